Context: an optimization exercise on an open-source flow, tuned for small area. The choices shown serve that exercise and are no tape-out recipe.
Function was checked by simulation only, so behaviour that the tests miss may differ from the original.
Runs are listed by start time; runs that overlapped did not see each other's results, and the first one shown may already differ from the original design.
Some runs may be left out. An edit can pass the tests and still lose a function that they never use.

$ cat run.sh
#!/bin/bash
# synth_recipe.tcl (not shown) runs the flow's synth.tcl, then flattens the netlist and writes it again
# the make line also repeats each setting of config.mk as NAME=value (left out here)
make -C /OpenROAD-flow-scripts/flow DESIGN_CONFIG=/design/flow/config.mk WORK_HOME=/design/flow/orfs CLKGATE_MAP_FILE= SYNTH_SCRIPT=/design/flow/synth_recipe.tcl finish
$ cat config.mk
export PLATFORM = sky130hd
export DESIGN_NAME = wr2_mfd
export DESIGN_NICKNAME = wr2_mfd
export VERILOG_FILES = /design/flow/design.v
export SDC_FILE = /design/flow/constraint.sdc
export NUM_CORES = 4
export LEC_CHECK = 0
export CAP_MARGIN = 20
export CORE_MARGIN = 2
export CORE_UTILIZATION = 40
export PLACE_DENSITY = 0.6
export SLEW_MARGIN = 20
$ cat constraint.sdc
create_clock -name core_clock -period 20.0 [get_ports {clk}]
set_input_delay 4.0000 -clock core_clock [delete_from_list [all_inputs] [get_ports {clk}]]
set_output_delay 4.0000 -clock core_clock [all_outputs]
set_load 0.01 [all_outputs]
$ cat design.v
module wr2_mfd #(
    parameter [63:0] P_SHORT_DELAY_US   = 64'd250,
    parameter [63:0] P_LONG_DELAY_US    = 64'd500,
    parameter [7:0]  P_HEADER_THRESHOLD = 8'd8,
    parameter [7:0]  P_SHORT_SIG        = 8'h45,
    parameter [7:0]  P_LONG_SIG         = 8'hA1,
    parameter [7:0]  P_CHK_MASK_SEED    = 8'h64,
    parameter [7:0]  P_CHK_ACC_SEED     = 8'h5E,
    parameter [7:0]  P_CHK_TAP          = 8'h18,
    parameter [7:0]  P_HUM_MAX          = 8'd100,
    parameter [7:0]  P_CRC_SEED         = 8'hC0,
    parameter [7:0]  P_CRC_POLY_REFL    = 8'h8C
) (
    input  wire        clk,
    input  wire        rst,
    input  wire        rx,
    input  wire [63:0] now_us,
    input  wire        bus_req,
    input  wire        bus_we,
    input  wire [5:0]  bus_addr,
    input  wire [2:0]  bus_size,
    input  wire [31:0] bus_wdata,
    output reg  [31:0] bus_rdata,
    output wire        bus_err,
    output wire        done
);
    localparam [2:0] ST_IDLE = 3'd0, ST_SEARCH = 3'd1, ST_RECV = 3'd2,
                     ST_DECODE = 3'd3, ST_DONE = 3'd4;
    localparam [1:0] PH_LEVEL = 2'd0, PH_SHORT = 2'd1, PH_LONG = 2'd2;
    localparam [3:0] RK_NONE = 4'd0, RK_THERMO = 4'd1, RK_WEATHER = 4'd2,
                     RK_TIMEOUT = 4'd4, RK_MISUSE = 4'd5;
    localparam [3:0] OP_NOP = 4'h0, OP_START = 4'h1, OP_DECODE = 4'h2,
                     OP_SNAP = 4'h3, OP_REINIT = 4'h4;
    reg [31:0] deadline_reg;    
    reg        cfg_valid, acc_short, acc_long, pol;
    reg [31:0] dl_ms;           
    reg [2:0]  state;
    reg [3:0]  res_kind;
    reg [3:0]  misuse_cause;
    reg        cmd_rej;
    reg [63:0] t_call;
    reg [31:0] res_seq, res_short0, res_short1;
    reg [31:0] res_long0, res_long1, res_long2, res_long3;
    reg [31:0] cnt_h, cnt_s, cnt_l;         
    reg [31:0] snap_h, snap_s, snap_l;      
    reg        exp_bit;                     
    reg [1:0]  ph;
    reg [63:0] t_ref;
    reg [7:0]  run;
    reg        saw0;
    reg [7:0]  raw [0:15];
    reg [4:0]  filled;
    reg [7:0]  acc;
    reg [2:0]  nb;
    reg        target_long;                 
    reg        fam_decided;
    wire busy = (state == ST_SEARCH) || (state == ST_RECV) || (state == ST_DECODE);
    assign done = (state == ST_DONE);
    wire legal   = (bus_size == 3'd4) && (bus_addr[1:0] == 2'b00);
    wire [3:0] reg_idx = bus_addr[5:2];
    assign bus_err = bus_req && !legal;
    wire host_wr = bus_req && bus_we && legal;
    wire cmd_wr  = host_wr && (reg_idx == 4'd0);
    wire dl_wr   = host_wr && (reg_idx == 4'd1);
    wire [3:0] op = bus_wdata[3:0];
    reg cmd_accept;
    always @(*) begin
        case (op)
            OP_NOP, OP_SNAP:             cmd_accept = 1'b1;
            OP_START, OP_DECODE, OP_REINIT: cmd_accept = !busy;
            default:                     cmd_accept = 1'b0;
        endcase
    end
    wire [31:0] status_word = {16'd0, misuse_cause, 3'd0, cmd_rej, res_kind, busy, state};
    wire [31:0] session_word = {21'd0, pol, acc_long, acc_short, 7'd0, cfg_valid};
    always @(*) begin
        bus_rdata = 32'd0;
        if (bus_req && !bus_we && legal) begin
            case (reg_idx)
                4'd1:  bus_rdata = deadline_reg;
                4'd2:  bus_rdata = session_word;
                4'd3:  bus_rdata = dl_ms;
                4'd4:  bus_rdata = status_word;
                4'd5:  bus_rdata = res_seq;
                4'd6:  bus_rdata = res_short0;
                4'd7:  bus_rdata = res_short1;
                4'd8:  bus_rdata = res_long0;
                4'd9:  bus_rdata = res_long1;
                4'd10: bus_rdata = res_long2;
                4'd11: bus_rdata = res_long3;
                4'd12: bus_rdata = snap_h;
                4'd13: bus_rdata = snap_s;
                4'd14: bus_rdata = snap_l;
                default: bus_rdata = 32'd0;
            endcase
        end
    end
    function [7:0] checksum_short;
        input [39:0] d;             
        integer k;
        reg [7:0] mask, sum;
        reg out;
        begin
            mask = P_CHK_MASK_SEED;
            sum  = P_CHK_ACC_SEED;
            for (k = 39; k >= 0; k = k - 1) begin
                out  = mask[0];
                mask = {mask[0], mask[7:1]};
                if (out) mask = mask ^ P_CHK_TAP;
                if (d[k]) sum = sum ^ mask;
            end
            checksum_short = sum;
        end
    endfunction
    function [7:0] crc_table;
        input [7:0] idx;
        integer k;
        reg [7:0] c;
        begin
            c = idx;
            for (k = 0; k < 8; k = k + 1)
                c = c[0] ? ((c >> 1) ^ P_CRC_POLY_REFL) : (c >> 1);
            crc_table = c;
        end
    endfunction
    wire [7:0] pay [0:13];
    genvar gj;
    generate
        for (gj = 0; gj < 14; gj = gj + 1) begin : g_realign
            assign pay[gj] = {raw[gj+1][3:0], raw[gj+2][7:4]};
        end
    endgenerate
    reg [7:0] crc_calc;
    integer ci;
    always @(*) begin
        crc_calc = P_CRC_SEED;
        for (ci = 0; ci < 13; ci = ci + 1)
            crc_calc = crc_table(crc_calc ^ pay[ci]);
    end
    wire [7:0]  chk_calc  = checksum_short({raw[1], raw[2], raw[3], raw[4], raw[5]});
    wire [11:0] temp_raw  = {raw[3][3:0], raw[4]};
    wire [15:0] temp_f10  = {4'd0, temp_raw} - 16'd400;
    wire [3:0]  channel   = {1'b0, raw[3][6:4]} + 4'd1;
    wire        short_ok  = acc_short && (raw[1] == P_SHORT_SIG) &&
                            (chk_calc == raw[6]) && (raw[5] <= P_HUM_MAX);
    wire        long_ok   = (crc_calc == pay[13]);
    wire [63:0] since_ref  = now_us - t_ref;
    wire [63:0] since_call = now_us - t_call;
    wire [63:0] dl_us      = {32'd0, dl_ms} * 64'd1000;
    wire        dl_expired = (since_call >= dl_us);
    wire exp_next = (rx == exp_bit) ? ~exp_bit : exp_bit;
    wire bit_val  = exp_next ^ pol;
    wire [7:0] acc_shift = {acc[6:0], bit_val};
    integer i;
    always @(posedge clk) begin
        if (rst || (cmd_wr && cmd_accept && op == OP_REINIT)) begin
            deadline_reg <= 32'd0;
            cfg_valid    <= 1'b0;
            acc_short    <= 1'b0;
            acc_long     <= 1'b0;
            pol          <= 1'b0;
            dl_ms        <= 32'd0;
            state        <= ST_IDLE;
            res_kind     <= RK_NONE;
            misuse_cause <= 4'd0;
            cmd_rej      <= 1'b0;
            t_call       <= 64'd0;
            res_seq      <= 32'd0;
            res_short0   <= 32'd0;
            res_short1   <= 32'd0;
            res_long0    <= 32'd0;
            res_long1    <= 32'd0;
            res_long2    <= 32'd0;
            res_long3    <= 32'd0;
            cnt_h        <= 32'd0;
            cnt_s        <= 32'd0;
            cnt_l        <= 32'd0;
            snap_h       <= 32'd0;
            snap_s       <= 32'd0;
            snap_l       <= 32'd0;
            exp_bit      <= 1'b1;
            ph           <= PH_LEVEL;
            t_ref        <= 64'd0;
            run          <= 8'd0;
            saw0         <= 1'b0;
            for (i = 0; i < 16; i = i + 1) raw[i] <= 8'd0;
            filled       <= 5'd0;
            acc          <= 8'd0;
            nb           <= 3'd0;
            target_long  <= 1'b0;
            fam_decided  <= 1'b0;
        end else begin
            if (dl_wr)
                deadline_reg <= bus_wdata;
            if (cmd_wr) begin
                cmd_rej <= !cmd_accept;
                if (cmd_accept) begin
                    case (op)
                        OP_START: begin
                            cfg_valid <= 1'b1;
                            acc_short <= bus_wdata[8];
                            acc_long  <= bus_wdata[9];
                            pol       <= bus_wdata[10];
                            dl_ms     <= deadline_reg;
                        end
                        OP_DECODE: begin
                            res_seq    <= 32'd0;
                            res_short0 <= 32'd0;
                            res_short1 <= 32'd0;
                            res_long0  <= 32'd0;
                            res_long1  <= 32'd0;
                            res_long2  <= 32'd0;
                            res_long3  <= 32'd0;
                            if (!cfg_valid) begin
                                res_kind     <= RK_MISUSE;
                                misuse_cause <= 4'd1;
                                state        <= ST_DONE;
                            end else if (!acc_short && !acc_long) begin
                                res_kind     <= RK_MISUSE;
                                misuse_cause <= 4'd2;
                                state        <= ST_DONE;
                            end else begin
                                res_kind     <= RK_NONE;
                                misuse_cause <= 4'd0;
                                t_call       <= now_us;
                                state        <= ST_SEARCH;
                            end
                        end
                        OP_SNAP: begin
                            snap_h <= cnt_h;
                            snap_s <= cnt_s;
                            snap_l <= cnt_l;
                        end
                        default: ;
                    endcase
                end
            end
            case (state)
                ST_SEARCH: begin
                    if (dl_expired) begin
                        res_kind <= RK_TIMEOUT;
                        state    <= ST_DONE;
                    end else begin
                        exp_bit     <= ~pol;
                        ph          <= PH_LEVEL;
                        t_ref       <= 64'd0;
                        run         <= 8'd0;
                        saw0        <= 1'b0;
                        for (i = 0; i < 16; i = i + 1) raw[i] <= 8'd0;
                        filled      <= 5'd0;
                        acc         <= 8'd0;
                        nb          <= 3'd0;
                        target_long <= 1'b0;
                        fam_decided <= 1'b0;
                        state       <= ST_RECV;
                    end
                end
                ST_RECV: begin
                    case (ph)
                        PH_LEVEL: begin
                            if (rx == exp_bit) begin
                                t_ref <= now_us;
                                ph    <= PH_SHORT;
                            end
                        end
                        PH_SHORT: begin
                            if (since_ref >= P_SHORT_DELAY_US) begin
                                if (rx != exp_bit) begin
                                    state <= ST_SEARCH;       
                                end else begin
                                    t_ref <= now_us;
                                    ph    <= PH_LONG;
                                end
                            end
                        end
                        PH_LONG: begin
                            if (since_ref >= P_LONG_DELAY_US) begin
                                exp_bit <= exp_next;
                                ph      <= PH_LEVEL;
                                if (!saw0) begin
                                    if (bit_val) begin
                                        if (run < P_HEADER_THRESHOLD) begin
                                            run <= run + 8'd1;
                                            if (run + 8'd1 == P_HEADER_THRESHOLD)
                                                cnt_h <= cnt_h + 32'd1;
                                        end
                                    end else if (run < P_HEADER_THRESHOLD) begin
                                        state <= ST_SEARCH;   
                                    end else begin
                                        saw0 <= 1'b1;         
                                    end
                                end else begin
                                    if (nb != 3'd7) begin
                                        acc <= acc_shift;
                                        nb  <= nb + 3'd1;
                                    end else begin
                                        raw[filled[3:0]] <= acc_shift;
                                        filled <= filled + 5'd1;
                                        acc    <= 8'd0;
                                        nb     <= 3'd0;
                                        if (filled == 5'd1 && !fam_decided) begin
                                            fam_decided <= 1'b1;
                                            if (acc_long && acc_shift == P_LONG_SIG)
                                                target_long <= 1'b1;
                                        end
                                        if (filled + 5'd1 == (target_long ? 5'd16 : 5'd7))
                                            state <= ST_DECODE;
                                    end
                                end
                            end
                        end
                        default: ph <= PH_LEVEL;
                    endcase
                end
                ST_DECODE: begin
                    if (target_long) begin
                        if (long_ok) begin
                            cnt_l     <= cnt_l + 32'd1;
                            res_seq   <= cnt_s + cnt_l + 32'd1;
                            res_long0 <= {pay[3],  pay[2],  pay[1],  pay[0]};
                            res_long1 <= {pay[7],  pay[6],  pay[5],  pay[4]};
                            res_long2 <= {pay[11], pay[10], pay[9],  pay[8]};
                            res_long3 <= {16'd0,   pay[13], pay[12]};
                            res_kind  <= RK_WEATHER;
                            state     <= ST_DONE;
                        end else begin
                            state <= ST_SEARCH;
                        end
                    end else begin
                        if (short_ok) begin
                            cnt_s      <= cnt_s + 32'd1;
                            res_seq    <= cnt_s + cnt_l + 32'd1;
                            res_short0 <= {4'd0, temp_raw, raw[2], raw[3][7], 3'd0, channel};
                            res_short1 <= {raw[6], raw[5], temp_f10};
                            res_kind   <= RK_THERMO;
                            state      <= ST_DONE;
                        end else begin
                            state <= ST_SEARCH;
                        end
                    end
                end
                default: ;
            endcase
        end
    end
endmodule
==> results of run 1 <==
[cell usage after synthesis, types with 81 or more instances]
cell type                  instances
sky130_fd_sc_hd__nand2_1         897
sky130_fd_sc_hd__dfxtp_1         651
sky130_fd_sc_hd__a21oi_1         568
sky130_fd_sc_hd__nor2_1          395
sky130_fd_sc_hd__clkbuf_1        309
sky130_fd_sc_hd__ha_1            298
sky130_fd_sc_hd__inv_1           282
sky130_fd_sc_hd__xnor2_1         274
sky130_fd_sc_hd__nand3_1         207
sky130_fd_sc_hd__xor2_1          186
sky130_fd_sc_hd__o21ai_0         166
sky130_fd_sc_hd__and3_1          161
sky130_fd_sc_hd__fa_1            121
sky130_fd_sc_hd__edfxtp_1        116
sky130_fd_sc_hd__a221oi_1         88
sky130_fd_sc_hd__a22o_1           81
[per-layer routing]
layer  global-route usage (%)  up-vias
li1                         -    20170
met1                    35.46    20570
met2                    39.45     1735
met3                    5.547      334
met4                    10.22        4
met5                        0        -
[worst min-delay path: stages (launching register included)]
cell and delay (ps):
sky130_fd_sc_hd__dfxtp_1 330, sky130_fd_sc_hd__nand2_1 70, sky130_fd_sc_hd__a21oi_1 50
[layout make-up]
type                       instances  area [um2]  area share, %
tap                             1637        2048          3.671
clock buffer                     126        2623          4.700
antenna                            2       5.005       0.008970
inverter                         282        1059          1.897
clock inverter                    38       511.7         0.9172
sequential                       767       16520          29.61
timing repair buffer             199        1864          3.341
multi-input combinational       4413       31160          55.86
[metrics by stage]
step / hold WS (ps) / setup slack [ps] / util, % / instance area (um2) / std cells
after floorplan: 429.4 / 8061 / - / 50070 / 5818
after global placement: 440.9 / 6253 / 42.48 / 52650 / 7298
after detailed placement: 444.8 / 5968 / 42.48 / 52650 / 7298
after CTS: 451.4 / 6619 / 45.00 / 55790 / 7462
after global routing: 471.9 / 5551 / 45.01 / 55790 / 7462
final: 453.0 / 6656 / 45.01 / 55790 / 7464
[kinds of logic (layout without fill, tap and decap cells)]
family	Yosys count	in the layout	share of synthesized area, %
other	0	2	0
xor gates and xnor gates	558	558	12.42
DFF	767	767	32.99
buffers and inverters	638	645	5.053
AOI/OAI and AO/OA	1289	1289	16.19
muxes	88	88	1.927
adders and majority gates	420	420	12.30
and+or+nand+nor	2058	2058	19.11
[path summary, 6_finish.rpt]
kind                   from          to  cells after the start
setup / recovery  now_us[1]   t_ref[52]                     44
hold / removal    cnt_h[23]  snap_h[23]                      2
setup reg to reg   dl_ms[1]   t_ref[52]                     52
hold reg to reg   cnt_h[23]  snap_h[23]                      2
==> summary.txt, run 1 <==
In the final layout, the registers with the most flip-flops are raw (116), t_call (64), t_ref (64). The filler cells instantiated in the layout total about 12000. The length of routed wiring on met1 is about 74 mm.

The post-route netlist has roughly 6.5% of its cells at a drive strength greater than 1. The post-CTS setup-driven buffer insertion count came out at 0. The DRC violations left is 0. The library cells used most frequently in the layout, excluding fill and tap cells, are sky130_fd_sc_hd__nand2_1 (897), sky130_fd_sc_hd__dfxtp_1 (649), sky130_fd_sc_hd__a21oi_1 (568), sky130_fd_sc_hd__nor2_1 (385), sky130_fd_sc_hd__ha_1 (298).

The top routing layer in use is met5. The number of global-route vias before repair came to about 40000. In the finished design, the share of the clock period the worst path needs comes to between 60% and 70%. The width of the die came out at ~360 um.

The maximum level of the CTS H-tree is 3. The cell taking the most area after synthesis is sky130_fd_sc_hd__dfxtp_1. The total number of clock tree sinks is between 700 and 800. The required time at the endpoint of the critical path came out at a little over 20000 ps. The number of input and output port buffers inserted came out at ~140. Dividing the detail-routed wire length by the instance count gives about 23 um. The routed design could run at a clock period as short as about 13000 ps. The flop and latch count out of synthesis is 767.

The die area came out at around 130000 um2. The biggest fanout along the worst timing path came out at 64. The setup path with the least slack is of type in2reg. The total wire length came out at about 170 mm.

The worst pin sits at a relative slew slack of about 26%. The global router's overall resource usage came out at between 20 and 30%. After legalization and detailed placement, the total HPWL measured between 100 and 150 mm.

The count of flip-flops with a built-in enable after synthesis came out at around 120. The number of top-level design ports is 144. The number of buffers added by the clock tree synthesis step is 90.

After clock tree synthesis, the clock-pin slew on the worst setup and hold paths is 60 ps. The startpoint type of the worst setup path is an input pin. The floorplan step set the die height to around 360 um. The count of different cell masters after synthesis came out at 95. For the final routed database, the setup TNS stands at 0 ps. The number of DRC markers after the initial detailed-route iteration is about 4700.

The number of antenna-violating nets in the routed design is 0. The clock passes through at most 3 buffers. Setup violations remaining at the end of the flow were counted as 0.

The number of warnings issued by yosys is 1. Once the floorplan was initialized, standard cells occupied 40.39% of the core. The synthesized netlist net count is between 6000 and 7000. By area the synthesized netlist is led by sky130_fd_sc_hd__dfxtp_1 (26%), sky130_fd_sc_hd__ha_1 (7.4%), sky130_fd_sc_hd__edfxtp_1 (7.0%). Using the TritonRoute via totals, the vias-per-cell ratio works out to approximately 5.7. The max capacitance violation total came out at 0. The number of pins exceeding their max-slew limit in the final report was 0. For the worst setup path, the data arrival time is roughly 14000 ps. The latest clock arrival within the worst-skew pair is just over 700 ps. The final weighted congestion in routability-driven placement came out at between 0.9 and 1.

The area share of the largest cell type after synthesis came out at a little over a quarter. TritonCTS built the clock tree. The register with the most flip-flops is raw.

For the final database, setup skew stands at slightly above 50 ps. STA classifies the critical path endpoint as a flip-flop. The most used flip-flop cell after synthesis is sky130_fd_sc_hd__dfxtp_1. The routed length on met2 came out at 72.89 mm. The area overhead of the layout relative to synthesis is 11.43%. The row count is about 130. Leaving out fill and tap cells, the most frequent cell in the layout is sky130_fd_sc_hd__nand2_1. The flow ran to the end and the layout has no timing, DRC or antenna violations. The first-pass detailed-route iteration total came out at 7. The share of synthesized area occupied by flip-flops and latches came out at approximately a third. The largest single stage delay on the critical path is approximately 600 ps. The first-pass GRT wire length came out at ~250 mm. The summed instance area of the synthesized netlist is between 50000 and 60000 um2. The number of instances in the synthesized netlist came out at 5818. The average footprint of a synthesized cell is about 8.6 um2. The placeable core region is 124000 um2.

Of all flip-flops after synthesis, the portion carrying an async set or reset was 0%. The slew at the pin closest to its max-slew limit is around 1100 ps. The slowest library cell on the worst path is sky130_fd_sc_hd__clkdlybuf4s50_1. The total count of hold-check failures in the final report is 0. The tree is rooted in a sky130_fd_sc_hd__clkbuf_16.

The routed layout has ~43000 vias. Setup repair after global routing left no endpoint under its margin. The worst register-to-register path has a setup slack of approximately 7400 ps. The hold-fix buffer count after cts came out at 0. The flip-flop count of the largest register after layout came out at around 120. The number of antenna violations at the first check in global routing is 7. The net count of the finished layout came out at approximately 6300. The wire length on met3 came out at 15.24 mm.

The maximum clock frequency came out at ~75 MHz. The total congestion overflow after global routing came out at 0. The path class of the tightest hold or removal check is reg2reg. The post-cts repair resize count came out at 0. The sum of buffers and inverters on the critical path is 4. Among cell families on the critical path, the largest total delay comes from compound AO/OA/AOI/OAI gates. Entering global routing, the biggest net connects 195 pins.

Among the stages of the critical path, the cell type that occurs most often is sky130_fd_sc_hd__o21ai_0.
Power of run 1 is not shown: default switching activity piles up to over one toggle a cycle in this logic, so the estimate is an artifact.
==> run 2, diff against run 1 <==
==> design.v (replaced) <==
module wr2_mfd #(
    parameter [63:0] P_SHORT_DELAY_US   = 64'd250,
    parameter [63:0] P_LONG_DELAY_US    = 64'd500,
    parameter [7:0]  P_HEADER_THRESHOLD = 8'd8,
    parameter [7:0]  P_SHORT_SIG        = 8'h45,
    parameter [7:0]  P_LONG_SIG         = 8'hA1,
    parameter [7:0]  P_CHK_MASK_SEED    = 8'h64,
    parameter [7:0]  P_CHK_ACC_SEED     = 8'h5E,
    parameter [7:0]  P_CHK_TAP          = 8'h18,
    parameter [7:0]  P_HUM_MAX          = 8'd100,
    parameter [7:0]  P_CRC_SEED         = 8'hC0,
    parameter [7:0]  P_CRC_POLY_REFL    = 8'h8C
) (
    input  wire        clk,
    input  wire        rst,
    input  wire        rx,
    input  wire [63:0] now_us,
    input  wire        bus_req,
    input  wire        bus_we,
    input  wire [5:0]  bus_addr,
    input  wire [2:0]  bus_size,
    input  wire [31:0] bus_wdata,
    output reg  [31:0] bus_rdata,
    output wire        bus_err,
    output wire        done
);
    localparam [2:0] ST_IDLE = 3'd0, ST_SEARCH = 3'd1, ST_RECV = 3'd2,
                     ST_DECODE = 3'd3, ST_DONE = 3'd4;
    localparam [1:0] PH_LEVEL = 2'd0, PH_SHORT = 2'd1, PH_LONG = 2'd2;
    localparam [2:0] RK_NONE = 3'd0, RK_THERMO = 3'd1, RK_WEATHER = 3'd2,
                     RK_TIMEOUT = 3'd4, RK_MISUSE = 3'd5;
    localparam [3:0] OP_NOP = 4'h0, OP_START = 4'h1, OP_DECODE = 4'h2,
                     OP_SNAP = 4'h3, OP_REINIT = 4'h4;
    localparam [7:0] MASK_PRE = 8'h7F;
    reg [31:0] deadline_reg;
    reg        cfg_valid, acc_short, acc_long, pol;
    reg [31:0] dl_ms;
    reg [2:0]  state;
    reg [2:0]  res_kind;
    reg [1:0]  misuse_cause;
    reg        cmd_rej;
    reg [63:0] t_call;
    reg [31:0] cnt_h, cnt_s, cnt_l;
    reg [31:0] snap_h, snap_s, snap_l;
    reg         exp_bit;
    reg [1:0]   ph;
    reg [63:0]  t_ref;
    reg         saw0;
    reg [6:0]   nbit;        
    reg [111:0] sr;          
    reg         target_long;
    reg [7:0]   chk;         
    reg [7:0]   mask;        
    wire busy = (state == ST_SEARCH) || (state == ST_RECV) || (state == ST_DECODE);
    assign done = (state == ST_DONE);
    wire legal   = (bus_size == 3'd4) && (bus_addr[1:0] == 2'b00);
    wire [3:0] reg_idx = bus_addr[5:2];
    assign bus_err = bus_req && !legal;
    wire host_wr = bus_req && bus_we && legal;
    wire cmd_wr  = host_wr && (reg_idx == 4'd0);
    wire dl_wr   = host_wr && (reg_idx == 4'd1);
    wire [3:0] op = bus_wdata[3:0];
    reg cmd_accept;
    always @(*) begin
        case (op)
            OP_NOP, OP_SNAP:                cmd_accept = 1'b1;
            OP_START, OP_DECODE, OP_REINIT: cmd_accept = !busy;
            default:                        cmd_accept = 1'b0;
        endcase
    end
    function [31:0] inc32;
        input [31:0] a;
        integer k;
        reg c;
        begin
            c = 1'b1;
            for (k = 0; k < 32; k = k + 1) begin
                inc32[k] = a[k] ^ c;
                c = a[k] & c;
            end
        end
    endfunction
    function [31:0] add32;
        input [31:0] a, b;
        integer k;
        reg c;
        begin
            c = 1'b0;
            for (k = 0; k < 32; k = k + 1) begin
                add32[k] = a[k] ^ b[k] ^ c;
                c = (a[k] & b[k]) | (c & (a[k] ^ b[k]));
            end
        end
    endfunction
    wire [7:0] raw1 = sr[47:40];
    wire [7:0] raw2 = sr[39:32];
    wire [7:0] raw3 = sr[31:24];
    wire [7:0] raw4 = sr[23:16];
    wire [7:0] raw5 = sr[15:8];
    wire [7:0] raw6 = sr[7:0];
    wire        is_short = (res_kind == RK_THERMO);
    wire        is_long  = (res_kind == RK_WEATHER);
    wire [11:0] temp_raw = {raw3[3:0], raw4};
    wire [15:0] temp_f10 = {4'd0, temp_raw} - 16'd400;
    wire [3:0]  channel  = {1'b0, raw3[6:4]} + 4'd1;
    wire [31:0] res_seq    = (is_short || is_long) ? add32(cnt_s, cnt_l) : 32'd0;
    wire [31:0] res_short0 = is_short ? {4'd0, temp_raw, raw2, raw3[7], 3'd0, channel} : 32'd0;
    wire [31:0] res_short1 = is_short ? {raw6, raw5, temp_f10} : 32'd0;
    wire [31:0] res_long0  = is_long ? {sr[87:80], sr[95:88], sr[103:96], sr[111:104]} : 32'd0;
    wire [31:0] res_long1  = is_long ? {sr[55:48], sr[63:56], sr[71:64], sr[79:72]} : 32'd0;
    wire [31:0] res_long2  = is_long ? {sr[23:16], sr[31:24], sr[39:32], sr[47:40]} : 32'd0;
    wire [31:0] res_long3  = is_long ? {16'd0, sr[7:0], sr[15:8]} : 32'd0;
    wire [31:0] status_word  = {16'd0, 2'd0, misuse_cause, 3'd0, cmd_rej, 1'b0, res_kind, busy, state};
    wire [31:0] session_word = {21'd0, pol, acc_long, acc_short, 7'd0, cfg_valid};
    always @(*) begin
        bus_rdata = 32'd0;
        if (bus_req && !bus_we && legal) begin
            case (reg_idx)
                4'd1:  bus_rdata = deadline_reg;
                4'd2:  bus_rdata = session_word;
                4'd3:  bus_rdata = dl_ms;
                4'd4:  bus_rdata = status_word;
                4'd5:  bus_rdata = res_seq;
                4'd6:  bus_rdata = res_short0;
                4'd7:  bus_rdata = res_short1;
                4'd8:  bus_rdata = res_long0;
                4'd9:  bus_rdata = res_long1;
                4'd10: bus_rdata = res_long2;
                4'd11: bus_rdata = res_long3;
                4'd12: bus_rdata = snap_h;
                4'd13: bus_rdata = snap_s;
                4'd14: bus_rdata = snap_l;
                default: bus_rdata = 32'd0;
            endcase
        end
    end
    function [7:0] crc_table;
        input [7:0] idx;
        integer k;
        reg [7:0] c;
        begin
            c = idx;
            for (k = 0; k < 8; k = k + 1)
                c = c[0] ? ((c >> 1) ^ P_CRC_POLY_REFL) : (c >> 1);
            crc_table = c;
        end
    endfunction
    wire [7:0] mask_next = {mask[0], mask[7:1]} ^ (mask[0] ? P_CHK_TAP : 8'd0);
    function [42:0] add42;               
        input [41:0] a, b;
        integer k;
        reg c;
        begin
            c = 1'b0;
            for (k = 0; k < 42; k = k + 1) begin
                add42[k] = a[k] ^ b[k] ^ c;
                c = (a[k] & b[k]) | (c & (a[k] ^ b[k]));
            end
            add42[42] = c;
        end
    endfunction
    function ge42;                       
        input [41:0] a, b;
        integer k;
        reg c;
        begin
            c = 1'b1;
            for (k = 0; k < 42; k = k + 1)
                c = (a[k] & ~b[k]) | (c & ~(a[k] ^ b[k]));
            ge42 = c;
        end
    endfunction
    wire [41:0] d_a  = {dl_ms, 10'd0};
    wire [41:0] d_b  = {7'd0, dl_ms, 3'd0};
    wire [42:0] d_ab = add42(d_a, d_b);
    wire [41:0] d_c  = ~{5'd0, dl_ms, 5'd0};
    function [41:0] sub42;
        input [41:0] a, nb;
        integer k;
        reg c;
        begin
            c = 1'b1;
            for (k = 0; k < 42; k = k + 1) begin
                sub42[k] = a[k] ^ nb[k] ^ c;
                c = (a[k] & nb[k]) | (c & (a[k] ^ nb[k]));
            end
        end
    endfunction
    wire [41:0] dl_us = sub42(d_ab[41:0], d_c);
    wire [54:0] rh_x = now_us[63:9] ^ t_ref[63:9];
    reg  [54:0] rh_m;
    integer mi;
    always @(*) begin
        rh_m[0] = 1'b1;
        for (mi = 1; mi < 55; mi = mi + 1)
            rh_m[mi] = rh_m[mi-1] & t_ref[9+mi-1];
    end
    wire rh_eq0 = ~|rh_x;
    wire rh_eq1 = ~|(rh_x ^ rh_m);
    wire [9:0] rl_d = {rh_eq1, now_us[8:0]} - {1'b0, t_ref[8:0]};
    wire since_ref_250 = !(rh_eq0 || rh_eq1) || (rl_d >= 10'd250);
    wire since_ref_500 = !(rh_eq0 || rh_eq1) || (rl_d >= 10'd500);
    wire [21:0] ch_x = now_us[63:42] ^ t_call[63:42];
    reg  [21:0] ch_m;
    always @(*) begin
        ch_m[0] = 1'b1;
        for (mi = 1; mi < 22; mi = mi + 1)
            ch_m[mi] = ch_m[mi-1] & t_call[42+mi-1];
    end
    wire ch_eq0 = ~|ch_x;
    wire ch_eq1 = ~|(ch_x ^ ch_m);
    wire [42:0] dl_s  = add42(t_call[41:0], dl_us);
    wire        dl_ge = ge42(now_us[41:0], dl_s[41:0]);
    wire dl_expired = ch_eq0 ? (!dl_s[42] && dl_ge) :
                      ch_eq1 ? (!dl_s[42] || dl_ge) : 1'b1;
    wire exp_next = (rx == exp_bit) ? ~exp_bit : exp_bit;
    wire bit_val  = exp_next ^ pol;
    wire [7:0] byte_new = {sr[6:0], bit_val};
    wire do_reset = rst || (cmd_wr && cmd_accept && op == OP_REINIT);
    always @(posedge clk) begin
        if (do_reset) begin
            deadline_reg <= 32'd0;
            cfg_valid    <= 1'b0;
            acc_short    <= 1'b0;
            acc_long     <= 1'b0;
            pol          <= 1'b0;
            dl_ms        <= 32'd0;
            state        <= ST_IDLE;
            res_kind     <= RK_NONE;
            misuse_cause <= 2'd0;
            cmd_rej      <= 1'b0;
            cnt_h        <= 32'd0;
            cnt_s        <= 32'd0;
            cnt_l        <= 32'd0;
            snap_h       <= 32'd0;
            snap_s       <= 32'd0;
            snap_l       <= 32'd0;
        end else begin
            if (dl_wr)
                deadline_reg <= bus_wdata;
            if (cmd_wr) begin
                cmd_rej <= !cmd_accept;
                if (cmd_accept) begin
                    case (op)
                        OP_START: begin
                            cfg_valid <= 1'b1;
                            acc_short <= bus_wdata[8];
                            acc_long  <= bus_wdata[9];
                            pol       <= bus_wdata[10];
                            dl_ms     <= deadline_reg;
                        end
                        OP_DECODE: begin
                            if (!cfg_valid) begin
                                res_kind     <= RK_MISUSE;
                                misuse_cause <= 2'd1;
                                state        <= ST_DONE;
                            end else if (!acc_short && !acc_long) begin
                                res_kind     <= RK_MISUSE;
                                misuse_cause <= 2'd2;
                                state        <= ST_DONE;
                            end else begin
                                res_kind     <= RK_NONE;
                                misuse_cause <= 2'd0;
                                state        <= ST_SEARCH;
                            end
                        end
                        OP_SNAP: begin
                            snap_h <= cnt_h;
                            snap_s <= cnt_s;
                            snap_l <= cnt_l;
                        end
                        default: ;
                    endcase
                end
            end
            case (state)
                ST_SEARCH: begin
                    if (dl_expired) begin
                        res_kind <= RK_TIMEOUT;
                        state    <= ST_DONE;
                    end else begin
                        state    <= ST_RECV;
                    end
                end
                ST_RECV: begin
                    if (ph == PH_SHORT) begin
                        if (since_ref_250 && rx != exp_bit)
                            state <= ST_SEARCH;
                    end else if (ph == PH_LONG) begin
                        if (since_ref_500) begin
                            if (!saw0) begin
                                if (bit_val) begin
                                    if (nbit == 7'd7)
                                        cnt_h <= inc32(cnt_h);
                                end else if (!nbit[3]) begin
                                    state <= ST_SEARCH;
                                end
                            end else if (nbit[2:0] == 3'd7 &&
                                         nbit[6:3] == (target_long ? 4'd15 : 4'd6)) begin
                                state <= ST_DECODE;
                            end
                        end
                    end
                end
                ST_DECODE: begin
                    if (target_long) begin
                        if (chk == sr[7:0]) begin
                            cnt_l    <= inc32(cnt_l);
                            res_kind <= RK_WEATHER;
                            state    <= ST_DONE;
                        end else begin
                            state <= ST_SEARCH;
                        end
                    end else begin
                        if (acc_short && raw1 == P_SHORT_SIG && chk == raw6 &&
                            raw5 <= P_HUM_MAX) begin
                            cnt_s    <= inc32(cnt_s);
                            res_kind <= RK_THERMO;
                            state    <= ST_DONE;
                        end else begin
                            state <= ST_SEARCH;
                        end
                    end
                end
                default: ;
            endcase
        end
    end
    always @(posedge clk) begin
        if (cmd_wr && cmd_accept && op == OP_DECODE)
            t_call <= now_us;
        if (state == ST_SEARCH) begin
            exp_bit     <= ~pol;
            ph          <= PH_LEVEL;
            saw0        <= 1'b0;
            nbit        <= 7'd0;
            target_long <= 1'b0;
            chk         <= P_CHK_ACC_SEED;
            mask        <= MASK_PRE;
        end else if (state == ST_RECV) begin
            case (ph)
                PH_LEVEL: begin
                    if (rx == exp_bit) begin
                        t_ref <= now_us;
                        ph    <= PH_SHORT;
                    end
                end
                PH_SHORT: begin
                    if (since_ref_250) begin
                        t_ref <= now_us;
                        ph    <= PH_LONG;
                    end
                end
                PH_LONG: begin
                    if (since_ref_500) begin
                        exp_bit <= exp_next;
                        ph      <= PH_LEVEL;
                        if (!saw0) begin
                            if (bit_val) begin
                                if (!nbit[3])
                                    nbit <= nbit + 7'd1;
                            end else begin
                                saw0 <= 1'b1;
                                nbit <= 7'd0;
                            end
                        end else begin
                            nbit <= nbit + 7'd1;
                            if (nbit[6:2] != 5'b11111)
                                sr <= {sr[110:0], bit_val};
                            mask <= mask_next;
                            if (nbit == 7'd15 && acc_long && byte_new == P_LONG_SIG) begin
                                target_long <= 1'b1;
                                chk         <= P_CRC_SEED;
                            end else if (target_long) begin
                                if (nbit[2:0] == 3'd3 && nbit[6:3] >= 4'd2 && nbit[6:3] <= 4'd14)
                                    chk <= crc_table(chk ^ byte_new);
                            end else begin
                                if (bit_val && nbit[6:3] >= 4'd1 && nbit[6:3] <= 4'd5)
                                    chk <= chk ^ mask_next;
                            end
                        end
                    end
                end
                default: ph <= PH_LEVEL;
            endcase
        end
    end
endmodule
==> run 2 against run 1 <==
Core utilization up 1.7 points. Worst setup slack worse by 5300 ps. Flip-flop and latch count down 230. First-iteration DRC count down 51%. Global-route usage down 2.4 points. Register-to-register slack worse by 6000 ps. Non-clock buffer count down 12. Critical endpoint is now res_kind[2]. Still clean on timing, DRC and antenna.
==> summary.txt, run 2 <==
The most used flip-flop cell after synthesis is sky130_fd_sc_hd__dfxtp_1. Yosys instantiated no cell more often than sky130_fd_sc_hd__nand2_1. A synthesized cell averages about 9.7 um2. The row count is 100. The number of buffers added by the clock tree synthesis step is 59. Derived from the worst setup path, the maximum achievable clock frequency is between 50 and 60 MHz. The DRC violations left came out at 0. The final critical-path required period came out at around 19000 ps. The number of instances in the synthesized netlist is around 3100. The first global-routing pass estimated 140.3 mm of wire. The slew at the pin closest to its max-slew limit is between 1000 and 1500 ps. Summing all flip-flop and latch instances after layout gives 13160 um2. The count of flip-flops with a built-in enable after synthesis came out at roughly 240. The number of DRC markers after the initial detailed-route iteration is 2306. The cell sitting at the root of the clock tree is a sky130_fd_sc_hd__clkbuf_16. Between clock sinks in the finished design, the worst skew comes to 53.67 ps. The largest registers in the layout are sr (112), t_call (64), t_ref (64).

The fraction of final layout cells with drive strength greater than 1 came out at under 10%. Synthesis produced a netlist with a net count of 3518. The congestion estimate from routability-driven global placement came to 0.9274. The number of pins exceeding their max-slew limit in the final report came out at 0. The final cycle utilization of the critical path came out at between 90 and 100%.

Across every metal layer, demand over resource in global routing totals between 20% and 30%. After synthesis, the cell types taking the most area are sky130_fd_sc_hd__edfxtp_1 (24%), sky130_fd_sc_hd__dfxtp_1 (20%), sky130_fd_sc_hd__fa_1 (8.2%). The area share of the largest cell type after synthesis is a little under a quarter.

The placeable core region is roughly 75000 um2. The number of antenna violations at the first check in global routing was 2. The number of top-level design ports is 144. The minimum hold slack came out at 436.8 ps. The flip-flop count of the largest register after layout is 112. The startpoint type of the worst setup path is a flip-flop. The clock tree from TritonCTS is done. For this run, the number of Yosys warnings is 1.

The floorplan step set the die height to 279.1 um. The placed instance area came out at 32730 um2. In the layout the commonest cells are sky130_fd_sc_hd__nand2_1 (560), sky130_fd_sc_hd__a21oi_1 (303), sky130_fd_sc_hd__dfxtp_1 (296), sky130_fd_sc_hd__edfxtp_1 (241), sky130_fd_sc_hd__inv_1 (219). The library cell used most frequently in the layout, excluding fill and tap cells, is sky130_fd_sc_hd__nand2_1. The filler cells instantiated in the layout total about 7100. The share of synthesized area occupied by flip-flops and latches is a little over two fifths.

The die area came out at 77890 um2. STA puts the critical path data arrival time at 19170 ps. Counting stages on the worst path, the most repeated cell is sky130_fd_sc_hd__fa_1. The total count of hold-check failures in the final report is 0.

Global routing consumed, on the met3 layer, roughly 3.6% of the routing resources. The relative max-transition margin is around 15%. Entering global routing, the biggest net connects between 200 and 250 pins. The total number of clock tree sinks came out at between 500 and 600. The number of input and output port buffers inserted is ~140.

The count of nets left with antenna violations once routing finished came out at 0. The summed instance area of the synthesized netlist is roughly 30000 um2. The latest clock arrival within the worst-skew pair is between 600 and 700 ps. The average via count per standard cell is between 5 and 6.

The cell taking the most area after synthesis is sky130_fd_sc_hd__edfxtp_1. The required time at the endpoint of the critical path is about 21000 ps. The net count of the finished layout is about 3600. The clock-pin slew reported for the worst setup and hold paths after clock tree synthesis came out at roughly 70 ps. For this run, global-route usage on met2 was measured as 36.60%. The global routing stage identified its most utilized layer as met2.

The routing usage on met1 came out at 31.84%. The worst setup path is captured at a flip-flop. Counting flops and latches in the post-synthesis netlist gives ~540. By startpoint and endpoint, the worst setup path is classified as reg2reg.

The max capacitance violation total is 0. The total congestion overflow after global routing came out at 0. The placed cell count is ~4100. Summing all multi-input logic gate instances after layout gives 15770 um2. The commonest cells after synthesis are sky130_fd_sc_hd__nand2_1 (560), sky130_fd_sc_hd__a21oi_1 (303), sky130_fd_sc_hd__dfxtp_1 (296). The worst hold path class is reg2reg. The number of vias in the routed layout came out at ~24000. The initial core utilization is about two fifths. The number of global-route vias before repair came out at 22980. The filler-free cell count of the finished design is between 4000 and 5000. The register with the most flip-flops is sr. After routing, the total negative slack on setup checks comes to 0 ps. Buffers inserted to repair hold after CTS numbered 0.

The flow ran to the end and the layout has no timing, DRC or antenna violations. The slowest library cell on the worst path is sky130_fd_sc_hd__fa_1. The post-layout instance area is ~35000 um2. The HPWL reported at the end of detailed placement is roughly 67 mm.

The routed length per instance is between 20 and 25 um. The maximum clock path buffer count came out at 3. The first-pass detailed-route iteration total came out at 8.

The area overhead of the layout relative to synthesis is 15.22%. Setup repair after global routing left no endpoint under its margin. Along the worst path, the maximum fanout reaches 4. The post-cts repair resize count is 0. The share of synthesized flip-flops with an asynchronous set or reset is 0%. The count of different cell masters after synthesis is 97. Summed over all layers, the routed wires come to 92.79 mm. The maximum level of the CTS H-tree is 2.

The width of the die came out at approximately 280 um. The delay of the slowest cell on the worst path came out at approximately 530 ps. Setup violations remaining at the end of the flow were counted as 0. The post-CTS setup-driven buffer insertion count came out at 0.
## run 2: path summary, 6_finish.rpt
check,from,endpoint,slack (ps),cells past startpoint
max reg2reg,dl_ms[2],res_kind[2],1360,47
min,cnt_h[21],snap_h[21],440,2
max,dl_ms[2],res_kind[2],1360,47
min reg2reg,cnt_h[21],snap_h[21],440,2
## run 2: worst max-delay path: cells and delay by family, from the launching register on
family	cells	cell delay, ps
flip-flops	1	320
adder cells (fa/ha/maj)	38	16250
AO/OA/AOI/OAI	3	1050
buffers and inverters	2	200
AND/OR/NAND/NOR	4	740
## run 2: final cells by class
cell class / instances / share of cell area [%]
Multi-Input combinational cell: 2214 / 45.22
Sequential cell: 537 / 37.74
Timing Repair Buffer: 187 / 5.123
Clock buffer: 88 / 5.102
Tap cell: 969 / 3.476
Inverter: 219 / 2.357
Clock inverter: 24 / 0.9686
Antenna cell: 2 / 0.01435
## run 2: kinds of logic (layout without fill, tap and decap cells)
| kind of cell | after synthesis | in the layout | share of synthesized area, % |
|---|---|---|---|
| and+or+nand+nor | 1054 | 1054 | 16.15 |
| AOI/OAI and AO/OA | 680 | 680 | 14.93 |
| DFF | 537 | 537 | 43.49 |
| buffers and inverters | 373 | 518 | 4.737 |
| adders and majority gates | 284 | 284 | 14.82 |
| xor gates and xnor gates | 151 | 151 | 4.369 |
| muxes | 45 | 45 | 1.505 |
| other | 0 | 2 | 0 |
## run 2: metal layers
layer  up-vias  wire length, um  part of all wire, %
li1      11280                -                    -
met3       188             6711                  7.2
met2       914            41490                   45
met1     11700            39920                   43
met5         -               13                0.014
met4         2             4664                  5.0
## run 2: metrics by stage
stage	setup slack [ps]	utilization, %
final	1363	46.69
after global routing	569.5	46.68
after CTS	1217	46.65
after detailed placement	1199	43.81
after global placement	1363	43.81
after floorplan	639.1	-
Power of run 2 is not shown: the default activity estimate is doubtful for this run.
==> run 3, diff against run 2 <==
--- a/design.v
+++ b/design.v
@@ -43,4 +43,5 @@
     reg [31:0] cnt_h, cnt_s, cnt_l;
     reg [31:0] snap_h, snap_s, snap_l;
+    reg        dl_set, sdl_set, snap_set;
     reg         exp_bit;
     reg [1:0]   ph;
@@ -71,8 +72,9 @@
     function [31:0] inc32;
         input [31:0] a;
+        input        ci;
         integer k;
         reg c;
         begin
-            c = 1'b1;
+            c = ci;
             for (k = 0; k < 32; k = k + 1) begin
                 inc32[k] = a[k] ^ c;
@@ -117,7 +119,7 @@
         if (bus_req && !bus_we && legal) begin
             case (reg_idx)
-                4'd1:  bus_rdata = deadline_reg;
+                4'd1:  bus_rdata = dl_set ? deadline_reg : 32'd0;
                 4'd2:  bus_rdata = session_word;
-                4'd3:  bus_rdata = dl_ms;
+                4'd3:  bus_rdata = sdl_set ? dl_ms : 32'd0;
                 4'd4:  bus_rdata = status_word;
                 4'd5:  bus_rdata = res_seq;
@@ -128,7 +130,7 @@
                 4'd10: bus_rdata = res_long2;
                 4'd11: bus_rdata = res_long3;
-                4'd12: bus_rdata = snap_h;
-                4'd13: bus_rdata = snap_s;
-                4'd14: bus_rdata = snap_l;
+                4'd12: bus_rdata = snap_set ? snap_h : 32'd0;
+                4'd13: bus_rdata = snap_set ? snap_s : 32'd0;
+                4'd14: bus_rdata = snap_set ? snap_l : 32'd0;
                 default: bus_rdata = 32'd0;
             endcase
@@ -189,28 +191,19 @@
     wire [41:0] dl_us = sub42(d_ab[41:0], d_c);
     wire [54:0] rh_x = now_us[63:9] ^ t_ref[63:9];
-    reg  [54:0] rh_m;
-    integer mi;
-    always @(*) begin
-        rh_m[0] = 1'b1;
-        for (mi = 1; mi < 55; mi = mi + 1)
-            rh_m[mi] = rh_m[mi-1] & t_ref[9+mi-1];
-    end
     wire rh_eq0 = ~|rh_x;
-    wire rh_eq1 = ~|(rh_x ^ rh_m);
+    wire [54:0] rh_a = now_us[63:9], rh_b = ~t_ref[63:9];
+    wire [54:0] rh_cin = {rh_a[53:0] | rh_b[53:0], 1'b0};
+    wire rh_eq1 = ~|(rh_a ^ rh_b ^ rh_cin);
     wire [9:0] rl_d = {rh_eq1, now_us[8:0]} - {1'b0, t_ref[8:0]};
     wire since_ref_250 = !(rh_eq0 || rh_eq1) || (rl_d >= 10'd250);
     wire since_ref_500 = !(rh_eq0 || rh_eq1) || (rl_d >= 10'd500);
     wire [21:0] ch_x = now_us[63:42] ^ t_call[63:42];
-    reg  [21:0] ch_m;
-    always @(*) begin
-        ch_m[0] = 1'b1;
-        for (mi = 1; mi < 22; mi = mi + 1)
-            ch_m[mi] = ch_m[mi-1] & t_call[42+mi-1];
-    end
     wire ch_eq0 = ~|ch_x;
-    wire ch_eq1 = ~|(ch_x ^ ch_m);
+    wire [21:0] ch_a = now_us[63:42], ch_b = ~t_call[63:42];
+    wire [21:0] ch_cin = {ch_a[20:0] | ch_b[20:0], 1'b0};
+    wire ch_eq1 = ~|(ch_a ^ ch_b ^ ch_cin);
     wire [42:0] dl_s  = add42(t_call[41:0], dl_us);
     wire        dl_ge = ge42(now_us[41:0], dl_s[41:0]);
-    wire dl_expired = ch_eq0 ? (!dl_s[42] && dl_ge) :
+    wire dl_expired = !sdl_set ? 1'b1 : ch_eq0 ? (!dl_s[42] && dl_ge) :
                       ch_eq1 ? (!dl_s[42] || dl_ge) : 1'b1;
     wire exp_next = (rx == exp_bit) ? ~exp_bit : exp_bit;
@@ -218,25 +211,42 @@
     wire [7:0] byte_new = {sr[6:0], bit_val};
     wire do_reset = rst || (cmd_wr && cmd_accept && op == OP_REINIT);
+    wire short_ok = acc_short && raw1 == P_SHORT_SIG && chk == raw6 && raw5 <= P_HUM_MAX;
+    wire long_ok  = (chk == sr[7:0]);
+    wire inc_h = (state == ST_RECV) && (ph == PH_LONG) && since_ref_500 && !saw0 &&
+                 bit_val && (nbit == 7'd7);
+    wire inc_s = (state == ST_DECODE) && !target_long && short_ok;
+    wire inc_l = (state == ST_DECODE) && target_long && long_ok;
+    always @(posedge clk) begin
+        if (dl_wr)
+            deadline_reg <= bus_wdata;
+        if (cmd_wr && cmd_accept && op == OP_START)
+            dl_ms <= deadline_reg;
+        if (cmd_wr && op == OP_SNAP) begin
+            snap_h <= cnt_h;
+            snap_s <= cnt_s;
+            snap_l <= cnt_l;
+        end
+    end
+    always @(posedge clk) begin
+        cnt_h <= do_reset ? 32'd0 : inc32(cnt_h, inc_h);
+        cnt_s <= do_reset ? 32'd0 : inc32(cnt_s, inc_s);
+        cnt_l <= do_reset ? 32'd0 : inc32(cnt_l, inc_l);
+    end
     always @(posedge clk) begin
         if (do_reset) begin
-            deadline_reg <= 32'd0;
+            dl_set       <= 1'b0;
+            sdl_set      <= 1'b0;
+            snap_set     <= 1'b0;
             cfg_valid    <= 1'b0;
             acc_short    <= 1'b0;
             acc_long     <= 1'b0;
             pol          <= 1'b0;
-            dl_ms        <= 32'd0;
             state        <= ST_IDLE;
             res_kind     <= RK_NONE;
             misuse_cause <= 2'd0;
             cmd_rej      <= 1'b0;
-            cnt_h        <= 32'd0;
-            cnt_s        <= 32'd0;
-            cnt_l        <= 32'd0;
-            snap_h       <= 32'd0;
-            snap_s       <= 32'd0;
-            snap_l       <= 32'd0;
         end else begin
             if (dl_wr)
-                deadline_reg <= bus_wdata;
+                dl_set <= 1'b1;
             if (cmd_wr) begin
                 cmd_rej <= !cmd_accept;
@@ -248,5 +258,5 @@
                             acc_long  <= bus_wdata[9];
                             pol       <= bus_wdata[10];
-                            dl_ms     <= deadline_reg;
+                            sdl_set   <= dl_set;
                         end
                         OP_DECODE: begin
@@ -265,9 +275,5 @@
                             end
                         end
-                        OP_SNAP: begin
-                            snap_h <= cnt_h;
-                            snap_s <= cnt_s;
-                            snap_l <= cnt_l;
-                        end
+                        OP_SNAP: snap_set <= 1'b1;
                         default: ;
                     endcase
@@ -290,8 +296,5 @@
                         if (since_ref_500) begin
                             if (!saw0) begin
-                                if (bit_val) begin
-                                    if (nbit == 7'd7)
-                                        cnt_h <= inc32(cnt_h);
-                                end else if (!nbit[3]) begin
+                                if (!bit_val && !nbit[3]) begin
                                     state <= ST_SEARCH;
                                 end
@@ -305,6 +308,5 @@
                 ST_DECODE: begin
                     if (target_long) begin
-                        if (chk == sr[7:0]) begin
-                            cnt_l    <= inc32(cnt_l);
+                        if (long_ok) begin
                             res_kind <= RK_WEATHER;
                             state    <= ST_DONE;
@@ -313,7 +315,5 @@
                         end
                     end else begin
-                        if (acc_short && raw1 == P_SHORT_SIG && chk == raw6 &&
-                            raw5 <= P_HUM_MAX) begin
-                            cnt_s    <= inc32(cnt_s);
+                        if (short_ok) begin
                             res_kind <= RK_THERMO;
                             state    <= ST_DONE;
--- a/config.mk
+++ b/config.mk
@@ -9,4 +9,5 @@
 export CORE_MARGIN = 2
 export CORE_UTILIZATION = 40
+export CTS_BUF_LIST = sky130_fd_sc_hd__clkbuf_4
 export PLACE_DENSITY = 0.6
 export SLEW_MARGIN = 20
==> run 3 against run 2 <==
Via count shrank 23%. Synthesized area shrank 8.6%. Critical path depth grew 1. Maximum frequency grew 0.22%. Routed wire length shrank 16%. Critical path type unchanged. Largest cell class is now sequential cells.
==> summary.txt, run 3 <==
The relative max-transition margin is 18.83%. STA classifies the critical path endpoint as a flip-flop. The number of antenna violations at the first check in global routing came to 5. The number of pins exceeding their max-slew limit in the final report came out at 0.

The area share of the largest cell type after synthesis came out at 43.55%. The placeable core region is 68470 um2. Global routing finished with a remaining overflow of 0. The maximum clock path buffer count came out at 3. Clock latency on the worst-skew pair, taken at its later pin, is 1030 ps. The total wire length came out at 77.52 mm. In this run the horizontal extent of the chip is 266.9 um. The register with the most flip-flops in the final layout is sr. The flow ran to the end and the layout has no timing, DRC or antenna violations. The floorplan die height came out at between 200 and 300 um.

The net count of the finished layout came out at 2846. The synthesized netlist net count is between 2000 and 3000. The tree is rooted in a sky130_fd_sc_hd__clkbuf_4. At the end of the flow the core is filled with cells to between 40% and 50%. Using the TritonRoute via totals, the vias-per-cell ratio works out to 5.510. The total negative slack came out at 0 ps. The maximum clock frequency came out at approximately 54 MHz. The biggest fanout along the worst timing path came out at 5. The number of vias in the routed layout came out at about 19000. The share of synthesized flip-flops with an asynchronous set or reset is 0%. In the synthesized netlist the dominant register cell turns out to be sky130_fd_sc_hd__edfxtp_1. The finished layout holds approximately 3400 standard cells, fillers aside.

For this run, the number of Yosys warnings is 1. The number of input and output port buffers inserted came out at roughly 140. The post-CTS setup-driven buffer insertion count is 0. The number of instances in the synthesized netlist came out at roughly 2100. In the final layout, the registers with the most flip-flops are sr (112), t_call (64), t_ref (64). Leaving out fill and tap cells, the most frequent cells in the layout are sky130_fd_sc_hd__edfxtp_1 (401), sky130_fd_sc_hd__inv_1 (259), sky130_fd_sc_hd__ha_1 (238), sky130_fd_sc_hd__clkbuf_4 (225), sky130_fd_sc_hd__clkdlybuf4s50_1 (143). The cell with the most instances on the worst path is sky130_fd_sc_hd__fa_1. The slew at the pin closest to its max-slew limit is approximately 1200 ps. STA puts the critical path data arrival time at roughly 19000 ps. The cell area that synthesis handed to floorplanning was 27650 um2. The clock skew after layout is 76.59 ps. The share of synthesized area occupied by flip-flops and latches is a little over half. The HPWL reported at the end of detailed placement is 56.97 mm. The synthesized design contains 401 enable-type register cells.

The number of placed instances, taps included, is between 3000 and 4000. Counting I/O delays and the setup requirement, the final critical path takes about 19000 ps. Once placement finished, the instance area stood at 30190 um2. The final weighted congestion in routability-driven placement is a little over 0.9. Yosys instantiated no cell more often than sky130_fd_sc_hd__edfxtp_1. The register with the most flip-flops in the layout has approximately 110 of them. The delay of the slowest cell on the worst path came out at just over 500 ps. The first global-routing pass estimated 116.0 mm of wire. The die area came out at 71250 um2. After synthesis the netlist holds a flip-flop and latch count of 540. The post-cts repair resize count is 0. The pin count of the biggest net entering global routing came out at between 90 and 100.

The library cell used most frequently in the layout, excluding fill and tap cells, is sky130_fd_sc_hd__edfxtp_1. In this run the number of H-tree levels came out at 4. Yosys attributes the largest share of cell area to sky130_fd_sc_hd__edfxtp_1 (44%), sky130_fd_sc_hd__ha_1 (11%), sky130_fd_sc_hd__dfxtp_1 (10%). The routed length per instance came out at between 20 and 25 um. The count of endpoints failing setup in the final report came out at 0.

The total count of hold-check failures in the final report came out at 0. Clock-pin slew was measured on the worst setup and hold paths at roughly 80 ps. The area overhead of the layout relative to synthesis is 16.66%.

After synthesis, the most frequently instantiated cells are sky130_fd_sc_hd__edfxtp_1 (401), sky130_fd_sc_hd__inv_1 (260), sky130_fd_sc_hd__ha_1 (238). In this run the worst hold path is classified as reg2reg. The post-layout instance area is 32260 um2. The number of global-route vias before repair came to approximately 19000.

The global router's overall resource usage came out at 22.15%. The DRC violations left came out at 0. The average footprint of a synthesized cell came out at 13.00 um2. The number of top-level design ports came out at about 140. The number of antenna-violating nets in the routed design is 0. The hold-fix buffer count after cts came out at 0. Across the run, the number of max-cap violations was 0. Setup repair after global routing left no endpoint under its margin. STA classifies the critical path startpoint as a flip-flop. By startpoint and endpoint, the worst setup path is classified as reg2reg. The fraction of final layout cells with drive strength greater than 1 came out at about an eighth. The first-pass detailed-route iteration total came out at 8.

The row count came out at 96. The initial core utilization is between 40% and 50%. The clock tree from TritonCTS is done.

The total number of clock tree sinks is 540. The final cycle utilization of the critical path came out at 92.99%. The synthesized netlist contains 74 unique library cells. The number of DRC markers after the initial detailed-route iteration came out at ~2200. The synthesized design spends more area on one cell type than any other, namely sky130_fd_sc_hd__edfxtp_1. Counting the buffers created by CTS gives 149.

The slowest stage of the critical path belongs to the cell sky130_fd_sc_hd__fa_1. The required time at the endpoint of the critical path is 20900 ps.
## run 3: metrics by stage
stage / setup WS (ps) / hold slack, ps
global route: 719.7 / 421.8
CTS: 1307 / 403.0
detailed placement: 1340 / 423.2
finish: 1403 / 422.6
floorplan: 2419 / 414.8
global placement: 1644 / 419.8
## run 3: cells by family (layout without fill, tap and decap cells)
group	after synthesis	in the layout	synth area share, %
multiplexers	5	5	0.1810
AO/OA/AOI/OAI	367	367	10.23
other	0	6	0
buffers and inverters	331	699	4.543
AND/OR/NAND/NOR	393	393	7.552
flip-flops	540	540	53.61
adder cells (fa/ha/maj)	362	362	19.75
XOR/XNOR	129	129	4.136
## run 3: path summary, 6_finish.rpt
path | start | to | slack, ps | cells after the start
min | sr[92] | sr[93] | 420 | 0
min reg2reg | sr[92] | sr[93] | 420 | 0
max reg2reg | dl_ms[2] | res_kind[1] | 1400 | 48
max | dl_ms[2] | res_kind[1] | 1400 | 48
## run 3: critical path, delay by kind of cell (launching register included)
family / cells / cell delay (ps)
flip-flops: 1 / 410
AND/OR/NAND/NOR: 2 / 240
AO/OA/AOI/OAI: 4 / 1230
adder cells (fa/ha/maj): 39 / 16370
buffers and inverters: 3 / 260
## run 3: layout make-up
| type | instances | area, um2 |
|---|---|---|
| timing repair buffer | 167 | 1627 |
| clock buffer | 225 | 1689 |
| antenna | 6 | 15.01 |
| tap | 882 | 1104 |
| multi-input combinational | 1256 | 11670 |
| fill | 6166 | 36210 |
| inverter | 260 | 975.9 |
| clock inverter | 47 | 350.3 |
| sequential | 540 | 14820 |
## run 3: per-layer routing
metal	up-vias	part of all wire [%]	GRT usage, %
met5	-	0.048	0
met1	9128	41	28.47
met4	6	3.4	9.353
met2	917	45	33.75
met3	150	11	7.962
li1	8441	-	-
Power of run 3 is not shown: the default activity estimate is doubtful for this run.
==> run 4, diff against run 3 <==
--- a/config.mk
+++ b/config.mk
@@ -9,5 +9,5 @@
 export CORE_MARGIN = 2
 export CORE_UTILIZATION = 40
-export CTS_BUF_LIST = sky130_fd_sc_hd__clkbuf_4
+export CTS_BUF_LIST = sky130_fd_sc_hd__clkbuf_2
 export PLACE_DENSITY = 0.6
 export SLEW_MARGIN = 20
==> run 4 against run 3 <==
Sequential share of layout area is 0.92 points higher. Die area did not move. Clock skew is 41 ps higher. Critical path depth decreased by 12. Hold slack gained 15 ps. Global-route usage about the same. Register-to-register slack got worse by 30 ps. Still clean. Maximum frequency is 1.5% lower. Synthesized cell count unchanged. Critical path type is now reg2out. Via count about the same. Cell area down 2.0%. Synthesized area did not move.
==> summary.txt, run 4 <==
Counting every instance in the synthesized netlist gives 2127. The initial core utilization is around 40%. The latest clock arrival within the worst-skew pair is 1390 ps.

Dividing the detail-routed wire length by the instance count gives ~23 um. The setup slack of the worst register-to-register path is 1370 ps. The pin count of the biggest net entering global routing is 97.

The synthesized netlist devotes between 10% and 20% of its cell area to compound gates. Once the clock tree was built, the setup fixing pass inserted 0 buffers. The summed instance area of the synthesized netlist came out at 27650 um2. The first-pass detailed-route iteration total came out at 7.

The average footprint of a synthesized cell is roughly 13 um2. The length of routed wiring on met1 is between 30 and 40 mm. The number of DRC markers after the initial detailed-route iteration came out at between 2000 and 2500. The number of top-level design ports is 144.

Dividing the final minimum period by the clock period gives 94.42%. The length in cells of the worst reg-to-reg path came out at 48. The biggest fanout along the worst timing path came out at 3. The floorplan die height is 266.9 um.

The count of flip-flops with a built-in enable after synthesis is 401. Setup repair after global routing left no endpoint under its margin. The worst setup path is launched from a flip-flop. The number of input and output port buffers inserted is between 100 and 150.

The share of synthesized flip-flops with an asynchronous set or reset is 0%. The average via count per standard cell came out at 5.528. By count the netlist is led by sky130_fd_sc_hd__edfxtp_1 (401), sky130_fd_sc_hd__inv_1 (260), sky130_fd_sc_hd__ha_1 (238). Summing the areas of all fa, ha and maj instances in the mapped netlist gives 19.75% of the synthesized area. The total congestion overflow after global routing came out at 0. The commonest non-fill, non-tap cell in the layout is sky130_fd_sc_hd__edfxtp_1. The maximum level of the CTS H-tree came out at 4.

The area overhead of the layout relative to synthesis came out at 14.36%. In this run the deepest clock path goes through 3 buffers. The share of synthesized area occupied by flip-flops and latches came out at between 50% and 60%.

By area the synthesized netlist is led by sky130_fd_sc_hd__edfxtp_1 (44%), sky130_fd_sc_hd__ha_1 (11%), sky130_fd_sc_hd__dfxtp_1 (10%). The final critical-path required period is about 19000 ps. After synthesis, the largest area contributor takes up a little over two fifths of total cell area. The final weighted congestion in routability-driven placement came out at between 0.9 and 1. The multiplexer share of the synthesized area came out at less than 1%. The worst setup path is captured at an output pin. After detailed routing, the number of remaining DRC violations is 0.

The number of pins exceeding their max-slew limit in the final report came out at 0. The largest registers in the layout are sr (112), t_call (64), t_ref (64). sr holds more flip-flops than any other register. The logic depth of the worst setup path including buffers is 36.

The most critical setup path has its endpoint at bus_rdata[30]. The most numerous cell type found on the critical path is sky130_fd_sc_hd__fa_1. The floorplan has 96 rows. The final route contains 18650 vias. The HPWL reported at the end of detailed placement came out at about 57 mm. Wire segments on met2 add up to 34.81 mm in the final route. The total wire length came out at 77.68 mm. The clock-pin slew reported for the worst setup and hold paths after clock tree synthesis came out at approximately 100 ps. The hold-fix buffer count after cts came out at 0.

The max capacitance violation total is 0. The slowest library cell on the worst path is sky130_fd_sc_hd__clkdlybuf4s50_1. The synthesized netlist net count came out at about 2600. The floorplan step set the die width to 266.9 um. The post-cts repair resize count is 0. The sum of buffers and inverters on the critical path is 3. In this run, distinct cell masters in the synthesized netlist total 74.

Summing the areas of all and, or, nand and nor instances in the mapped netlist gives around 7.6% of the synthesized area. Once detail routing completed, the nets flagged for antenna violations numbered 0. The number of antenna violations at the first check in global routing came out at 5. Data on the critical path is required at its endpoint by approximately 16000 ps.

The worst flop-to-flop path startpoint is dl_ms[2]. Among all cell types in the netlist, the one instantiated most often is sky130_fd_sc_hd__edfxtp_1. The wire length on met3 came out at roughly 8 mm.

The worst hold path class is reg2reg. The number of global-route vias before repair is about 19000. The synthesized design contains 540 register bits.

The critical path class is reg2out. The first global-routing pass estimated 115.9 mm of wire. Setup violations remaining at the end of the flow were counted as 0. The relative max-transition margin came out at 22.28%.

TritonCTS created ~150 clock buffers. The die area is ~71000 um2. The net count of the finished layout is ~2800. For the pin with the worst max-slew slack, the measured transition is 1157 ps. For this run, the total global-route usage over all layers was measured as ~22%. The terminus of the critical flop-to-flop path is res_kind[1]. The maximum clock frequency is 52.95 MHz.

Of all cell types, the one taking the most synthesized area is sky130_fd_sc_hd__edfxtp_1. The clock skew after layout came out at between 100 and 150 ps. The delay of the slowest cell on the worst path came out at 520 ps. The most used flip-flop cell after synthesis is sky130_fd_sc_hd__edfxtp_1. The total number of clock tree sinks is 540. The region available for standard cell placement spans 68470 um2. For the final routed database, the setup TNS stands at 0 ps. The total count of hold-check failures in the final report came out at 0.

After detailed routing, no signal wire sits above met5. The cell type group with the largest total delay on the critical path is adder cells. The synthesized netlist devotes 4.136% of its cell area to XOR and XNOR gates. For this run, the number of Yosys warnings is 1.

In the final layout, the share of cells above drive strength 1 is around an eighth. The cell sitting at the root of the clock tree is a sky130_fd_sc_hd__clkbuf_2. The flow ran to the end and the layout has no timing, DRC or antenna violations. After synthesis, the largest family of logic cells by area is adder cells.

In the layout the commonest cells are sky130_fd_sc_hd__edfxtp_1 (401), sky130_fd_sc_hd__inv_1 (259), sky130_fd_sc_hd__ha_1 (238), sky130_fd_sc_hd__clkbuf_2 (211), sky130_fd_sc_hd__clkdlybuf4s50_1 (143). The flip-flop count of the largest register after layout came out at approximately 110. The most critical setup path has its startpoint at cnt_l[0].

The data arrival at the endpoint of the critical path is between 10000 and 15000 ps. TritonCTS built the clock tree.
[run 4: cell counts after synthesis]
No cell type changed its count.
[run 4: logic make-up (layout without fill, tap and decap cells)]
logic type                 count (synthesis)  in the layout
xor gates and xnor gates                 129            129
and+or+nand+nor                          393            393
other                                      0              3
AOI/OAI and AO/OA                        367            367
buffers and inverters                    331            693
adders and majority gates                362            362
DFF                                      540            540
muxes                                      5              5
[run 4: final cells by class]
type | instances | area (um2)
Antenna cell | 3 | 7.507
Clock buffer | 211 | 1056
Clock inverter | 55 | 359.1
Fill cell | 6254 | 36840
Inverter | 260 | 975.9
Multi-Input combinational cell | 1256 | 11670
Sequential cell | 540 | 14820
Tap cell | 882 | 1104
Timing Repair Buffer | 167 | 1623
[run 4: worst min-delay path by stage]
stage / from / endpoint / slack [ps] / cells past startpoint
after global routing: cnt_s[11] / snap_s[11] / 410 / 0
after CTS: cnt_s[11] / snap_s[11] / 400 / 0
after detailed placement: cnt_h[19] / snap_h[19] / 420 / 0
final: cnt_h[29] / snap_h[29] / 440 / 0
after floorplan: cnt_h[0] / snap_h[0] / 410 / 0
after global placement: cnt_h[15] / snap_h[15] / 420 / 0
[run 4: worst register-to-register path: cells and delay by family, from the launching register on]
kind,cells,cell delay (ps)
adders and majority gates,39,16370
AOI/OAI and AO/OA,4,1200
DFF,1,420
and+or+nand+nor,2,290
buffers and inverters,3,260
[run 4: per-layer routing]
metal / up-vias / global-route usage (%)
li1: 8417 / -
met1: 9129 / 28.66
met2: 946 / 33.57
met3: 152 / 8.017
met4: 6 / 9.004
met5: - / 0
[run 4: stage by stage]
stage	util (%)	setup WS (ps)	hold slack, ps	cells	cell area (um2)
6_report	46.19	1115	437.3	3374	31620
5_1_grt	46.19	512.9	406.5	3373	31620
4_1_cts	46.16	916.9	402.3	3370	31600
3_5_place_dp	44.09	1340	423.2	3104	30190
3_3_place_gp	44.07	1644	419.8	3103	30170
2_1_floorplan	-	2419	414.8	2127	27650
Power of run 4 is not shown: the default activity estimate is doubtful for this run.
==> run 5, diff against run 4 <==
--- a/config.mk
+++ b/config.mk
@@ -9,5 +9,5 @@
 export CORE_MARGIN = 2
 export CORE_UTILIZATION = 40
-export CTS_BUF_LIST = sky130_fd_sc_hd__clkbuf_2
+export CTS_BUF_LIST = sky130_fd_sc_hd__clkbuf_8
 export PLACE_DENSITY = 0.6
 export SLEW_MARGIN = 20
==> run 5 against run 4 <==
Core utilization grew 0.78 points. Non-clock buffer count is the same. Cell area grew 1.7%. Routed wire length shrank 0.52%. Register-to-register slack gained 30 ps. Global-route usage shrank 0.24 points. Critical path depth grew 12. Die area is the same. Critical endpoint is now res_kind[1]. Maximum frequency grew 1.5%. First-iteration DRC count grew 0.33%. Hold slack lost 2.8 ps.
==> summary.txt, run 5 <==
Adding up every negative setup slack in the final design gives 0 ps. The startpoint type of the worst setup path is a flip-flop. The final critical-path required period is about 19000 ps. The number of gates resized after CTS was 0.

For this block, the via count after detailed routing is 18180. For this run, the slowest stage of the critical path takes just over 500 ps. Yosys instantiated no cell more often than sky130_fd_sc_hd__edfxtp_1. The synthesized netlist net count is roughly 2600. The number of different library cells used by synthesis comes to 74.

Yosys attributes the largest share of cell area to sky130_fd_sc_hd__edfxtp_1 (44%), sky130_fd_sc_hd__ha_1 (11%), sky130_fd_sc_hd__dfxtp_1 (10%). The setup path with the least slack is of type reg2reg. The number of pins exceeding their max-slew limit in the final report is 0.

The first-pass detailed-route iteration total came out at 10. The worst path uses roughly 93% of the clock period. The HPWL reported at the end of detailed placement is about 57 mm.

The total congestion overflow after global routing came out at 0. The number of instances in the synthesized netlist is between 2000 and 2500. The total wire length is 77.27 mm. The total count of hold-check failures in the final report is 0. The share of synthesized flip-flops with an asynchronous set or reset is 0%. The count of endpoints failing setup in the final report came out at 0. Counting stages on the worst path, the most repeated cell is sky130_fd_sc_hd__fa_1. For this run, design rule violations remaining after detail routing come to 0. The clock skew after layout came out at approximately 65 ps. The number of top-level design ports came out at between 100 and 150. The top cell types in the final layout, fill and taps aside, are sky130_fd_sc_hd__edfxtp_1 (401), sky130_fd_sc_hd__inv_1 (288), sky130_fd_sc_hd__ha_1 (238), sky130_fd_sc_hd__clkdlybuf4s50_1 (143), sky130_fd_sc_hd__dfxtp_1 (139). The net count of the finished layout is around 2800. The library cell used most frequently in the layout, excluding fill and tap cells, is sky130_fd_sc_hd__edfxtp_1.

The maximum clock frequency is approximately 54 MHz. The pin count of the biggest net entering global routing is 97. Dividing the detail-routed via count by the number of cells gives about 5.5. The average footprint of a synthesized cell is between 10 and 15 um2. The floorplan die height is ~270 um. The summed instance area of the synthesized netlist came out at about 28000 um2. The slowest stage of the critical path is the sky130_fd_sc_hd__fa_1 cell.

The initial core utilization is between 40 and 50%. Global routing consumed, over all layers together, a little over a fifth of the routing resources. The maximum clock path buffer count came out at 3. The number of antenna violations at the first check in global routing came out at 4. Setup repair after global routing left no endpoint under its margin. The number of buffers added by the clock tree synthesis step came out at 95. The die area is about 71000 um2. Of the cells placed in the final design, the portion with a size suffix greater than 1 is around 8.5%. Once detail routing completed, the nets flagged for antenna violations numbered 0. The total area inside the core boundary comes to between 60000 and 70000 um2. The data arrival at the endpoint of the critical path came out at 19210 ps. The count of flip-flops with a built-in enable after synthesis came out at 401. Clock-pin slew was measured on the worst setup and hold paths at 60 ps. The required time at the endpoint of the critical path came out at about 21000 ps. The most used flip-flop cell after synthesis is sky130_fd_sc_hd__edfxtp_1.

The clock tree from TritonCTS is done. The slew at the pin closest to its max-slew limit is around 1100 ps. The path class of the tightest hold or removal check is reg2reg.

The width of the die came out at between 200 and 300 um. The number of global-route vias before repair was ~19000. The area growth from synthesis to layout is 16.30%. Summed over all instances, the cell type with the most area after synthesis is sky130_fd_sc_hd__edfxtp_1. The total number of clock tree sinks came out at between 500 and 600. The first routing iteration left around 2100 violations. After synthesis the netlist holds a flip-flop and latch count of 540. In this run the tool buffered the top-level ports with between 100 and 150 buffer cells.

The smallest setup slack after layout came out at between 1000 and 1500 ps. The relative max-transition margin is ~26%. The H-tree was split into 3 levels. The latest clock arrival within the worst-skew pair is around 740 ps.

At the end of routability-driven placement, the weighted congestion stood at roughly 0.92. The row count is between 90 and 100. For this run, the number of Yosys warnings is 1. The flow ran to the end and the layout has no timing, DRC or antenna violations. Hold repair after CTS inserted 0 buffers. More flip-flops sit in one register than any other, and that register is sr.

The root buffer cell chosen for the clock tree is sky130_fd_sc_hd__clkbuf_8. The largest registers in the layout are sr (112), t_call (64), t_ref (64). The flip-flop count of the largest register after layout is 112. The area share of the largest cell type after synthesis is between 40% and 50%.

The first-pass GRT wire length is between 100 and 150 mm. The max capacitance violation total came out at 0. Dividing the detail-routed wire length by the instance count gives around 24 um. In the synthesized netlist, the cells that appear most often are sky130_fd_sc_hd__edfxtp_1 (401), sky130_fd_sc_hd__inv_1 (260), sky130_fd_sc_hd__ha_1 (238). The share of synthesized area occupied by flip-flops and latches is 53.61%. The biggest fanout along the worst timing path is 5.

The endpoint kind of the worst setup timing path is a flip-flop. In this run the post-CTS setup repair buffer count came out at 0. Before CTS, the worst setup slack after placement is roughly 1300 ps.
==> run 5: cell types whose count changed in the layout (fill, tap and decap cells not counted), sizes merged <==
cell	change
clkbuf	-101
clkinv	-18
inv	+28
clkinvlp	-1
diode	-1
bufinv	+2
==> run 5: cell families (layout without fill, tap and decap cells) <==
| kind of cell | Yosys count | count (layout) | synth area share [%] |
|---|---|---|---|
| flops | 540 | 540 | 53.61 |
| simple gates | 393 | 393 | 7.552 |
| compound gates | 367 | 367 | 10.23 |
| fa+ha+maj | 362 | 362 | 19.75 |
| buf+inv | 331 | 603 | 4.543 |
| xor+xnor | 129 | 129 | 4.136 |
| mux | 5 | 5 | 0.1810 |
| other cells | 0 | 2 | 0 |
==> run 5: worst max-delay path: cells and delay by family (launching register included) <==
family,cells,cell delay (ps)
AO/OA/AOI/OAI,4,1200
buffers and inverters,3,270
flip-flops,1,410
adder cells (fa/ha/maj),39,16370
AND/OR/NAND/NOR,2,240
==> run 5: final timing paths <==
kind | slack (ps) | cells past startpoint | to | from
setup / recovery | 1400 | 48 | res_kind[1] | dl_ms[2]
hold / removal | 430 | 0 | snap_h[19] | cnt_h[19]
setup reg to reg | 1400 | 48 | res_kind[1] | dl_ms[2]
hold reg to reg | 430 | 0 | snap_h[19] | cnt_h[19]
==> run 5: final cells by class <==
type	instances	area, um2
clock inverter	66	427.9
antenna	2	5.005
timing repair buffer	167	1623
inverter	260	975.9
clock buffer	110	1514
fill	6100	36300
tap	882	1104
multi-input combinational	1256	11690
sequential	540	14820
==> run 5: metrics by stage <==
step	area [um2]	instances	hold slack (ps)	util (%)
after floorplan	27650	2127	414.8	-
after global placement	30170	3103	419.8	44.07
after detailed placement	30190	3104	423.2	44.09
after CTS	32130	3280	433.8	46.93
after global routing	32160	3283	429.2	46.97
final	32160	3283	434.5	46.97
==> run 5: metal layers <==
metal / share of wire (%) / track usage [%]
met5: 0.29 / 1.940
met4: 3.8 / 8.336
met1: 42 / 29.21
met2: 45 / 33.83
met3: 9.5 / 5.886
Power of run 5 is not shown: the default activity estimate is doubtful for this run.
==> run 6, diff against run 5 <==
--- a/design.v
+++ b/design.v
@@ -40,5 +40,6 @@
     reg [1:0]  misuse_cause;
     reg        cmd_rej;
-    reg [63:0] t_call;
+    reg [63:0] t_call;          
+    reg        dl_past;         
     reg [31:0] cnt_h, cnt_s, cnt_l;
     reg [31:0] snap_h, snap_s, snap_l;
@@ -46,5 +47,6 @@
     reg         exp_bit;
     reg [1:0]   ph;
-    reg [63:0]  t_ref;
+    reg [41:0]  t_ref;       
+    reg         ref_c;       
     reg         saw0;
     reg [6:0]   nbit;        
@@ -190,21 +192,27 @@
     endfunction
     wire [41:0] dl_us = sub42(d_ab[41:0], d_c);
-    wire [54:0] rh_x = now_us[63:9] ^ t_ref[63:9];
-    wire rh_eq0 = ~|rh_x;
-    wire [54:0] rh_a = now_us[63:9], rh_b = ~t_ref[63:9];
-    wire [54:0] rh_cin = {rh_a[53:0] | rh_b[53:0], 1'b0};
-    wire rh_eq1 = ~|(rh_a ^ rh_b ^ rh_cin);
-    wire [9:0] rl_d = {rh_eq1, now_us[8:0]} - {1'b0, t_ref[8:0]};
+    wire [21:0] ch_a = now_us[63:42], ch_b = ~t_call[63:42];
+    wire [21:0] ch_s = ch_a ^ ch_b;
+    wire        ch_eq0 = &ch_s;                                  
+    wire        ch_zh  = ~|(ch_s[21:2] ^ (ch_a[20:1] | ch_b[20:1]));
+    wire        ch_eq1 = ch_zh & ~ch_s[0] & ~(ch_s[1] ^ (ch_a[0] | ch_b[0]));   
+    wire        ch_eq2 = ch_zh &  ch_s[0] & ~(ch_s[1] ^ (ch_a[0] & ch_b[0]));   
+    wire [32:0] rm_a = now_us[41:9], rm_b = ~t_ref[41:9];
+    wire [32:0] rm_s = rm_a ^ rm_b;
+    wire        rm_eq0 = &rm_s;
+    wire        rm_eq1 = ~|(rm_s ^ {rm_a[31:0] | rm_b[31:0], 1'b0});
+    wire        rm_wrap = ~|rm_a;
+    wire        top_d0 = ref_c ? ch_eq1 : ch_eq0;
+    wire        top_d1 = ref_c ? ch_eq2 : ch_eq1;
+    wire        rh_eq0 = rm_eq0 & top_d0;                       
+    wire        rh_eq1 = rm_eq1 & (rm_wrap ? top_d1 : top_d0);  
+    wire [9:0]  rl_d = {rh_eq1, now_us[8:0]} - {1'b0, t_ref[8:0]};
     wire since_ref_250 = !(rh_eq0 || rh_eq1) || (rl_d >= 10'd250);
     wire since_ref_500 = !(rh_eq0 || rh_eq1) || (rl_d >= 10'd500);
-    wire [21:0] ch_x = now_us[63:42] ^ t_call[63:42];
-    wire ch_eq0 = ~|ch_x;
-    wire [21:0] ch_a = now_us[63:42], ch_b = ~t_call[63:42];
-    wire [21:0] ch_cin = {ch_a[20:0] | ch_b[20:0], 1'b0};
-    wire ch_eq1 = ~|(ch_a ^ ch_b ^ ch_cin);
     wire [42:0] dl_s  = add42(t_call[41:0], dl_us);
     wire        dl_ge = ge42(now_us[41:0], dl_s[41:0]);
-    wire dl_expired = !sdl_set ? 1'b1 : ch_eq0 ? (!dl_s[42] && dl_ge) :
-                      ch_eq1 ? (!dl_s[42] || dl_ge) : 1'b1;
+    wire dl_expired = !sdl_set || dl_past ||
+                      (ch_eq0 ? (!dl_s[42] && dl_ge) : ch_eq1 ? (!dl_s[42] || dl_ge) : 1'b1);
+    wire ref_far = !ch_eq0 && !ch_eq1;
     wire exp_next = (rx == exp_bit) ? ~exp_bit : exp_bit;
     wire bit_val  = exp_next ^ pol;
@@ -328,6 +336,8 @@
     end
     always @(posedge clk) begin
-        if (cmd_wr && cmd_accept && op == OP_DECODE)
-            t_call <= now_us;
+        if (cmd_wr && cmd_accept && op == OP_DECODE) begin
+            t_call  <= now_us;
+            dl_past <= 1'b0;
+        end
         if (state == ST_SEARCH) begin
             exp_bit     <= ~pol;
@@ -342,5 +352,10 @@
                 PH_LEVEL: begin
                     if (rx == exp_bit) begin
-                        t_ref <= now_us;
+                        t_ref <= now_us[41:0];
+                        ref_c <= ch_eq1;
+                        if (ref_far) begin
+                            dl_past       <= 1'b1;
+                            t_call[63:42] <= now_us[63:42];
+                        end
                         ph    <= PH_SHORT;
                     end
@@ -348,5 +363,10 @@
                 PH_SHORT: begin
                     if (since_ref_250) begin
-                        t_ref <= now_us;
+                        t_ref <= now_us[41:0];
+                        ref_c <= ch_eq1;
+                        if (ref_far) begin
+                            dl_past       <= 1'b1;
+                            t_call[63:42] <= now_us[63:42];
+                        end
                         ph    <= PH_LONG;
                     end
==> flow/run.sh (new file) <==
#!/bin/bash
set -uo pipefail
export BUFFER_PORTS_ARGS="-buffer_cell sky130_fd_sc_hd__buf_1"
bash standard.sh finish > standard_flow.log 2>&1
==> standard.sh (new file) <==
#!/bin/bash
# synth_recipe.tcl (not shown) runs the flow's synth.tcl, then flattens the netlist and writes it again
# the make line also repeats each setting of config.mk as NAME=value (left out here)
make -C /OpenROAD-flow-scripts/flow DESIGN_CONFIG=/design/flow/config.mk WORK_HOME=/design/flow/orfs CLKGATE_MAP_FILE= SYNTH_SCRIPT=/design/flow/synth_recipe.tcl "${@:-finish}"
--- a/config.mk
+++ b/config.mk
@@ -10,4 +10,6 @@
 export CORE_UTILIZATION = 40
 export CTS_BUF_LIST = sky130_fd_sc_hd__clkbuf_8
+export CTS_CLUSTER_DIAMETER = 50
+export CTS_CLUSTER_SIZE = 14
 export PLACE_DENSITY = 0.6
 export SLEW_MARGIN = 20
removed: run.sh
==> run 6 against run 5 <==
Still clean. Worst setup slack gained 460 ps. Sequential share of layout area up 0.33 points. Count of clock-buffer cells in the layout is 41 lower. Core utilization decreased by 2.0 points. Non-clock buffer count grew 1. Cell count down 2.3%. Synthesized area decreased by 2.2%. Largest cell class unchanged. Highest routed layer unchanged.
==> summary.txt, run 6 <==
The flow ran to the end and the layout has no timing, DRC or antenna violations. The die area came out at about 70000 um2. The maximum level of the CTS H-tree is 3. The total number of clock tree sinks is 520.

In the layout the commonest cells are sky130_fd_sc_hd__edfxtp_1 (358), sky130_fd_sc_hd__inv_1 (259), sky130_fd_sc_hd__ha_1 (217), sky130_fd_sc_hd__dfxtp_1 (162), sky130_fd_sc_hd__buf_1 (143). The net count of the finished layout came out at ~2700. The hold-fix buffer count after cts is 0. Detailed routing inserted a total of about 18000 vias.

The routed length per instance came out at 22.65 um. The summed instance area of the synthesized netlist came out at approximately 27000 um2. In this run the horizontal extent of the chip is between 200 and 300 um. The final cycle utilization of the critical path came out at 90.73%.

The worst setup slack after placement came out at 1788 ps. The critical path class is reg2reg. The largest registers in the layout are sr (112), t_call (64), t_ref (42).

Sorting the synthesized cells by how often they occur yields sky130_fd_sc_hd__edfxtp_1 (358), sky130_fd_sc_hd__inv_1 (250), sky130_fd_sc_hd__ha_1 (217). The HPWL reported at the end of detailed placement is 53.67 mm. The routed length on met2 is about 34 mm. The post-CTS setup-driven buffer insertion count is 0. The endpoint kind of the worst setup timing path is a flip-flop. The number of top-level design ports is about 140.

Across the routed clock network, the largest skew measured is approximately 70 ps. The number of instances in the synthesized netlist came out at approximately 2100. The max capacitance violation total is 0.

The number of DRC markers after the initial detailed-route iteration is roughly 1800. The fraction of final layout cells with drive strength greater than 1 came out at 8.141%. The final weighted congestion in routability-driven placement came out at roughly 0.9.

The routed design uses around 5.9 mm of met3 wire. The top routing layer in use is met5. The placeable core region is 67040 um2. Global routing used 20.78% of the available tracks. The start point of the critical path is dl_ms[2]. The first-pass detailed-route iteration total is 9.

The slew at the pin closest to its max-slew limit came out at approximately 1200 ps. The average footprint of a synthesized cell is around 13 um2. The critical path ends at res_kind[1]. Relative to the synthesized area, the layout overhead comes to 11.46%.

The min-delay analysis places its worst path in the category reg2reg. The cell with the most instances on the worst path is sky130_fd_sc_hd__fa_1. The total negative slack came out at 0 ps. The critical hold path startpoint is deadline_reg[15]. The maximum clock path buffer count came out at 3. The number of buffers added by the clock tree synthesis step is between 60 and 70. The count of flip-flops with a built-in enable after synthesis is 358. Using the TritonRoute via totals, the vias-per-cell ratio works out to approximately 5.5. The total count of hold-check failures in the final report came out at 0. Counting flops with an async set or reset pin after synthesis yields a share of 0%. The worst register-to-register path ends at res_kind[1]. The placed instance area is between 20000 and 30000 um2. The worst flop-to-flop path startpoint is dl_ms[2]. The count of different cell masters after synthesis is 86. Setup violations remaining at the end of the flow were counted as 0. The final layout contains routed wiring with a total length of 72.68 mm. The DRC violations left is 0. The floorplan die height is 264.0 um.

The detail route stage leaves a number of antenna-violating nets equal to 0. For this run, the number of Yosys warnings is 1. Setup repair after global routing left no endpoint under its margin.

The post-cts repair resize count came out at 0. The startpoint type of the worst setup path is a flip-flop. The number of global-route vias before repair is 18010. Ranked by total cell area, the synthesized netlist is headed by sky130_fd_sc_hd__edfxtp_1 (40%), sky130_fd_sc_hd__dfxtp_1 (12%), sky130_fd_sc_hd__ha_1 (10%). After clock tree synthesis, the clock-pin slew on the worst setup and hold paths is about 90 ps.

By instance count, the leading cell after synthesis is sky130_fd_sc_hd__edfxtp_1. The first-pass GRT wire length came out at 109.7 mm. Port buffering added ~140 buffers. The synthesized netlist net count is ~2600. The required time at the endpoint of the critical path came out at 20550 ps. The biggest fanout along the worst timing path is 3.

Summed over all layers, the global routing overflow is 0. Among all flip-flop cells after synthesis, the most frequent one is sky130_fd_sc_hd__edfxtp_1. The row count came out at 95. More flip-flops sit in one register than any other, and that register is sr. For this run, the slowest stage of the critical path takes just over 500 ps. TritonCTS built the clock tree. The final critical-path required period came out at roughly 18000 ps. The synthesized design contains 520 register bits. The number of antenna violations at the first check in global routing is 9. The area share of the largest cell type after synthesis came out at between 30% and 40%. The latest clock arrival within the worst-skew pair came out at a little over 700 ps. The length in cells of the worst reg-to-reg path is 48. The relative max-transition margin is 19.63%. The smallest setup slack after layout is about 1900 ps. On the critical path, the stage with the largest delay is an instance of sky130_fd_sc_hd__fa_1. The length of routed wiring on met1 came out at slightly above 30 mm.

The share of synthesized area occupied by flip-flops and latches came out at roughly 52%. The post-layout instance area came out at 30140 um2. Counting the fill cells in the layout gives around 6200. The library cell used most frequently in the layout, excluding fill and tap cells, is sky130_fd_sc_hd__edfxtp_1.

The register with the most flip-flops in the layout has ~110 of them. The pin count of the biggest net entering global routing came out at 92. The number of pins exceeding their max-slew limit in the final report is 0. The maximum clock frequency came out at 55.11 MHz.

Once the floorplan was initialized, standard cells occupied roughly two fifths of the core. The tree is rooted in a sky130_fd_sc_hd__clkbuf_8. The synthesized design spends more area on one cell type than any other, namely sky130_fd_sc_hd__edfxtp_1. At the worst endpoint, the arrival time is approximately 19000 ps. The setup slack of the worst register-to-register path is 1850 ps.
==> run 6: cell count changes after synthesis, moves of 10 or more <==
cell,before,now
sky130_fd_sc_hd__mux2_4,0,19
sky130_fd_sc_hd__o221a_2,12,2
sky130_fd_sc_hd__inv_1,260,250
sky130_fd_sc_hd__ha_1,238,217
sky130_fd_sc_hd__dfxtp_1,139,162
sky130_fd_sc_hd__a21oi_1,69,56
sky130_fd_sc_hd__mux2i_1,5,25
sky130_fd_sc_hd__xnor2_1,83,70
sky130_fd_sc_hd__nand2_1,44,66
sky130_fd_sc_hd__a221oi_1,27,14
sky130_fd_sc_hd__edfxtp_1,401,358
==> run 6: area by class of cell <==
type / instances / area (um2) / area share [%]
tap: 873 / 1092 / 3.624
clock buffer: 69 / 949.7 / 3.151
clock inverter: 51 / 536.8 / 1.781
inverter: 251 / 942.2 / 3.126
multi-input combinational: 1275 / 11880 / 39.40
sequential: 520 / 13990 / 46.43
antenna: 2 / 5.005 / 0.01661
timing repair buffer: 168 / 744.5 / 2.470
==> run 6: logic make-up (layout without fill, tap and decap cells) <==
logic type / Yosys count / in the layout / share of synthesized area, %
multiplexers: 45 / 45 / 2.022
flip-flops: 520 / 520 / 51.75
other: 0 / 2 / 0
adder cells (fa/ha/maj): 341 / 341 / 19.22
XOR/XNOR: 117 / 117 / 3.790
AO/OA/AOI/OAI: 344 / 344 / 9.981
buffers and inverters: 325 / 539 / 4.664
AND/OR/NAND/NOR: 428 / 428 / 8.574
==> run 6: how the worst min path moves through the flow <==
stage / end / slack (ps) / depth (start not counted)
after detailed placement: snap_h[7] / 420 / 0
after global routing: snap_h[5] / 450 / 0
after floorplan: snap_h[0] / 410 / 0
after global placement: snap_h[9] / 420 / 0
after CTS: dl_ms[15] / 420 / 0
final: dl_ms[15] / 420 / 0
==> run 6: stage by stage <==
stage	util (%)	instances	hold WS, ps
floorplan	-	2120	414.8
global placement	42.69	3086	419.1
detailed placement	42.69	3086	420.8
CTS	44.91	3206	417.7
global route	44.96	3208	448.5
finish	44.96	3209	420.9
==> run 6: routing by layer <==
metal / vias up / global-route usage, %
met5: - / 0
met4: 8 / 7.110
met3: 135 / 5.006
met2: 705 / 33.46
met1: 8771 / 27.50
li1: 8042 / -
==> run 6: worst max-delay path: cells and delay by family (launching register included) <==
family	cells	cell delay [ps]
flops	1	390
buf+inv	3	240
simple gates	1	100
compound gates	5	980
fa+ha+maj	39	16310
Power of run 6 is not shown: the default activity estimate is doubtful for this run.
==> run 7, diff against run 6 <==
--- a/config.mk
+++ b/config.mk
@@ -9,7 +9,7 @@
 export CORE_MARGIN = 2
 export CORE_UTILIZATION = 40
-export CTS_BUF_LIST = sky130_fd_sc_hd__clkbuf_8
+export CTS_BUF_LIST = sky130_fd_sc_hd__clkbuf_4
 export CTS_CLUSTER_DIAMETER = 50
-export CTS_CLUSTER_SIZE = 14
+export CTS_CLUSTER_SIZE = 8
 export PLACE_DENSITY = 0.6
 export SLEW_MARGIN = 20
==> run 7 against run 6 <==
Still clean. Critical path depth is the same. Via count is essentially flat. Synthesized cell count is the same. Register-to-register slack gained 40 ps. Non-clock buffer count is the same. Hold slack lost 4.5 ps. Count of clock-buffer cells in the layout grew 56. Routed wire length shrank 0.14%. First-iteration DRC count grew 6.2%. Critical endpoint unchanged. Largest cell class unchanged. Highest routed layer unchanged.
==> summary.txt, run 7 <==
The flow ran to the end and the layout has no timing, DRC or antenna violations. The total congestion overflow after global routing is 0. The library cells used most frequently in the layout, excluding fill and tap cells, are sky130_fd_sc_hd__edfxtp_1 (358), sky130_fd_sc_hd__inv_1 (250), sky130_fd_sc_hd__ha_1 (217), sky130_fd_sc_hd__dfxtp_1 (162), sky130_fd_sc_hd__buf_1 (143). The tightest min-delay check is of the reg2reg type.

The worst pin sits at a relative slew slack of 23.79%. Clock tree synthesis inserted a total of just over 80 buffers. The post-layout instance area came out at 29820 um2.

The number of antenna-violating nets in the routed design is 0. The routed length per instance is about 22 um. The clock net in this run drives a total of 520 sinks.

The area share of the largest cell type after synthesis came out at 39.76%. Summed over all layers, the routed wires come to 72.57 mm. In the final layout, the registers with the most flip-flops are sr (112), t_call (64), t_ref (42). Entering global routing, the biggest net connects 92 pins.

The fraction of final layout cells with drive strength greater than 1 is just under 10%. At the worst endpoint, the required time is between 20000 and 25000 ps. The worst setup path is captured at a flip-flop.

The first-pass detailed-route iteration total is 9. The post-CTS setup-driven buffer insertion count is 0. In this design, the stage delay of the slowest critical-path cell is roughly 510 ps. The flip-flop count of the largest register after layout is between 100 and 150. The number of DRC markers after the initial detailed-route iteration came out at between 1500 and 2000. The number of top-level design ports is around 140. Across the routed clock network, the largest skew measured is roughly 66 ps. In the post-synthesis netlist, the biggest area contributors are sky130_fd_sc_hd__edfxtp_1 (40%), sky130_fd_sc_hd__dfxtp_1 (12%), sky130_fd_sc_hd__ha_1 (10%). The number of vias in the routed layout is 17660. The final cycle utilization of the critical path is around 91%. The DRC violations left is 0. STA classifies the critical path startpoint as a flip-flop. The commonest cells after synthesis are sky130_fd_sc_hd__edfxtp_1 (358), sky130_fd_sc_hd__inv_1 (250), sky130_fd_sc_hd__ha_1 (217). The data arrival at the endpoint of the critical path came out at approximately 19000 ps. Among all stages on the critical path, the largest delay is contributed by sky130_fd_sc_hd__fa_1. The count of fill cells added during filler insertion is ~6300. The H-tree generated during clock tree synthesis spans 3 levels. The post-cts repair resize count is 0.

The average footprint of a synthesized cell is approximately 13 um2. The clock-pin slew reported for the worst setup and hold paths after clock tree synthesis came out at 100 ps. The most used flip-flop cell after synthesis is sky130_fd_sc_hd__edfxtp_1. The initial utilization of the core area, before any placement, comes to about two fifths. The width of the die is 264.0 um. The maximum clock path buffer count is 3. Summing the sequential cell areas from Yosys gives between 50% and 60% of the chip area. The count of flip-flops with a built-in enable after synthesis came out at between 300 and 400. The minimum hold slack is 416.4 ps. The number of warnings issued by yosys came out at 1. TritonCTS built the clock tree.

Of all cell types, the one taking the most synthesized area is sky130_fd_sc_hd__edfxtp_1. The register with the most flip-flops is sr. The placeable core region is between 60000 and 70000 um2. In the post-synthesis netlist, the cell with the most instances is sky130_fd_sc_hd__edfxtp_1. The first-pass GRT wire length came out at between 100 and 150 mm. The placed instances occupy a cell area of roughly 29000 um2.

For this run, the total global-route usage over all layers was measured as ~21%. Along the worst path, the maximum fanout reaches 3. The share of synthesized flip-flops with an asynchronous set or reset came out at 0%. In this run, post-CTS hold repair placed 0 buffers. The synthesized netlist contains 86 unique library cells. The floorplan die height is 264.0 um.

By startpoint and endpoint, the worst setup path is classified as reg2reg. The latest clock arrival within the worst-skew pair came out at 870 ps. Cells fill between 40% and 50% of the core in the end.

The cell sitting at the root of the clock tree is a sky130_fd_sc_hd__clkbuf_4. The area used by multi-input combinational logic came out at ~12000 um2. Once detailed placement completed, the half-perimeter wirelength came to between 50 and 60 mm.

The number of input and output port buffers inserted is about 140. The net count of the finished layout is approximately 2800. The maximum clock frequency came out at around 55 MHz. The storage element area came out at about 14000 um2. The flop and latch count out of synthesis is between 500 and 600. The synthesized netlist net count came out at between 2000 and 3000. The number of global-route vias before repair is 17990. The slew at the pin closest to its max-slew limit came out at around 1100 ps. The number of instances in the synthesized netlist is approximately 2100. The tool flagged a number of max-cap violations equal to 0.

The row count is 95. Setup repair after global routing left no endpoint under its margin. The final weighted congestion in routability-driven placement came out at approximately 0.90. The area overhead of the layout relative to synthesis is 10.29%.

The total negative slack came out at 0 ps. The average via count per standard cell is approximately 5.4. The number of pins exceeding their max-slew limit in the final report came out at 0. Leaving out fill and tap cells, the most frequent cell in the layout is sky130_fd_sc_hd__edfxtp_1. The count of endpoints failing setup in the final report is 0. The die area came out at approximately 70000 um2. The total count of hold-check failures in the final report is 0. The cell with the most instances on the worst path is sky130_fd_sc_hd__fa_1. The number of antenna violations at the first check in global routing came out at 10. The smallest clock period supported by the final layout is computed as between 15000 and 20000 ps.

The summed instance area of the synthesized netlist is roughly 27000 um2.
==> run 7: worst paths after layout <==
kind                       to  cells past startpoint        startpoint  slack (ps)
setup / recovery  res_kind[1]                     48          dl_ms[2]        1900
hold / removal      dl_ms[15]                      0  deadline_reg[15]         420
setup reg to reg  res_kind[1]                     48          dl_ms[2]        1900
hold reg to reg     dl_ms[15]                      0  deadline_reg[15]         420
==> run 7: cells by family (layout without fill, tap and decap cells) <==
family	after synthesis	count (layout)	share of synthesized area (%)
flops	520	520	51.75
simple gates	428	428	8.574
compound gates	344	344	9.981
fa+ha+maj	341	341	19.22
buf+inv	325	569	4.664
xor+xnor	117	117	3.790
mux	45	45	2.022
other cells	0	5	0
==> run 7: cell type report <==
type	instances	share of cell area (%)
flip-flops and latches	520	46.92
multi-input cells	1275	39.82
well taps	873	3.663
inverters	251	3.159
clock buffers	125	3.147
repair buffers	168	2.496
clock inverters	25	0.7468
diodes	5	0.04196
==> run 7: worst max-delay path, delay by kind of cell, from the launching register on <==
| family | cells | cell delay [ps] |
|---|---|---|
| DFF | 1 | 410 |
| and+or+nand+nor | 1 | 80 |
| AOI/OAI and AO/OA | 5 | 970 |
| adders and majority gates | 39 | 16310 |
| buffers and inverters | 3 | 240 |
==> run 7: metal layers <==
layer	global-route usage, %	up-vias	share of wire (%)
met5	0	-	0.048
met2	33.72	665	47
met4	5.928	6	2.4
met3	4.409	115	7.9
met1	28.16	8756	43
li1	-	8120	-
==> run 7: stage by stage <==
stage	worst slack, ps	instances
floorplan	2585	2120
global placement	1995	3086
detailed placement	1788	3086
CTS	1723	3236
global route	1146	3239
finish	1897	3242
Power of run 7 is not shown: the default activity estimate is doubtful for this run.
==> run 8, diff against run 7 <==
==> flow/run.sh (replaced) <==
#!/bin/bash
set -uo pipefail
export BUFFER_PORTS_ARGS="-buffer_cell sky130_fd_sc_hd__buf_1"
export CTS_ARGS="-sink_clustering_enable -repair_clock_nets -buf_list sky130_fd_sc_hd__clkbuf_4 -sink_clustering_size 8 -sink_clustering_max_diameter 50 -dont_use_dummy_load"
bash standard.sh finish > standard_flow.log 2>&1
--- a/config.mk
+++ b/config.mk
@@ -8,8 +8,8 @@
 export CAP_MARGIN = 20
 export CORE_MARGIN = 2
-export CORE_UTILIZATION = 40
+export CORE_UTILIZATION = 60
 export CTS_BUF_LIST = sky130_fd_sc_hd__clkbuf_4
 export CTS_CLUSTER_DIAMETER = 50
 export CTS_CLUSTER_SIZE = 8
-export PLACE_DENSITY = 0.6
+export PLACE_DENSITY = 0.75
 export SLEW_MARGIN = 20
==> run 8 against run 7 <==
Still clean. Non-clock buffer count shrank 1. First-iteration DRC count grew 12%. Routed wire length shrank 8.8%. Critical path type unchanged.
==> summary.txt, run 8 <==
The flow ran to the end and the layout has no timing, DRC or antenna violations. The placeable core region came out at about 44000 um2. Measured in cells, the most critical reg-to-reg path has a length of between 40 and 50.

By area the synthesized netlist is led by sky130_fd_sc_hd__edfxtp_1 (40%), sky130_fd_sc_hd__dfxtp_1 (12%), sky130_fd_sc_hd__ha_1 (10%). TritonCTS built the clock tree. The start point of the critical path is dl_ms[2]. The first-pass GRT wire length is 102.9 mm. The data arrival at the endpoint of the critical path came out at around 19000 ps. The count of fill cells added during filler insertion is 3450. The number of input and output port buffers inserted is around 140. The tree is rooted in a sky130_fd_sc_hd__clkbuf_4.

The number of warnings issued by yosys is 1. The maximum clock frequency is roughly 55 MHz. The max capacitance violation total came out at 0. The number of clock buffers added by TritonCTS is 76. The width of the die is 216.3 um. The global router's overall resource usage is roughly 29%.

Together, buffers and inverters on the worst path number 3. The worst setup path is of the reg2reg kind. The number of top-level design ports came out at between 100 and 150. Synthesis produced a netlist with a net count of about 2600. In this design, the critical path's most frequently occurring cell is sky130_fd_sc_hd__fa_1. Between clock sinks in the finished design, the worst skew comes to 91.94 ps. The delay of the slowest cell on the worst path came out at around 510 ps.

The number of gates resized after CTS was 0. The tightest min-delay check is of the reg2reg type. The library cell used most frequently in the layout, excluding fill and tap cells, is sky130_fd_sc_hd__edfxtp_1. The number of instances in the synthesized netlist came out at 2120. In the finished design, the share of the clock period the worst path needs comes to approximately nine tenths. From synthesis to final layout, the design area changed by 6.719%.

The average footprint of a synthesized cell came out at 12.76 um2. The number of antenna violations at the first check in global routing came out at 6. In this run, synthesis produced a sequential element count of 520. The setup slack of the worst register-to-register path is approximately 2000 ps. The fraction of final layout cells with drive strength greater than 1 is 6.903%. The share of synthesized area in the top cell type comes to roughly two fifths. After global routing the overflow that remains totals 0. The HPWL reported at the end of detailed placement came out at 48.89 mm.

The worst setup path is captured at a flip-flop. Entering global routing, the biggest net connects between 90 and 100 pins. The initial core utilization came out at around 61%. The clock passes through at most 3 buffers. The count of different cell masters after synthesis came out at 86. Dividing the detail-routed via count by the number of cells gives roughly 6.2. The worst setup path is launched from a flip-flop. The slew at the pin closest to its max-slew limit is about 1100 ps.

The area used by multi-input combinational logic is 11880 um2. The total wire length is ~66 mm. The final critical-path required period is between 15000 and 20000 ps.

The logic depth of the worst setup path including buffers came out at 48. The clock net in this run drives a total of between 500 and 600 sinks. In the final layout, the registers with the most flip-flops are sr (112), t_call (64), t_ref (42). Summed over all failing endpoints, the final setup total negative slack is 0 ps. The total count of hold-check failures in the final report is 0. In this design, the largest share of critical-path delay is due to adder cells. The number of pins exceeding their max-slew limit in the final report is 0. On the critical path, the stage with the largest delay is an instance of sky130_fd_sc_hd__fa_1.

The flip-flop count of the largest register after layout came out at between 100 and 150. The startpoint identified for the worst register-to-register timing path is dl_ms[2]. The hold-fix buffer count after cts is 0. The H-tree was split into 3 levels. The latest clock arrival within the worst-skew pair came out at 860 ps. The summed instance area of the synthesized netlist came out at around 27000 um2.

After synthesis, flip-flops and latches occupy about half of the total area. The detailed router placed 17770 vias in this run. The worst hold path stage count is 0. STA puts the critical path data required time at approximately 21000 ps. The number of DRC markers after the initial detailed-route iteration is around 2200. In the layout the commonest cells are sky130_fd_sc_hd__edfxtp_1 (358), sky130_fd_sc_hd__inv_1 (250), sky130_fd_sc_hd__ha_1 (217), sky130_fd_sc_hd__dfxtp_1 (162), sky130_fd_sc_hd__buf_1 (143). The relative max-transition margin is roughly 25%. In this run the vertical extent of the chip is 216.3 um. In the synthesized netlist the dominant register cell turns out to be sky130_fd_sc_hd__edfxtp_1. The routed length per instance is 22.92 um.

The first detailed-routing pass took 7 iterations. The final weighted congestion in routability-driven placement is roughly 0.94. The storage element area came out at approximately 14000 um2. The number of global-route vias before repair is roughly 18000.

The count of flip-flops with a built-in enable after synthesis is around 360. The count of endpoints failing setup in the final report is 0. Setup repair after global routing left no endpoint under its margin.

Post-CTS timing repair inserted 0 buffers for setup. The cell taking the most area after synthesis is sky130_fd_sc_hd__edfxtp_1. The die area is between 40000 and 50000 um2.

The biggest fanout along the worst timing path is 3. The net count of the finished layout is around 2700. The most used standard cell by instance count after synthesis is sky130_fd_sc_hd__edfxtp_1. The most critical setup path has its endpoint at res_kind[1]. By count the netlist is led by sky130_fd_sc_hd__edfxtp_1 (358), sky130_fd_sc_hd__inv_1 (250), sky130_fd_sc_hd__ha_1 (217). The DRC violations left came out at 0. The share of synthesized flip-flops with an asynchronous set or reset came out at 0%. Once detail routing completed, the nets flagged for antenna violations numbered 0.

The row count is 77. sr holds more flip-flops than any other register. The clock-pin slew reported for the worst setup and hold paths after clock tree synthesis came out at about 100 ps.

The terminus of the critical flop-to-flop path is res_kind[1].
==> run 8: cell counts after synthesis <==
Identical to the previous run, type by type.
==> run 8: cells by family after synthesis <==
kind of cell	synth area share [%]
xor+xnor	3.790
compound gates	9.981
fa+ha+maj	19.22
simple gates	8.574
flops	51.75
buf+inv	4.664
mux	2.022
==> run 8: metrics by stage <==
| step | worst slack (ps) | hold WS [ps] | instances | instance area [um2] | utilization, % |
|---|---|---|---|---|---|
| 2_1_floorplan | 2585 | 414.8 | 2120 | 27040 | - |
| 6_report | 1952 | 417.3 | 2888 | 28860 | 65.12 |
| 4_1_cts | 1772 | 411.4 | 2881 | 28830 | 65.05 |
| 3_5_place_dp | 1786 | 421.6 | 2805 | 28260 | 63.77 |
| 5_1_grt | 1259 | 433.4 | 2886 | 28850 | 65.10 |
| 3_3_place_gp | 2021 | 416.7 | 2805 | 28260 | 63.77 |
==> run 8: cell type report <==
cell class	count	area share [%]
inverters	251	3.265
repair buffers	167	2.484
diodes	7	0.06070
well taps	592	2.567
multi-input cells	1275	41.16
clock buffers	76	1.977
flip-flops and latches	520	48.49
==> run 8: routing by layer <==
metal,GRT usage [%],wire length [um],up-vias
met3,6.246,5690,164
met1,37.48,25960,8712
met4,11.16,2551,4
met5,0,19,-
met2,47.72,31980,840
li1,-,-,8047
==> run 8: how the worst min path moves through the flow <==
stage,from,end,slack (ps)
2_1_floorplan,cnt_h[0],snap_h[0],410
6_report,sr[68],sr[69],420
3_5_place_dp,cnt_h[16],snap_h[16],420
4_1_cts,sr[68],sr[69],410
5_1_grt,sr[68],sr[69],430
3_3_place_gp,cnt_h[7],snap_h[7],420
==> run 8: worst reg2reg max path: cells and delay by family, from the launching register on <==
kind,cells,cell delay [ps]
DFF,1,410
and+or+nand+nor,1,90
AOI/OAI and AO/OA,5,930
buffers and inverters,3,260
adders and majority gates,39,16290
Power of run 8 is not shown: the default activity estimate is doubtful for this run.
==> run 9, diff against run 8 <==
--- a/config.mk
+++ b/config.mk
@@ -8,8 +8,8 @@
 export CAP_MARGIN = 20
 export CORE_MARGIN = 2
-export CORE_UTILIZATION = 60
+export CORE_UTILIZATION = 40
 export CTS_BUF_LIST = sky130_fd_sc_hd__clkbuf_4
 export CTS_CLUSTER_DIAMETER = 50
 export CTS_CLUSTER_SIZE = 8
-export PLACE_DENSITY = 0.75
+export PLACE_DENSITY = 0.6
 export SLEW_MARGIN = 20
==> run 9 against run 8 <==
Synthesized cell count is the same. Via count shrank 0.84%. Die area grew 49%. First-iteration DRC count shrank 21%. Core utilization shrank 21 points. Hold slack lost 40 ps. Cell count grew 9.9%. Clock skew grew 24 ps. Flip-flop and latch count is the same. Critical path depth is the same. Non-clock buffer count grew 1. Count of clock-buffer cells in the layout grew 7. Critical path type unchanged. Largest cell class unchanged.
==> summary.txt, run 9 <==
The die area is ~70000 um2. The average via count per standard cell is 5.550. Setup repair after global routing left no endpoint under its margin. The number of pins exceeding their max-slew limit in the final report came to 0. The number of global-route vias before repair was 17890. The flip-flop count of the largest register after layout is around 110.

The largest registers in the layout are sr (112), t_call (64), t_ref (42). The worst flop-to-flop path startpoint is dl_ms[2]. The worst hold path class is reg2reg.

The library cell used most frequently in the layout, excluding fill and tap cells, is sky130_fd_sc_hd__edfxtp_1. Counting instances in the post-synthesis netlist gives the leading cell types as sky130_fd_sc_hd__edfxtp_1 (358), sky130_fd_sc_hd__inv_1 (250), sky130_fd_sc_hd__ha_1 (217). The length in cells of the worst reg-to-reg path is 48. The first-pass GRT wire length came out at 109.6 mm. Counting I/O delays and the setup requirement, the final critical path takes between 15000 and 20000 ps. The number of warnings issued by yosys is 1.

The synthesized netlist net count is between 2000 and 3000. The total number of clock tree sinks came out at 520. The row count is 95. The biggest fanout along the worst timing path is 3. The startpoint type of the worst setup path is a flip-flop.

The routed length per instance is between 20 and 25 um. The maximum clock frequency is between 50 and 60 MHz. The HPWL reported at the end of detailed placement came out at 53.67 mm. The tree is rooted in a sky130_fd_sc_hd__clkbuf_4. The count of flip-flops with a built-in enable after synthesis came out at around 360. The required time at the endpoint of the critical path came out at ~21000 ps. The number of DRC markers after the initial detailed-route iteration came out at 1718. The final cycle utilization of the critical path came out at ~90%. The share of synthesized flip-flops with an asynchronous set or reset came out at 0%.

The floorplan step set the die width to 264.0 um. The number of buffers added by the clock tree synthesis step is 83. The data arrival at the endpoint of the critical path is about 19000 ps. The first-pass detailed-route iteration total came out at 6. The initial core utilization is around two fifths. The total wire length came out at 72.22 mm.

The critical path in this run is classified as reg2reg. Among all cell types in the netlist, the one instantiated most often is sky130_fd_sc_hd__edfxtp_1. The area share of the largest cell type after synthesis came out at between 30% and 40%.

The hold-fix buffer count after cts came out at 0. The number of instances in the synthesized netlist came out at ~2100. In this run the critical register-to-register path is captured at res_kind[1]. After the last flow step, the layout net total stands at 2750. The count of endpoints failing setup in the final report is 0. The latest clock arrival within the worst-skew pair is 860 ps. The clock tree from TritonCTS is done.

In the layout the commonest cells are sky130_fd_sc_hd__edfxtp_1 (358), sky130_fd_sc_hd__inv_1 (250), sky130_fd_sc_hd__ha_1 (217), sky130_fd_sc_hd__dfxtp_1 (162), sky130_fd_sc_hd__buf_1 (143). The total count of hold-check failures in the final report came out at 0. The share of synthesized area occupied by flip-flops and latches came out at between 50% and 60%. The count of different cell masters after synthesis came out at between 80 and 90.

Summing over every cut layer, the via total after detailed routing is ~18000. The biggest area contributor in the post-synthesis netlist is sky130_fd_sc_hd__edfxtp_1. The summed instance area of the synthesized netlist is about 27000 um2. The slowest stage of the critical path belongs to the cell sky130_fd_sc_hd__fa_1.

The number of input and output port buffers inserted is between 100 and 150. Averaged over all synthesized cells, the footprint is around 13 um2. The number of top-level design ports is between 100 and 150.

The global router's overall resource usage came out at 20.69%. The clock-pin slew reported for the worst setup and hold paths after clock tree synthesis came out at 100 ps. The total negative slack is 0 ps. For the pin with the worst max-slew slack, the measured transition is between 1000 and 1500 ps. The delay of the slowest cell on the worst path came out at slightly above 500 ps. The maximum clock path buffer count is 3. The setup slack of the worst register-to-register path came out at approximately 1900 ps.

The multi-input combinational cells in the finished layout cover a total of approximately 12000 um2. The placeable core region came out at ~67000 um2. The flop and latch count out of synthesis is 520.

The max capacitance violation total is 0. The count of fill cells added during filler insertion came out at ~6300. Post-CTS timing repair inserted 0 buffers for setup. The total congestion overflow after global routing came out at 0. The register with the most flip-flops is sr. Among all flip-flop cells after synthesis, the most frequent one is sky130_fd_sc_hd__edfxtp_1. The fraction of final layout cells with drive strength greater than 1 is ~7%. Tracing the worst setup path back leads to its startpoint at dl_ms[2]. The area growth from synthesis to layout is 8.287%.

The storage element area is about 14000 um2. The maximum level of the CTS H-tree came out at 3. The number of antenna violations at the first check in global routing came out at 10. The end point of the critical path is res_kind[1].

The pin count of the biggest net entering global routing is 92. The number of antenna-violating nets in the routed design is 0. The final weighted congestion in routability-driven placement is 0.9041.

The run finished with no timing, DRC or antenna violations. The most numerous cell type found on the critical path is sky130_fd_sc_hd__fa_1. The clock skew after layout came out at about 120 ps. The endpoint kind of the worst setup timing path is a flip-flop. Measured along the y axis, the die boundary spans ~260 um.

The DRC violations left came out at 0. Sorting the synthesized cells by area gives the leading types as sky130_fd_sc_hd__edfxtp_1 (40%), sky130_fd_sc_hd__dfxtp_1 (12%), sky130_fd_sc_hd__ha_1 (10%). The post-cts repair resize count is 0.

The relative max-transition margin is 18.46%.
==> run 9: cell counts after synthesis <==
No cell type changed its count.
==> run 9: routing by layer <==
metal | track usage, % | wire length [um] | vias to the layer above
met4 | 5.697 | 1649 | 6
met2 | 33.75 | 33760 | 696
met3 | 4.223 | 5552 | 117
li1 | - | - | 8066
met1 | 28.03 | 31230 | 8732
met5 | 0 | 32 | -
==> run 9: area by class of cell <==
| cell class | count | area share (%) |
|---|---|---|
| sequential | 520 | 47.79 |
| clock buffer | 83 | 2.128 |
| timing repair buffer | 168 | 2.542 |
| inverter | 251 | 3.218 |
| antenna | 4 | 0.03418 |
| tap | 873 | 3.730 |
| multi-input combinational | 1275 | 40.56 |
==> run 9: cells by family after synthesis <==
logic type | share of synthesized area (%)
mux | 2.022
simple gates | 8.574
xor+xnor | 3.790
compound gates | 9.981
buf+inv | 4.664
flops | 51.75
fa+ha+maj | 19.22
==> run 9: how the worst min path moves through the flow <==
stage	startpoint	endpoint	slack [ps]	cells after the start
after detailed placement	cnt_h[7]	snap_h[7]	420	0
after floorplan	cnt_h[0]	snap_h[0]	410	0
final	deadline_reg[22]	dl_ms[22]	380	0
after CTS	deadline_reg[22]	dl_ms[22]	390	0
after global routing	deadline_reg[22]	dl_ms[22]	390	0
after global placement	cnt_h[9]	snap_h[9]	420	0
==> run 9: stage by stage <==
stage,util [%],cells,setup WS [ps],hold slack [ps],cell area [um2]
finish,43.68,3174,1921,377.5,29280
global route,43.67,3171,1155,392.6,29270
CTS,43.62,3169,1730,391.3,29240
detailed placement,42.69,3086,1788,420.8,28620
global placement,42.69,3086,1995,419.1,28620
floorplan,-,2120,2585,414.8,27040
==> run 9: critical path: cells and delay by family (launching register included) <==
kind / cells / cell delay (ps)
simple gates: 1 / 80
flops: 1 / 400
fa+ha+maj: 39 / 16290
buf+inv: 3 / 240
compound gates: 5 / 960
Power of run 9 is not shown: the default activity estimate is doubtful for this run.
==> run 10, diff against run 9 <==
--- a/config.mk
+++ b/config.mk
@@ -6,10 +6,10 @@
 export NUM_CORES = 4
 export LEC_CHECK = 0
-export CAP_MARGIN = 20
+export CAP_MARGIN = 5
 export CORE_MARGIN = 2
-export CORE_UTILIZATION = 40
+export CORE_UTILIZATION = 60
 export CTS_BUF_LIST = sky130_fd_sc_hd__clkbuf_4
 export CTS_CLUSTER_DIAMETER = 50
 export CTS_CLUSTER_SIZE = 8
-export PLACE_DENSITY = 0.6
-export SLEW_MARGIN = 20
+export PLACE_DENSITY = 0.75
+export SLEW_MARGIN = 5
==> run 10 against run 9 <==
Still clean. Worst setup slack better by 37 ps. Cell area is 1.5% lower. Non-clock buffer count decreased by 1. Flip-flop and latch count is the same. Routed wire length fell by 8.4%. Count of clock-buffer cells in the layout decreased by 7. Global-route usage increased by 8.2 points. Clock skew down 25 ps. Register-to-register slack better by 40 ps. Largest cell class unchanged. Highest routed layer unchanged.
==> summary.txt, run 10 <==
In the final layout, the multi-input gates occupy ~12000 um2. The total negative slack came out at 0 ps. Among the stages of the critical path, the cell type that occurs most often is sky130_fd_sc_hd__fa_1. The relative max-transition margin is approximately 13%. Max-cap violations in this run came to 0.

The congestion estimate from routability-driven global placement came to between 0.9 and 1. STA classifies the critical path endpoint as a flip-flop. The average footprint of a synthesized cell is roughly 13 um2. In this run the horizontal extent of the chip is 216.3 um. The data arrival at the endpoint of the critical path is between 15000 and 20000 ps. The register with the most flip-flops in the layout has 112 of them. The share of synthesized area occupied by flip-flops and latches is about 52%.

Summed over all nets, wire length on met3 after detailed routing comes to approximately 5.5 mm. The summed instance area of the synthesized netlist came out at ~27000 um2. Setup repair after global routing left no endpoint under its margin. After filler insertion, the fill cell instance count of the layout stands at roughly 3500. The worst hold path begins at sr[68]. TritonCTS built the clock tree. The slew at the pin closest to its max-slew limit came out at 1296 ps.

The floorplan die height came out at 216.3 um. In this run the worst path has a maximum fanout of 3. The fraction of final layout cells with drive strength greater than 1 came out at under 10%. The required time at the endpoint of the critical path is ~21000 ps. The placed instance area came out at about 28000 um2. The initial core utilization is between 60% and 70%. The most used flip-flop cell after synthesis is sky130_fd_sc_hd__edfxtp_1. The average via count per standard cell came out at about 6.2.

The area share of the largest cell type after synthesis is between 30% and 40%. The number of DRC markers after the initial detailed-route iteration is about 2200. The maximum clock path buffer count is 3.

The number of input and output port buffers inserted is ~140. In this run, post-CTS hold repair placed 0 buffers. The minimum hold slack came out at approximately 420 ps. Cells fill ~65% of the core in the end. The count of different cell masters after synthesis came out at 86. The number of antenna violations at the first check in global routing is 6.

The placeable core region is between 40000 and 50000 um2. The first-pass detailed-route iteration total came out at 9. The cell count after synthesis came out at about 2100. In this run the number of H-tree levels came out at 3.

The global router's overall resource usage came out at roughly 29%. The net count of the finished layout came out at around 2700. The number of global-route vias before repair is 18080. The flow ran to the end and the layout has no timing, DRC or antenna violations. The largest registers in the layout are sr (112), t_call (64), t_ref (42).

The clock-pin slew reported for the worst setup and hold paths after clock tree synthesis came out at 100 ps. The synthesized netlist net count is around 2600. The total wire length came out at around 66 mm. The number of vias in the routed layout came out at around 18000.

The number of antenna-violating nets in the routed design came out at 0. By area the synthesized netlist is led by sky130_fd_sc_hd__edfxtp_1 (40%), sky130_fd_sc_hd__dfxtp_1 (12%), sky130_fd_sc_hd__ha_1 (10%). On the final layout, the worst clock skew is approximately 91 ps.

The flop and latch count out of synthesis is 520. The first global-routing pass estimated between 100 and 150 mm of wire. The routed length per instance is ~23 um. CTS placed an instance of sky130_fd_sc_hd__clkbuf_4 at the clock tree root. The worst setup path is of the reg2reg kind. The delay of the slowest cell on the worst path is between 500 and 600 ps. Ranked by instance count, the synthesized netlist is headed by sky130_fd_sc_hd__edfxtp_1 (358), sky130_fd_sc_hd__inv_1 (250), sky130_fd_sc_hd__ha_1 (217). The total congestion overflow after global routing is 0.

The total number of clock tree sinks is 520. The commonest non-fill, non-tap cell in the layout is sky130_fd_sc_hd__edfxtp_1. Ranked by flip-flop count, first place goes to sr. The worst hold path class is reg2reg. The HPWL reported at the end of detailed placement came out at 48.89 mm.

The most used standard cell by instance count after synthesis is sky130_fd_sc_hd__edfxtp_1. The count of endpoints failing setup in the final report is 0. Of all cell types, the one taking the most synthesized area is sky130_fd_sc_hd__edfxtp_1. The die covers roughly 47000 um2.

Registers take around 14000 um2. The length of routed wiring on met1 came out at roughly 26 mm. The worst register-to-register path begins at dl_ms[2]. The top routing layer in use is met5. Among all stages on the critical path, the largest delay is contributed by sky130_fd_sc_hd__fa_1. The DRC violations left is 0.

The final critical path takes up 90.21% of the cycle. The most critical setup path has its startpoint at dl_ms[2]. The latest clock arrival within the worst-skew pair came out at 870 ps. The count of flip-flops with a built-in enable after synthesis came out at 358. The total count of hold-check failures in the final report is 0. The routed design uses ~32 mm of met2 wire. The number of buffers added by the clock tree synthesis step is between 70 and 80. The number of pins exceeding their max-slew limit in the final report came out at 0. Counting flops with an async set or reset pin after synthesis yields a share of 0%. The number of warnings issued by yosys is 1. Gates resized during post-CTS repair numbered 0. The top cell types in the final layout, fill and taps aside, are sky130_fd_sc_hd__edfxtp_1 (358), sky130_fd_sc_hd__inv_1 (250), sky130_fd_sc_hd__ha_1 (217), sky130_fd_sc_hd__dfxtp_1 (162), sky130_fd_sc_hd__buf_1 (143). The number of top-level design ports is 144. For the finished layout, the period the worst path requires is between 15000 and 20000 ps. The maximum clock frequency came out at 55.43 MHz. Post-CTS timing repair inserted 0 buffers for setup. The row count came out at 77.

The pin count of the biggest net entering global routing came out at 96. The post-layout instance area is between 20000 and 30000 um2. The worst setup path is launched from a flip-flop. The area overhead of the layout relative to synthesis is 6.682%.
run 10: logic make-up after synthesis:
logic type | after synthesis | share of synthesized area, %
simple gates | 428 | 8.574
flops | 520 | 51.75
fa+ha+maj | 341 | 19.22
compound gates | 344 | 9.981
buf+inv | 325 | 4.664
mux | 45 | 2.022
xor+xnor | 117 | 3.790
run 10: metrics by stage:
step / setup slack, ps / instances
floorplan: 2585 / 2120
global route: 1259 / 2886
global placement: 2021 / 2805
CTS: 1772 / 2881
finish: 1958 / 2888
detailed placement: 1786 / 2805
run 10: worst paths after layout:
check | depth (start not counted) | slack, ps | endpoint
worst max register to register | 48 | 1960 | res_kind[1]
worst min register to register | 0 | 420 | sr[69]
worst max-delay path | 48 | 1960 | res_kind[1]
worst min-delay path | 0 | 420 | sr[69]
run 10: per-layer routing:
metal	GRT usage, %	up-vias
li1	-	8048
met1	37.48	8741
met2	47.72	830
met3	6.246	155
met4	11.16	4
met5	0	-
run 10: final cells by class:
type | instances | share of cell area [%]
inverter | 251 | 3.266
antenna | 7 | 0.06072
sequential | 520 | 48.51
tap | 592 | 2.568
multi-input combinational | 1275 | 41.13
clock buffer | 76 | 1.978
timing repair buffer | 167 | 2.485
run 10: critical path, delay by kind of cell (launching register included):
family                   cells  cell delay, ps
flip-flops                   1             410
AO/OA/AOI/OAI                5             940
adder cells (fa/ha/maj)     39           16280
buffers and inverters        3             260
AND/OR/NAND/NOR              1              80
Power of run 10 is not shown: the default activity estimate is doubtful for this run.
==> run 11, diff against run 10 <==
==> flow/run.sh (replaced) <==
#!/bin/bash
set -uo pipefail
here=$(pwd)
mkdir -p "$here/scripts_abc"
for f in "$FLOW_HOME"/scripts/*; do ln -sf "$f" "$here/scripts_abc/"; done
rm -f "$here/scripts_abc/abc_speed.script"
cp "$here/flow/abc_map.script" "$here/scripts_abc/abc_speed.script"
export BUFFER_PORTS_ARGS="-buffer_cell sky130_fd_sc_hd__buf_1"
export CTS_ARGS="-sink_clustering_enable -repair_clock_nets -buf_list sky130_fd_sc_hd__clkbuf_4 -sink_clustering_size 8 -sink_clustering_max_diameter 50 -dont_use_dummy_load"
bash standard.sh SCRIPTS_DIR="$here/scripts_abc" finish > standard_flow.log 2>&1
==> flow/abc_map.script (new file) <==
&get -n
&st
&dch
&nf
&st
&syn2
&dch
&nf
&st
&dch
&nf
&put
buffer -c
topo
stime -c
upsize -c
dnsize -c
--- a/config.mk
+++ b/config.mk
@@ -6,5 +6,5 @@
 export NUM_CORES = 4
 export LEC_CHECK = 0
-export CAP_MARGIN = 5
+export CAP_MARGIN = 20
 export CORE_MARGIN = 2
 export CORE_UTILIZATION = 60
@@ -13,3 +13,3 @@
 export CTS_CLUSTER_SIZE = 8
 export PLACE_DENSITY = 0.75
-export SLEW_MARGIN = 5
+export SLEW_MARGIN = 20
==> run 11 against run 10 <==
Synthesized cell count is 7.8% higher. Clock skew is 37 ps higher. First-iteration DRC count is 5.1% higher. Global-route usage is 1.7 points higher. Non-clock buffer count is 8 higher. Die area is 0.77% higher. Critical path type unchanged. Critical endpoint is now res_kind[2].
==> summary.txt, run 11 <==
The run finished with no timing, DRC or antenna violations. In the synthesized netlist, the cells that appear most often are sky130_fd_sc_hd__edfxtp_1 (358), sky130_fd_sc_hd__inv_1 (260), sky130_fd_sc_hd__ha_1 (217). Across the run, the number of max-cap violations was 0. The average via count per standard cell came out at approximately 6.2.

The latest clock arrival within the worst-skew pair is around 900 ps. The global router's overall resource usage came out at between 30 and 40%. The most used flip-flop cell after synthesis is sky130_fd_sc_hd__edfxtp_1. The synthesized design contains around 360 enable-type register cells. The data arrival at the endpoint of the critical path is around 19000 ps. The number of global-route vias before repair is about 19000.

The pin count of the biggest net entering global routing is 94. The slew at the pin closest to its max-slew limit came out at between 1000 and 1500 ps. The H-tree generated during clock tree synthesis spans 3 levels.

In this run, post-CTS hold repair placed 0 buffers. The synthesized netlist net count is around 2700. The placed instance area is 28570 um2. The number of pins exceeding their max-slew limit in the final report came out at 0. Of all flip-flops after synthesis, the portion carrying an async set or reset was 0%. The tree is rooted in a sky130_fd_sc_hd__clkbuf_4.

The row count is 78. In this run the biggest area consumer among cell types represents 39.45% of the synthesized area. Setup repair after global routing left no endpoint under its margin. At the end of routability-driven placement, the weighted congestion stood at around 0.95. The average instance in the mapped netlist occupies between 10 and 15 um2.

The number of warnings issued by yosys came out at 1. The top cell types in the final layout, fill and taps aside, are sky130_fd_sc_hd__edfxtp_1 (358), sky130_fd_sc_hd__inv_1 (260), sky130_fd_sc_hd__ha_1 (217), sky130_fd_sc_hd__dfxtp_1 (162), sky130_fd_sc_hd__nor2_1 (150). The initial utilization of the core area, before any placement, comes to between 60% and 70%. The number of buffers added by the clock tree synthesis step came out at 80. The startpoint type of the worst setup path is a flip-flop. The commonest non-fill, non-tap cell in the layout is sky130_fd_sc_hd__edfxtp_1. The post-CTS setup-driven buffer insertion count is 0.

The final cycle utilization of the critical path is 89.81%. The total count of hold-check failures in the final report is 0. The largest registers in the layout are sr (112), t_call (64), t_ref (42).

The number of antenna violations at the first check in global routing was 2. After synthesis the netlist holds a flip-flop and latch count of 520. The total negative slack is 0 ps. The die area is 47140 um2. Pin placement for this block handled 144 I/O pins. The maximum clock frequency came out at 55.67 MHz. The register with the most flip-flops is sr. Ranked by total cell area, the synthesized netlist is headed by sky130_fd_sc_hd__edfxtp_1 (39%), sky130_fd_sc_hd__dfxtp_1 (12%), sky130_fd_sc_hd__ha_1 (10%). By instance count, the leading cell after synthesis is sky130_fd_sc_hd__edfxtp_1. The number of DRC markers after the initial detailed-route iteration came out at ~2300.

The most numerous cell type found on the critical path is sky130_fd_sc_hd__fa_1. The total wire length came out at ~70 mm. The width of the die came out at between 200 and 250 um.

The relative max-transition margin came out at between 30% and 40%. The min-delay analysis places its worst path in the category reg2reg. The number of input and output port buffers inserted came out at about 140.

The flip-flop count of the largest register after layout came out at 112. Once layout is done, the placed cells without fillers occupy between 20000 and 30000 um2. Clock skew on the completed layout was measured at roughly 130 ps.

The delay of the slowest cell on the worst path came out at between 500 and 600 ps. The floorplan die height came out at between 200 and 250 um. The fraction of final layout cells with drive strength greater than 1 is under 10%. The first global-routing pass estimated ~110 mm of wire. The clock-pin slew reported for the worst setup and hold paths after clock tree synthesis came out at ~110 ps. Of all nets on the critical path, the largest fanout is 3. The worst setup path is captured at a flip-flop.

The worst path in the final design needs a cycle of around 18000 ps, including I/O delays and setup. The total overflow left after global routing is 0. Setup violations remaining at the end of the flow were counted as 0. Counting distinct cell types in the post-synthesis netlist gives 66. The number of instances in the synthesized netlist came out at roughly 2300. The clock tree from TritonCTS is done. The area overhead of the layout relative to synthesis came out at 7.143%. The worst setup path is of the reg2reg kind. The required time at the endpoint of the critical path came out at 20750 ps. For this block, the via count after detailed routing is between 15000 and 20000.

The first-pass detailed-route iteration total came out at 10. The count of nets left with antenna violations once routing finished came out at 0. The placeable core region came out at ~45000 um2. The cell taking the most area after synthesis is sky130_fd_sc_hd__edfxtp_1. The HPWL reported at the end of detailed placement came out at 52.38 mm. For this run, design rule violations remaining after detail routing come to 0. The post-cts repair resize count came out at 0. The net count of the finished layout came out at roughly 3000.

Among all stages on the critical path, the largest delay is contributed by sky130_fd_sc_hd__fa_1. The routed length per instance is roughly 23 um. The summed instance area of the synthesized netlist came out at about 27000 um2. The maximum clock path buffer count came out at 3.

The share of synthesized area occupied by flip-flops and latches came out at approximately 51%. The total number of clock tree sinks came out at 520.
## run 11: cell families after synthesis
kind of cell,share of synthesized area (%)
flops,51.35
simple gates,9.232
compound gates,12.17
buf+inv,4.697
fa+ha+maj,19.07
xor+xnor,2.603
mux,0.8860
## run 11: worst paths after layout
check	from	to	slack, ps	cells after the start
setup / recovery	dl_ms[2]	res_kind[2]	2040	47
hold / removal	sr[103]	sr[104]	390	0
setup reg to reg	dl_ms[2]	res_kind[2]	2040	47
hold reg to reg	sr[103]	sr[104]	390	0
## run 11: critical path: cells and delay by family (launching register included)
family                     cells  cell delay (ps)
adders and majority gates     39            16390
AOI/OAI and AO/OA              3              610
DFF                            1              410
buffers and inverters          4              300
and+or+nand+nor                1              140
## run 11: cell type report
cell class | count | area (um2)
inverter | 260 | 975.9
timing repair buffer | 175 | 780.7
clock buffer | 80 | 600.6
antenna | 6 | 15.01
fill | 3515 | 15890
tap | 600 | 750.7
multi-input combinational | 1425 | 12080
sequential | 520 | 13990
## run 11: per-stage QoR
stage / utilization, % / hold WS (ps) / std cells / setup slack [ps]
floorplan: - / 414.8 / 2286 / 2610
global placement: 63.37 / 416.2 / 2979 / 2045
detailed placement: 63.37 / 423.5 / 2979 / 1883
CTS: 64.70 / 413.3 / 3059 / 1869
global route: 64.76 / 427.3 / 3065 / 1310
finish: 64.76 / 388.3 / 3066 / 2037
## run 11: per-layer routing
metal | part of all wire [%] | up-vias | track usage, %
li1 | - | 8629 | -
met2 | 47 | 1006 | 48.82
met3 | 9.0 | 208 | 6.681
met4 | 4.3 | 0 | 12.21
met1 | 40 | 9176 | 40.93
met5 | 0 | - | 0
Power of run 11 is not shown: the default activity estimate is doubtful for this run.
==> run 12, diff against run 11 <==
==> flow/abc_map.script (replaced) <==
&get -n
&st
&syn2
&dch
&nf
&st
&syn2
&dch
&nf
&st
&syn2
&dch
&nf
&st
&dch
&nf
&put
==> run 12 against run 11 <==
Core utilization up 1.2 points. Critical endpoint is now state[2]. Die area down 3.1%. Routed wire length down 0.61%. Still clean on timing, DRC and antenna.
==> summary.txt, run 12 <==
Of the cells placed in the final design, the portion with a size suffix greater than 1 is roughly 5.2%. For this configuration, the core starts out at a cell density of between 60% and 70%. The placeable core region came out at approximately 43000 um2.

The worst hold path belongs to the class reg2reg. The delay of the slowest cell on the worst path is around 540 ps. After detailed routing, the average wire length per cell comes to between 20 and 25 um. The share of synthesized area occupied by flip-flops and latches is around 53%. The buffer type at the clock tree root is sky130_fd_sc_hd__clkbuf_4.

The die area is roughly 46000 um2. The biggest fanout along the worst timing path is 4. The clock-pin slew reported for the worst setup and hold paths after clock tree synthesis came out at approximately 100 ps. Counting stages on the worst path, the most repeated cell is sky130_fd_sc_hd__fa_1. The average footprint of a synthesized cell came out at between 10 and 15 um2.

The slew at the pin closest to its max-slew limit came out at slightly below 1000 ps. By area the synthesized netlist is led by sky130_fd_sc_hd__edfxtp_1 (41%), sky130_fd_sc_hd__dfxtp_1 (12%), sky130_fd_sc_hd__ha_1 (10%). The number of antenna violations at the first check in global routing is 5. The most used flip-flop cell after synthesis is sky130_fd_sc_hd__edfxtp_1. The cell taking the most area after synthesis is sky130_fd_sc_hd__edfxtp_1. The flow ran to the end and the layout has no timing, DRC or antenna violations.

The number of pins exceeding their max-slew limit in the final report is 0. The total congestion overflow after global routing is 0. Global routing used between 30% and 40% of the available tracks across all layers. The row count came out at 76. After the first detailed-routing iteration, the DRC count stood at ~2400. In the final timing run, aggregate negative setup slack is 0 ps. The average via count per standard cell came out at approximately 6.2.

The number of global-route vias before repair came out at around 18000. The slowest library cell on the worst path is sky130_fd_sc_hd__fa_1. In the final layout, the registers with the most flip-flops are sr (112), t_call (64), t_ref (42). The maximum clock path buffer count is 3. In the post-synthesis netlist, the cell with the most instances is sky130_fd_sc_hd__edfxtp_1. Hold timing on the final database bottoms out at a slack of roughly 430 ps. Of the post-synthesis cell area, the dominant cell type holds 40.74%. The summed instance area of the synthesized netlist is 26390 um2.

The post-cts repair resize count came out at 0. The required time at the endpoint of the critical path came out at between 20000 and 25000 ps. The latest clock arrival within the worst-skew pair is 840 ps. The net count of the finished layout is 2802. Counting flops per register, the top entry is sr. The final weighted congestion in routability-driven placement came out at 0.9467.

The netlist uses 56 different library cells. For this block, the via count after detailed routing is roughly 18000. The total number of clock tree sinks is 520. The DRC violations left came out at 0. The clock arrives with between 90 and 100 ps of skew. The number of nets in the synthesized netlist is around 2600.

The first-pass detailed-route iteration total is 9. The max capacitance violation total is 0. The HPWL reported at the end of detailed placement is between 50 and 60 mm. The clock tree from TritonCTS is done. The count of endpoints failing setup in the final report is 0. Yosys mapped a number of flops with a built-in enable equal to 358. The final critical-path required period came out at between 15000 and 20000 ps. The number of top-level design ports is 144. Leaving out fill and tap cells, the most frequent cells in the layout are sky130_fd_sc_hd__edfxtp_1 (358), sky130_fd_sc_hd__clkinv_1 (254), sky130_fd_sc_hd__ha_1 (217), sky130_fd_sc_hd__dfxtp_1 (162), sky130_fd_sc_hd__buf_1 (143). In this run the tool buffered the top-level ports with 143 buffer cells. The flip-flop count of the largest register after layout came out at 112. The first-pass GRT wire length came out at between 100 and 150 mm. The number of instances in the synthesized netlist came out at about 2100. The area overhead of the layout relative to synthesis came out at 8.198%.

The flop and latch count out of synthesis is 520. The H-tree was split into 3 levels. The number of buffers added by the clock tree synthesis step came out at 79. The floorplan die height is about 210 um. The total count of hold-check failures in the final report was 0. For this block, the routed nets add up to between 70 and 80 mm of wire. In this run the remaining antenna-violating nets after routing total 0. The width of the die is between 200 and 250 um. The share of synthesized flip-flops with an asynchronous set or reset is 0%.

The post-CTS setup-driven buffer insertion count is 0. Setup repair after global routing left no endpoint under its margin. The pin count of the biggest net entering global routing is 95.

The worst setup path is captured at a flip-flop. Data arrives at the worst endpoint at 18910 ps. The critical path class is reg2reg.

In this run the tightest slew margin relative to its limit is 33.57%. STA classifies the critical path startpoint as a flip-flop. Dividing the final minimum period by the clock period gives between 90% and 100%. The commonest cells after synthesis are sky130_fd_sc_hd__edfxtp_1 (358), sky130_fd_sc_hd__clkinv_1 (255), sky130_fd_sc_hd__ha_1 (217). The hold-fix buffer count after cts came out at 0.

The number of warnings issued by yosys came out at 1. The maximum clock frequency came out at between 50 and 60 MHz. The commonest non-fill, non-tap cell in the layout is sky130_fd_sc_hd__edfxtp_1.
==> run 12: metal layers <==
layer | track usage, % | routed length, um | up-vias
met5 | 0 | 0 | -
li1 | - | - | 8309
met2 | 49.78 | 32500 | 969
met1 | 42.57 | 28180 | 8908
met3 | 5.917 | 6741 | 163
met4 | 14.66 | 3032 | 0
==> run 12: critical path: cells and delay by family (launching register included) <==
family,cells,cell delay (ps)
fa+ha+maj,40,16420
compound gates,3,890
flops,1,470
buf+inv,3,220
simple gates,1,120
==> run 12: cell families after synthesis <==
logic type | Yosys count | synth area share (%)
AND/OR/NAND/NOR | 462 | 9.028
buffers and inverters | 255 | 3.627
multiplexers | 8 | 0.3082
flip-flops | 520 | 53.03
XOR/XNOR | 71 | 2.357
AO/OA/AOI/OAI | 444 | 11.95
adder cells (fa/ha/maj) | 341 | 19.70
==> run 12: final cells by class <==
class                   instances  area, um2
diodes                          6      15.01
clock buffers                  79      593.1
fillers                      3281      14720
inverters                     255      957.2
multi-input cells            1326      11530
flip-flops and latches        520      13990
well taps                     585      732.0
repair buffers                169      732.0
==> run 12: final timing paths <==
path / depth (start not counted) / slack [ps] / end / from
max: 47 / 1810 / state[2] / dl_ms[0]
min: 0 / 430 / snap_s[4] / cnt_s[4]
max reg2reg: 47 / 1810 / state[2] / dl_ms[0]
min reg2reg: 0 / 430 / snap_s[4] / cnt_s[4]
==> run 12: through the flow <==
step	utilization, %	worst slack [ps]	cells	area [um2]
after global routing	65.98	1055	2938	28550
after detailed placement	64.57	1585	2855	27940
after floorplan	-	2568	2101	26390
after global placement	64.56	1885	2855	27930
after CTS	65.94	1587	2934	28530
final	65.99	1810	2940	28550
Power of run 12 is not shown: the default activity estimate is doubtful for this run.
==> run 13, diff against run 12 <==
==> flow/run.sh (replaced) <==
#!/bin/bash
set -uo pipefail
here=$(pwd)
mkdir -p "$here/scripts_abc"
for f in "$FLOW_HOME"/scripts/*; do ln -sf "$f" "$here/scripts_abc/"; done
rm -f "$here/scripts_abc/abc_speed.script"
cp "$here/flow/abc_map.script" "$here/scripts_abc/abc_speed.script"
export BUFFER_PORTS_ARGS="-buffer_cell sky130_fd_sc_hd__buf_1"
export CTS_ARGS="-sink_clustering_enable -repair_clock_nets -buf_list sky130_fd_sc_hd__clkbuf_4 -sink_clustering_size 7 -sink_clustering_max_diameter 45 -dont_use_dummy_load"
bash standard.sh SCRIPTS_DIR="$here/scripts_abc" finish > standard_flow.log 2>&1
==> flow/abc_map.script (replaced) <==
&get -n
&st
&syn2
&dch
&nf
&st
&syn2
&dch
&nf
&st
&syn2
&dch
&nf
&st
&syn2
&dch
&nf
&st
&syn2
&dch
&nf
&st
&dch
&nf
&put
--- a/config.mk
+++ b/config.mk
@@ -10,6 +10,6 @@
 export CORE_UTILIZATION = 60
 export CTS_BUF_LIST = sky130_fd_sc_hd__clkbuf_4
-export CTS_CLUSTER_DIAMETER = 50
-export CTS_CLUSTER_SIZE = 8
+export CTS_CLUSTER_DIAMETER = 45
+export CTS_CLUSTER_SIZE = 7
 export PLACE_DENSITY = 0.75
 export SLEW_MARGIN = 20
==> run 13 against run 12 <==
Still clean on timing, DRC and antenna. Sequential share of layout area up 0.16 points. Flip-flop and latch count is the same. Core utilization down 0.063 points. Global-route usage is 0.10 points higher. Via count decreased by 0.34%. Cell area is 0.32% lower. Die area fell by 0.53%.
==> summary.txt, run 13 <==
The tool flagged a number of max-cap violations equal to 0. The biggest fanout along the worst timing path came out at 4. The total negative slack is 0 ps. The pin count of the biggest net entering global routing came out at around 100. The number of pins exceeding their max-slew limit in the final report came out at 0. The length of routed wiring on met1 came out at approximately 28 mm. The most used flip-flop cell after synthesis is sky130_fd_sc_hd__edfxtp_1. The tree is rooted in a sky130_fd_sc_hd__clkbuf_4.

The flow ran to the end and the layout has no timing, DRC or antenna violations. Once detailed placement completed, the half-perimeter wirelength came to roughly 51 mm. The required time at the endpoint of the critical path is around 21000 ps.

The relative max-transition margin came out at 32.53%. The number of input and output port buffers inserted is approximately 140. Counting instances in the post-synthesis netlist gives the leading cell types as sky130_fd_sc_hd__edfxtp_1 (358), sky130_fd_sc_hd__clkinv_1 (260), sky130_fd_sc_hd__ha_1 (217). The first-pass detailed-route iteration total is 7. The DRC violations left is 0. Signal routing reaches up to met5. The clock skew after layout came out at around 120 ps. The number of global-route vias before repair came to ~18000. The delay of the slowest cell on the worst path is between 500 and 600 ps. The clock passes through at most 3 buffers. For the pin with the worst max-slew slack, the measured transition is 1011 ps. The worst setup path is captured at a flip-flop.

The post-cts repair resize count is 0. Leaving out fill and tap cells, the most frequent cells in the layout are sky130_fd_sc_hd__edfxtp_1 (358), sky130_fd_sc_hd__clkinv_1 (259), sky130_fd_sc_hd__ha_1 (217), sky130_fd_sc_hd__dfxtp_1 (162), sky130_fd_sc_hd__buf_1 (143). The number of instances in the synthesized netlist is around 2100. The cell taking the most area after synthesis is sky130_fd_sc_hd__edfxtp_1. After detailed routing, the total wire length is between 60 and 70 mm. The final weighted congestion in routability-driven placement came out at about 0.93. The total congestion overflow after global routing came out at 0. After synthesis the netlist holds a flip-flop and latch count of 520. The number of warnings issued by yosys is 1.

Dividing the detail-routed wire length by the instance count gives ~24 um. The initial core utilization came out at about three fifths. Counting flops with a built-in enable in the synthesized netlist gives between 300 and 400. STA classifies the critical path startpoint as a flip-flop. The synthesized netlist net count is approximately 2500. The maximum clock frequency came out at between 50 and 60 MHz. In the post-synthesis netlist, the cell with the most instances is sky130_fd_sc_hd__edfxtp_1.

The wire length on met3 came out at 6.605 mm. The largest registers in the layout are sr (112), t_call (64), t_ref (42). The worst hold path belongs to the class reg2reg. The number of antenna violations at the first check in global routing was 4. The area overhead of the layout relative to synthesis came out at 8.438%. Setup repair after global routing left no endpoint under its margin.

The count of different cell masters after synthesis came out at 56. The data arrival at the endpoint of the critical path came out at between 15000 and 20000 ps. The number of DRC markers after the initial detailed-route iteration is 2221. The cell with the most instances on the worst path is sky130_fd_sc_hd__fa_1. After clock tree synthesis, the clock-pin slew on the worst setup and hold paths is about 80 ps.

Summing the sequential cell areas from Yosys gives 53.32% of the chip area. The final critical path takes up 90.60% of the cycle. For this block, the via count after detailed routing is ~18000. Pin placement for this block handled between 100 and 150 I/O pins. In the post-synthesis netlist, the biggest area contributors are sky130_fd_sc_hd__edfxtp_1 (41%), sky130_fd_sc_hd__dfxtp_1 (12%), sky130_fd_sc_hd__ha_1 (10%). The placeable core region is between 40000 and 50000 um2. The total number of clock tree sinks came out at between 500 and 600. The summed instance area of the synthesized netlist is between 20000 and 30000 um2. TritonCTS built the clock tree. The maximum level of the CTS H-tree came out at 3. The first-pass GRT wire length is about 110 mm. The final critical-path required period is 18120 ps.

Wire segments on met2 add up to between 30 and 40 mm in the final route. The row count came out at between 70 and 80. The post-CTS setup-driven buffer insertion count came out at 0. The hold-fix buffer count after cts came out at 0. For this run, asynchronously set or reset flops after synthesis account for 0%.

The number of antenna-violating nets in the routed design is 0. The flip-flop count of the largest register after layout came out at between 100 and 150. The fraction of final layout cells with drive strength greater than 1 is approximately 5.6%.

Across every metal layer, demand over resource in global routing totals between 30% and 40%. The net count of the finished layout is 2790. The critical path class is reg2reg. The total count of hold-check failures in the final report came out at 0.

The floorplan die height came out at 213.2 um. The count of endpoints failing setup in the final report came out at 0. Among all stages on the critical path, the largest delay is contributed by sky130_fd_sc_hd__fa_1. The filler-free cell count of the finished design came out at 2925. The register with the most flip-flops is sr. The floorplan step defined a die boundary enclosing about 45000 um2. The width of the die is 213.2 um. Once placement completed, the tool counted placed cells totaling 2833. The commonest non-fill, non-tap cell in the layout is sky130_fd_sc_hd__edfxtp_1.

The number of buffers added by the clock tree synthesis step came out at 89. After detailed routing, the number of vias per cell comes to ~6.3. The average footprint of a synthesized cell is 12.61 um2. The area share of the largest cell type after synthesis came out at between 40 and 50%. The latest clock arrival within the worst-skew pair came out at roughly 900 ps.
run 13: cell type report:
cell class	count	area (um2)
Timing Repair Buffer	166	709.4
Tap cell	585	732.0
Fill cell	3346	14710
Multi-Input combinational cell	1302	11370
Clock buffer	89	668.1
Inverter	260	975.9
Sequential cell	520	13990
Antenna cell	3	7.507
run 13: cells by family (layout without fill, tap and decap cells):
kind of cell	count (synthesis)	in the layout	synth area share (%)
mux	3	3	0.1144
flops	520	520	53.32
xor+xnor	72	72	2.403
buf+inv	260	515	3.718
simple gates	446	446	8.776
compound gates	440	440	11.87
fa+ha+maj	341	341	19.80
other cells	0	3	0
run 13: routing by layer:
layer  vias up  GRT usage, %
met1      8984         41.55
met3       180         7.957
met4         4         13.15
met2       887         50.32
li1       8231             -
met5         -             0
run 13: worst paths after layout:
path	start	to	slack, ps	cells after the start
min reg2reg	cnt_h[25]	snap_h[25]	400	0
max	dl_ms[0]	state[1]	1880	47
min	cnt_h[25]	snap_h[25]	400	0
max reg2reg	dl_ms[0]	state[1]	1880	47
run 13: critical path: cells and delay by family, from the launching register on:
family,cells,cell delay (ps)
adder cells (fa/ha/maj),40,16340
AND/OR/NAND/NOR,1,160
AO/OA/AOI/OAI,3,840
flip-flops,1,460
buffers and inverters,3,190
run 13: metrics by stage:
step	hold WS (ps)	utilization, %	setup slack (ps)	instance area, um2
final	395.9	65.93	1881	28460
after floorplan	414.8	-	2607	26250
after CTS	394.8	65.89	1704	28450
after detailed placement	421.6	64.35	1682	27780
after global placement	417.4	64.33	1866	27770
after global routing	410.2	65.93	1185	28460
Power of run 13 is not shown: the default activity estimate is doubtful for this run.
==> run 14, diff against run 13 <==
==> flow/run.sh (replaced) <==
#!/bin/bash
set -uo pipefail
here=$(pwd)
mkdir -p "$here/scripts_abc"
for f in "$FLOW_HOME"/scripts/*; do ln -sf "$f" "$here/scripts_abc/"; done
rm -f "$here/scripts_abc/abc_speed.script"
cp "$here/flow/abc_map.script" "$here/scripts_abc/abc_speed.script"
export BUFFER_PORTS_ARGS="-buffer_cell sky130_fd_sc_hd__buf_1"
export CTS_ARGS="-sink_clustering_enable -repair_clock_nets -buf_list sky130_fd_sc_hd__clkbuf_4 -sink_clustering_size 8 -sink_clustering_max_diameter 50 -dont_use_dummy_load"
bash standard.sh SCRIPTS_DIR="$here/scripts_abc" finish > standard_flow.log 2>&1
--- a/config.mk
+++ b/config.mk
@@ -10,6 +10,6 @@
 export CORE_UTILIZATION = 60
 export CTS_BUF_LIST = sky130_fd_sc_hd__clkbuf_4
-export CTS_CLUSTER_DIAMETER = 45
-export CTS_CLUSTER_SIZE = 7
+export CTS_CLUSTER_DIAMETER = 50
+export CTS_CLUSTER_SIZE = 8
 export PLACE_DENSITY = 0.75
 export SLEW_MARGIN = 20
==> run 14 against run 13 <==
Still clean. Synthesized area stayed put. Via count down 0.14%. Clock skew down 1.1 ps. Sequential share of layout area rose by 0.13 points. Hold slack got worse by 1.0 ps. Cell count decreased by 0.34%. Cell area decreased by 0.26%. First-iteration DRC count decreased by 1.8%. Non-clock buffer count unchanged. Worst setup slack worse by 140 ps. Maximum frequency shrank 0.74%. Critical endpoint unchanged. Highest routed layer unchanged.
==> summary.txt, run 14 <==
Of the synthesized area, sequential elements account for between 50% and 60%. The number of top-level design ports came out at about 140. The destination of the worst hold path is snap_h[13]. The total wire length is between 60 and 70 mm. The xor/xnor cell area share of the yosys netlist is under 10%.

The summed instance area of the synthesized netlist is 26250 um2. The worst flop-to-flop path startpoint is dl_ms[2]. The synthesized design devotes to its leading area cell type roughly two fifths of total area.

The cell with the most instances on the worst path is sky130_fd_sc_hd__fa_1. The number of vias in the routed layout is roughly 18000. The pin count of the biggest net entering global routing came out at around 100. The slew at the pin closest to its max-slew limit is around 1100 ps. The first-pass GRT wire length is between 100 and 150 mm. The synthesized design contains between 300 and 400 enable-type register cells.

For this run, the total global-route usage over all layers was measured as roughly a third. The initial core utilization came out at between 60% and 70%. After synthesis, the largest family of logic cells by area is adder cells.

Counting every instance in the synthesized netlist gives ~2100. The final cycle utilization of the critical path is between 90% and 100%. The fraction of the mapped netlist area in compound gates is between 10% and 20%.

Counting instances in the post-synthesis netlist gives the leading cell types as sky130_fd_sc_hd__edfxtp_1 (358), sky130_fd_sc_hd__clkinv_1 (260), sky130_fd_sc_hd__ha_1 (217). In the final layout, the registers with the most flip-flops are sr (112), t_call (64), t_ref (42). The total number of clock tree sinks came out at 520. In this run the vertical extent of the chip is ~210 um. The post-cts repair resize count is 0. The total count of hold-check failures in the final report is 0. The area share of and/or/nand/nor cells after synthesis came out at under 10%.

For this run, the post-layout net count is about 2800. Counting instances, the worst hold path has a depth of 0. The number of global-route vias before repair is 18130. The worst setup path is launched from a flip-flop. The biggest fanout along the worst timing path came out at 3. The post-CTS setup-driven buffer insertion count is 0.

The count of different cell masters after synthesis is 56. For this run, the number of Yosys warnings is 1. sky130_fd_sc_hd__edfxtp_1 is the most common cell in the netlist.

The width of the die is roughly 210 um. The clock passes through at most 3 buffers. The critical path class is reg2reg. The die area came out at between 40000 and 50000 um2. The number of buffers added by the clock tree synthesis step came out at just under 80. Between clock sinks in the finished design, the worst skew comes to between 100 and 150 ps. The critical hold path startpoint is cnt_h[13]. The first-pass detailed-route iteration total is 8. The HPWL reported at the end of detailed placement is around 51 mm.

The tool flagged a number of max-cap violations equal to 0. After floorplanning, the core was divided into 76 placement rows. The final weighted congestion in routability-driven placement came out at between 0.9 and 1.

The data arrival at the endpoint of the critical path is between 15000 and 20000 ps. The slowest stage of the critical path is the sky130_fd_sc_hd__fa_1 cell. The multiplexer share of the synthesized area came out at 0.1144%.

The hold-fix buffer count after cts came out at 0. After detailed routing, the average wire length per cell comes to between 20 and 25 um. The length in cells of the worst reg-to-reg path is 46. The terminus of the critical flop-to-flop path is state[1].

Ranked by total cell area, the synthesized netlist is headed by sky130_fd_sc_hd__edfxtp_1 (41%), sky130_fd_sc_hd__dfxtp_1 (12%), sky130_fd_sc_hd__ha_1 (10%). The number of DRC markers after the initial detailed-route iteration is between 2000 and 2500. The placeable core region came out at between 40000 and 50000 um2.

The setup slack of the worst register-to-register path came out at about 1700 ps. The maximum clock frequency came out at 54.78 MHz. Port buffering added ~140 buffers. The buffer type at the clock tree root is sky130_fd_sc_hd__clkbuf_4. The number of antenna-violating nets in the routed design is 0. The flow ran to the end and the layout has no timing, DRC or antenna violations. The number of pins exceeding their max-slew limit in the final report is 0. The area growth from synthesis to layout is 8.152%. The register with the most flip-flops in the layout has 112 of them. Headroom to the max-slew limit came out at around 29%. The most used flip-flop cell after synthesis is sky130_fd_sc_hd__edfxtp_1. Of the cells placed in the final design, the portion with a size suffix greater than 1 is 5.200%. The DRC violations left is 0. The library cells used most frequently in the layout, excluding fill and tap cells, are sky130_fd_sc_hd__edfxtp_1 (358), sky130_fd_sc_hd__clkinv_1 (259), sky130_fd_sc_hd__ha_1 (217), sky130_fd_sc_hd__dfxtp_1 (162), sky130_fd_sc_hd__buf_1 (143). The register with the most flip-flops is sr. The clock tree from TritonCTS is done. Setup repair after global routing left no endpoint under its margin. The clock-pin slew reported for the worst setup and hold paths after clock tree synthesis is approximately 120 ps. The share of synthesized flip-flops with an asynchronous set or reset came out at 0%. The number of antenna violations at the first check in global routing was 5. The required time at the endpoint of the critical path is 20660 ps. The latest clock arrival within the worst-skew pair is ~850 ps. STA classifies the critical path endpoint as a flip-flop.

The commonest non-fill, non-tap cell in the layout is sky130_fd_sc_hd__edfxtp_1. The synthesized netlist net count is 2533. The adder and majority gate portion of the synthesized area came out at 19.80%. The average via count per standard cell came out at between 6 and 7. The total negative slack came out at 0 ps. A synthesized cell averages about 13 um2. The flop and latch count out of synthesis came out at 520. The delay of the slowest cell on the worst path is around 520 ps. The total congestion overflow after global routing is 0. The routed design could run at a clock period as short as 18260 ps. Summed over all instances, the cell type with the most area after synthesis is sky130_fd_sc_hd__edfxtp_1. The worst hold path belongs to the class reg2reg.

The count of endpoints failing setup in the final report came out at 0. The maximum level of the CTS H-tree is 3.
run 14: cell counts after synthesis:
No cell type changed its count.
run 14: final cells by class:
type	count	area, um2
fillers	3348	14790
flip-flops and latches	520	13990
multi-input cells	1302	11370
inverters	260	975.9
well taps	585	732.0
repair buffers	166	709.4
clock buffers	79	593.1
diodes	3	7.507
run 14: logic make-up after synthesis:
group                      Yosys count
DFF                                520
AOI/OAI and AO/OA                  440
and+or+nand+nor                    446
buffers and inverters              260
muxes                                3
adders and majority gates          341
xor gates and xnor gates            72
run 14: through the flow:
stage / cells / hold slack (ps) / worst slack, ps / instance area, um2 / utilization (%)
CTS: 2912 / 382.0 / 1606 / 28370 / 65.72
global route: 2915 / 400.9 / 1052 / 28390 / 65.75
detailed placement: 2833 / 421.6 / 1682 / 27780 / 64.35
finish: 2915 / 394.9 / 1745 / 28390 / 65.75
global placement: 2833 / 417.4 / 1866 / 27770 / 64.33
floorplan: 2082 / 414.8 / 2607 / 26250 / -
run 14: per-layer routing:
metal	global-route usage [%]	vias up	share of wire [%]
met3	7.148	149	9.3
met5	0	-	0.052
met4	12.72	6	3.3
met2	50.53	906	47
li1	-	8197	-
met1	42.10	9003	40
run 14: critical path, delay by kind of cell (launching register included):
kind,cells,cell delay (ps)
compound gates,3,870
fa+ha+maj,39,16410
buf+inv,3,260
flops,1,370
simple gates,1,170
run 14: how the worst max path moves through the flow:
stage,startpoint,to,cells after the start
2_1_floorplan,dl_ms[2],state[2],46
3_3_place_gp,dl_ms[2],state[2],46
3_5_place_dp,dl_ms[2],res_kind[0],46
4_1_cts,dl_ms[2],state[1],46
5_1_grt,dl_ms[2],state[1],46
6_report,dl_ms[2],state[1],46
Power of run 14 is not shown: the default activity estimate is doubtful for this run.
==> run 15, diff against run 14 <==
--- a/design.v
+++ b/design.v
@@ -108,5 +108,6 @@
     wire [15:0] temp_f10 = {4'd0, temp_raw} - 16'd400;
     wire [3:0]  channel  = {1'b0, raw3[6:4]} + 4'd1;
-    wire [31:0] res_seq    = (is_short || is_long) ? add32(cnt_s, cnt_l) : 32'd0;
+    wire [42:0] sh_sum;
+    wire [31:0] res_seq    = (is_short || is_long) ? sh_sum[31:0] : 32'd0;
     wire [31:0] res_short0 = is_short ? {4'd0, temp_raw, raw2, raw3[7], 3'd0, channel} : 32'd0;
     wire [31:0] res_short1 = is_short ? {raw6, raw5, temp_f10} : 32'd0;
@@ -210,5 +211,8 @@
     wire since_ref_250 = !(rh_eq0 || rh_eq1) || (rl_d >= 10'd250);
     wire since_ref_500 = !(rh_eq0 || rh_eq1) || (rl_d >= 10'd500);
-    wire [42:0] dl_s  = add42(t_call[41:0], dl_us);
+    wire        sh_dl = (state == ST_SEARCH);
+    assign sh_sum = add42(sh_dl ? t_call[41:0] : {10'd0, cnt_s},
+                          sh_dl ? dl_us : {10'd0, cnt_l});
+    wire [42:0] dl_s  = sh_sum;
     wire        dl_ge = ge42(now_us[41:0], dl_s[41:0]);
     wire dl_expired = !sdl_set || dl_past ||
==> flow/run.sh (replaced) <==
#!/bin/bash
set -uo pipefail
here=$(pwd)
mkdir -p "$here/scripts_abc"
for f in "$FLOW_HOME"/scripts/*; do ln -sf "$f" "$here/scripts_abc/"; done
rm -f "$here/scripts_abc/abc_speed.script"
cp "$here/flow/abc_map.script" "$here/scripts_abc/abc_speed.script"
export BUFFER_PORTS_ARGS="-buffer_cell sky130_fd_sc_hd__buf_1"
export CTS_ARGS="-sink_clustering_enable -repair_clock_nets -buf_list sky130_fd_sc_hd__clkbuf_4 -sink_clustering_size 7 -sink_clustering_max_diameter 45 -dont_use_dummy_load"
bash standard.sh SCRIPTS_DIR="$here/scripts_abc" finish > standard_flow.log 2>&1
--- a/config.mk
+++ b/config.mk
@@ -10,6 +10,6 @@
 export CORE_UTILIZATION = 60
 export CTS_BUF_LIST = sky130_fd_sc_hd__clkbuf_4
-export CTS_CLUSTER_DIAMETER = 50
-export CTS_CLUSTER_SIZE = 8
+export CTS_CLUSTER_DIAMETER = 45
+export CTS_CLUSTER_SIZE = 7
 export PLACE_DENSITY = 0.75
 export SLEW_MARGIN = 20
==> run 15 against run 14 <==
Still clean. Hold slack worse by 11 ps. Clock skew rose by 17 ps. Count of clock-buffer cells in the layout grew 8. Critical path depth fell by 6. Cell count is 1.1% lower. Flip-flop and latch count is the same. Via count rose by 2.6%. Routed wire length rose by 8.0%. Core utilization rose by 0.94 points. Global-route usage is 2.8 points higher. Critical path type is now reg2out. Critical endpoint is now bus_rdata[31]. Largest cell class unchanged.
==> summary.txt, run 15 <==
In this run the core area contains 75 standard-cell rows. The post-CTS setup-driven buffer insertion count came out at 0. The latest clock arrival within the worst-skew pair came out at around 870 ps. The number of warnings issued by yosys came out at 1. TritonCTS built the clock tree. The number of DRC markers after the initial detailed-route iteration came out at around 2700. After synthesis, the most frequently instantiated cells are sky130_fd_sc_hd__edfxtp_1 (358), sky130_fd_sc_hd__ha_1 (216), sky130_fd_sc_hd__nand2_1 (214). In the layout the commonest cells are sky130_fd_sc_hd__edfxtp_1 (358), sky130_fd_sc_hd__ha_1 (216), sky130_fd_sc_hd__nand2_1 (214), sky130_fd_sc_hd__dfxtp_1 (162), sky130_fd_sc_hd__clkinv_1 (158). The first-pass detailed-route iteration total is 9. The number of input and output port buffers inserted is around 140. The total count of hold-check failures in the final report came to 0. The delay of the slowest cell on the worst path is roughly 500 ps. The floorplan step set the die width to about 210 um. The critical path is of the reg2out type.

The max capacitance violation total is 0. The count of different cell masters after synthesis came out at 56. The number of vias in the routed layout came out at 18730. The global router's overall resource usage came out at around 34%. The number of pins exceeding their max-slew limit in the final report came to 0. Yosys instantiated no cell more often than sky130_fd_sc_hd__edfxtp_1. The hold-fix buffer count after cts came out at 0. Cells with a size suffix above 1 make up under 10% of the layout. The share of synthesized area occupied by flip-flops and latches came out at 54.40%. In the post-synthesis netlist, the biggest area contributors are sky130_fd_sc_hd__edfxtp_1 (42%), sky130_fd_sc_hd__dfxtp_1 (13%), sky130_fd_sc_hd__ha_1 (11%).

Including well taps, the total number of placed cells is 2792. Counting flops with a built-in enable in the synthesized netlist gives around 360. The number of global-route vias before repair came out at around 19000. The startpoint identified for the worst register-to-register timing path is dl_ms[2]. The worst pin sits at a relative slew slack of a little over a quarter. The library cell used most frequently in the layout, excluding fill and tap cells, is sky130_fd_sc_hd__edfxtp_1.

The required time at the endpoint of the critical path is between 15000 and 20000 ps. The most used flip-flop cell after synthesis is sky130_fd_sc_hd__edfxtp_1. The total congestion overflow after global routing came out at 0.

The area share of the largest cell type after synthesis came out at between 40% and 50%. The total negative slack came out at 0 ps. The register with the most flip-flops is sr. The initial core utilization came out at about three fifths.

At the end of routability-driven placement, the weighted congestion stood at about 0.94. The number of buffers added by the clock tree synthesis step is 87. Relative to the synthesized area, the layout overhead comes to 9.242%. The core region is roughly 42000 um2. The cell sitting at the root of the clock tree is a sky130_fd_sc_hd__clkbuf_4.

The number of antenna-violating nets in the routed design came out at 0. After layout, the worst path uses 97.69% of the clock period. Measured in cells, the most critical reg-to-reg path has a length of a little under 50.

The cell that appears most often on the critical path is sky130_fd_sc_hd__fa_2. Of all cell types, the one taking the most synthesized area is sky130_fd_sc_hd__edfxtp_1. The number of instances in the synthesized netlist came out at between 2000 and 2500. STA puts the critical path data arrival time at between 15000 and 20000 ps. The slowest library cell on the worst path is sky130_fd_sc_hd__fa_1. The count of fill cells added during filler insertion is around 3200. The routed length per instance is ~26 um. The setup slack of the worst register-to-register path is approximately 1500 ps. The worst hold path stage count is 0. The tightest min-delay check is of the reg2reg type.

Setup repair after global routing left no endpoint under its margin. Setup violations remaining at the end of the flow were counted as 0. The synthesized netlist net count is about 2500. The clock skew after layout is roughly 130 ps. The total number of clock tree sinks came out at 520. The register with the most flip-flops in the layout has around 110 of them.

The worst setup path is launched from a flip-flop. The clock-pin slew reported for the worst setup and hold paths after clock tree synthesis is about 80 ps. The net count of the finished layout came out at 2765. For this run, design rule violations remaining after detail routing come to 0. The run finished with no timing, DRC or antenna violations. The endpoint kind of the worst setup timing path is an output pin.

In this run the critical register-to-register path is captured at res_kind[0]. The first-pass GRT wire length is ~110 mm. In this run the cell area of the synthesized design comes to between 20000 and 30000 um2. The floorplan die height is about 210 um.

The number of antenna violations at the first check in global routing came to 4. The die area is 44540 um2. The critical path starts at state[0]. The number of top-level design ports is about 140. Derived from the worst setup path, the maximum achievable clock frequency is slightly above 50 MHz. The maximum clock path buffer count is 3. The filler-free cell count of the finished design came out at slightly below 3000. The flop and latch count out of synthesis came out at 520. The biggest fanout along the worst timing path came out at 4. In the final layout, the registers with the most flip-flops are sr (112), t_call (64), t_ref (42). The final layout contains routed wiring with a total length of around 75 mm. The end point of the critical path is bus_rdata[31]. The HPWL reported at the end of detailed placement came out at between 50 and 60 mm. The pin count of the biggest net entering global routing is a little under 70. Each instance of the synthesized netlist takes up on average 12.46 um2.

The final critical-path required period is 19540 ps. For this run, asynchronously set or reset flops after synthesis account for 0%. The average via count per standard cell is roughly 6.5. The slew at the pin closest to its max-slew limit is about 1100 ps.

The H-tree was split into 3 levels.
run 15: cell count changes in the layout (fill, tap and decap cells not counted), moves of 11 or more:
cell and delta:
sky130_fd_sc_hd__fa_2 +25, sky130_fd_sc_hd__buf_4 +23, sky130_fd_sc_hd__nand2_1 +140, sky130_fd_sc_hd__nor2_1 -30, sky130_fd_sc_hd__fa_1 -52, sky130_fd_sc_hd__o22ai_1 -16
sky130_fd_sc_hd__clkinv_1 -101, sky130_fd_sc_hd__a22oi_1 -11, sky130_fd_sc_hd__or3_1 +13, sky130_fd_sc_hd__a221oi_1 -13, sky130_fd_sc_hd__a21oi_1 +20, sky130_fd_sc_hd__o21ai_0 -17
run 15: repair_timing:
item	4_1_cts	5_1_grt
endpoints found under the setup margin	3	1
gates cloned	0	0
resized for setup	23	5
pin swaps	2	2
run 15: cells by family after synthesis:
kind of cell	synth area share (%)
mux	0.2383
xor+xnor	2.349
compound gates	11.77
simple gates	10.87
buf+inv	2.320
flops	54.40
fa+ha+maj	18.06
run 15: final cells by class:
| class | instances | area [um2] | area share [%] |
|---|---|---|---|
| antenna | 4 | 10.01 | 0.03562 |
| clock buffer | 87 | 653.1 | 2.324 |
| inverter | 159 | 596.8 | 2.124 |
| multi-input combinational | 1385 | 11290 | 40.18 |
| sequential | 520 | 13990 | 49.80 |
| tap | 539 | 674.4 | 2.400 |
| timing repair buffer | 189 | 883.3 | 3.144 |
run 15: per-layer routing:
| layer | vias up | share of wire (%) | GRT usage [%] | routed length (um) |
|---|---|---|---|---|
| met5 | - | 0 | 0 | 0 |
| met4 | 0 | 4.4 | 15.13 | 3310 |
| met3 | 223 | 13 | 8.311 | 9411 |
| met2 | 1216 | 46 | 53.77 | 34240 |
| met1 | 9015 | 38 | 45.90 | 28290 |
| li1 | 8273 | - | - | - |
run 15: per-stage QoR:
stage / hold WS, ps / area (um2) / utilization [%] / setup WS (ps)
floorplan: 414.8 / 25730 / - / 66.75
global placement: 417.3 / 27370 / 64.95 / -148.3
detailed placement: 421.6 / 27370 / 64.95 / -311.3
CTS: 394.8 / 28080 / 66.63 / 47.57
global route: 396.1 / 28090 / 66.68 / 12.71
finish: 383.7 / 28100 / 66.69 / 461.7
run 15: how the worst min path moves through the flow:
stage                          from         end  slack (ps)
after global placement     cnt_h[1]   snap_h[1]         420
after global routing         sr[36]      sr[37]         400
after floorplan            cnt_h[0]   snap_h[0]         410
after detailed placement  cnt_h[10]  snap_h[10]         420
final                        sr[36]      sr[37]         380
after CTS                    sr[36]      sr[37]         390
run 15: worst max-delay path: cells and delay by family (launching register included):
family / cells / cell delay, ps
AOI/OAI and AO/OA: 2 / 480
adders and majority gates: 32 / 13110
buffers and inverters: 3 / 360
DFF: 1 / 350
and+or+nand+nor: 3 / 440
Power of run 15 is not shown: the default activity estimate is doubtful for this run.

==> re-timing with driven ports <==
In the flow no input, the clock included, has a driving cell. The finished layouts below were timed again as built, in two steps.
Step 1 (the two cells are an assumption about what drives the block):
set clk [get_ports {clk}]
set_driving_cell -lib_cell sky130_fd_sc_hd__clkbuf_16 $clk
set_driving_cell -lib_cell sky130_fd_sc_hd__buf_2 [delete_from_list [all_inputs] $clk]
Step 2, shift: input delay + t, output delay - t, t = (earliest + latest rising clock arrival at the registers) / 2. This alone moves slack from input paths to output paths.
Slacks: ideal / step 1 / step 2; pairs: ideal / step 1.
| run | t, ns | setup slack, ns | hold slack, ns | worst slew at a driven data input, ns | cell pins on the clock port's net |
|---|---|---|---|---|---|
| run 1 | 0.760 | 6.656 / 6.687 / 5.927 | 0.453 / 0.453 / 0.453 | 0.17 | 1 |
| run 2 | 0.700 | 1.363 / 1.363 / 1.363 | 0.437 / 0.437 / 0.437 | 0.14 | 1 |
| run 3 | 1.056 | 1.403 / 1.386 / 1.403 | 0.423 / 0.423 / 0.423 | 0.13 | 1 |
| run 4 | 1.388 | 1.115 / 1.057 / 1.368 | 0.437 / 0.437 / 0.437 | 0.13 | 1 |
| run 5 | 0.772 | 1.399 / 1.399 / 1.399 | 0.434 / 0.434 / 0.434 | 0.13 | 1 |
| run 6 | 0.734 | 1.855 / 1.855 / 1.855 | 0.421 / 0.421 / 0.421 | 0.14 | 1 |
| run 7 | 0.887 | 1.897 / 1.897 / 1.897 | 0.416 / 0.416 / 0.416 | 0.14 | 1 |
| run 8 | 0.871 | 1.952 / 1.952 / 1.952 | 0.417 / 0.417 / 0.417 | 0.12 | 1 |
| run 9 | 0.853 | 1.921 / 1.921 / 1.921 | 0.378 / 0.378 / 0.378 | 0.14 | 1 |
| run 10 | 0.873 | 1.958 / 1.958 / 1.958 | 0.421 / 0.421 / 0.421 | 0.11 | 1 |
| run 11 | 0.898 | 2.037 / 2.037 / 2.037 | 0.388 / 0.388 / 0.388 | 0.12 | 1 |
| run 12 | 0.852 | 1.810 / 1.810 / 1.810 | 0.425 / 0.425 / 0.425 | 0.11 | 1 |
| run 13 | 0.884 | 1.881 / 1.877 / 1.881 | 0.396 / 0.396 / 0.396 | 0.09 | 1 |
| run 14 | 0.850 | 1.745 / 1.745 / 1.745 | 0.395 / 0.395 / 0.395 | 0.09 | 1 |
| run 15 | 0.859 | 0.462 / 0.408 / 1.267 | 0.384 / 0.384 / 0.384 | 0.06 | 1 |
After both steps setup and hold are still met in every run listed. The setup slack of run 1, which loses most, moves by +0.031 ns with the drivers and by -0.729 ns with both steps.
